Source: an optimization exercise on an open RTL-to-GDS flow (aim: small area, a short achievable clock period and few clock cycles per item). Production flows keep margins and buffers that such runs may drop.
At most, simulation tests tie the RTL to the original design; equivalence was not proved.
Order is by start time. A run may have started before the one above it ended, and the first run may already hold edits.
Some runs may be left out. An edit can pass the tests and still lose a function that they never use.
Only the layout flow was run in run 11; the RTL was not checked for function there.
Power figures rest on the tool's default switching activity, not on a simulated workload.

`run.sh`:
```
#!/bin/bash
# synth_recipe.tcl (not shown) runs the flow's synth.tcl, then flattens the netlist and writes it again
# the make line also repeats each setting of config.mk as NAME=value (left out here)
make -C /OpenROAD-flow-scripts/flow DESIGN_CONFIG=/design/flow/config.mk WORK_HOME=/design/flow/orfs CLKGATE_MAP_FILE= SYNTH_SCRIPT=/design/flow/synth_recipe.tcl finish
```
`config.mk`:
```
export PLATFORM = sky130hd
export DESIGN_NAME = cdh26_hill
export DESIGN_NICKNAME = cdh26_hill
export VERILOG_FILES = /design/flow/design.v
export SDC_FILE = /design/flow/constraint.sdc
export NUM_CORES = 4
export LEC_CHECK = 0
export CAP_MARGIN = 20
export CORE_MARGIN = 2
export CORE_UTILIZATION = 40
export SLEW_MARGIN = 20
```
`constraint.sdc`:
```
create_clock -name core_clock -period 20.0 [get_ports {clk}]
set_input_delay 4.0000 -clock core_clock [delete_from_list [all_inputs] [get_ports {clk}]]
set_output_delay 4.0000 -clock core_clock [all_outputs]
set_load 0.01 [all_outputs]
```
`design.v`:
```
module cdh26_hill (
    input             clk,
    input             rst,
    input             cmd_valid,
    output            cmd_ready,
    input      [1:0]  cmd_op,
    input      [15:0] cmd_len,
    input      [31:0] k00,
    input      [31:0] k01,
    input      [31:0] k10,
    input      [31:0] k11,
    input             in_valid,
    output            in_ready,
    input      [7:0]  in_data,
    output reg        out_valid,
    output reg [7:0]  out_data,
    output reg        done,
    output reg [1:0]  err,
    output reg [15:0] olen,
    output reg [63:0] det,
    output reg [4:0]  detm,
    output reg [4:0]  dinv,
    output reg [4:0]  ki00,
    output reg [4:0]  ki01,
    output reg [4:0]  ki10,
    output reg [4:0]  ki11,
    output reg        kiv
);
    localparam OP_MDET = 2'd0, OP_MINV = 2'd1, OP_HENC = 2'd2, OP_HDEC = 2'd3;
    localparam S_IDLE   = 3'd0,
               S_CALC   = 3'd1,
               S_KEY    = 3'd2,
               S_STREAM = 3'd3,
               S_FILL   = 3'd4,
               S_DRAIN  = 3'd5;
    localparam [4:0] FILLER = 5'd10;
    function [4:0] mod26s;
        input signed [31:0] x;
        reg signed [31:0] r;
        begin
            r = x % 32'sd26;
            if (r < 0)
                r = r + 32'sd26;
            mod26s = r[4:0];
        end
    endfunction
    function [4:0] mod26u;
        input [11:0] x;
        reg [11:0] r;
        begin
            r = x % 12'd26;
            mod26u = r[4:0];
        end
    endfunction
    function [4:0] inv26;
        input [4:0] d;
        begin
            case (d)
                5'd1:  inv26 = 5'd1;
                5'd3:  inv26 = 5'd9;
                5'd5:  inv26 = 5'd21;
                5'd7:  inv26 = 5'd15;
                5'd9:  inv26 = 5'd3;
                5'd11: inv26 = 5'd19;
                5'd15: inv26 = 5'd7;
                5'd17: inv26 = 5'd23;
                5'd19: inv26 = 5'd11;
                5'd21: inv26 = 5'd5;
                5'd23: inv26 = 5'd17;
                5'd25: inv26 = 5'd25;
                default: inv26 = 5'd0;
            endcase
        end
    endfunction
    function [9:0] mul5;
        input [4:0] a;
        input [4:0] b;
        begin
            mul5 = a * b;
        end
    endfunction
    function [4:0] neg26;
        input [4:0] x;
        begin
            neg26 = (x == 5'd0) ? 5'd0 : 5'd26 - x;
        end
    endfunction
    reg [2:0]  state;
    reg [1:0]  op;
    reg [15:0] len;
    reg [15:0] cnt;
    reg [15:0] nout;
    reg signed [31:0] ka, kb, kc, kd;    
    reg [4:0]  r00, r01, r10, r11;       
    reg [4:0]  m00, m01, m10, m11;       
    reg        bad;                      
    reg        have_v0;
    reg [4:0]  v0;
    reg        pend;
    reg [7:0]  pend_data;
    assign cmd_ready = (state == S_IDLE);
    assign in_ready  = (state == S_STREAM) && (cnt != len);
    wire [4:0] detm_c = mod26u({2'b0, mul5(r00, r11)} + 12'd650 - {2'b0, mul5(r01, r10)});
    wire       unit_c = detm_c[0] && (detm_c != 5'd13);
    wire [4:0] dinv_c = inv26(detm_c);
    wire [4:0] ki00_c = mod26u({2'b0, mul5(dinv_c, r11)});
    wire [4:0] ki01_c = mod26u({2'b0, mul5(dinv_c, neg26(r01))});
    wire [4:0] ki10_c = mod26u({2'b0, mul5(dinv_c, neg26(r10))});
    wire [4:0] ki11_c = mod26u({2'b0, mul5(dinv_c, r00)});
    wire       is_upper = (in_data >= 8'h41) && (in_data <= 8'h5A);
    wire       is_lower = (in_data >= 8'h61) && (in_data <= 8'h7A);
    wire       is_letter = is_upper || is_lower;
    wire [7:0] idx_full = is_upper ? in_data - 8'h41 : in_data - 8'h61;
    wire [4:0] idx = idx_full[4:0];
    wire [4:0] v1 = (state == S_FILL) ? FILLER : idx;
    wire [4:0] w0 = mod26u({2'b0, mul5(m00, v0)} + {2'b0, mul5(m01, v1)});
    wire [4:0] w1 = mod26u({2'b0, mul5(m10, v0)} + {2'b0, mul5(m11, v1)});
    wire take = in_valid && in_ready;
    always @(posedge clk) begin
        if (rst) begin
            state     <= S_IDLE;
            done      <= 1'b0;
            out_valid <= 1'b0;
            pend      <= 1'b0;
        end else begin
            done      <= 1'b0;
            out_valid <= 1'b0;
            if (pend) begin
                out_valid <= 1'b1;
                out_data  <= pend_data;
                pend      <= 1'b0;
            end
            case (state)
                S_IDLE: begin
                    if (cmd_valid) begin
                        op      <= cmd_op;
                        len     <= cmd_len;
                        ka      <= k00;
                        kb      <= k01;
                        kc      <= k10;
                        kd      <= k11;
                        cnt     <= 16'd0;
                        nout    <= 16'd0;
                        have_v0 <= 1'b0;
                        bad     <= 1'b0;
                        state   <= S_CALC;
                    end
                end
                S_CALC: begin
                    if (op != OP_HENC)
                        det <= ka * kd - kb * kc;
                    r00 <= mod26s(ka);
                    r01 <= mod26s(kb);
                    r10 <= mod26s(kc);
                    r11 <= mod26s(kd);
                    state <= S_KEY;
                end
                S_KEY: begin
                    if (op != OP_HENC)
                        detm <= detm_c;
                    if (op == OP_MINV || op == OP_HDEC) begin
                        if (unit_c) begin
                            dinv <= dinv_c;
                            ki00 <= ki00_c;
                            ki01 <= ki01_c;
                            ki10 <= ki10_c;
                            ki11 <= ki11_c;
                            kiv  <= 1'b1;
                        end else begin
                            dinv <= 5'd0;
                            ki00 <= 5'd0;
                            ki01 <= 5'd0;
                            ki10 <= 5'd0;
                            ki11 <= 5'd0;
                            kiv  <= 1'b0;
                        end
                    end
                    if (op == OP_HENC) begin
                        m00 <= r00; m01 <= r01; m10 <= r10; m11 <= r11;
                    end else begin
                        m00 <= ki00_c; m01 <= ki01_c; m10 <= ki10_c; m11 <= ki11_c;
                    end
                    case (op)
                        OP_MDET: begin
                            done  <= 1'b1;
                            err   <= 2'd0;
                            olen  <= 16'd0;
                            state <= S_IDLE;
                        end
                        OP_MINV: begin
                            done  <= 1'b1;
                            err   <= unit_c ? 2'd0 : 2'd1;
                            olen  <= 16'd0;
                            state <= S_IDLE;
                        end
                        OP_HENC: state <= S_STREAM;
                        default: begin
                            bad   <= !unit_c;
                            state <= S_STREAM;
                        end
                    endcase
                end
                S_STREAM: begin
                    if (take) begin
                        cnt <= cnt + 16'd1;
                        if (is_letter) begin
                            if (!have_v0) begin
                                v0      <= idx;
                                have_v0 <= 1'b1;
                            end else begin
                                have_v0 <= 1'b0;
                                if (!bad) begin
                                    out_valid <= 1'b1;
                                    out_data  <= 8'h41 + {3'b0, w0};
                                    pend      <= 1'b1;
                                    pend_data <= 8'h41 + {3'b0, w1};
                                    nout      <= nout + 16'd2;
                                end
                            end
                        end
                    end else if (cnt == len) begin
                        if (op == OP_HENC && have_v0)
                            state <= S_FILL;
                        else
                            state <= S_DRAIN;
                    end
                end
                S_FILL: begin
                    if (!pend) begin
                        out_valid <= 1'b1;
                        out_data  <= 8'h41 + {3'b0, w0};
                        pend      <= 1'b1;
                        pend_data <= 8'h41 + {3'b0, w1};
                        nout      <= nout + 16'd2;
                        have_v0   <= 1'b0;
                        state     <= S_DRAIN;
                    end
                end
                S_DRAIN: begin
                    if (!pend) begin
                        done  <= 1'b1;
                        state <= S_IDLE;
                        if (bad) begin
                            err  <= 2'd1;
                            olen <= 16'd0;
                        end else if (op == OP_HDEC && have_v0) begin
                            err  <= 2'd2;
                            olen <= 16'd0;
                        end else begin
                            err  <= 2'd0;
                            olen <= nout;
                        end
                    end
                end
                default: state <= S_IDLE;
            endcase
        end
    end
endmodule
```
==> results of run 1 <==
how the worst max path moves through the flow:
| stage | start | end | slack, ps | cells after the start |
|---|---|---|---|---|
| floorplan | kc[13] | r10[3] | 1940 | 69 |
| global placement | kb[4] | r01[2] | 400 | 66 |
| detailed placement | kb[4] | r01[2] | 260 | 63 |
| CTS | kb[4] | r01[2] | 160 | 63 |
| global route | kc[14] | r10[3] | -80 | 69 |
| finish | kd[13] | r11[2] | 900 | 69 |
cells in the mapped netlist (100+ instances only):
| cell | instances |
|---|---|
| a21oi_1 | 466 |
| ha_1 | 535 |
| o21ai_0 | 399 |
| a211oi_1 | 104 |
| xnor2_1 | 407 |
| nand2_1 | 2048 |
| buf_1 | 109 |
| and2_1 | 775 |
| edfxtp_1 | 350 |
| nor2_1 | 682 |
| and3_1 | 101 |
| fa_1 | 2453 |
| xor2_1 | 196 |
| nor3_1 | 237 |
| o211ai_1 | 110 |
| nand2b_1 | 100 |
| inv_1 | 1867 |
| nand3_1 | 235 |
| mux2i_1 | 109 |
| clkbuf_1 | 508 |
worst max-delay path: cells and delay by family (launching register included):
kind / cells / cell delay (ps)
buf+inv: 5 / 930
xor+xnor: 1 / 150
compound gates: 34 / 8830
mux: 3 / 1090
fa+ha+maj: 3 / 890
simple gates: 23 / 6480
flops: 1 / 490
flip-flops by register name (all words and copies together), names as in the netlist, 6 cells and up:
name,cells
kc,32
nout,15
cnt,16
out_data,8
kd,32
pend_data,6
det,64
ka,32
len,16
olen,15
kb,32
logic make-up after synthesis:
kind of cell / Yosys count / synth area share (%)
xor gates and xnor gates: 611 / 4.34
AOI/OAI and AO/OA: 2421 / 14.0
buffers and inverters: 2662 / 8.64
other: 1 / 0.00300
DFF: 356 / 8.50
adders and majority gates: 3026 / 44.9
muxes: 191 / 1.66
and+or+nand+nor: 4697 / 18.0
final cells by class:
class | instances | area, µm² | area share, %
antenna | 5 | 12.5 | 0.00922
clock buffer | 59 | 1410 | 1.04
clock inverter | 46 | 558 | 0.411
timing repair buffer | 742 | 6340 | 4.67
inverter | 1870 | 7020 | 5.18
multi-input combinational | 10900 | 105000 | 77.0
tap | 4140 | 5180 | 3.82
sequential | 356 | 10600 | 7.84
what timing repair did:
item,CTS,global route
gates resized for setup,0,148
endpoints found under the setup margin,0,47
setup buffers,0,23
endpoints found under the hold margin,0,0
through the flow:
step | worst slack [ps] | utilization, %
6_report | 896 | 43.5
5_1_grt | -79.6 | 43.5
4_1_cts | 155 | 43.2
3_5_place_dp | 256 | 42.6
3_3_place_gp | 397 | 42.6
2_1_floorplan | 1940 | -
layer usage:
metal / wire length, µm / track usage, %
met1: 171000 / 35.1
met2: 168000 / 37.2
met3: 27800 / 3.75
met4: 10700 / 6.14
met5: 39 / 0
==> results.json, run 1 <==
{
  "status": "no timing/DRC/antenna violations",
  "hp-class": "reg -> reg",
  "path_class": "reg -> reg",
  "ios": 283,
  "hold_path_depth": 1,
  "grt_max_degree": 97,
  "max_freq_mhz": 52.3,
  "drc": 0,
  "start_util_pct": 40.1,
  "die_w_um": 563,
  "gp_congestion": 0.929,
  "layout-drive-gt1-share_pct": 7.80,
  "drt-pass1-iter-count": 6,
  "yosys.area.top_type_share_pct": 39.3,
  "synth_cells": 14000,
  "final_area_um2": 136000,
  "clk_latency_ps": 790,
  "skew_ps": 69.1,
  "hold_viol_final": 0,
  "ys_types": 182,
  "maxCapViolations": 0,
  "synth_edf_count": 350,
  "postPlaceCellArea_um2": 133000,
  "overflow": 0,
  "worst_r2r_path_depth": 69,
  "via_per_inst": 5.62,
  "layout.cells.non_filler": 18200,
  "ys_warn_count": 1,
  "antenna_found_initial": 12,
  "reg2reg_from": "kd[13]",
  "crit_path_frequent_cell": "buf_4",
  "clkTransAtPathRegs_ps": 60,
  "synthArstFlopShare_pct": 0,
  "drtIter0Drc": 8197,
  "crit_arrival_ps": 19620,
  "tightest_slew_ps": 1140,
  "ys.flop_type": "edfxtp_1",
  "critPathSlowestCell": "or4_1",
  "clockBufferDepth": 3,
  "r2r_slack_ps": 900,
  "post_drt_wl_per_cell_um": 20.8,
  "die_area_um2": 317000,
  "holdBufCountCts": 0,
  "yosys-top-cells-area": "fa_1 39%, edfxtp_1 8.4%, nand2_1 6.1%",
  "dpl.hpwl_mm": 302,
  "setup-tns-final_ps": 0,
  "cts.sinks": 356,
  "layout_common_cells": "2450 x fa_1, 2047 x nand2_1, 1867 x inv_1, 771 x and2_1, 675 x nor2_1",
  "core_um2": 312000,
  "setup_viol": 0,
  "r2r-end": "r11[2]",
  "crit_path_end_kind": "flop",
  "portBuffers": 281,
  "grt_use_total_pct": 24.1,
  "h-tree-depth": 2,
  "cp-start-kind": "flop",
  "fill_cells": 30400,
  "cp.required_ps": 20510,
  "yosysSeqAreaShare_pct": 8.50,
  "cts_root_buffer": "clkbuf_16",
  "yosys_register_bits": 356,
  "crit_fanout": 7,
  "numCtsBuffers": 56,
  "min_period_over_period_pct": 95.5,
  "hp-start": "out_data[6]",
  "layout_commonest_cell": "fa_1",
  "synth_area_um2": 125000,
  "finalCriticalPeriod_ps": 19100,
  "min_to": "out_data[6]",
  "ant_nets": 0,
  "whs_ps": 564,
  "grt_first_pass_wirelength_mm": 604,
  "tritoncts": "done",
  "wl_mm": 377,
  "die_h_um": 563,
  "final_nets": 17100,
  "syn_area_per_cell_um2": 8.96,
  "slew_viol_final": 0,
  "grt_pass1_vias": 103000,
  "dp.cells": 18000,
  "vias": 102000,
  "relSlewSlack_pct": 23.3,
  "rows": 205,
  "synth_top_area_cell": "fa_1",
  "max_stage_delay_ps": 630,
  "syn2layout_area_growth_pct": 8.44
}
Testbench counts, summed over its fixed seeds: cycles 13,471, commands 480.
Power of run 1 is left out: the tool's default activity adds up to more than one toggle a clock period on the data nets, which glitch-free logic cannot reach.
==> run 2: changes to the inputs <==
==> design.v (replaced) <==
module cdh26_hill (
    input             clk,
    input             rst,
    input             cmd_valid,
    output reg        cmd_ready,
    input      [1:0]  cmd_op,
    input      [15:0] cmd_len,
    input      [31:0] k00,
    input      [31:0] k01,
    input      [31:0] k10,
    input      [31:0] k11,
    input             in_valid,
    output reg        in_ready,
    input      [7:0]  in_data,
    output reg        out_valid,
    output     [7:0]  out_data,
    output reg        done,
    output reg [1:0]  err,
    output     [15:0] olen,
    output reg [63:0] det,
    output reg [4:0]  detm,
    output reg [4:0]  dinv,
    output     [4:0]  ki00,
    output     [4:0]  ki01,
    output     [4:0]  ki10,
    output     [4:0]  ki11,
    output reg        kiv
);
    localparam OP_MDET = 2'd0, OP_MINV = 2'd1, OP_HENC = 2'd2, OP_HDEC = 2'd3;
    localparam [4:0] FILLER = 5'd10;
    function [4:0] add26;
        input [4:0] a;
        input [4:0] b;
        reg [5:0] s;
        begin
            s = a + b;
            add26 = (s >= 6'd26) ? s - 6'd26 : s[4:0];
        end
    endfunction
    function [4:0] red26;
        input [10:0] x;
        reg [8:0] y;
        reg [6:0] z;
        begin
            y = {3'b0, x[5:0]} + x[10:6] * 4'd12;           
            z = {1'b0, y[5:0]} + y[8:6] * 4'd12;            
            if (z >= 7'd104)     red26 = z - 7'd104;
            else if (z >= 7'd78) red26 = z - 7'd78;
            else if (z >= 7'd52) red26 = z - 7'd52;
            else if (z >= 7'd26) red26 = z - 7'd26;
            else                 red26 = z[4:0];
        end
    endfunction
    function [4:0] inv26;
        input [4:0] d;
        begin
            case (d)
                5'd1:  inv26 = 5'd1;
                5'd3:  inv26 = 5'd9;
                5'd5:  inv26 = 5'd21;
                5'd7:  inv26 = 5'd15;
                5'd9:  inv26 = 5'd3;
                5'd11: inv26 = 5'd19;
                5'd15: inv26 = 5'd7;
                5'd17: inv26 = 5'd23;
                5'd19: inv26 = 5'd11;
                5'd21: inv26 = 5'd5;
                5'd23: inv26 = 5'd17;
                5'd25: inv26 = 5'd25;
                default: inv26 = 5'd0;
            endcase
        end
    endfunction
    function [4:0] pw4;
        input [3:0] s;
        begin
            case (s)
                4'd0:  pw4 = 5'd1;
                4'd1, 4'd7, 4'd13:  pw4 = 5'd4;
                4'd2, 4'd8, 4'd14:  pw4 = 5'd16;
                4'd3, 4'd9, 4'd15:  pw4 = 5'd12;
                4'd4, 4'd10: pw4 = 5'd22;
                4'd5, 4'd11: pw4 = 5'd10;
                default:     pw4 = 5'd14;    
            endcase
        end
    endfunction
    localparam S_IDLE = 2'd0, S_PRE = 2'd1, S_TXT = 2'd2, S_POST = 2'd3;
    reg [1:0]  st;
    reg [5:0]  p;           
    reg [1:0]  op;
    reg        cpa;         
    wire [4:0] bidx = p[4:0];
    wire [3:0] didx = p[3:0];
    reg        dsel, csel;              
    reg [1:0]  dg0, dg1, dg2, dg3;      
    reg        S32;
    wire [32:0] S = {S32, det[63:32]};    
    reg [32:0] C;
    wire       mlast = (p == 6'd32);
    wire [31:0] rowA, rowB;
    genvar j;
    generate
        for (j = 0; j < 31; j = j + 1) begin : g_rows
            assign rowA[j] = dsel & (k00[j] ^ mlast);
            assign rowB[j] = csel & ~(k01[j] ^ mlast);
        end
    endgenerate
    assign rowA[31] = ~(dsel & (k00[31] ^ mlast));
    assign rowB[31] = ~(csel & ~(k01[31] ^ mlast));
    wire       inj = mlast ? dsel : csel;
    wire [33:0] s1, c1, s2, c2;
    assign c1[0] = inj;
    assign c2[0] = 1'b0;
    generate
        for (j = 0; j < 33; j = j + 1) begin : g_csa
            wire a_j = (j < 32) ? rowA[j] : 1'b0;
            wire b_j = (j < 32) ? rowB[j] : 1'b0;
            assign s1[j]   = S[j] ^ C[j] ^ a_j;
            assign c1[j+1] = (S[j] & C[j]) | (S[j] & a_j) | (C[j] & a_j);
            assign s2[j]   = s1[j] ^ c1[j] ^ b_j;
            assign c2[j+1] = (s1[j] & c1[j]) | (s1[j] & b_j) | (c1[j] & b_j);
        end
    endgenerate
    assign s1[33] = 1'b0;
    assign s2[33] = c1[33];
    wire [31:0] dhi = S[31:0] + C[31:0] + 32'd1;
    reg [4:0] m00, m01, m10, m11;       
    assign ki00 = m00;
    assign ki01 = m01;
    assign ki10 = m10;
    assign ki11 = m11;
    wire [3:0] ms = p[3:0] - 4'd1;      
    wire [4:0] g1 = pw4(ms);
    wire [4:0] g2 = add26(g1, g1);
    wire [4:0] g3 = add26(g2, g1);
    function [4:0] dterm;
        input [1:0] dd;
        input [4:0] a1, a2, a3;
        begin
            case (dd)
                2'd0: dterm = 5'd0;
                2'd1: dterm = a1;
                2'd2: dterm = a2;
                default: dterm = a3;
            endcase
        end
    endfunction
    wire [4:0] t0 = dterm(dg0, g1, g2, g3);
    wire [4:0] t1 = dterm(dg1, g1, g2, g3);
    wire [4:0] t2 = dterm(dg2, g1, g2, g3);
    wire [4:0] t3 = dterm(dg3, g1, g2, g3);
    wire       negc = (op != OP_HENC);
    wire [4:0] t2n = (negc && t2 != 5'd0) ? 5'd26 - t2 : t2;
    reg  [4:0] x0, y0, x1, y1;
    reg        e0, e1, sub;
    wire [9:0] pr0 = e0 ? x0 * y0 : 10'd0;
    wire [9:0] pr1 = e1 ? x1 * y1 : 10'd0;
    wire [10:0] dsum = sub ? ({1'b0, pr0} + 11'd650 - {1'b0, pr1}) : ({1'b0, pr0} + {1'b0, pr1});
    wire [4:0] w = red26(dsum);
    reg [15:0] rem;
    reg        lq_v;
    reg [4:0]  lq_i;
    reg        have_v0, ph2;
    reg [4:0]  v0, v1;
    reg [14:0] npair;
    reg [4:0]  od;
    assign out_data = {3'b010, od};
    assign olen = {npair, 1'b0};
    wire take = in_valid & in_ready;
    wire in_letter = (in_data[7:6] == 2'b01) && (in_data[4:0] != 5'd0) && (in_data[4:0] <= 5'd26);
    wire [4:0] in_idx = in_data[4:0] - 5'd1;
    wire txt   = (st == S_TXT);
    wire pairA = txt & lq_v & have_v0 & ~ph2;
    wire fill  = txt & ~lq_v & have_v0 & ~ph2 & (rem == 16'd0) & (op == OP_HENC);
    wire fin   = txt & ~lq_v & (rem == 16'd0) & ~(have_v0 & (op == OP_HENC));
    wire k_detm = (st == S_PRE) && (p == 6'd17);
    wire k_dinv = (st == S_PRE) && (p == 6'd18);
    wire k_i00  = (st == S_PRE) && (p == 6'd19);
    wire k_i11  = (st == S_PRE) && (p == 6'd20);
    wire k_i01  = (st == S_PRE) && (p == 6'd21);
    wire k_i10  = (st == S_PRE) && (p == 6'd22);
    always @* begin
        x0 = m00; y0 = v0; x1 = m01; y1 = lq_i; e0 = 1'b1; e1 = 1'b1; sub = 1'b0;
        if (st == S_PRE) begin
            y0 = m11; y1 = m10;
            if (k_i00) begin e0 = 1'b0; x1 = m11; y1 = dinv; end
            if (k_i11) begin y0 = dinv; e1 = 1'b0; end
            if (k_i01) begin e0 = 1'b0; y1 = dinv; sub = 1'b1; end
            if (k_i10) begin x0 = m10; y0 = dinv; e1 = 1'b0; end
        end else if (ph2) begin
            x0 = m10; x1 = m11; y1 = v1;
        end else if (fill) begin
            y1 = FILLER;
        end
    end
    wire supp = (op == OP_HDEC) & ~kiv;     
    wire acc  = (st == S_PRE) & cmd_ready;   
    wire mstep = (st == S_PRE) && (p != 6'd0) && (p <= 6'd32);
    wire rstep = (st == S_PRE) && (p != 6'd0) && (p <= 6'd16);
    always @(posedge clk) begin
        dsel <= k11[bidx];
        csel <= k10[bidx];
        dg0  <= k00[{didx, 1'b1} -: 2];
        dg1  <= k01[{didx, 1'b1} -: 2];
        dg2  <= k10[{didx, 1'b1} -: 2];
        dg3  <= k11[{didx, 1'b1} -: 2];
        lq_i <= in_idx;
    end
    always @(posedge clk) begin
        if (st == S_IDLE) begin
            {S32, det[63:32]} <= 33'd0;
            C <= 33'd0;
        end else if (mstep) begin
            {S32, det[63:32]} <= s2[33:1];
            C <= c2[33:1];
            det[31:0] <= {s2[0], det[31:1]};
        end else if (cpa) begin
            det[63:32] <= dhi;
        end
    end
    always @(posedge clk) begin
        if (st == S_IDLE) begin
            m00 <= k00[31] ? 5'd4 : 5'd0;
            m01 <= k01[31] ? 5'd4 : 5'd0;
            m10 <= k10[31] ? ((cmd_op != OP_HENC) ? 5'd22 : 5'd4) : 5'd0;
            m11 <= k11[31] ? 5'd4 : 5'd0;
        end else if (rstep) begin
            m00 <= add26(m00, t0);
            m01 <= add26(m01, t1);
            m10 <= add26(m10, t2n);
            m11 <= add26(m11, t3);
        end else begin
            if (k_i11) begin m11 <= w; m00 <= v1; end
            if (k_i01) m01 <= w;
            if (k_i10) m10 <= w;
        end
    end
    always @(posedge clk) begin
        if (k_detm) detm <= w;
        if (k_dinv) begin
            dinv <= inv26(detm);
            kiv  <= detm[0] && (detm != 5'd13);
        end
    end
    always @(posedge clk) begin
        done      <= 1'b0;
        out_valid <= 1'b0;
        cmd_ready <= 1'b0;
        cpa       <= 1'b0;
        lq_v      <= take & in_letter;
        if (rst) begin
            st        <= S_IDLE;
            p         <= 6'd0;
            in_ready  <= 1'b0;
            have_v0   <= 1'b0;
            ph2       <= 1'b0;
            lq_v      <= 1'b0;
        end else begin
            case (st)
                S_IDLE: begin
                    p  <= 6'd0;
                    op <= cmd_op;
                    if (cmd_valid) begin
                        st <= S_PRE;
                        p  <= 6'd1;
                    end
                end
                S_PRE: begin
                    p <= p + 6'd1;
                    if (cmd_valid && ((op == OP_HENC) ? (p == 6'd16) : (p == 6'd31)))
                        cmd_ready <= 1'b1;
                    if (acc) begin
                        rem      <= cmd_len;
                        npair    <= 15'd0;
                        have_v0  <= 1'b0;
                        ph2      <= 1'b0;
                        cpa      <= (op != OP_HENC);
                        if (op[1]) begin
                            in_ready <= (cmd_len != 16'd0);
                            st       <= S_TXT;
                        end else begin
                            st       <= S_POST;
                        end
                    end else if (!cmd_valid) begin
                        st <= S_IDLE;
                        p  <= 6'd0;
                    end
                end
                S_POST: begin
                    p     <= 6'd0;
                    done  <= 1'b1;
                    err   <= (op == OP_MINV && !kiv) ? 2'd1 : 2'd0;
                    st    <= S_IDLE;
                end
                default: begin   
                    p <= 6'd0;
                    if (take) begin
                        rem      <= rem - 16'd1;
                        in_ready <= (rem != 16'd1);
                    end
                    if (lq_v && !have_v0) begin
                        v0      <= lq_i;
                        have_v0 <= 1'b1;
                    end
                    if (ph2) begin
                        od        <= w + 5'd1;
                        out_valid <= !supp;
                        ph2       <= 1'b0;
                    end else if (pairA || fill) begin
                        od        <= w + 5'd1;
                        out_valid <= !supp;
                        v1        <= fill ? FILLER : lq_i;
                        ph2       <= 1'b1;
                        have_v0   <= 1'b0;
                        if (!supp) npair <= npair + 15'd1;
                    end
                    if (fin) begin
                        done     <= 1'b1;
                        st       <= S_IDLE;
                        in_ready <= 1'b0;
                        have_v0  <= 1'b0;
                        if (op == OP_HDEC && (!kiv || have_v0)) begin
                            err   <= kiv ? 2'd2 : 2'd1;
                            npair <= 15'd0;
                        end else begin
                            err   <= 2'd0;
                        end
                    end
                end
            endcase
        end
        if (k_i00) v1 <= w;
    end
endmodule
==> run 2 against run 1 <==
Against the previous run: synthesized area shrank 84%; utilization is 5.5 points higher; non-clock buffer count down 449; first-iteration DRC count fell by 88%; clock skew fell by 31 ps; fmax is 46% higher; final cell count is 83% lower; critical path depth is 25 lower; via count fell by 83%; clock-buffer cell count decreased by 27; hold slack lost 130 ps; largest cell class unchanged.
==> results.json, run 2 <==
{
  "clockBufferDepth": 3,
  "start_util_pct": 40.4,
  "status": "no timing/DRC/antenna violations",
  "largest_register_ffs": 64,
  "via_per_inst": 5.43,
  "final_nets": 2846,
  "layout_commonest_cell": "clkdlybuf4s50_1",
  "dpl.hpwl_mm": 46.2,
  "synth_common_cells": "256 x nand2_1, 180 x ha_1, 177 x nor2_1",
  "ios": 283,
  "yosys-top-cells-area": "edfxtp_1 17%, ha_1 11%, dfxtp_1 9.6%",
  "antenna_found_initial": 4,
  "grt_pass1_vias": 17200,
  "synth_top_area_cell": "edfxtp_1",
  "crit_buf_inv": 3,
  "clk_latency_ps": 570,
  "rsz0062_at_grt": "no",
  "min_period_over_period_pct": 65.6,
  "tritoncts": "done",
  "setup-tns-final_ps": 0,
  "path_class": "reg -> reg",
  "crit_arrival_ps": 13510,
  "worstSetupStartpoint": "p[0]",
  "rows": 82,
  "drtIter0Drc": 969,
  "synth_edf_count": 113,
  "cp-start-kind": "flop",
  "tightest_slew_ps": 1000,
  "gp_congestion": 0.925,
  "clkTransAtPathRegs_ps": 60,
  "syn_area_per_cell_um2": 9.23,
  "yosysSeqAreaShare_pct": 26.4,
  "syn2layout_area_growth_pct": 21.2,
  "vias": 16900,
  "overflow": 0,
  "h-tree-depth": 1,
  "hp-start": "lq_i[2]",
  "layout-drive-gt1-share_pct": 6.74,
  "synth_area_um2": 20200,
  "yosys.area.top_type_share_pct": 16.8,
  "crit_fanout": 60,
  "critPathSlowestCell": "dfxtp_4",
  "grt_use_total_pct": 22.4,
  "die_area_um2": 52300,
  "skew_ps": 38.2,
  "crit_path_frequent_cell": "ha_1",
  "max_stage_delay_ps": 960,
  "relSlewSlack_pct": 33.2,
  "drt-pass1-iter-count": 5,
  "finalCriticalPeriod_ps": 13120,
  "die_w_um": 229,
  "ys_warn_count": 1,
  "crit_path_end_kind": "flop",
  "maxCapViolations": 0,
  "yosys_register_bits": 210,
  "core_um2": 50000,
  "max_freq_mhz": 76.2,
  "synthArstFlopShare_pct": 0,
  "ys.flop_type": "edfxtp_1",
  "ys_types": 86,
  "cp_top_family": "adder cells",
  "grt_max_degree": 83,
  "cts_root_buffer": "clkbuf_16",
  "slew_viol_final": 0,
  "numCtsBuffers": 26,
  "cp.required_ps": 20380,
  "reg2reg_from": "p[0]",
  "portBuffers": 277,
  "drc": 0,
  "cts.sinks": 210,
  "synth_cells": 2188,
  "hold_viol_final": 0,
  "holdBufCountCts": 0,
  "ant_nets": 0,
  "wl_mm": 59.2,
  "postCtsSetupRepairBufs": 0,
  "largest-register": "det",
  "setup_viol": 0,
  "post_drt_wl_per_cell_um": 19.1,
  "ctsResizeCount": 0,
  "yosys.cell_count.top_type": "nand2_1",
  "layout_common_cells": "277 x clkdlybuf4s50_1, 255 x nand2_1, 178 x ha_1, 176 x nor2_1, 165 x a21oi_1",
  "grt_first_pass_wirelength_mm": 94.2,
  "hp-class": "reg -> reg",
  "die_h_um": 229
}
## run 2: metal layers
metal / track usage [%] / wire (µm)
met1: 28.5 / 25000
met5: 0 / 35
met3: 4.65 / 3940
met4: 6.94 / 1840
met2: 38.2 / 28400
## run 2: kinds of logic (layout without fill, tap and decap cells)
logic type / Yosys count / count (layout) / synth area share [%]
flip-flops: 210 / 210 / 26.4
adder cells (fa/ha/maj): 274 / 274 / 20.5
XOR/XNOR: 183 / 183 / 8.09
multiplexers: 109 / 109 / 9.05
other: 2 / 5 / 0.0372
AO/OA/AOI/OAI: 479 / 479 / 15.1
buffers and inverters: 225 / 469 / 4.30
AND/OR/NAND/NOR: 706 / 706 / 16.6
## run 2: worst register-to-register path: cells and delay by family, from the launching register on
kind	cells	cell delay [ps]
DFF	1	960
buffers and inverters	3	350
AOI/OAI and AO/OA	11	2990
adders and majority gates	14	5290
xor gates and xnor gates	4	1000
and+or+nand+nor	12	2370
## run 2: final timing paths
| kind | end | slack (ps) | depth (start not counted) |
|---|---|---|---|
| hold / removal | v0[2] | 430 | 0 |
| setup reg to reg | m01[2] | 6880 | 44 |
| hold reg to reg | v0[2] | 430 | 0 |
| setup / recovery | m01[2] | 6880 | 44 |
## run 2: area by class of cell
cell class                      count  area (µm²)
Sequential cell                   210        5340
Clock buffer                       32         704
Clock inverter                     16         175
Tap cell                          672         841
Multi-Input combinational cell   1755       14100
Antenna cell                        1        2.50
Inverter                          128         480
Fill cell                        4748       25500
Timing Repair Buffer              293        2890
## run 2: stage by stage
step | hold slack (ps) | utilization, % | area, µm² | instances | setup WS (ps)
after floorplan | 408 | - | 20200 | 2190 | 7950
after global placement | 427 | 47.2 | 23600 | 3058 | 7080
after detailed placement | 421 | 47.2 | 23600 | 3058 | 6890
after CTS | 435 | 49.0 | 24500 | 3106 | 6810
after global routing | 450 | 49.0 | 24500 | 3106 | 5690
final | 434 | 49.0 | 24500 | 3107 | 6880
Testbench counts for the RTL of run 2, summed over its fixed seeds: cycles 25,403, commands 480.
Power of run 2 is left out for the same reason.
==> run 3: changes to the inputs <==
==> design.v (replaced) <==
module cdh26_hill (
    input             clk,
    input             rst,
    input             cmd_valid,
    output reg        cmd_ready,
    input      [1:0]  cmd_op,
    input      [15:0] cmd_len,
    input      [31:0] k00,
    input      [31:0] k01,
    input      [31:0] k10,
    input      [31:0] k11,
    input             in_valid,
    output reg        in_ready,
    input      [7:0]  in_data,
    output reg        out_valid,
    output     [7:0]  out_data,
    output reg        done,
    output reg [1:0]  err,
    output     [15:0] olen,
    output reg [63:0] det,
    output reg [4:0]  detm,
    output reg [4:0]  dinv,
    output     [4:0]  ki00,
    output     [4:0]  ki01,
    output     [4:0]  ki10,
    output     [4:0]  ki11,
    output reg        kiv
);
    localparam OP_MDET = 2'd0, OP_MINV = 2'd1, OP_HENC = 2'd2, OP_HDEC = 2'd3;
    localparam [5:0] FILL_L = 6'd10;     
    function [5:0] lgb;
        input [4:0] a;
        begin
            case (a)
                5'd0: lgb = 6'd16;
                5'd1: lgb = 6'd32;
                5'd2: lgb = 6'd1;
                5'd3: lgb = 6'd36;
                5'd4: lgb = 6'd2;
                5'd5: lgb = 6'd41;
                5'd6: lgb = 6'd5;
                5'd7: lgb = 6'd43;
                5'd8: lgb = 6'd3;
                5'd9: lgb = 6'd40;
                5'd10: lgb = 6'd10;
                5'd11: lgb = 6'd39;
                5'd12: lgb = 6'd6;
                5'd13: lgb = 6'd48;
                5'd14: lgb = 6'd0;
                5'd15: lgb = 6'd33;
                5'd16: lgb = 6'd4;
                5'd17: lgb = 6'd34;
                5'd18: lgb = 6'd9;
                5'd19: lgb = 6'd37;
                5'd20: lgb = 6'd11;
                5'd21: lgb = 6'd35;
                5'd22: lgb = 6'd8;
                5'd23: lgb = 6'd42;
                5'd24: lgb = 6'd7;
                5'd25: lgb = 6'd38;
                default: lgb = 6'd0;
            endcase
        end
    endfunction
    function [5:0] lgi;
        input [4:0] a;
        begin
            case (a)
                5'd1: lgi = 6'd16;
                5'd2: lgi = 6'd32;
                5'd3: lgi = 6'd1;
                5'd4: lgi = 6'd36;
                5'd5: lgi = 6'd2;
                5'd6: lgi = 6'd41;
                5'd7: lgi = 6'd5;
                5'd8: lgi = 6'd43;
                5'd9: lgi = 6'd3;
                5'd10: lgi = 6'd40;
                5'd11: lgi = 6'd10;
                5'd12: lgi = 6'd39;
                5'd13: lgi = 6'd6;
                5'd14: lgi = 6'd48;
                5'd15: lgi = 6'd0;
                5'd16: lgi = 6'd33;
                5'd17: lgi = 6'd4;
                5'd18: lgi = 6'd34;
                5'd19: lgi = 6'd9;
                5'd20: lgi = 6'd37;
                5'd21: lgi = 6'd11;
                5'd22: lgi = 6'd35;
                5'd23: lgi = 6'd8;
                5'd24: lgi = 6'd42;
                5'd25: lgi = 6'd7;
                5'd26: lgi = 6'd38;
                default: lgi = 6'd0;
            endcase
        end
    endfunction
    function [3:0] ex13;
        input [4:0] a;
        begin
            case (a)
                5'd0: ex13 = 4'd1;
                5'd1: ex13 = 4'd2;
                5'd2: ex13 = 4'd4;
                5'd3: ex13 = 4'd8;
                5'd4: ex13 = 4'd3;
                5'd5: ex13 = 4'd6;
                5'd6: ex13 = 4'd12;
                5'd7: ex13 = 4'd11;
                5'd8: ex13 = 4'd9;
                5'd9: ex13 = 4'd5;
                5'd10: ex13 = 4'd10;
                5'd11: ex13 = 4'd7;
                5'd12: ex13 = 4'd1;
                5'd13: ex13 = 4'd2;
                5'd14: ex13 = 4'd4;
                5'd15: ex13 = 4'd8;
                5'd16: ex13 = 4'd3;
                5'd17: ex13 = 4'd6;
                5'd18: ex13 = 4'd12;
                5'd19: ex13 = 4'd11;
                5'd20: ex13 = 4'd9;
                5'd21: ex13 = 4'd5;
                5'd22: ex13 = 4'd10;
                5'd23: ex13 = 4'd7;
                5'd24: ex13 = 4'd1;
                5'd25: ex13 = 4'd2;
                5'd26: ex13 = 4'd4;
                5'd27: ex13 = 4'd8;
                5'd28: ex13 = 4'd3;
                default: ex13 = 4'd0;
            endcase
        end
    endfunction
    function [4:0] crt0;
        input [5:0] a;
        begin
            case (a)
                6'd0: crt0 = 5'd0;
                6'd1: crt0 = 5'd14;
                6'd2: crt0 = 5'd2;
                6'd3: crt0 = 5'd16;
                6'd4: crt0 = 5'd4;
                6'd5: crt0 = 5'd18;
                6'd6: crt0 = 5'd6;
                6'd7: crt0 = 5'd20;
                6'd8: crt0 = 5'd8;
                6'd9: crt0 = 5'd22;
                6'd10: crt0 = 5'd10;
                6'd11: crt0 = 5'd24;
                6'd12: crt0 = 5'd12;
                6'd13: crt0 = 5'd0;
                6'd14: crt0 = 5'd14;
                6'd15: crt0 = 5'd2;
                6'd16: crt0 = 5'd16;
                6'd17: crt0 = 5'd4;
                6'd18: crt0 = 5'd18;
                6'd19: crt0 = 5'd6;
                6'd20: crt0 = 5'd20;
                6'd21: crt0 = 5'd8;
                6'd22: crt0 = 5'd22;
                6'd23: crt0 = 5'd10;
                6'd24: crt0 = 5'd24;
                6'd32: crt0 = 5'd13;
                6'd33: crt0 = 5'd1;
                6'd34: crt0 = 5'd15;
                6'd35: crt0 = 5'd3;
                6'd36: crt0 = 5'd17;
                6'd37: crt0 = 5'd5;
                6'd38: crt0 = 5'd19;
                6'd39: crt0 = 5'd7;
                6'd40: crt0 = 5'd21;
                6'd41: crt0 = 5'd9;
                6'd42: crt0 = 5'd23;
                6'd43: crt0 = 5'd11;
                6'd44: crt0 = 5'd25;
                6'd45: crt0 = 5'd13;
                6'd46: crt0 = 5'd1;
                6'd47: crt0 = 5'd15;
                6'd48: crt0 = 5'd3;
                6'd49: crt0 = 5'd17;
                6'd50: crt0 = 5'd5;
                6'd51: crt0 = 5'd19;
                6'd52: crt0 = 5'd7;
                6'd53: crt0 = 5'd21;
                6'd54: crt0 = 5'd9;
                6'd55: crt0 = 5'd23;
                6'd56: crt0 = 5'd11;
                default: crt0 = 5'd0;
            endcase
        end
    endfunction
    function [4:0] crt1;
        input [5:0] a;
        begin
            case (a)
                6'd0: crt1 = 5'd1;
                6'd1: crt1 = 5'd15;
                6'd2: crt1 = 5'd3;
                6'd3: crt1 = 5'd17;
                6'd4: crt1 = 5'd5;
                6'd5: crt1 = 5'd19;
                6'd6: crt1 = 5'd7;
                6'd7: crt1 = 5'd21;
                6'd8: crt1 = 5'd9;
                6'd9: crt1 = 5'd23;
                6'd10: crt1 = 5'd11;
                6'd11: crt1 = 5'd25;
                6'd12: crt1 = 5'd13;
                6'd13: crt1 = 5'd1;
                6'd14: crt1 = 5'd15;
                6'd15: crt1 = 5'd3;
                6'd16: crt1 = 5'd17;
                6'd17: crt1 = 5'd5;
                6'd18: crt1 = 5'd19;
                6'd19: crt1 = 5'd7;
                6'd20: crt1 = 5'd21;
                6'd21: crt1 = 5'd9;
                6'd22: crt1 = 5'd23;
                6'd23: crt1 = 5'd11;
                6'd24: crt1 = 5'd25;
                6'd32: crt1 = 5'd14;
                6'd33: crt1 = 5'd2;
                6'd34: crt1 = 5'd16;
                6'd35: crt1 = 5'd4;
                6'd36: crt1 = 5'd18;
                6'd37: crt1 = 5'd6;
                6'd38: crt1 = 5'd20;
                6'd39: crt1 = 5'd8;
                6'd40: crt1 = 5'd22;
                6'd41: crt1 = 5'd10;
                6'd42: crt1 = 5'd24;
                6'd43: crt1 = 5'd12;
                6'd44: crt1 = 5'd26;
                6'd45: crt1 = 5'd14;
                6'd46: crt1 = 5'd2;
                6'd47: crt1 = 5'd16;
                6'd48: crt1 = 5'd4;
                6'd49: crt1 = 5'd18;
                6'd50: crt1 = 5'd6;
                6'd51: crt1 = 5'd20;
                6'd52: crt1 = 5'd8;
                6'd53: crt1 = 5'd22;
                6'd54: crt1 = 5'd10;
                6'd55: crt1 = 5'd24;
                6'd56: crt1 = 5'd12;
                default: crt1 = 5'd0;
            endcase
        end
    endfunction
    function [29:0] mterm;
        input [3:0] a;
        begin
            case (a)
                4'd0: mterm = 30'd797740097;
                4'd1: mterm = 30'd489369860;
                4'd2: mterm = 30'd155539664;
                4'd3: mterm = 30'd539437836;
                4'd4: mterm = 30'd411187798;
                4'd5: mterm = 30'd745017994;
                4'd6: mterm = 30'd361119822;
                4'd7: mterm = 30'd489369860;
                4'd8: mterm = 30'd155539664;
                4'd9: mterm = 30'd539437836;
                4'd10: mterm = 30'd411187798;
                4'd11: mterm = 30'd745017994;
                4'd12: mterm = 30'd361119822;
                4'd13: mterm = 30'd489369860;
                4'd14: mterm = 30'd155539664;
                4'd15: mterm = 30'd539437836;
                default: mterm = 30'd0;
            endcase
        end
    endfunction
    function [4:0] add26;
        input [4:0] a;
        input [4:0] b;
        reg [5:0] s;
        begin
            s = a + b;
            add26 = (s >= 6'd26) ? s - 6'd26 : s[4:0];
        end
    endfunction
    function [4:0] inv26;
        input [4:0] d;
        begin
            case (d)
                5'd1:  inv26 = 5'd1;
                5'd3:  inv26 = 5'd9;
                5'd5:  inv26 = 5'd21;
                5'd7:  inv26 = 5'd15;
                5'd9:  inv26 = 5'd3;
                5'd11: inv26 = 5'd19;
                5'd15: inv26 = 5'd7;
                5'd17: inv26 = 5'd23;
                5'd19: inv26 = 5'd11;
                5'd21: inv26 = 5'd5;
                5'd23: inv26 = 5'd17;
                5'd25: inv26 = 5'd25;
                default: inv26 = 5'd0;
            endcase
        end
    endfunction
    function [4:0] dterm;
        input [1:0]  dd;
        input [14:0] t;
        begin
            case (dd)
                2'd0: dterm = 5'd0;
                2'd1: dterm = t[4:0];
                2'd2: dterm = t[9:5];
                default: dterm = t[14:10];
            endcase
        end
    endfunction
    localparam S_IDLE = 2'd0, S_PRE = 2'd1, S_TXT = 2'd2, S_POST = 2'd3;
    reg [1:0]  st;
    reg [5:0]  p;           
    reg [1:0]  op;
    reg        f_m;         
    reg        f_ml;        
    reg        f_r;         
    reg        i_detm, i_k00, i_k11, i_k01, i_k10;    
    reg        w_detm, w_k00, w_k11, w_k01, w_k10;    
    reg        w_txt;
    reg        f_dinv;
    reg        cpa;         
    reg [1:0]  cpk;
    reg        cy;
    wire [31:0] oh32 = 32'd1 << p[4:0];
    wire [15:0] oh16 = 16'd1 << p[3:0];
    function [15:0] evn;
        input [31:0] x;
        integer k;
        begin
            for (k = 0; k < 16; k = k + 1) evn[k] = x[2*k];
        end
    endfunction
    function [15:0] odd;
        input [31:0] x;
        integer k;
        begin
            for (k = 0; k < 16; k = k + 1) odd[k] = x[2*k+1];
        end
    endfunction
    reg        dsel, csel;              
    reg [1:0]  dg0, dg1, dg2, dg3;      
    reg [3:0]  rs;                      
    reg        S32;
    wire [32:0] S = {S32, det[63:32]};    
    reg [32:0] C;
    wire [31:0] rowA, rowB;
    genvar j;
    generate
        for (j = 0; j < 31; j = j + 1) begin : g_rows
            assign rowA[j] = k00[j] ? (dsel & ~f_ml) : (dsel & f_ml);
            assign rowB[j] = k01[j] ? (csel & f_ml) : (csel & ~f_ml);
        end
    endgenerate
    assign rowA[31] = ~(k00[31] ? (dsel & ~f_ml) : (dsel & f_ml));
    assign rowB[31] = ~(k01[31] ? (csel & f_ml) : (csel & ~f_ml));
    wire       inj = f_ml ? dsel : csel;
    wire [33:0] s1, c1, s2, c2;
    assign c1[0] = inj;
    assign c2[0] = 1'b0;
    generate
        for (j = 0; j < 33; j = j + 1) begin : g_csa
            wire a_j = (j < 32) ? rowA[j] : 1'b0;
            wire b_j = (j < 32) ? rowB[j] : 1'b0;
            assign s1[j]   = S[j] ^ C[j] ^ a_j;
            assign c1[j+1] = (S[j] & C[j]) | (S[j] & a_j) | (C[j] & a_j);
            assign s2[j]   = s1[j] ^ c1[j] ^ b_j;
            assign c2[j+1] = (s1[j] & c1[j]) | (s1[j] & b_j) | (c1[j] & b_j);
        end
    endgenerate
    assign s1[33] = 1'b0;
    assign s2[33] = c1[33];
    wire [8:0] csum = {1'b0, det[39:32]} + {1'b0, C[7:0]} + {8'd0, cy};
    reg [4:0] m00, m01, m10, m11;       
    assign ki00 = m00;
    assign ki01 = m01;
    assign ki10 = m10;
    assign ki11 = m11;
    wire [29:0] mt = mterm(rs);
    wire       negc = (op != OP_HENC);
    wire [4:0] t0 = dterm(dg0, mt[14:0]);
    wire [4:0] t1 = dterm(dg1, mt[14:0]);
    wire [4:0] t2 = dterm(dg2, negc ? mt[29:15] : mt[14:0]);
    wire [4:0] t3 = dterm(dg3, mt[14:0]);
    reg        rem_z_hi;
    reg [7:0]  rem_lo, rem_hi;
    reg        lq_v;
    reg [5:0]  lq;              
    reg        have_v0, ph2;
    reg [5:0]  v0, v1;
    reg [7:0]  np_lo;
    reg [6:0]  np_hi;
    reg [4:0]  od;
    assign out_data = {3'b010, od};
    assign olen = {np_hi, np_lo, 1'b0};
    wire take = in_valid & in_ready;
    wire in_letter = (in_data[7:6] == 2'b01) && (in_data[4:0] != 5'd0) && (in_data[4:0] <= 5'd26);
    wire rem_lz = (rem_lo == 8'd0);
    wire rem_z  = rem_lz & (rem_hi == 8'd0);
    wire rem_1  = (rem_lo == 8'd1) & (rem_hi == 8'd0);
    wire txt   = (st == S_TXT);
    wire fill  = txt & ~ph2 & ~lq_v & have_v0 & rem_z & (op == OP_HENC);
    wire pairA = txt & ~ph2 & ((lq_v & have_v0) | fill);
    wire cpa_busy = cpa & (cpk != 2'd3);
    wire fin   = txt & ~lq_v & ~ph2 & rem_z & ~(have_v0 & (op == OP_HENC)) & ~cpa_busy;
    wire supp  = (op == OP_HDEC) & ~kiv;     
    wire [4:0] xb0 = (ph2 | i_k10) ? m10 : m00;
    wire [4:0] xb1 = (ph2 | i_k00) ? m11 : m01;
    wire [4:0] yb0 = i_detm ? m11 : dinv;
    wire [4:0] yb1 = i_detm ? m10 : dinv;
    wire       ky0 = i_detm | i_k11 | i_k10;
    wire       ky1 = i_detm | i_k00 | i_k01;
    wire [5:0] xl0 = lgb(xb0);
    wire [5:0] xl1 = lgb(xb1);
    wire [5:0] yl0 = ky0 ? lgb(yb0) : v0;
    wire [5:0] yl1 = ky1 ? lgb(yb1) : (ph2 ? v1 : (fill ? FILL_L : lq));
    wire       e0 = ~(i_k00 | i_k01);
    wire       e1 = ~(i_k11 | i_k10);
    wire [4:0] sl0 = xl0[3:0] + yl0[3:0];
    wire [4:0] sl1 = xl1[3:0] + yl1[3:0] + (i_k01 ? 5'd6 : 5'd0);
    wire [3:0] pr0 = (xl0[4] | yl0[4] | ~e0) ? 4'd0 : ex13(sl0);
    wire [3:0] pr1 = (xl1[4] | yl1[4] | ~e1) ? 4'd0 : ex13(sl1);
    wire       ppar = (e0 & xl0[5] & yl0[5]) ^ (e1 & xl1[5] & yl1[5]);
    reg  [3:0] P0, P1;
    reg        PP;
    wire [4:0] psum = P0 + P1;
    wire [4:0] w  = crt0({PP, psum});
    wire [4:0] w1 = crt1({PP, psum});
    always @(posedge clk) begin
        dsel <= |(k11 & oh32);
        csel <= |(k10 & oh32);
        dg0  <= {|(odd(k00) & oh16), |(evn(k00) & oh16)};
        dg1  <= {|(odd(k01) & oh16), |(evn(k01) & oh16)};
        dg2  <= {|(odd(k10) & oh16), |(evn(k10) & oh16)};
        dg3  <= {|(odd(k11) & oh16), |(evn(k11) & oh16)};
        rs   <= p[3:0];
        lq   <= lgi(in_data[4:0]);
        P0   <= pr0;
        P1   <= pr1;
        PP   <= ppar;
    end
    always @(posedge clk) begin
        if (st == S_IDLE) begin
            {S32, det[63:32]} <= 33'd0;
            C <= 33'd0;
        end else if (f_m) begin
            {S32, det[63:32]} <= s2[33:1];
            C <= c2[33:1];
            det[31:0] <= {s2[0], det[31:1]};
        end else if (cpa) begin
            det[63:32] <= {csum[7:0], det[63:40]};
            C <= {8'd0, C[32:8]};
        end
        if (cpa) cy <= csum[8];
        else     cy <= 1'b1;
    end
    always @(posedge clk) begin
        if (st == S_IDLE) begin
            m00 <= k00[31] ? 5'd4 : 5'd0;
            m01 <= k01[31] ? 5'd4 : 5'd0;
            m10 <= k10[31] ? ((cmd_op != OP_HENC) ? 5'd22 : 5'd4) : 5'd0;
            m11 <= k11[31] ? 5'd4 : 5'd0;
        end else if (f_r) begin
            m00 <= add26(m00, t0);
            m01 <= add26(m01, t1);
            m10 <= add26(m10, t2);
            m11 <= add26(m11, t3);
        end else begin
            if (w_k11) begin m11 <= w; m00 <= v1[4:0]; end
            if (w_k01) m01 <= w;
            if (w_k10) m10 <= w;
        end
    end
    always @(posedge clk) begin
        if (w_detm) detm <= w;
        if (f_dinv) begin
            dinv <= inv26(detm);
            kiv  <= detm[0] && (detm != 5'd13);
        end
    end
    always @(posedge clk) begin
        done      <= 1'b0;
        out_valid <= 1'b0;
        cmd_ready <= 1'b0;
        f_m  <= 1'b0;
        f_ml <= 1'b0;
        f_r  <= 1'b0;
        i_detm <= 1'b0; i_k00 <= 1'b0; i_k11 <= 1'b0; i_k01 <= 1'b0; i_k10 <= 1'b0;
        w_detm <= i_detm; w_k00 <= i_k00; w_k11 <= i_k11; w_k01 <= i_k01; w_k10 <= i_k10;
        f_dinv <= 1'b0;
        w_txt  <= 1'b0;
        lq_v   <= take & in_letter;
        if (w_txt) begin
            od        <= w1;
            out_valid <= !supp;
        end
        if (cpa) begin
            cpk <= cpk + 2'd1;
            if (cpk == 2'd3) cpa <= 1'b0;
        end
        if (rst) begin
            st        <= S_IDLE;
            p         <= 6'd0;
            in_ready  <= 1'b0;
            have_v0   <= 1'b0;
            ph2       <= 1'b0;
            lq_v      <= 1'b0;
            cpa       <= 1'b0;
            w_detm <= 1'b0; w_k00 <= 1'b0; w_k11 <= 1'b0; w_k01 <= 1'b0; w_k10 <= 1'b0;
            out_valid <= 1'b0;
        end else begin
            case (st)
                S_IDLE: begin
                    p  <= 6'd0;
                    op <= cmd_op;
                    if (cmd_valid) begin
                        st  <= S_PRE;
                        p   <= 6'd1;
                        f_m <= 1'b1;
                        f_r <= 1'b1;
                    end
                end
                S_PRE: begin
                    p <= p + 6'd1;
                    if (cmd_ready) begin
                        p        <= 6'd0;
                        rem_lo   <= cmd_len[7:0];
                        rem_hi   <= cmd_len[15:8];
                        np_lo    <= 8'd0;
                        np_hi    <= 7'd0;
                        have_v0  <= 1'b0;
                        ph2      <= 1'b0;
                        if (op != OP_HENC) begin
                            cpa <= 1'b1;
                            cpk <= 2'd0;
                        end
                        if (op[1]) begin
                            in_ready <= (cmd_len != 16'd0);
                            st       <= S_TXT;
                        end else begin
                            st       <= S_POST;
                        end
                    end else if (!cmd_valid) begin
                        st <= S_IDLE;
                        p  <= 6'd0;
                    end else begin
                        if ((op == OP_HENC) ? (p == 6'd16) : (p == 6'd31))
                            cmd_ready <= 1'b1;
                        f_m  <= (p <= 6'd31);
                        f_ml <= (p == 6'd31);
                        f_r  <= (p <= 6'd15);
                        if (op != OP_HENC) begin
                            i_detm <= (p == 6'd16);
                            f_dinv <= (p == 6'd18);
                            i_k00  <= (p == 6'd19);
                            i_k11  <= (p == 6'd20);
                            i_k01  <= (p == 6'd21);
                            i_k10  <= (p == 6'd22);
                        end
                    end
                end
                S_POST: begin
                    if (!cpa_busy) begin
                        done <= 1'b1;
                        err  <= (op == OP_MINV && !kiv) ? 2'd1 : 2'd0;
                        st   <= S_IDLE;
                    end
                end
                default: begin   
                    if (take) begin
                        rem_lo   <= rem_lo - 8'd1;
                        if (rem_lz) rem_hi <= rem_hi - 8'd1;
                        in_ready <= !rem_1;
                    end
                    if (lq_v && !have_v0) begin
                        v0      <= lq;
                        have_v0 <= 1'b1;
                    end
                    if (ph2) begin
                        ph2   <= 1'b0;
                        w_txt <= 1'b1;
                    end else if (pairA) begin
                        v1      <= fill ? FILL_L : lq;
                        ph2     <= 1'b1;
                        have_v0 <= 1'b0;
                        w_txt   <= 1'b1;
                        if (!supp) begin
                            np_lo <= np_lo + 8'd1;
                            if (np_lo == 8'hff) np_hi <= np_hi + 7'd1;
                        end
                    end
                    if (fin) begin
                        done     <= 1'b1;
                        st       <= S_IDLE;
                        in_ready <= 1'b0;
                        have_v0  <= 1'b0;
                        if (op == OP_HDEC && (!kiv || have_v0)) begin
                            err   <= kiv ? 2'd2 : 2'd1;
                            np_lo <= 8'd0;
                            np_hi <= 7'd0;
                        end else begin
                            err   <= 2'd0;
                        end
                    end
                end
            endcase
        end
        if (w_k00) v1 <= {1'b0, w};
    end
endmodule
==> run 3 against run 2 <==
Against the previous run: final cell count increased by 2.0%; die area decreased by 0.38%; wire length increased by 14%; critical endpoint is now det[62]; synthesized area decreased by 0.38%; global-route usage increased by 3.0 points; sequential share of layout area increased by 4.3 points; design area increased by 0.33%; via count increased by 6.8%; still clean on timing, DRC and antenna; critical path depth decreased by 37; sequential cell count increased by 53.
==> results.json, run 3 <==
{
  "grt_max_degree": 97,
  "numCtsBuffers": 34,
  "power.internal_w": 0.00158,
  "die_area_um2": 52100,
  "wl_mm": 67.7,
  "drc": 0,
  "ios": 283,
  "finalCriticalPeriod_ps": 6000,
  "crit_path_frequent_cell": "fa_1",
  "largest_register_ffs": 64,
  "dp.cells": 3107,
  "layout.cells.non_filler": 3168,
  "tritoncts": "done",
  "path_depth": 7,
  "max_freq_mhz": 167,
  "yosys.area.top_type_share_pct": 17.0,
  "cts.sinks": 263,
  "die_h_um": 228,
  "critPathSlowestCell": "clkdlybuf4s50_1",
  "yosysSeqAreaShare_pct": 31.8,
  "crit_path_end_kind": "flop",
  "hp-class": "reg -> reg",
  "synthArstFlopShare_pct": 0,
  "ys_types": 83,
  "max_stage_delay_ps": 920,
  "portBuffers": 277,
  "vias": 18000,
  "relSlewSlack_pct": 25.5,
  "yosys-top-cells-area": "edfxtp_1 17%, dfxtp_1 15%, ha_1 7.8%",
  "post_drt_wl_per_cell_um": 21.4,
  "core_um2": 49900,
  "p_sw_share_pct": 42.3,
  "layout_commonest_cell": "clkdlybuf4s50_1",
  "crit_fanout": 3,
  "grt_pass1_vias": 17600,
  "yosys_register_bits": 263,
  "cts_root_buffer": "clkbuf_16",
  "syn2layout_area_growth_pct": 22.1,
  "ctsResizeCount": 0,
  "cp.required_ps": 20470,
  "crit_arrival_ps": 6470,
  "postCtsSetupRepairBufs": 0,
  "synth_area_um2": 20100,
  "layout_common_cells": "277 x clkdlybuf4s50_1, 256 x nor2_1, 197 x nand2_1, 191 x a21oi_1, 143 x dfxtp_1",
  "crit_path_cell_trace": "clkdlybuf4s50_1 > xor2_1 > nand2_1 > fa_1 > inv_1 > fa_1 > a221oi_1",
  "gp_congestion": 0.950,
  "largest-register": "det",
  "synth_top_area_cell": "edfxtp_1",
  "p_per_area_nw_per_um2": 112,
  "setup_viol": 0,
  "crit_buf_inv": 2,
  "path_class": "in -> reg",
  "drt-pass1-iter-count": 6,
  "grt_first_pass_wirelength_mm": 104,
  "syn_area_per_cell_um2": 8.84,
  "dpl.hpwl_mm": 52.1,
  "clockBufferDepth": 3,
  "clk_latency_ps": 570,
  "antenna_found_initial": 2,
  "tightest_slew_ps": 1120,
  "slew_viol_final": 0,
  "rsz0062_at_grt": "no",
  "p_leak_nw": 9.37,
  "die_w_um": 228,
  "via_per_inst": 5.68,
  "p_seq_share_pct": 26.9,
  "drtIter0Drc": 1658,
  "rows": 82,
  "vdd_ir_drop_max_mv": 0.0659,
  "layout-drive-gt1-share_pct": 5.69,
  "hold_viol_final": 0,
  "h-tree-depth": 2,
  "yosys.cell_count.top_type": "nor2_1",
  "worst_r2r_path_depth": 15,
  "cp_top_family": "buffers and inverters",
  "start_util_pct": 40.4,
  "grt_use_total_pct": 25.4,
  "switching_power_w": 0.00116,
  "antennaDiodeCount": 0,
  "hold_path_depth": 0,
  "status": "no timing/DRC/antenna violations",
  "maxCapViolations": 0,
  "ys_warn_count": 1,
  "ys.flop_type": "dfxtp_1",
  "setup-tns-final_ps": 0,
  "synth_common_cells": "256 x nor2_1, 197 x nand2_1, 192 x a21oi_1",
  "synth_cells": 2276,
  "p_clk_share_pct": 24.4,
  "overflow": 0,
  "ant_nets": 0,
  "clkTransAtPathRegs_ps": 60,
  "holdBufCountCts": 0,
  "skew_ps": 32.7,
  "final_nets": 2829,
  "synth_edf_count": 114,
  "min_period_over_period_pct": 30.0,
  "cp-start-kind": "input port",
  "combPwrFrac_pct": 48.7
}
[run 3: worst reg2reg max path, delay by kind of cell (launching register included)]
family                     cells  cell delay (ps)
buffers and inverters          2              240
and+or+nand+nor                3              360
DFF                            1              860
xor gates and xnor gates       1              580
adders and majority gates      4             1330
AOI/OAI and AO/OA              5             1690
[run 3: cells by family (layout without fill, tap and decap cells)]
kind of cell	after synthesis	in the layout	synth area share, %
AOI/OAI and AO/OA	590	590	19.1
other	2	4	0.0373
muxes	128	128	6.70
xor gates and xnor gates	121	121	5.30
and+or+nand+nor	727	727	17.1
adders and majority gates	201	201	15.3
DFF	263	263	31.8
buffers and inverters	244	462	4.65
[run 3: layout make-up]
| class | count | area, µm² |
|---|---|---|
| clock buffers | 42 | 902 |
| flip-flops and latches | 263 | 6420 |
| repair buffers | 296 | 2920 |
| inverters | 105 | 394 |
| multi-input cells | 1771 | 12800 |
| fillers | 4780 | 25300 |
| well taps | 672 | 841 |
| clock inverters | 19 | 297 |
[run 3: path summary, 6_finish.rpt]
| path | start | slack (ps) | to |
|---|---|---|---|
| worst min-delay path | det[23] | 450 | det[22] |
| worst max-delay path | k00[31] | 14000 | det[62] |
| worst max register to register | i_detm | 14800 | P1[0] |
| worst min register to register | det[23] | 450 | det[22] |
[run 3: metal layers]
layer  GRT usage [%]  share of wire (%)  up-vias
met5               0              0.015        -
met4            10.2                3.7        2
met3            4.17                7.0      143
met2            40.9                 46      757
met1            34.0                 43     8568
li1                -                  -     8527
[run 3: power groups by stage]
stage               Sequential, W  Combinational, W  Clock [W]
CTS                      0.000739           0.00132   0.000685
finish                   0.000739           0.00134   0.000669
floorplan                0.000705          0.000932          0
global route             0.000745           0.00149   0.000704
global placement         0.000749           0.00129          0
detailed placement       0.000750           0.00131          0
[run 3: per-stage QoR]
stage | power, W | hold WS [ps] | utilization, % | cell area (µm²) | setup slack, ps
3_3_place_gp | 0.00204 | 432 | 46.9 | 23400 | 13450
6_report | 0.00275 | 447 | 49.3 | 24600 | 14000
3_5_place_dp | 0.00206 | 436 | 46.9 | 23400 | 13440
2_1_floorplan | 0.00164 | 401 | - | 20100 | 13950
4_1_cts | 0.00275 | 451 | 49.3 | 24600 | 14050
5_1_grt | 0.00294 | 456 | 49.3 | 24600 | 13980
Testbench counts for the RTL of run 3, summed over its fixed seeds: cycles 26,068, commands 480.
==> run 4: changes to the inputs <==
==> flow/run.sh (new file) <==
#!/bin/bash
# The standard synthesis and layout, with ORFS's repair_timing asked for a
# larger setup slack than the clock needs, so that it sizes and buffers the
# paths that set the period the design achieves. The clock and constraints
# are the standard flow's own (constraint.sdc, config.mk), unchanged.
set -euo pipefail
bash standard.sh synth > synth.log 2>&1
bash standard.sh SETUP_SLACK_MARGIN=14.5 finish > layout.log 2>&1
==> standard.sh (new file) <==
#!/bin/bash
# synth_recipe.tcl (not shown) runs the flow's synth.tcl, then flattens the netlist and writes it again
# the make line also repeats each setting of config.mk as NAME=value (left out here)
make -C /OpenROAD-flow-scripts/flow DESIGN_CONFIG=/design/flow/config.mk WORK_HOME=/design/flow/orfs CLKGATE_MAP_FILE= SYNTH_SCRIPT=/design/flow/synth_recipe.tcl "${@:-finish}"
removed: run.sh
==> run 4 against run 3 <==
Against the previous run: global-route usage up 0.34 points; clock skew down 9.0 ps; wire length up 2.3%; power down 2.0%; worst setup slack better by 480 ps; highest routed layer unchanged; clock-buffer cell count up 8; design area up 0.95%.
==> results.json, run 4 <==
{
  "gp_congestion": 0.942,
  "ant_nets": 0,
  "synth_area_um2": 20100,
  "drc": 0,
  "whs_ps": 442,
  "grt_pass1_vias": 17700,
  "skew_ps": 23.6,
  "drt-pass1-iter-count": 8,
  "final_util_pct": 49.7,
  "antenna_found_initial": 3,
  "layout_commonest_cell": "nor2_1",
  "grt_first_pass_wirelength_mm": 104,
  "relSlewSlack_pct": 36.4,
  "slew_viol_final": 0,
  "synth_edf_count": 114,
  "rows": 82,
  "clk_latency_ps": 540,
  "numCtsBuffers": 34,
  "crit_arrival_ps": 5890,
  "clockBufferDepth": 3,
  "final_nets": 2874,
  "p_per_area_nw_per_um2": 108,
  "min_period_over_period_pct": 27.6,
  "synth_top_area_cell": "edfxtp_1",
  "cts_root_buffer": "clkbuf_16",
  "synth_mux_area_share_pct": 6.70,
  "yosysSeqAreaShare_pct": 31.8,
  "synth_cells": 2276,
  "yosys.area_share.simple_pct": 17.1,
  "postPlaceCellArea_um2": 23400,
  "cp.required_ps": 20380,
  "cts.sinks": 263,
  "yosys-top-cells-area": "edfxtp_1 17%, dfxtp_1 15%, ha_1 7.8%",
  "crit_path_end_kind": "flop",
  "die_w_um": 228,
  "max_freq_mhz": 181,
  "largest_register_ffs": 64,
  "antennaDiodeCount": 0,
  "core_um2": 49900,
  "vdd_ir_drop_max_mv": 0.0604,
  "setup-tns-final_ps": 0,
  "synth_common_cells": "256 x nor2_1, 197 x nand2_1, 192 x a21oi_1",
  "rsz0062_at_grt": "yes",
  "portBuffers": 277,
  "p_leak_nw": 10.0,
  "ys_warn_count": 1,
  "ios": 283,
  "start_util_pct": 40.4,
  "largest-register": "det",
  "drtIter0Drc": 1639,
  "synthArstFlopShare_pct": 0,
  "overflow": 0,
  "setup_viol": 0,
  "vias": 18300,
  "grt_max_degree": 87,
  "grt_use_total_pct": 25.7,
  "status": "no timing/DRC/antenna violations",
  "hp-class": "reg -> reg",
  "post_drt_wl_per_cell_um": 21.6,
  "yosys.area_share.adder_pct": 15.3,
  "via_per_inst": 5.69,
  "yosys.area.top_type_share_pct": 17.0,
  "crit_fanout": 6,
  "tritoncts": "done",
  "syn_area_per_cell_um2": 8.84,
  "layout-drive-gt1-share_pct": 8.98,
  "hold_viol_final": 0,
  "tightest_slew_ps": 951,
  "dpl.hpwl_mm": 51.7,
  "die_area_um2": 52100,
  "cp-start-kind": "input port",
  "yosys.cell_count.top_type": "nor2_1",
  "ys_types": 83,
  "die_h_um": 228,
  "final_area_um2": 24800,
  "finalCriticalPeriod_ps": 5510,
  "path_class": "in -> reg",
  "ys.flop_type": "dfxtp_1",
  "syn2layout_area_growth_pct": 23.2,
  "synth_comb_area_leader": "compound AO/OA/AOI/OAI gates",
  "holdBufCountCts": 0,
  "maxCapViolations": 0,
  "synth-compound-area-share_pct": 19.1,
  "layout_common_cells": "256 x nor2_1, 197 x nand2_1, 188 x a21oi_1, 165 x clkdlybuf4s50_1, 124 x ha_1",
  "yosys_register_bits": 263,
  "fill_cells": 4760,
  "h-tree-depth": 2,
  "synth_xor_area_share_pct": 5.30,
  "clkTransAtPathRegs_ps": 60,
  "wl_mm": 69.3
}
-- run 4: cell counts after synthesis --
Identical to the previous run, type by type.
-- run 4: stage by stage --
stage | power, W | worst slack [ps] | cells
2_1_floorplan | 0.00164 | 14440 | 2278
3_3_place_gp | 0.00203 | 13650 | 3108
3_5_place_dp | 0.00206 | 13610 | 3108
4_1_cts | 0.00268 | 14380 | 3206
5_1_grt | 0.00287 | 14450 | 3210
6_report | 0.00269 | 14490 | 3210
-- run 4: repair_timing --
item | 4_1_cts | 5_1_grt
gates cloned | 0 | 0
endpoints found under the setup margin | 135 | 39
gates resized for setup | 136 | 31
setup buffers | 40 | 4
pin swaps | 13 | 9
-- run 4: power by group --
| group | total [W] | internal (W) | switching (W) |
|---|---|---|---|
| registers | 0.000713 | 0.000643 | 0.0000702 |
| clock network | 0.000585 | 0.000340 | 0.000245 |
| logic | 0.00139 | 0.000538 | 0.000855 |
| total | 0.00269 | 0.00152 | 0.00117 |
-- run 4: logic make-up after synthesis --
| family | after synthesis |
|---|---|
| other | 2 |
| and+or+nand+nor | 727 |
| buffers and inverters | 244 |
| adders and majority gates | 201 |
| xor gates and xnor gates | 121 |
| DFF | 263 |
| muxes | 128 |
| AOI/OAI and AO/OA | 590 |
-- run 4: worst paths after layout --
kind	cells past startpoint	from	slack [ps]	end
worst max register to register	19	ph2	14910	P1[1]
worst min register to register	0	det[13]	440	det[12]
worst max-delay path	5	cmd_valid	14490	f_dinv
worst min-delay path	0	det[13]	440	det[12]
-- run 4: critical path, stage by stage --
cell and delay (ps):
clkdlybuf4s50_1 700, and2_2 310, nand3_1 140, or2_2 380, nor2_1 350
-- run 4: metal layers --
metal	global-route usage, %	wire length (µm)	up-vias
li1	-	-	8589
met3	4.77	4980	144
met1	34.5	30400	8768
met5	0	11	-
met2	41.9	31500	770
met4	8.39	2390	2
-- run 4: layout make-up --
type	count	area [µm²]	share of cell area, %
timing repair buffer	341	3200	12.9
clock inverter	8	83.8	0.338
multi-input combinational	1771	12900	52.0
clock buffer	50	941	3.79
inverter	105	394	1.59
tap	672	841	3.39
sequential	263	6460	26.0
==> run 5: changes to the inputs <==
--- a/design.v
+++ b/design.v
@@ -316,19 +316,15 @@
     endfunction
     localparam S_IDLE = 2'd0, S_PRE = 2'd1, S_TXT = 2'd2, S_POST = 2'd3;
     reg [1:0]  st;
-    reg [5:0]  p;           
+    reg [4:0]  p;           
     reg [1:0]  op;
-    reg        f_m;         
-    reg        f_ml;        
-    reg        f_r;         
-    reg        i_detm, i_k00, i_k11, i_k01, i_k10;    
-    reg        w_detm, w_k00, w_k11, w_k01, w_k10;    
+    reg        f_s;         
+    reg        i_detm, i_k1, i_k2;    
+    reg        w_detm, w_k1, w_k2;    
     reg        w_txt;
-    reg        f_dinv;
     reg        cpa;         
     reg [1:0]  cpk;
     reg        cy;
-    wire [31:0] oh32 = 32'd1 << p[4:0];
     wire [15:0] oh16 = 16'd1 << p[3:0];
     function [15:0] evn;
         input [31:0] x;
@@ -344,39 +340,43 @@
             for (k = 0; k < 16; k = k + 1) odd[k] = x[2*k+1];
         end
     endfunction
-    reg        dsel, csel;              
     reg [1:0]  dg0, dg1, dg2, dg3;      
     reg [3:0]  rs;                      
-    reg        S32;
-    wire [32:0] S = {S32, det[63:32]};    
-    reg [32:0] C;
-    wire [31:0] rowA, rowB;
+    reg        cprev, dprev;            
+    reg  [35:0] S;
+    reg  [35:0] C;
+    wire da = dg3[0] ^ dprev;                                   
+    wire db = (dg3[1] & ~dg3[0] & ~dprev) | (~dg3[1] & dg3[0] & dprev);    
+    wire dn = dg3[1] & ~(dg3[0] & dprev);                       
+    wire ca = dg2[0] ^ cprev;
+    wire cb = (dg2[1] & ~dg2[0] & ~cprev) | (~dg2[1] & dg2[0] & cprev);
+    wire cn = ~dg2[1] & (dg2[0] | cprev);                       
+    wire [32:0] xa = ({33{da}} & {k00[31], k00}) | ({33{db}} & {k00, 1'b0});
+    wire [32:0] xb = ({33{ca}} & {k01[31], k01}) | ({33{cb}} & {k01, 1'b0});
+    wire [35:0] rowA = {1'b1, 1'b0, ~(xa[32] ^ dn), xa ^ {33{dn}}};
+    wire [35:0] rowB = {1'b0, 1'b0, ~(xb[32] ^ cn), xb ^ {33{cn}}};
+    wire [37:0] s1, c1, s2, c2;
+    assign c1[0] = dn;
+    assign c2[0] = cn;
     genvar j;
     generate
-        for (j = 0; j < 31; j = j + 1) begin : g_rows
-            assign rowA[j] = k00[j] ? (dsel & ~f_ml) : (dsel & f_ml);
-            assign rowB[j] = k01[j] ? (csel & f_ml) : (csel & ~f_ml);
-        end
-    endgenerate
-    assign rowA[31] = ~(k00[31] ? (dsel & ~f_ml) : (dsel & f_ml));
-    assign rowB[31] = ~(k01[31] ? (csel & f_ml) : (csel & ~f_ml));
-    wire       inj = f_ml ? dsel : csel;
-    wire [33:0] s1, c1, s2, c2;
-    assign c1[0] = inj;
-    assign c2[0] = 1'b0;
-    generate
-        for (j = 0; j < 33; j = j + 1) begin : g_csa
-            wire a_j = (j < 32) ? rowA[j] : 1'b0;
-            wire b_j = (j < 32) ? rowB[j] : 1'b0;
-            assign s1[j]   = S[j] ^ C[j] ^ a_j;
-            assign c1[j+1] = (S[j] & C[j]) | (S[j] & a_j) | (C[j] & a_j);
+        for (j = 0; j < 37; j = j + 1) begin : g_csa
+            wire s_j = (j < 36) ? S[j] : 1'b0;
+            wire c_j = (j < 36) ? C[j] : 1'b0;
+            wire a_j = (j < 36) ? rowA[j] : 1'b0;
+            wire b_j = (j < 36) ? rowB[j] : 1'b0;
+            assign s1[j]   = s_j ^ c_j ^ a_j;
+            assign c1[j+1] = (s_j & c_j) | (s_j & a_j) | (c_j & a_j);
             assign s2[j]   = s1[j] ^ c1[j] ^ b_j;
             assign c2[j+1] = (s1[j] & c1[j]) | (s1[j] & b_j) | (c1[j] & b_j);
         end
     endgenerate
-    assign s1[33] = 1'b0;
-    assign s2[33] = c1[33];
-    wire [8:0] csum = {1'b0, det[39:32]} + {1'b0, C[7:0]} + {8'd0, cy};
+    assign s1[37] = 1'b0;
+    assign s2[37] = c1[37];
+    reg  [1:0] ps, pc;
+    reg        f_low;
+    wire [2:0] low = {1'b0, ps} + {1'b0, pc} + {2'b0, cy};
+    wire [8:0] csum = {1'b0, S[7:0]} + {1'b0, C[7:0]} + {8'd0, (cpk == 2'd0) ? low[2] : cy};
     reg [4:0] m00, m01, m10, m11;       
     assign ki00 = m00;
     assign ki01 = m01;
@@ -388,7 +388,6 @@
     wire [4:0] t1 = dterm(dg1, mt[14:0]);
     wire [4:0] t2 = dterm(dg2, negc ? mt[29:15] : mt[14:0]);
     wire [4:0] t3 = dterm(dg3, mt[14:0]);
-    reg        rem_z_hi;
     reg [7:0]  rem_lo, rem_hi;
     reg        lq_v;
     reg [5:0]  lq;              
@@ -405,36 +404,34 @@
     wire rem_z  = rem_lz & (rem_hi == 8'd0);
     wire rem_1  = (rem_lo == 8'd1) & (rem_hi == 8'd0);
     wire txt   = (st == S_TXT);
-    wire fill  = txt & ~ph2 & ~lq_v & have_v0 & rem_z & (op == OP_HENC);
+    wire henc  = (op == OP_HENC);
+    wire fill  = txt & ~ph2 & ~lq_v & have_v0 & rem_z & henc;
     wire pairA = txt & ~ph2 & ((lq_v & have_v0) | fill);
     wire cpa_busy = cpa & (cpk != 2'd3);
-    wire fin   = txt & ~lq_v & ~ph2 & rem_z & ~(have_v0 & (op == OP_HENC)) & ~cpa_busy;
+    wire kbusy = ~henc & (p < 5'd21);        
+    wire fin   = txt & ~lq_v & ~ph2 & rem_z & ~(have_v0 & henc) & ~cpa_busy & ~kbusy;
     wire supp  = (op == OP_HDEC) & ~kiv;     
-    wire [4:0] xb0 = (ph2 | i_k10) ? m10 : m00;
-    wire [4:0] xb1 = (ph2 | i_k00) ? m11 : m01;
+    wire [4:0] xb0 = (ph2 | i_k2) ? m10 : m00;
+    wire [4:0] xb1 = (ph2 | i_k1) ? m11 : m01;
     wire [4:0] yb0 = i_detm ? m11 : dinv;
     wire [4:0] yb1 = i_detm ? m10 : dinv;
-    wire       ky0 = i_detm | i_k11 | i_k10;
-    wire       ky1 = i_detm | i_k00 | i_k01;
+    wire       ky  = i_detm | i_k1 | i_k2;
     wire [5:0] xl0 = lgb(xb0);
     wire [5:0] xl1 = lgb(xb1);
-    wire [5:0] yl0 = ky0 ? lgb(yb0) : v0;
-    wire [5:0] yl1 = ky1 ? lgb(yb1) : (ph2 ? v1 : (fill ? FILL_L : lq));
-    wire       e0 = ~(i_k00 | i_k01);
-    wire       e1 = ~(i_k11 | i_k10);
+    wire [5:0] yl0 = ky ? lgb(yb0) : v0;
+    wire [5:0] yl1 = ky ? lgb(yb1) : (ph2 ? v1 : (fill ? FILL_L : lq));
     wire [4:0] sl0 = xl0[3:0] + yl0[3:0];
-    wire [4:0] sl1 = xl1[3:0] + yl1[3:0] + (i_k01 ? 5'd6 : 5'd0);
-    wire [3:0] pr0 = (xl0[4] | yl0[4] | ~e0) ? 4'd0 : ex13(sl0);
-    wire [3:0] pr1 = (xl1[4] | yl1[4] | ~e1) ? 4'd0 : ex13(sl1);
-    wire       ppar = (e0 & xl0[5] & yl0[5]) ^ (e1 & xl1[5] & yl1[5]);
+    wire [4:0] sl1 = xl1[3:0] + yl1[3:0] + (i_k2 ? 5'd6 : 5'd0);
+    wire [3:0] pr0 = (xl0[4] | yl0[4]) ? 4'd0 : ex13(sl0);
+    wire [3:0] pr1 = (xl1[4] | yl1[4]) ? 4'd0 : ex13(sl1);
     reg  [3:0] P0, P1;
-    reg        PP;
+    reg        PP0, PP1;
     wire [4:0] psum = P0 + P1;
-    wire [4:0] w  = crt0({PP, psum});
-    wire [4:0] w1 = crt1({PP, psum});
+    wire [4:0] w   = crt0({PP0 ^ PP1, psum});
+    wire [4:0] w1  = crt1({PP0 ^ PP1, psum});
+    wire [4:0] wl0 = crt0({PP0, 1'b0, P0});
+    wire [4:0] wl1 = crt0({PP1, 1'b0, P1});
     always @(posedge clk) begin
-        dsel <= |(k11 & oh32);
-        csel <= |(k10 & oh32);
         dg0  <= {|(odd(k00) & oh16), |(evn(k00) & oh16)};
         dg1  <= {|(odd(k01) & oh16), |(evn(k01) & oh16)};
         dg2  <= {|(odd(k10) & oh16), |(evn(k10) & oh16)};
@@ -443,22 +440,33 @@
         lq   <= lgi(in_data[4:0]);
         P0   <= pr0;
         P1   <= pr1;
-        PP   <= ppar;
+        PP0  <= xl0[5] & yl0[5];
+        PP1  <= xl1[5] & yl1[5];
     end
     always @(posedge clk) begin
         if (st == S_IDLE) begin
-            {S32, det[63:32]} <= 33'd0;
-            C <= 33'd0;
-        end else if (f_m) begin
-            {S32, det[63:32]} <= s2[33:1];
-            C <= c2[33:1];
-            det[31:0] <= {s2[0], det[31:1]};
+            S <= 36'h4_0000_0000;
+            C <= 36'd0;
+            cy <= 1'b0;
+            cprev <= 1'b0;
+            dprev <= 1'b0;
+        end else if (f_s) begin
+            S <= s2[37:2];
+            C <= c2[37:2];
+            cprev <= dg2[1];
+            dprev <= dg3[1];
         end else if (cpa) begin
             det[63:32] <= {csum[7:0], det[63:40]};
-            C <= {8'd0, C[32:8]};
+            S <= {8'd0, S[35:8]};
+            C <= {8'd0, C[35:8]};
         end
-        if (cpa) cy <= csum[8];
-        else     cy <= 1'b1;
+        ps <= s2[1:0];
+        pc <= c2[1:0];
+        f_low <= f_s;
+        if (st == S_IDLE) cy <= 1'b0;
+        else if (cpa) cy <= csum[8];
+        else if (f_low) cy <= low[2];
+        if (f_low) det[31:0] <= {low[1:0], det[31:2]};
     end
     always @(posedge clk) begin
         if (st == S_IDLE) begin
@@ -466,36 +474,36 @@
             m01 <= k01[31] ? 5'd4 : 5'd0;
             m10 <= k10[31] ? ((cmd_op != OP_HENC) ? 5'd22 : 5'd4) : 5'd0;
             m11 <= k11[31] ? 5'd4 : 5'd0;
-        end else if (f_r) begin
+        end else if (f_s) begin
             m00 <= add26(m00, t0);
             m01 <= add26(m01, t1);
             m10 <= add26(m10, t2);
             m11 <= add26(m11, t3);
-        end else begin
-            if (w_k11) begin m11 <= w; m00 <= v1[4:0]; end
-            if (w_k01) m01 <= w;
-            if (w_k10) m10 <= w;
+        end else if (w_k1) begin
+            m11 <= wl0;
+            m00 <= wl1;
+        end else if (w_k2) begin
+            m10 <= wl0;
+            m01 <= wl1;
         end
     end
     always @(posedge clk) begin
-        if (w_detm) detm <= w;
-        if (f_dinv) begin
-            dinv <= inv26(detm);
-            kiv  <= detm[0] && (detm != 5'd13);
+        if (w_detm) begin
+            detm <= w;
+            dinv <= inv26(w);
+            kiv  <= w[0] && (w != 5'd13);
         end
     end
     always @(posedge clk) begin
         done      <= 1'b0;
         out_valid <= 1'b0;
         cmd_ready <= 1'b0;
-        f_m  <= 1'b0;
-        f_ml <= 1'b0;
-        f_r  <= 1'b0;
-        i_detm <= 1'b0; i_k00 <= 1'b0; i_k11 <= 1'b0; i_k01 <= 1'b0; i_k10 <= 1'b0;
-        w_detm <= i_detm; w_k00 <= i_k00; w_k11 <= i_k11; w_k01 <= i_k01; w_k10 <= i_k10;
-        f_dinv <= 1'b0;
+        f_s    <= 1'b0;
+        i_detm <= 1'b0; i_k1 <= 1'b0; i_k2 <= 1'b0;
+        w_detm <= i_detm; w_k1 <= i_k1; w_k2 <= i_k2;
         w_txt  <= 1'b0;
         lq_v   <= take & in_letter;
+        if (p != 5'd31) p <= p + 5'd1;
         if (w_txt) begin
             od        <= w1;
             out_valid <= !supp;
@@ -504,72 +512,63 @@
             cpk <= cpk + 2'd1;
             if (cpk == 2'd3) cpa <= 1'b0;
         end
+        if (~henc) begin
+            i_detm <= (p == 5'd16);
+            i_k1   <= (p == 5'd18);
+            i_k2   <= (p == 5'd19);
+        end
         if (rst) begin
             st        <= S_IDLE;
-            p         <= 6'd0;
+            p         <= 5'd0;
             in_ready  <= 1'b0;
             have_v0   <= 1'b0;
             ph2       <= 1'b0;
             lq_v      <= 1'b0;
             cpa       <= 1'b0;
-            w_detm <= 1'b0; w_k00 <= 1'b0; w_k11 <= 1'b0; w_k01 <= 1'b0; w_k10 <= 1'b0;
+            w_detm <= 1'b0; w_k1 <= 1'b0; w_k2 <= 1'b0;
             out_valid <= 1'b0;
         end else begin
             case (st)
                 S_IDLE: begin
-                    p  <= 6'd0;
+                    p  <= 5'd0;
                     op <= cmd_op;
+                    i_detm <= 1'b0; i_k1 <= 1'b0; i_k2 <= 1'b0;
                     if (cmd_valid) begin
                         st  <= S_PRE;
-                        p   <= 6'd1;
-                        f_m <= 1'b1;
-                        f_r <= 1'b1;
+                        p   <= 5'd1;
+                        f_s <= 1'b1;
                     end
                 end
                 S_PRE: begin
-                    p <= p + 6'd1;
                     if (cmd_ready) begin
-                        p        <= 6'd0;
                         rem_lo   <= cmd_len[7:0];
                         rem_hi   <= cmd_len[15:8];
                         np_lo    <= 8'd0;
                         np_hi    <= 7'd0;
                         have_v0  <= 1'b0;
                         ph2      <= 1'b0;
-                        if (op != OP_HENC) begin
-                            cpa <= 1'b1;
-                            cpk <= 2'd0;
-                        end
+                        cpa      <= ~henc;
+                        cpk      <= 2'd0;
                         if (op[1]) begin
-                            in_ready <= (cmd_len != 16'd0);
+                            in_ready <= henc && (cmd_len != 16'd0);
                             st       <= S_TXT;
                         end else begin
                             st       <= S_POST;
                         end
                     end else if (!cmd_valid) begin
                         st <= S_IDLE;
-                        p  <= 6'd0;
+                        p  <= 5'd0;
                     end else begin
-                        if ((op == OP_HENC) ? (p == 6'd16) : (p == 6'd31))
-                            cmd_ready <= 1'b1;
-                        f_m  <= (p <= 6'd31);
-                        f_ml <= (p == 6'd31);
-                        f_r  <= (p <= 6'd15);
-                        if (op != OP_HENC) begin
-                            i_detm <= (p == 6'd16);
-                            f_dinv <= (p == 6'd18);
-                            i_k00  <= (p == 6'd19);
-                            i_k11  <= (p == 6'd20);
-                            i_k01  <= (p == 6'd21);
-                            i_k10  <= (p == 6'd22);
-                        end
+                        if (p == 5'd15) cmd_ready <= 1'b1;
+                        f_s <= (p <= 5'd15);
                     end
                 end
                 S_POST: begin
-                    if (!cpa_busy) begin
+                    if (!cpa_busy && !(op == OP_MINV && kbusy)) begin
                         done <= 1'b1;
                         err  <= (op == OP_MINV && !kiv) ? 2'd1 : 2'd0;
                         st   <= S_IDLE;
+                        p    <= 5'd0;
                     end
                 end
                 default: begin   
@@ -578,6 +577,8 @@
                         if (rem_lz) rem_hi <= rem_hi - 8'd1;
                         in_ready <= !rem_1;
                     end
+                    if (!henc && p == 5'd19)
+                        in_ready <= !rem_z;
                     if (lq_v && !have_v0) begin
                         v0      <= lq;
                         have_v0 <= 1'b1;
@@ -598,6 +599,7 @@
                     if (fin) begin
                         done     <= 1'b1;
                         st       <= S_IDLE;
+                        p        <= 5'd0;
                         in_ready <= 1'b0;
                         have_v0  <= 1'b0;
                         if (op == OP_HDEC && (!kiv || have_v0)) begin
@@ -611,6 +613,5 @@
                 end
             endcase
         end
-        if (w_k00) v1 <= {1'b0, w};
     end
 endmodule
==> flow/run.sh (replaced) <==
#!/bin/bash
# The standard synthesis and layout, with two changes to how the layout is
# made (the clock and constraints are the standard flow's own constraint.sdc/config.mk):
#  * ORFS's repair_timing is asked for a larger setup slack than the clock
#    needs, so that it sizes and buffers the paths that set the period the
#    design achieves;
#  * the port buffers that buffer_ports inserts are buf_1 cells (upsized by
#    repair where timing needs it) instead of the default delay-buffer cell.
set -euo pipefail
bash standard.sh synth > synth.log 2>&1
bash standard.sh SETUP_SLACK_MARGIN=14.8 "BUFFER_PORTS_ARGS=-buffer_cell sky130_fd_sc_hd__buf_1" finish > layout.log 2>&1
==> run 5 against run 4 <==
Against the previous run: highest routed layer is now met4; largest power group unchanged; global-route usage is 2.1 points lower; wire length decreased by 4.9%; first-iteration DRC count is 3.0% higher; sequential share of layout area up 3.8 points; non-clock buffer count grew 6; via count is 0.70% higher; critical endpoint is now S[7]; hold slack better by 3.6 ps; design area grew 0.51%; register-to-register slack about the same; clock skew increased by 4.9 ps; clock-buffer cell count stayed put.
==> results.json, run 5 <==
{
  "vdd_ir_drop_max_mv": 0.0534,
  "layout-drive-gt1-share_pct": 12.6,
  "yosysSeqAreaShare_pct": 35.1,
  "syn2layout_area_growth_pct": 18.0,
  "final_nets": 2918,
  "drc": 0,
  "hold_viol_final": 0,
  "p_leak_nw": 9.55,
  "die_w_um": 234,
  "power.internal_w": 0.00174,
  "synth_area_um2": 21100,
  "synth_top_area_cell": "edfxtp_1",
  "dpl.hpwl_mm": 48.6,
  "post_drt_wl_per_cell_um": 20.1,
  "relSlewSlack_pct": 25.6,
  "core_um2": 52300,
  "ios": 283,
  "maxCapViolations": 0,
  "crit_buf_inv": 1,
  "combPwrFrac_pct": 50.6,
  "tightest_slew_ps": 1120,
  "die_h_um": 234,
  "regArea_um2": 7430,
  "synth_edf_count": 147,
  "max_stage_delay_ps": 590,
  "cts.sinks": 297,
  "start_util_pct": 40.4,
  "path_class": "in -> reg",
  "h-tree-depth": 2,
  "ant_nets": 0,
  "synthArstFlopShare_pct": 0,
  "gp_congestion": 1.00,
  "slew_viol_final": 0,
  "rows": 84,
  "clkTransAtPathRegs_ps": 60,
  "fill_cells": 5056,
  "via_per_inst": 5.63,
  "finalCriticalPeriod_ps": 5430,
  "yosys.area.top_type_share_pct": 20.9,
  "p_clk_share_pct": 22.2,
  "grt_first_pass_wirelength_mm": 100,
  "grt_pass1_vias": 17700,
  "portBuffers": 277,
  "synth_common_cells": "264 x nor2_1, 208 x a21oi_1, 193 x nand2_1",
  "yosys_register_bits": 297,
  "cp_top_family": "adder cells",
  "numCtsBuffers": 36,
  "final_area_um2": 24900,
  "clockBufferDepth": 3,
  "tritoncts": "done",
  "grt_use_total_pct": 23.6,
  "syn_area_per_cell_um2": 9.17,
  "largest-register": "det",
  "layout_commonest_cell": "nor2_1",
  "largest_register_ffs": 64,
  "ys_types": 75,
  "crit_path_frequent_cell": "fa_2",
  "crit_arrival_ps": 5810,
  "wl_mm": 65.8,
  "overflow": 0,
  "status": "no timing/DRC/antenna violations",
  "crit_path_cell_trace": "buf_2 > a22oi_2 > xnor2_1 > fa_2 > fa_2 > a21oi_1 > nor2_1",
  "drt-pass1-iter-count": 6,
  "min_period_over_period_pct": 27.1,
  "yosys.cell_count.top_type": "nor2_1",
  "ys.flop_type": "dfxtp_1",
  "p_sw_share_pct": 42.0,
  "skew_ps": 28.5,
  "cp-start-kind": "input port",
  "ys_warn_count": 1,
  "rsz0062_at_grt": "yes",
  "hp-class": "reg -> reg",
  "postPlaceCellArea_um2": 23000,
  "setup-tns-final_ps": 0,
  "setup_viol": 0,
  "synth_cells": 2304,
  "switching_power_w": 0.00126,
  "cts_root_buffer": "clkbuf_16",
  "die_area_um2": 54700,
  "layout_common_cells": "260 x nor2_1, 239 x buf_1, 197 x a21oi_1, 192 x nand2_1, 147 x edfxtp_1",
  "grt_max_degree": 116,
  "p_seq_share_pct": 27.2,
  "clk_latency_ps": 560,
  "crit_fanout": 3,
  "vias": 18400,
  "cp.required_ps": 20380,
  "multi_input_area_um2": 13300,
  "critPathSlowestCell": "fa_2",
  "max_freq_mhz": 184,
  "yosys-top-cells-area": "edfxtp_1 21%, dfxtp_1 14%, fa_1 7.7%",
  "antenna_found_initial": 2,
  "drtIter0Drc": 1688,
  "p_per_area_nw_per_um2": 120,
  "crit_path_end_kind": "flop"
}
run 5: cell count changes after synthesis, moves of 11 or more:
cell | previous run | this run
edfxtp_1 | 114 | 147
mux2i_1 | 84 | 109
xor2_1 | 54 | 34
a22oi_1 | 34 | 78
a211oi_1 | 32 | 20
nand2b_1 | 20 | 32
and2_1 | 70 | 13
mux2_2 | 43 | 24
a21oi_1 | 192 | 208
a222oi_1 | 7 | 18
xnor2_1 | 66 | 104
a221oi_1 | 29 | 13
run 5: area by class of cell:
type                       instances  area share [%]
antenna                            1          0.0100
clock buffer                      50            4.24
clock inverter                    16           0.602
inverter                         101            1.52
multi-input combinational       1769            53.4
sequential                       297            29.8
tap                              688            3.45
timing repair buffer             347            6.99
run 5: logic make-up after synthesis:
kind of cell / after synthesis / share of synthesized area, %
mux: 133 / 6.44
simple gates: 667 / 14.3
fa+ha+maj: 208 / 15.2
compound gates: 619 / 18.8
other cells: 2 / 0.0355
flops: 297 / 35.1
buf+inv: 240 / 4.35
xor+xnor: 138 / 5.72
run 5: power groups by stage:
stage,logic [W],registers (W),clock network (W)
2_1_floorplan,0.00107,0.000797,0
3_3_place_gp,0.00136,0.000837,0
3_5_place_dp,0.00140,0.000840,0
4_1_cts,0.00147,0.000811,0.000678
5_1_grt,0.00169,0.000821,0.000701
6_report,0.00151,0.000814,0.000664
run 5: final timing paths:
check	slack (ps)	from	end	cells past startpoint
worst min-delay path	450	det[59]	det[51]	0
worst max register to register	14920	st[0]	P1[0]	17
worst min register to register	450	det[59]	det[51]	0
worst max-delay path	14570	k00[9]	S[7]	7
run 5: worst register-to-register path: cells and delay by family (launching register included):
family          cells  cell delay [ps]
compound gates      4             1170
xor+xnor            1              330
fa+ha+maj           4             1520
buf+inv             1              140
flops               1              320
mux                 1              100
simple gates        6             1350
run 5: what timing repair did:
action,CTS,global route
gates resized for setup,68,49
setup endpoints to repair,86,79
setup buffers,34,14
hold buffers,0,0
pin swaps,63,42
run 5: metrics by stage:
stage               setup slack, ps  utilization, %  cells  total power (W)  hold slack (ps)
floorplan                     14390               -   2306          0.00186              347
global placement              13760            43.9   3154          0.00219              428
detailed placement            13710            43.9   3154          0.00224              430
CTS                           14620            47.0   3254          0.00296              445
global route                  14530            47.6   3268          0.00321              447
finish                        14570            47.6   3269          0.00299              446
run 5: per-layer routing:
metal	share of wire (%)	routed length, µm	global-route usage (%)	vias to the layer above
li1	-	-	-	8717
met1	45	29400	33.2	8902
met2	45	29600	37.0	675
met3	7.7	5070	4.29	107
met4	2.6	1740	6.84	0
met5	0	0	0	-
Testbench counts for the RTL of run 5, summed over its fixed seeds: cycles 21,454, commands 480.
==> run 6: changes to the inputs <==
==> run.sh (new file) <==
#!/bin/bash
# synth_recipe.tcl (not shown) runs the flow's synth.tcl, then flattens the netlist and writes it again
# the make line also repeats each setting of config.mk as NAME=value (left out here)
make -C /OpenROAD-flow-scripts/flow DESIGN_CONFIG=/design/flow/config.mk WORK_HOME=/design/flow/orfs CLKGATE_MAP_FILE= SYNTH_SCRIPT=/design/flow/synth_recipe.tcl finish
removed: flow/run.sh
removed: standard.sh
==> run 6 against run 5 <==
Against the previous run: still clean on timing, DRC and antenna; global-route usage down 0.68 points; sequential power up 2%; die area unchanged; clock power up 6.0%; final cell count down 1.3%; synthesized area unchanged; highest routed layer unchanged.
==> results.json, run 6 <==
{
  "status": "no timing/DRC/antenna violations",
  "vdd_ir_drop_max_mv": 0.0528,
  "synthArstFlopShare_pct": 0,
  "max_freq_mhz": 158,
  "yosys.area.top_type_share_pct": 20.9,
  "finalCriticalPeriod_ps": 6340,
  "crit_fanout": 4,
  "core_um2": 52300,
  "via_per_inst": 5.64,
  "postCtsSetupRepairBufs": 0,
  "setup-tns-final_ps": 0,
  "yosys_register_bits": 297,
  "die_w_um": 234,
  "post_drt_wl_per_cell_um": 19.7,
  "die_area_um2": 54700,
  "start_util_pct": 40.4,
  "path_class": "in -> reg",
  "tightest_slew_ps": 1100,
  "drt-pass1-iter-count": 6,
  "layout_common_cells": "277 x clkdlybuf4s50_1, 263 x nor2_1, 208 x a21oi_1, 193 x nand2_1, 147 x edfxtp_1",
  "layout.cells.non_filler": 3225,
  "ios": 283,
  "hp-class": "reg -> reg",
  "cp.required_ps": 20400,
  "power.total_w": 0.00297,
  "maxCapViolations": 0,
  "drc": 0,
  "grt_use_total_pct": 22.9,
  "synth_edf_count": 147,
  "holdBufCountCts": 0,
  "skew_ps": 27.5,
  "p_per_area_nw_per_um2": 115,
  "wl_mm": 63.4,
  "final_nets": 2874,
  "final_util_pct": 49.2,
  "tritoncts": "done",
  "synth_top_area_cell": "edfxtp_1",
  "largest-register": "det",
  "ant_nets": 0,
  "die_h_um": 234,
  "crit_path_end_kind": "flop",
  "grt_max_degree": 78,
  "relSlewSlack_pct": 26.6,
  "synth_common_cells": "264 x nor2_1, 208 x a21oi_1, 193 x nand2_1",
  "drtIter0Drc": 1636,
  "syn2layout_area_growth_pct": 21.9,
  "rsz0062_at_grt": "no",
  "portBuffers": 277,
  "grt_first_pass_wirelength_mm": 98.3,
  "hold_viol_final": 0,
  "slew_viol_final": 0,
  "overflow": 0,
  "min_period_over_period_pct": 31.7,
  "dpl.hpwl_mm": 48.4,
  "clkTransAtPathRegs_ps": 60,
  "syn_area_per_cell_um2": 9.17,
  "layout_commonest_cell": "clkdlybuf4s50_1",
  "cts_root_buffer": "clkbuf_16",
  "cts.sinks": 297,
  "ys.flop_type": "dfxtp_1",
  "layout-drive-gt1-share_pct": 5.60,
  "cp-start-kind": "input port",
  "ys_types": 75,
  "crit_arrival_ps": 6740,
  "numCtsBuffers": 37,
  "setup_viol": 0,
  "fill_cells": 4918,
  "largest_register_ffs": 64,
  "vias": 18200,
  "p_leak_nw": 9.91,
  "antenna_found_initial": 0,
  "clockBufferDepth": 3,
  "h-tree-depth": 2,
  "clk_latency_ps": 560,
  "grt_pass1_vias": 17700,
  "ys_warn_count": 1,
  "yosys-top-cells-area": "edfxtp_1 21%, dfxtp_1 14%, fa_1 7.7%",
  "gp_congestion": 0.965,
  "rows": 84,
  "ctsResizeCount": 0,
  "synth_area_um2": 21100,
  "antennaDiodeCount": 0,
  "yosysSeqAreaShare_pct": 35.1,
  "whs_ps": 434,
  "dp.cells": 3157,
  "synth_cells": 2304,
  "yosys.cell_count.top_type": "nor2_1"
}
==> run 6: cell counts after synthesis <==
No cell type changed its count.
==> run 6: cells by family after synthesis <==
| family | count (synthesis) | synth area share [%] |
|---|---|---|
| buffers and inverters | 240 | 4.35 |
| xor gates and xnor gates | 138 | 5.72 |
| adders and majority gates | 208 | 15.2 |
| and+or+nand+nor | 667 | 14.3 |
| muxes | 133 | 6.44 |
| DFF | 297 | 35.1 |
| other | 2 | 0.0355 |
| AOI/OAI and AO/OA | 619 | 18.8 |
==> run 6: power by group <==
part / leakage, nW / internal, W / switching (W) / total, W
logic: 6.67 / 0.000601 / 0.000836 / 0.00144
clock network: 0.630 / 0.000431 / 0.000273 / 0.000704
registers: 2.61 / 0.000726 / 0.000100 / 0.000827
total: 9.91 / 0.00176 / 0.00121 / 0.00297
==> run 6: metal layers <==
| layer | wire, µm | global-route usage [%] | up-vias | part of all wire (%) |
|---|---|---|---|---|
| li1 | - | - | 8645 | - |
| met1 | 28900 | 31.9 | 8787 | 46 |
| met2 | 28800 | 36.5 | 647 | 45 |
| met3 | 4160 | 3.68 | 97 | 6.6 |
| met4 | 1580 | 7.08 | 0 | 2.5 |
| met5 | 0 | 0 | - | 0 |
==> run 6: final cells by class <==
cell class / instances / area (µm²) / share of cell area (%)
clock buffer: 47 / 1070 / 4.14
inverter: 101 / 379 / 1.47
clock inverter: 21 / 225 / 0.874
timing repair buffer: 302 / 2960 / 11.5
multi-input combinational: 1769 / 12800 / 49.8
sequential: 297 / 7430 / 28.8
tap: 688 / 861 / 3.34
==> run 6: metrics by stage <==
stage,instance area [µm²],setup slack (ps)
floorplan,21100,14350
global route,25800,13560
CTS,25700,13660
finish,25800,13660
detailed placement,24400,13100
global placement,24400,13090
==> run 6: final timing paths <==
kind / startpoint / to / slack [ps] / cells past startpoint
worst min register to register: lq[5] / v0[5] / 430 / 0
worst min-delay path: lq[5] / v0[5] / 430 / 0
worst max register to register: ph2 / P1[0] / 14520 / 16
worst max-delay path: k00[31] / S[30] / 13660 / 8
==> run 6: worst max-delay path, cell delays in order <==
cell             delay [ps]
clkdlybuf4s50_1         700
o21ai_0                 190
xnor2_1                 490
fa_1                    550
fa_1                    520
nand2b_1                100
o31a_1                  140
nor2_1                   40
==> run 7: changes to the inputs <==
--- a/design.v
+++ b/design.v
@@ -31,246 +31,87 @@
     function [5:0] lgb;
         input [4:0] a;
         begin
-            case (a)
-                5'd0: lgb = 6'd16;
-                5'd1: lgb = 6'd32;
-                5'd2: lgb = 6'd1;
-                5'd3: lgb = 6'd36;
-                5'd4: lgb = 6'd2;
-                5'd5: lgb = 6'd41;
-                5'd6: lgb = 6'd5;
-                5'd7: lgb = 6'd43;
-                5'd8: lgb = 6'd3;
-                5'd9: lgb = 6'd40;
-                5'd10: lgb = 6'd10;
-                5'd11: lgb = 6'd39;
-                5'd12: lgb = 6'd6;
-                5'd13: lgb = 6'd48;
-                5'd14: lgb = 6'd0;
-                5'd15: lgb = 6'd33;
-                5'd16: lgb = 6'd4;
-                5'd17: lgb = 6'd34;
-                5'd18: lgb = 6'd9;
-                5'd19: lgb = 6'd37;
-                5'd20: lgb = 6'd11;
-                5'd21: lgb = 6'd35;
-                5'd22: lgb = 6'd8;
-                5'd23: lgb = 6'd42;
-                5'd24: lgb = 6'd7;
-                5'd25: lgb = 6'd38;
-                default: lgb = 6'd0;
-            endcase
+            lgb[0] = (a == 5'd2) | (a == 5'd5) | (a == 5'd6) | (a == 5'd7) | (a == 5'd8) | (a == 5'd11) | (a == 5'd15) | (a == 5'd18) | (a == 5'd19) | (a == 5'd20) | (a == 5'd21) | (a == 5'd24);
+            lgb[1] = (a == 5'd4) | (a == 5'd7) | (a == 5'd8) | (a == 5'd10) | (a == 5'd11) | (a == 5'd12) | (a == 5'd17) | (a == 5'd20) | (a == 5'd21) | (a == 5'd23) | (a == 5'd24) | (a == 5'd25);
+            lgb[2] = (a == 5'd3) | (a == 5'd6) | (a == 5'd11) | (a == 5'd12) | (a == 5'd16) | (a == 5'd19) | (a == 5'd24) | (a == 5'd25);
+            lgb[3] = (a == 5'd5) | (a == 5'd7) | (a == 5'd9) | (a == 5'd10) | (a == 5'd18) | (a == 5'd20) | (a == 5'd22) | (a == 5'd23);
+            lgb[4] = (a == 5'd0) | (a == 5'd13);
+            lgb[5] = (a == 5'd1) | (a == 5'd3) | (a == 5'd5) | (a == 5'd7) | (a == 5'd9) | (a == 5'd11) | (a == 5'd13) | (a == 5'd15) | (a == 5'd17) | (a == 5'd19) | (a == 5'd21) | (a == 5'd23) | (a == 5'd25);
         end
     endfunction
     function [5:0] lgi;
         input [4:0] a;
         begin
-            case (a)
-                5'd1: lgi = 6'd16;
-                5'd2: lgi = 6'd32;
-                5'd3: lgi = 6'd1;
-                5'd4: lgi = 6'd36;
-                5'd5: lgi = 6'd2;
-                5'd6: lgi = 6'd41;
-                5'd7: lgi = 6'd5;
-                5'd8: lgi = 6'd43;
-                5'd9: lgi = 6'd3;
-                5'd10: lgi = 6'd40;
-                5'd11: lgi = 6'd10;
-                5'd12: lgi = 6'd39;
-                5'd13: lgi = 6'd6;
-                5'd14: lgi = 6'd48;
-                5'd15: lgi = 6'd0;
-                5'd16: lgi = 6'd33;
-                5'd17: lgi = 6'd4;
-                5'd18: lgi = 6'd34;
-                5'd19: lgi = 6'd9;
-                5'd20: lgi = 6'd37;
-                5'd21: lgi = 6'd11;
-                5'd22: lgi = 6'd35;
-                5'd23: lgi = 6'd8;
-                5'd24: lgi = 6'd42;
-                5'd25: lgi = 6'd7;
-                5'd26: lgi = 6'd38;
-                default: lgi = 6'd0;
-            endcase
+            lgi[0] = (a == 5'd3) | (a == 5'd6) | (a == 5'd7) | (a == 5'd8) | (a == 5'd9) | (a == 5'd12) | (a == 5'd16) | (a == 5'd19) | (a == 5'd20) | (a == 5'd21) | (a == 5'd22) | (a == 5'd25);
+            lgi[1] = (a == 5'd5) | (a == 5'd8) | (a == 5'd9) | (a == 5'd11) | (a == 5'd12) | (a == 5'd13) | (a == 5'd18) | (a == 5'd21) | (a == 5'd22) | (a == 5'd24) | (a == 5'd25) | (a == 5'd26);
+            lgi[2] = (a == 5'd4) | (a == 5'd7) | (a == 5'd12) | (a == 5'd13) | (a == 5'd17) | (a == 5'd20) | (a == 5'd25) | (a == 5'd26);
+            lgi[3] = (a == 5'd6) | (a == 5'd8) | (a == 5'd10) | (a == 5'd11) | (a == 5'd19) | (a == 5'd21) | (a == 5'd23) | (a == 5'd24);
+            lgi[4] = (a == 5'd1) | (a == 5'd14);
+            lgi[5] = (a == 5'd2) | (a == 5'd4) | (a == 5'd6) | (a == 5'd8) | (a == 5'd10) | (a == 5'd12) | (a == 5'd14) | (a == 5'd16) | (a == 5'd18) | (a == 5'd20) | (a == 5'd22) | (a == 5'd24) | (a == 5'd26);
         end
     endfunction
     function [3:0] ex13;
         input [4:0] a;
         begin
-            case (a)
-                5'd0: ex13 = 4'd1;
-                5'd1: ex13 = 4'd2;
-                5'd2: ex13 = 4'd4;
-                5'd3: ex13 = 4'd8;
-                5'd4: ex13 = 4'd3;
-                5'd5: ex13 = 4'd6;
-                5'd6: ex13 = 4'd12;
-                5'd7: ex13 = 4'd11;
-                5'd8: ex13 = 4'd9;
-                5'd9: ex13 = 4'd5;
-                5'd10: ex13 = 4'd10;
-                5'd11: ex13 = 4'd7;
-                5'd12: ex13 = 4'd1;
-                5'd13: ex13 = 4'd2;
-                5'd14: ex13 = 4'd4;
-                5'd15: ex13 = 4'd8;
-                5'd16: ex13 = 4'd3;
-                5'd17: ex13 = 4'd6;
-                5'd18: ex13 = 4'd12;
-                5'd19: ex13 = 4'd11;
-                5'd20: ex13 = 4'd9;
-                5'd21: ex13 = 4'd5;
-                5'd22: ex13 = 4'd10;
-                5'd23: ex13 = 4'd7;
-                5'd24: ex13 = 4'd1;
-                5'd25: ex13 = 4'd2;
-                5'd26: ex13 = 4'd4;
-                5'd27: ex13 = 4'd8;
-                5'd28: ex13 = 4'd3;
-                default: ex13 = 4'd0;
-            endcase
+            ex13[0] = (a == 5'd0) | (a == 5'd4) | (a == 5'd7) | (a == 5'd8) | (a == 5'd9) | (a == 5'd11) | (a == 5'd12) | (a == 5'd16) | (a == 5'd19) | (a == 5'd20) | (a == 5'd21) | (a == 5'd23) | (a == 5'd24) | (a == 5'd28);
+            ex13[1] = (a == 5'd1) | (a == 5'd4) | (a == 5'd5) | (a == 5'd7) | (a == 5'd10) | (a == 5'd11) | (a == 5'd13) | (a == 5'd16) | (a == 5'd17) | (a == 5'd19) | (a == 5'd22) | (a == 5'd23) | (a == 5'd25) | (a == 5'd28);
+            ex13[2] = (a == 5'd2) | (a == 5'd5) | (a == 5'd6) | (a == 5'd9) | (a == 5'd11) | (a == 5'd14) | (a == 5'd17) | (a == 5'd18) | (a == 5'd21) | (a == 5'd23) | (a == 5'd26);
+            ex13[3] = (a == 5'd3) | (a == 5'd6) | (a == 5'd7) | (a == 5'd8) | (a == 5'd10) | (a == 5'd15) | (a == 5'd18) | (a == 5'd19) | (a == 5'd20) | (a == 5'd22) | (a == 5'd27);
         end
     endfunction
     function [4:0] crt0;
         input [5:0] a;
         begin
-            case (a)
-                6'd0: crt0 = 5'd0;
-                6'd1: crt0 = 5'd14;
-                6'd2: crt0 = 5'd2;
-                6'd3: crt0 = 5'd16;
-                6'd4: crt0 = 5'd4;
-                6'd5: crt0 = 5'd18;
-                6'd6: crt0 = 5'd6;
-                6'd7: crt0 = 5'd20;
-                6'd8: crt0 = 5'd8;
-                6'd9: crt0 = 5'd22;
-                6'd10: crt0 = 5'd10;
-                6'd11: crt0 = 5'd24;
-                6'd12: crt0 = 5'd12;
-                6'd13: crt0 = 5'd0;
-                6'd14: crt0 = 5'd14;
-                6'd15: crt0 = 5'd2;
-                6'd16: crt0 = 5'd16;
-                6'd17: crt0 = 5'd4;
-                6'd18: crt0 = 5'd18;
-                6'd19: crt0 = 5'd6;
-                6'd20: crt0 = 5'd20;
-                6'd21: crt0 = 5'd8;
-                6'd22: crt0 = 5'd22;
-                6'd23: crt0 = 5'd10;
-                6'd24: crt0 = 5'd24;
-                6'd32: crt0 = 5'd13;
-                6'd33: crt0 = 5'd1;
-                6'd34: crt0 = 5'd15;
-                6'd35: crt0 = 5'd3;
-                6'd36: crt0 = 5'd17;
-                6'd37: crt0 = 5'd5;
-                6'd38: crt0 = 5'd19;
-                6'd39: crt0 = 5'd7;
-                6'd40: crt0 = 5'd21;
-                6'd41: crt0 = 5'd9;
-                6'd42: crt0 = 5'd23;
-                6'd43: crt0 = 5'd11;
-                6'd44: crt0 = 5'd25;
-                6'd45: crt0 = 5'd13;
-                6'd46: crt0 = 5'd1;
-                6'd47: crt0 = 5'd15;
-                6'd48: crt0 = 5'd3;
-                6'd49: crt0 = 5'd17;
-                6'd50: crt0 = 5'd5;
-                6'd51: crt0 = 5'd19;
-                6'd52: crt0 = 5'd7;
-                6'd53: crt0 = 5'd21;
-                6'd54: crt0 = 5'd9;
-                6'd55: crt0 = 5'd23;
-                6'd56: crt0 = 5'd11;
-                default: crt0 = 5'd0;
-            endcase
+            crt0[0] = (a == 6'd32) | (a == 6'd33) | (a == 6'd34) | (a == 6'd35) | (a == 6'd36) | (a == 6'd37) | (a == 6'd38) | (a == 6'd39) | (a == 6'd40) | (a == 6'd41) | (a == 6'd42) | (a == 6'd43) | (a == 6'd44) | (a == 6'd45) | (a == 6'd46) | (a == 6'd47) | (a == 6'd48) | (a == 6'd49) | (a == 6'd50) | (a == 6'd51) | (a == 6'd52) | (a == 6'd53) | (a == 6'd54) | (a == 6'd55) | (a == 6'd56);
+            crt0[1] = (a == 6'd1) | (a == 6'd2) | (a == 6'd5) | (a == 6'd6) | (a == 6'd9) | (a == 6'd10) | (a == 6'd14) | (a == 6'd15) | (a == 6'd18) | (a == 6'd19) | (a == 6'd22) | (a == 6'd23) | (a == 6'd34) | (a == 6'd35) | (a == 6'd38) | (a == 6'd39) | (a == 6'd42) | (a == 6'd43) | (a == 6'd47) | (a == 6'd48) | (a == 6'd51) | (a == 6'd52) | (a == 6'd55) | (a == 6'd56);
+            crt0[2] = (a == 6'd1) | (a == 6'd4) | (a == 6'd6) | (a == 6'd7) | (a == 6'd9) | (a == 6'd12) | (a == 6'd14) | (a == 6'd17) | (a == 6'd19) | (a == 6'd20) | (a == 6'd22) | (a == 6'd32) | (a == 6'd34) | (a == 6'd37) | (a == 6'd39) | (a == 6'd40) | (a == 6'd42) | (a == 6'd45) | (a == 6'd47) | (a == 6'd50) | (a == 6'd52) | (a == 6'd53) | (a == 6'd55);
+            crt0[3] = (a == 6'd1) | (a == 6'd8) | (a == 6'd10) | (a == 6'd11) | (a == 6'd12) | (a == 6'd14) | (a == 6'd21) | (a == 6'd23) | (a == 6'd24) | (a == 6'd32) | (a == 6'd34) | (a == 6'd41) | (a == 6'd43) | (a == 6'd44) | (a == 6'd45) | (a == 6'd47) | (a == 6'd54) | (a == 6'd56);
+            crt0[4] = (a == 6'd3) | (a == 6'd5) | (a == 6'd7) | (a == 6'd9) | (a == 6'd11) | (a == 6'd16) | (a == 6'd18) | (a == 6'd20) | (a == 6'd22) | (a == 6'd24) | (a == 6'd36) | (a == 6'd38) | (a == 6'd40) | (a == 6'd42) | (a == 6'd44) | (a == 6'd49) | (a == 6'd51) | (a == 6'd53) | (a == 6'd55);
         end
     endfunction
     function [4:0] crt1;
         input [5:0] a;
         begin
-            case (a)
-                6'd0: crt1 = 5'd1;
-                6'd1: crt1 = 5'd15;
-                6'd2: crt1 = 5'd3;
-                6'd3: crt1 = 5'd17;
-                6'd4: crt1 = 5'd5;
-                6'd5: crt1 = 5'd19;
-                6'd6: crt1 = 5'd7;
-                6'd7: crt1 = 5'd21;
-                6'd8: crt1 = 5'd9;
-                6'd9: crt1 = 5'd23;
-                6'd10: crt1 = 5'd11;
-                6'd11: crt1 = 5'd25;
-                6'd12: crt1 = 5'd13;
-                6'd13: crt1 = 5'd1;
-                6'd14: crt1 = 5'd15;
-                6'd15: crt1 = 5'd3;
-                6'd16: crt1 = 5'd17;
-                6'd17: crt1 = 5'd5;
-                6'd18: crt1 = 5'd19;
-                6'd19: crt1 = 5'd7;
-                6'd20: crt1 = 5'd21;
-                6'd21: crt1 = 5'd9;
-                6'd22: crt1 = 5'd23;
-                6'd23: crt1 = 5'd11;
-                6'd24: crt1 = 5'd25;
-                6'd32: crt1 = 5'd14;
-                6'd33: crt1 = 5'd2;
-                6'd34: crt1 = 5'd16;
-                6'd35: crt1 = 5'd4;
-                6'd36: crt1 = 5'd18;
-                6'd37: crt1 = 5'd6;
-                6'd38: crt1 = 5'd20;
-                6'd39: crt1 = 5'd8;
-                6'd40: crt1 = 5'd22;
-                6'd41: crt1 = 5'd10;
-                6'd42: crt1 = 5'd24;
-                6'd43: crt1 = 5'd12;
-                6'd44: crt1 = 5'd26;
-                6'd45: crt1 = 5'd14;
-                6'd46: crt1 = 5'd2;
-                6'd47: crt1 = 5'd16;
-                6'd48: crt1 = 5'd4;
-                6'd49: crt1 = 5'd18;
-                6'd50: crt1 = 5'd6;
-                6'd51: crt1 = 5'd20;
-                6'd52: crt1 = 5'd8;
-                6'd53: crt1 = 5'd22;
-                6'd54: crt1 = 5'd10;
-                6'd55: crt1 = 5'd24;
-                6'd56: crt1 = 5'd12;
-                default: crt1 = 5'd0;
-            endcase
+            crt1[0] = (a == 6'd0) | (a == 6'd1) | (a == 6'd2) | (a == 6'd3) | (a == 6'd4) | (a == 6'd5) | (a == 6'd6) | (a == 6'd7) | (a == 6'd8) | (a == 6'd9) | (a == 6'd10) | (a == 6'd11) | (a == 6'd12) | (a == 6'd13) | (a == 6'd14) | (a == 6'd15) | (a == 6'd16) | (a == 6'd17) | (a == 6'd18) | (a == 6'd19) | (a == 6'd20) | (a == 6'd21) | (a == 6'd22) | (a == 6'd23) | (a == 6'd24);
+            crt1[1] = (a == 6'd1) | (a == 6'd2) | (a == 6'd5) | (a == 6'd6) | (a == 6'd9) | (a == 6'd10) | (a == 6'd14) | (a == 6'd15) | (a == 6'd18) | (a == 6'd19) | (a == 6'd22) | (a == 6'd23) | (a == 6'd32) | (a == 6'd33) | (a == 6'd36) | (a == 6'd37) | (a == 6'd40) | (a == 6'd41) | (a == 6'd44) | (a == 6'd45) | (a == 6'd46) | (a == 6'd49) | (a == 6'd50) | (a == 6'd53) | (a == 6'd54);
+            crt1[2] = (a == 6'd1) | (a == 6'd4) | (a == 6'd6) | (a == 6'd7) | (a == 6'd9) | (a == 6'd12) | (a == 6'd14) | (a == 6'd17) | (a == 6'd19) | (a == 6'd20) | (a == 6'd22) | (a == 6'd32) | (a == 6'd35) | (a == 6'd37) | (a == 6'd38) | (a == 6'd40) | (a == 6'd43) | (a == 6'd45) | (a == 6'd48) | (a == 6'd50) | (a == 6'd51) | (a == 6'd53) | (a == 6'd56);
+            crt1[3] = (a == 6'd1) | (a == 6'd8) | (a == 6'd10) | (a == 6'd11) | (a == 6'd12) | (a == 6'd14) | (a == 6'd21) | (a == 6'd23) | (a == 6'd24) | (a == 6'd32) | (a == 6'd39) | (a == 6'd41) | (a == 6'd42) | (a == 6'd43) | (a == 6'd44) | (a == 6'd45) | (a == 6'd52) | (a == 6'd54) | (a == 6'd55) | (a == 6'd56);
+            crt1[4] = (a == 6'd3) | (a == 6'd5) | (a == 6'd7) | (a == 6'd9) | (a == 6'd11) | (a == 6'd16) | (a == 6'd18) | (a == 6'd20) | (a == 6'd22) | (a == 6'd24) | (a == 6'd34) | (a == 6'd36) | (a == 6'd38) | (a == 6'd40) | (a == 6'd42) | (a == 6'd44) | (a == 6'd47) | (a == 6'd49) | (a == 6'd51) | (a == 6'd53) | (a == 6'd55);
         end
     endfunction
     function [29:0] mterm;
-        input [3:0] a;
+        input [4:0] a;
         begin
-            case (a)
-                4'd0: mterm = 30'd797740097;
-                4'd1: mterm = 30'd489369860;
-                4'd2: mterm = 30'd155539664;
-                4'd3: mterm = 30'd539437836;
-                4'd4: mterm = 30'd411187798;
-                4'd5: mterm = 30'd745017994;
-                4'd6: mterm = 30'd361119822;
-                4'd7: mterm = 30'd489369860;
-                4'd8: mterm = 30'd155539664;
-                4'd9: mterm = 30'd539437836;
-                4'd10: mterm = 30'd411187798;
-                4'd11: mterm = 30'd745017994;
-                4'd12: mterm = 30'd361119822;
-                4'd13: mterm = 30'd489369860;
-                4'd14: mterm = 30'd155539664;
-                4'd15: mterm = 30'd539437836;
-                default: mterm = 30'd0;
-            endcase
+            mterm[0] = (a == 5'd1);
+            mterm[1] = (a == 5'd5) | (a == 5'd6) | (a == 5'd7) | (a == 5'd11) | (a == 5'd12) | (a == 5'd13);
+            mterm[2] = (a == 5'd2) | (a == 5'd4) | (a == 5'd5) | (a == 5'd7) | (a == 5'd8) | (a == 5'd10) | (a == 5'd11) | (a == 5'd13) | (a == 5'd14) | (a == 5'd16);
+            mterm[3] = (a == 5'd4) | (a == 5'd6) | (a == 5'd7) | (a == 5'd10) | (a == 5'd12) | (a == 5'd13) | (a == 5'd16);
+            mterm[4] = (a == 5'd3) | (a == 5'd5) | (a == 5'd9) | (a == 5'd11) | (a == 5'd15);
+            mterm[5] = 1'b0;
+            mterm[6] = (a == 5'd1) | (a == 5'd3) | (a == 5'd5) | (a == 5'd7) | (a == 5'd9) | (a == 5'd11) | (a == 5'd13) | (a == 5'd15);
+            mterm[7] = (a == 5'd3) | (a == 5'd6) | (a == 5'd9) | (a == 5'd12) | (a == 5'd15);
+            mterm[8] = (a == 5'd2) | (a == 5'd4) | (a == 5'd8) | (a == 5'd10) | (a == 5'd14) | (a == 5'd16);
+            mterm[9] = (a == 5'd4) | (a == 5'd5) | (a == 5'd6) | (a == 5'd10) | (a == 5'd11) | (a == 5'd12) | (a == 5'd16);
+            mterm[10] = (a == 5'd1);
+            mterm[11] = (a == 5'd1) | (a == 5'd3) | (a == 5'd4) | (a == 5'd5) | (a == 5'd9) | (a == 5'd10) | (a == 5'd11) | (a == 5'd15) | (a == 5'd16);
+            mterm[12] = (a == 5'd2) | (a == 5'd3) | (a == 5'd5) | (a == 5'd6) | (a == 5'd8) | (a == 5'd9) | (a == 5'd11) | (a == 5'd12) | (a == 5'd14) | (a == 5'd15);
+            mterm[13] = (a == 5'd2) | (a == 5'd4) | (a == 5'd5) | (a == 5'd8) | (a == 5'd10) | (a == 5'd11) | (a == 5'd14) | (a == 5'd16);
+            mterm[14] = (a == 5'd3) | (a == 5'd7) | (a == 5'd9) | (a == 5'd13) | (a == 5'd15);
+            mterm[15] = (a == 5'd1);
+            mterm[16] = (a == 5'd2) | (a == 5'd3) | (a == 5'd4) | (a == 5'd8) | (a == 5'd9) | (a == 5'd10) | (a == 5'd14) | (a == 5'd15) | (a == 5'd16);
+            mterm[17] = (a == 5'd2) | (a == 5'd4) | (a == 5'd5) | (a == 5'd7) | (a == 5'd8) | (a == 5'd10) | (a == 5'd11) | (a == 5'd13) | (a == 5'd14) | (a == 5'd16);
+            mterm[18] = (a == 5'd1) | (a == 5'd3) | (a == 5'd4) | (a == 5'd7) | (a == 5'd9) | (a == 5'd10) | (a == 5'd13) | (a == 5'd15) | (a == 5'd16);
+            mterm[19] = (a == 5'd1) | (a == 5'd2) | (a == 5'd6) | (a == 5'd8) | (a == 5'd12) | (a == 5'd14);
+            mterm[20] = 1'b0;
+            mterm[21] = (a == 5'd2) | (a == 5'd4) | (a == 5'd6) | (a == 5'd8) | (a == 5'd10) | (a == 5'd12) | (a == 5'd14) | (a == 5'd16);
+            mterm[22] = (a == 5'd3) | (a == 5'd6) | (a == 5'd9) | (a == 5'd12) | (a == 5'd15);
+            mterm[23] = (a == 5'd1) | (a == 5'd5) | (a == 5'd7) | (a == 5'd11) | (a == 5'd13);
+            mterm[24] = (a == 5'd1) | (a == 5'd2) | (a == 5'd3) | (a == 5'd7) | (a == 5'd8) | (a == 5'd9) | (a == 5'd13) | (a == 5'd14) | (a == 5'd15);
+            mterm[25] = (a == 5'd1);
+            mterm[26] = (a == 5'd1) | (a == 5'd2) | (a == 5'd6) | (a == 5'd7) | (a == 5'd8) | (a == 5'd12) | (a == 5'd13) | (a == 5'd14);
+            mterm[27] = (a == 5'd1) | (a == 5'd2) | (a == 5'd3) | (a == 5'd5) | (a == 5'd6) | (a == 5'd8) | (a == 5'd9) | (a == 5'd11) | (a == 5'd12) | (a == 5'd14) | (a == 5'd15);
+            mterm[28] = (a == 5'd2) | (a == 5'd5) | (a == 5'd7) | (a == 5'd8) | (a == 5'd11) | (a == 5'd13) | (a == 5'd14);
+            mterm[29] = (a == 5'd1) | (a == 5'd4) | (a == 5'd6) | (a == 5'd10) | (a == 5'd12) | (a == 5'd16);
         end
     endfunction
     function [4:0] add26;
@@ -341,9 +182,9 @@
         end
     endfunction
     reg [1:0]  dg0, dg1, dg2, dg3;      
-    reg [3:0]  rs;                      
     reg        cprev, dprev;            
-    reg  [35:0] S;
+    reg  [3:0]  Sx;
+    wire [35:0] S = {Sx, det[63:32]};    
     reg  [35:0] C;
     wire da = dg3[0] ^ dprev;                                   
     wire db = (dg3[1] & ~dg3[0] & ~dprev) | (~dg3[1] & dg3[0] & dprev);    
@@ -382,7 +223,7 @@
     assign ki01 = m01;
     assign ki10 = m10;
     assign ki11 = m11;
-    wire [29:0] mt = mterm(rs);
+    wire [29:0] mt = mterm(p);           
     wire       negc = (op != OP_HENC);
     wire [4:0] t0 = dterm(dg0, mt[14:0]);
     wire [4:0] t1 = dterm(dg1, mt[14:0]);
@@ -436,7 +277,6 @@
         dg1  <= {|(odd(k01) & oh16), |(evn(k01) & oh16)};
         dg2  <= {|(odd(k10) & oh16), |(evn(k10) & oh16)};
         dg3  <= {|(odd(k11) & oh16), |(evn(k11) & oh16)};
-        rs   <= p[3:0];
         lq   <= lgi(in_data[4:0]);
         P0   <= pr0;
         P1   <= pr1;
@@ -445,19 +285,18 @@
     end
     always @(posedge clk) begin
         if (st == S_IDLE) begin
-            S <= 36'h4_0000_0000;
+            {Sx, det[63:32]} <= 36'h4_0000_0000;
             C <= 36'd0;
             cy <= 1'b0;
             cprev <= 1'b0;
             dprev <= 1'b0;
         end else if (f_s) begin
-            S <= s2[37:2];
+            {Sx, det[63:32]} <= s2[37:2];
             C <= c2[37:2];
             cprev <= dg2[1];
             dprev <= dg3[1];
         end else if (cpa) begin
             det[63:32] <= {csum[7:0], det[63:40]};
-            S <= {8'd0, S[35:8]};
             C <= {8'd0, C[35:8]};
         end
         ps <= s2[1:0];
==> flow/run.sh (new file) <==
#!/bin/bash
# The standard synthesis and layout, with two changes to how the layout is
# made (the clock and constraints are the standard flow's own constraint.sdc/config.mk):
#  * ORFS's repair_timing is asked for a larger setup slack than the clock
#    needs, so that it sizes and buffers the paths that set the period the
#    design achieves;
#  * the port buffers that buffer_ports inserts are buf_1 cells (upsized by
#    repair where timing needs it) instead of the default delay-buffer cell.
set -euo pipefail
bash standard.sh synth > synth.log 2>&1
bash standard.sh SETUP_SLACK_MARGIN=14.8 "BUFFER_PORTS_ARGS=-buffer_cell sky130_fd_sc_hd__buf_1" finish > layout.log 2>&1
==> standard.sh (new file) <==
#!/bin/bash
# synth_recipe.tcl (not shown) runs the flow's synth.tcl, then flattens the netlist and writes it again
# the make line also repeats each setting of config.mk as NAME=value (left out here)
make -C /OpenROAD-flow-scripts/flow DESIGN_CONFIG=/design/flow/config.mk WORK_HOME=/design/flow/orfs CLKGATE_MAP_FILE= SYNTH_SCRIPT=/design/flow/synth_recipe.tcl "${@:-finish}"
removed: run.sh
==> run 7 against run 6 <==
Against the previous run: critical endpoint is now dinv[2]; synthesized cell count fell by 0.74%; worst setup slack improved by 1000 ps; design area fell by 10%; largest cell class unchanged; global-route usage rose by 3.0 points; sequential share of layout area fell by 2.6 points; still clean; critical path type is now reg -> out; sequential cell count fell by 55.
==> results.json, run 7 <==
{
  "status": "no timing/DRC/antenna violations",
  "tritoncts": "done",
  "crit_path_cell_trace": "buf_1",
  "max_stage_delay_ps": 540,
  "final_nets": 2784,
  "numCtsBuffers": 31,
  "relSlewSlack_pct": 22.7,
  "clk_latency_ps": 590,
  "die_w_um": 226,
  "drtIter0Drc": 2107,
  "syn2layout_area_growth_pct": 17.5,
  "synth_cells": 2287,
  "h-tree-depth": 1,
  "antenna_found_initial": 6,
  "layout-drive-gt1-share_pct": 15.7,
  "ios": 283,
  "yosysSeqAreaShare_pct": 30.4,
  "hold_viol_final": 0,
  "overflow": 0,
  "synth_edf_count": 115,
  "fill_cells": 4739,
  "ys_types": 90,
  "p_per_area_nw_per_um2": 99.3,
  "rows": 81,
  "dpl.hpwl_mm": 49.0,
  "finalCriticalPeriod_ps": 5330,
  "gp_congestion": 0.947,
  "largest_register_ffs": 64,
  "cp-start-kind": "flop",
  "preCtsSetupSlack_ps": 13810,
  "synth_top_area_cell": "edfxtp_1",
  "core_um2": 48800,
  "ant_nets": 0,
  "ys_warn_count": 1,
  "via_per_inst": 5.94,
  "drt-pass1-iter-count": 6,
  "skew_ps": 16.3,
  "critPathSlowestCell": "edfxtp_1",
  "crit_buf_inv": 1,
  "cp.required_ps": 16000,
  "layout_commonest_cell": "nor2_1",
  "cts.sinks": 242,
  "yosys-top-cells-area": "edfxtp_1 17%, dfxtp_1 13%, fa_1 8.2%",
  "vias": 18800,
  "grt_use_total_pct": 25.9,
  "rsz0062_at_grt": "yes",
  "min_period_over_period_pct": 26.6,
  "grt_max_degree": 105,
  "post_drt_wl_per_cell_um": 21.4,
  "synth_area_um2": 19700,
  "tightest_slew_ps": 1160,
  "p_leak_nw": 8.48,
  "setup_viol": 0,
  "maxCapViolations": 0,
  "crit_arrival_ps": 1330,
  "ys.flop_type": "dfxtp_1",
  "hp-class": "reg -> reg",
  "largest-register": "det",
  "finalWorstSetupSlack_ps": 14670,
  "max_freq_mhz": 188,
  "whs_ps": 438,
  "slew_viol_final": 0,
  "cts_root_buffer": "clkbuf_16",
  "crit_path_end_kind": "output port",
  "grt_pass1_vias": 17600,
  "wl_mm": 67.8,
  "syn_area_per_cell_um2": 8.63,
  "vdd_ir_drop_max_mv": 0.0714,
  "crit_fanout": 4,
  "grt_first_pass_wirelength_mm": 103,
  "yosys.cell_count.top_type": "nor2_1",
  "holdBufCountCts": 0,
  "die_h_um": 226,
  "final_area_um2": 23200,
  "setup-tns-final_ps": 0,
  "clockBufferDepth": 3,
  "drc": 0,
  "cp_top_family": "flip-flops",
  "start_util_pct": 40.4,
  "clkTransAtPathRegs_ps": 60,
  "path_class": "reg -> out",
  "yosys.area.top_type_share_pct": 17.5,
  "synth_common_cells": "280 x nor2_1, 195 x a21oi_1, 157 x nand2_1",
  "synthArstFlopShare_pct": 0,
  "portBuffers": 277,
  "yosys_register_bits": 242,
  "postPlaceCellArea_um2": 21200,
  "die_area_um2": 51100,
  "layout_common_cells": "277 x nor2_1, 213 x buf_1, 190 x a21oi_1, 157 x nand2_1, 115 x edfxtp_1"
}
run 7: changes by cell type in the layout (fill, tap and decap cells not counted), sizes merged, moves of 17 or more:
cell	previous run	this run
buf	25	330
clkdlybuf4s50	277	0
a22oi	78	99
nor2	264	282
edfxtp	147	115
inv	102	82
dfxtp	150	127
nand2	193	158
ha	127	66
o22ai	6	23
run 7: per-layer routing:
| layer | vias to the layer above | GRT usage [%] | share of wire, % |
|---|---|---|---|
| met1 | 9075 | 36.9 | 44 |
| met4 | 4 | 7.43 | 2.4 |
| met2 | 970 | 39.0 | 44 |
| met5 | - | 0 | 0.040 |
| met3 | 112 | 6.17 | 10 |
| li1 | 8668 | - | - |
run 7: through the flow:
step / utilization [%] / instances / power (W)
after floorplan: - / 2289 / 0.00136
after global placement: 43.5 / 3060 / 0.00159
after detailed placement: 43.5 / 3060 / 0.00162
after CTS: 46.9 / 3156 / 0.00228
after global routing: 47.5 / 3170 / 0.00244
final: 47.5 / 3171 / 0.00230
run 7: kinds of logic after synthesis:
| family | synth area share (%) |
|---|---|
| AOI/OAI and AO/OA | 21.4 |
| xor gates and xnor gates | 5.86 |
| adders and majority gates | 12.7 |
| buffers and inverters | 6.02 |
| DFF | 30.4 |
| muxes | 6.70 |
| other | 0.0380 |
| and+or+nand+nor | 16.9 |
run 7: timing repair:
| item | in CTS | in global routing |
|---|---|---|
| endpoints found under the setup margin | 132 | 77 |
| setup buffers | 38 | 11 |
| resized for setup | 116 | 52 |
| pin swaps | 27 | 26 |
run 7: path summary, 6_finish.rpt:
path                               from  endpoint  slack [ps]  depth (start not counted)
worst max-delay path            dinv[2]   dinv[2]       14670                          1
worst min-delay path              lq[4]     v0[4]         440                          0
worst max register to register     p[0]    m00[1]       15060                         16
worst min register to register    lq[4]     v0[4]         440                          0
run 7: worst register-to-register path, cell delays in order, from the launching register on:
cell	delay [ps]
dfxtp_1	360
inv_1	130
ha_1	690
buf_4	400
a21oi_1	70
o211a_1	260
o21ai_1	530
nor3_1	110
a21oi_1	150
a22o_1	250
ha_1	290
or2_2	300
and3_1	210
o22ai_1	300
a21boi_0	370
xnor2_1	160
o21ai_0	90
run 7: final cells by class:
type	count	area (µm²)	share of cell area (%)
well taps	664	831	3.58
diodes	3	7.51	0.0324
inverters	82	308	1.33
flip-flops and latches	242	6070	26.2
multi-input cells	1772	13100	56.4
clock inverters	19	258	1.11
repair buffers	350	1770	7.65
clock buffers	39	856	3.69
run 7: where the power goes:
| group | internal [W] | switching [W] |
|---|---|---|
| registers | 0.000578 | 0.0000608 |
| clock network | 0.000379 | 0.000235 |
| logic | 0.000409 | 0.000642 |
Testbench counts for the RTL of run 7, summed over its fixed seeds: cycles 21,454, commands 480.
==> run 8: changes to the inputs <==
--- a/design.v
+++ b/design.v
@@ -163,9 +163,9 @@
     reg        i_detm, i_k1, i_k2;    
     reg        w_detm, w_k1, w_k2;    
     reg        w_txt;
+    reg        f_z;         
     reg        cpa;         
     reg [1:0]  cpk;
-    reg        cy;
     wire [15:0] oh16 = 16'd1 << p[3:0];
     function [15:0] evn;
         input [31:0] x;
@@ -186,6 +186,7 @@
     reg  [3:0]  Sx;
     wire [35:0] S = {Sx, det[63:32]};    
     reg  [35:0] C;
+    reg  [33:0] D;
     wire da = dg3[0] ^ dprev;                                   
     wire db = (dg3[1] & ~dg3[0] & ~dprev) | (~dg3[1] & dg3[0] & dprev);    
     wire dn = dg3[1] & ~(dg3[0] & dprev);                       
@@ -204,20 +205,21 @@
         for (j = 0; j < 37; j = j + 1) begin : g_csa
             wire s_j = (j < 36) ? S[j] : 1'b0;
             wire c_j = (j < 36) ? C[j] : 1'b0;
+            wire d_j = (j < 34) ? D[j] : 1'b0;
             wire a_j = (j < 36) ? rowA[j] : 1'b0;
-            wire b_j = (j < 36) ? rowB[j] : 1'b0;
-            assign s1[j]   = s_j ^ c_j ^ a_j;
-            assign c1[j+1] = (s_j & c_j) | (s_j & a_j) | (c_j & a_j);
-            assign s2[j]   = s1[j] ^ c1[j] ^ b_j;
-            assign c2[j+1] = (s1[j] & c1[j]) | (s1[j] & b_j) | (c1[j] & b_j);
+            assign s1[j]   = s_j ^ c_j ^ d_j;
+            assign c1[j+1] = (s_j & c_j) | (s_j & d_j) | (c_j & d_j);
+            assign s2[j]   = s1[j] ^ c1[j] ^ a_j;
+            assign c2[j+1] = (s1[j] & c1[j]) | (s1[j] & a_j) | (c1[j] & a_j);
         end
     endgenerate
     assign s1[37] = 1'b0;
     assign s2[37] = c1[37];
-    reg  [1:0] ps, pc;
+    reg  [1:0] ps, pc, pb;
     reg        f_low;
-    wire [2:0] low = {1'b0, ps} + {1'b0, pc} + {2'b0, cy};
-    wire [8:0] csum = {1'b0, S[7:0]} + {1'b0, C[7:0]} + {8'd0, (cpk == 2'd0) ? low[2] : cy};
+    reg  [1:0] cy;
+    wire [3:0] low = {2'b0, ps} + {2'b0, pc} + {2'b0, pb} + {2'b0, cy};
+    wire [8:0] csum = {1'b0, S[7:0]} + {1'b0, C[7:0]} + {7'd0, cy};
     reg [4:0] m00, m01, m10, m11;       
     assign ki00 = m00;
     assign ki01 = m01;
@@ -248,7 +250,7 @@
     wire henc  = (op == OP_HENC);
     wire fill  = txt & ~ph2 & ~lq_v & have_v0 & rem_z & henc;
     wire pairA = txt & ~ph2 & ((lq_v & have_v0) | fill);
-    wire cpa_busy = cpa & (cpk != 2'd3);
+    wire cpa_busy = f_z | (cpa & (cpk != 2'd3));
     wire kbusy = ~henc & (p < 5'd21);        
     wire fin   = txt & ~lq_v & ~ph2 & rem_z & ~(have_v0 & henc) & ~cpa_busy & ~kbusy;
     wire supp  = (op == OP_HDEC) & ~kiv;     
@@ -287,24 +289,30 @@
         if (st == S_IDLE) begin
             {Sx, det[63:32]} <= 36'h4_0000_0000;
             C <= 36'd0;
-            cy <= 1'b0;
+            D <= 34'd0;
             cprev <= 1'b0;
             dprev <= 1'b0;
         end else if (f_s) begin
             {Sx, det[63:32]} <= s2[37:2];
             C <= c2[37:2];
+            D <= rowB[35:2];
             cprev <= dg2[1];
             dprev <= dg3[1];
+        end else if (f_z) begin
+            {Sx, det[63:32]} <= s1[35:0];
+            C <= {c1[35:1], 1'b0};
+            D <= 34'd0;
         end else if (cpa) begin
             det[63:32] <= {csum[7:0], det[63:40]};
             C <= {8'd0, C[35:8]};
         end
         ps <= s2[1:0];
         pc <= c2[1:0];
+        pb <= rowB[1:0];
         f_low <= f_s;
-        if (st == S_IDLE) cy <= 1'b0;
-        else if (cpa) cy <= csum[8];
-        else if (f_low) cy <= low[2];
+        if (st == S_IDLE) cy <= 2'd0;
+        else if (cpa) cy <= {1'b0, csum[8]};
+        else if (f_low) cy <= low[3:2];
         if (f_low) det[31:0] <= {low[1:0], det[31:2]};
     end
     always @(posedge clk) begin
@@ -338,6 +346,7 @@
         out_valid <= 1'b0;
         cmd_ready <= 1'b0;
         f_s    <= 1'b0;
+        f_z    <= f_s & (p == 5'd16) & ~henc;
         i_detm <= 1'b0; i_k1 <= 1'b0; i_k2 <= 1'b0;
         w_detm <= i_detm; w_k1 <= i_k1; w_k2 <= i_k2;
         w_txt  <= 1'b0;
@@ -351,6 +360,10 @@
             cpk <= cpk + 2'd1;
             if (cpk == 2'd3) cpa <= 1'b0;
         end
+        if (f_z) begin
+            cpa <= 1'b1;
+            cpk <= 2'd0;
+        end
         if (~henc) begin
             i_detm <= (p == 5'd16);
             i_k1   <= (p == 5'd18);
@@ -364,6 +377,7 @@
             ph2       <= 1'b0;
             lq_v      <= 1'b0;
             cpa       <= 1'b0;
+            f_z       <= 1'b0;
             w_detm <= 1'b0; w_k1 <= 1'b0; w_k2 <= 1'b0;
             out_valid <= 1'b0;
         end else begin
@@ -386,7 +400,6 @@
                         np_hi    <= 7'd0;
                         have_v0  <= 1'b0;
                         ph2      <= 1'b0;
-                        cpa      <= ~henc;
                         cpk      <= 2'd0;
                         if (op[1]) begin
                             in_ready <= henc && (cmd_len != 16'd0);
==> run 8 against run 7 <==
Against the previous run: synthesized area rose by 10%; first-iteration DRC count fell by 2.4%; critical endpoint is now ki01[2]; final cell count is 10% higher; design area is 6.2% higher; still clean on timing, DRC and antenna; register-to-register slack lost 30 ps; power is 3.4% higher; global-route usage shrank 0.58 points; sequential share of layout area increased by 1.4 points; critical path type unchanged; clock-buffer cell count up 7; fmax up 1.3%.
==> results.json, run 8 <==
{
  "status": "no timing/DRC/antenna violations",
  "relSlewSlack_pct": 24.3,
  "fill_cells": 5298,
  "synth_top_area_cell": "edfxtp_1",
  "min_to": "v0[1]",
  "whs_ps": 444,
  "rows": 85,
  "p_leak_nw": 9.16,
  "grt_first_pass_wirelength_mm": 113,
  "p_clk_share_pct": 28.9,
  "ys_warn_count": 1,
  "clockBufferDepth": 3,
  "critPathSlowestCell": "edfxtp_1",
  "ios": 283,
  "synth_edf_count": 115,
  "yosysSeqAreaShare_pct": 31.0,
  "grt_max_degree": 103,
  "ys.flop_type": "dfxtp_1",
  "crit_arrival_ps": 1260,
  "dpl.hpwl_mm": 52.8,
  "tritoncts": "done",
  "syn_area_per_cell_um2": 8.34,
  "cp_top_family": "flip-flops",
  "hold_path_depth": 0,
  "yosys.cell_count.top_type": "nor2_1",
  "power.total_w": 0.00238,
  "antenna_found_initial": 3,
  "reg2reg_from": "ph2",
  "combPwrFrac_pct": 41.1,
  "core_um2": 53800,
  "finalWorstSetupSlack_ps": 14740,
  "post_drt_wl_per_cell_um": 21.0,
  "die_w_um": 237,
  "clk_latency_ps": 570,
  "grt_pass1_vias": 19400,
  "overflow": 0,
  "slew_viol_final": 0,
  "regArea_um2": 6800,
  "yosys.area.top_type_share_pct": 15.9,
  "hp-start": "lq[1]",
  "cts.sinks": 280,
  "layout_common_cells": "289 x nor2_1, 255 x buf_1, 210 x inv_1, 196 x a21oi_1, 157 x nand2_1",
  "largest-register": "det",
  "cp-start-kind": "flop",
  "skew_ps": 32.6,
  "rsz0062_at_grt": "yes",
  "crit_path_cell_trace": "clkbuf_2",
  "synth_common_cells": "293 x nor2_1, 210 x inv_1, 197 x a21oi_1",
  "gp_congestion": 0.915,
  "drtIter0Drc": 2056,
  "min_period_over_period_pct": 26.3,
  "via_per_inst": 5.96,
  "hold_viol_final": 0,
  "maxCapViolations": 0,
  "clkTransAtPathRegs_ps": 60,
  "yosys-top-cells-area": "edfxtp_1 16%, dfxtp_1 15%, fa_1 7.4%",
  "finalCriticalPeriod_ps": 5260,
  "vdd_ir_drop_max_mv": 0.0736,
  "yosys_register_bits": 280,
  "setup_viol": 0,
  "tightest_slew_ps": 1130,
  "synth_cells": 2611,
  "portBuffers": 277,
  "crit_path_end_kind": "output port",
  "grt_use_total_pct": 25.3,
  "syn2layout_area_growth_pct": 13.1,
  "ys_types": 86,
  "r2r-end": "P0[2]",
  "worst_r2r_path_depth": 13,
  "wl_mm": 73.3,
  "vias": 20800,
  "p_per_area_nw_per_um2": 96.8,
  "numCtsBuffers": 36,
  "layout-drive-gt1-share_pct": 8.77,
  "setup-tns-final_ps": 0,
  "largest_register_ffs": 64,
  "start_util_pct": 40.5,
  "p_seq_share_pct": 29.9,
  "crit_fanout": 2,
  "die_h_um": 237,
  "synthArstFlopShare_pct": 0,
  "p_sw_share_pct": 40.0,
  "multi_input_area_um2": 13300,
  "h-tree-depth": 2,
  "ant_nets": 0,
  "switching_power_w": 0.000953,
  "die_area_um2": 56300,
  "max_stage_delay_ps": 500,
  "drc": 0,
  "path_class": "reg -> out",
  "cp.required_ps": 16000,
  "preCtsSetupSlack_ps": 14130,
  "r2r_slack_ps": 15030,
  "crit_buf_inv": 1,
  "layout_commonest_cell": "nor2_1",
  "drt-pass1-iter-count": 6,
  "final_nets": 3084,
  "synth_area_um2": 21800,
  "max_freq_mhz": 190,
  "hp-class": "reg -> reg",
  "power.internal_w": 0.00143,
  "cts_root_buffer": "clkbuf_16"
}
-- run 8: cell families after synthesis --
family | after synthesis | synth area share, %
simple gates | 785 | 16.9
mux | 75 | 3.57
other cells | 2 | 0.0345
buf+inv | 439 | 8.25
flops | 280 | 31.0
fa+ha+maj | 164 | 12.2
compound gates | 739 | 23.0
xor+xnor | 127 | 5.11
-- run 8: stage by stage --
step	cells	area (µm²)	utilization [%]
detailed placement	3386	23000	42.7
global placement	3386	23000	42.7
floorplan	2613	21800	-
CTS	3481	24500	45.5
finish	3493	24600	45.8
global route	3493	24600	45.8
-- run 8: worst max-delay path by stage --
stage | start | end | slack, ps | depth (start not counted)
2_1_floorplan | rst | rem_hi[0] | 14840 | 3
3_3_place_gp | k00[31] | det[63] | 14140 | 6
3_5_place_dp | k00[31] | det[63] | 14130 | 6
4_1_cts | m01[2] | ki01[2] | 14720 | 1
5_1_grt | m01[2] | ki01[2] | 14730 | 1
6_report | m01[2] | ki01[2] | 14740 | 1
-- run 8: layout make-up --
type	instances	area share (%)
Tap cell	696	3.54
Multi-Input combinational cell	1894	54.2
Antenna cell	2	0.0203
Clock buffer	46	4.07
Sequential cell	280	27.6
Clock inverter	20	0.935
Inverter	212	3.23
Timing Repair Buffer	343	6.37
-- run 8: power by group through the flow --
stage | registers, W | clock network (W) | logic (W)
2_1_floorplan | 0.000704 | 0 | 0.000702
3_3_place_gp | 0.000733 | 0 | 0.000898
3_5_place_dp | 0.000734 | 0 | 0.000918
4_1_cts | 0.000712 | 0.000705 | 0.000958
5_1_grt | 0.000718 | 0.000725 | 0.00108
6_report | 0.000713 | 0.000689 | 0.000980
-- run 8: per-layer routing --
metal  share of wire, %  track usage [%]  routed length (µm)
met5                  0                0                   0
met4                2.2             6.50                1600
met3                8.3             4.15                6070
met2                 44             38.7               32000
met1                 46             37.1               33600
-- run 8: timing repair --
action | CTS | global route
hold buffers | 0 | 0
setup endpoints to repair | 55 | 45
setup buffers | 29 | 10
resized for setup | 35 | 24
Testbench counts for the RTL of run 8, summed over its fixed seeds: cycles 21,515, commands 480.
==> run 9: changes to the inputs <==
==> design.v: back to that of run 7 <==
--- a/config.mk
+++ b/config.mk
@@ -8,4 +8,5 @@
 export CAP_MARGIN = 20
 export CORE_MARGIN = 2
 export CORE_UTILIZATION = 40
+export CTS_BUF_LIST = sky130_fd_sc_hd__clkbuf_4
 export SLEW_MARGIN = 20
==> run 9 against run 8 <==
Against the previous run: still clean; power shrank 7.2%; critical path depth is the same; sequential power shrank 11%; worst setup slack lost 260 ps; first-iteration DRC count grew 0.68%; sequential cell count shrank 38; fmax shrank 4.8%; wire length shrank 4.9%; design area shrank 4.0%; final cell count shrank 5.2%.
==> results.json, run 9 <==
{
  "status": "no timing/DRC/antenna violations",
  "die_w_um": 226,
  "ys_types": 90,
  "synth_edf_count": 115,
  "crit_buf_inv": 1,
  "core_um2": 48800,
  "crit_path_cell_trace": "buf_1",
  "worstSetupStartpoint": "dinv[1]",
  "ys.flop_type": "dfxtp_1",
  "grt_first_pass_wirelength_mm": 105,
  "antenna_found_initial": 6,
  "crit_fanout": 4,
  "layout_commonest_cell": "nor2_1",
  "p_seq_share_pct": 28.6,
  "wl_mm": 69.7,
  "yosys-top-cells-area": "edfxtp_1 17%, dfxtp_1 13%, fa_1 8.2%",
  "portBuffers": 277,
  "gp_congestion": 0.947,
  "vias": 19400,
  "synth_common_cells": "280 x nor2_1, 195 x a21oi_1, 157 x nand2_1",
  "yosys_register_bits": 242,
  "routedLengthMet1_mm": 30.3,
  "hp-start": "det[23]",
  "grt_pass1_vias": 18400,
  "holdBufCountCts": 0,
  "hp-class": "reg -> reg",
  "grt_max_degree": 105,
  "largest-register": "det",
  "synth_top_area_cell": "edfxtp_1",
  "setup-tns-final_ps": 0,
  "post_drt_wl_per_cell_um": 21.1,
  "slew_viol_final": 0,
  "setup_viol": 0,
  "ys_warn_count": 1,
  "p_sw_share_pct": 42.9,
  "maxCapViolations": 0,
  "routed.top_layer": "met5",
  "syn2layout_area_growth_pct": 19.8,
  "critPathSlowestCell": "edfxtp_1",
  "path_class": "reg -> out",
  "drtIter0Drc": 2070,
  "h-tree-depth": 3,
  "final_area_um2": 23600,
  "switching_power_w": 0.000949,
  "reg2reg_from": "dinv[3]",
  "layout_common_cells": "278 x nor2_1, 195 x a21oi_1, 172 x buf_1, 157 x nand2_1, 129 x buf_4",
  "synth_cells": 2287,
  "min_period_over_period_pct": 27.6,
  "rows": 81,
  "combPwrFrac_pct": 48.2,
  "r2r_slack_ps": 15180,
  "p_leak_nw": 8.89,
  "fill_cells": 4766,
  "clkTransAtPathRegs_ps": 70,
  "die_area_um2": 51100,
  "dpl.hpwl_mm": 49.0,
  "synthArstFlopShare_pct": 0,
  "crit_path_end_kind": "output port",
  "yosys.area.top_type_share_pct": 17.5,
  "tightest_slew_ps": 1160,
  "grt_use_total_pct": 26.9,
  "syn_area_per_cell_um2": 8.63,
  "layout-drive-gt1-share_pct": 20.2,
  "final_nets": 2884,
  "cp_top_family": "flip-flops",
  "clk_latency_ps": 770,
  "yosys.cell_count.top_type": "nor2_1",
  "drc": 0,
  "wl_met2_mm": 30.1,
  "power.internal_w": 0.00126,
  "overflow": 0,
  "via_per_inst": 5.85,
  "finalWorstSetupSlack_ps": 14480,
  "p_clk_share_pct": 23.2,
  "numCtsBuffers": 75,
  "postPlaceCellArea_um2": 21200,
  "cts_root_buffer": "clkbuf_4",
  "met3_length_mm": 7.10,
  "hold_viol_final": 0,
  "synth_area_um2": 19700,
  "drt-pass1-iter-count": 6,
  "cp.required_ps": 16000,
  "vdd_ir_drop_max_mv": 0.0651,
  "crit_arrival_ps": 1520,
  "cts.sinks": 242,
  "clockBufferDepth": 3,
  "skew_ps": 45.7,
  "finalCriticalPeriod_ps": 5520,
  "largest_register_ffs": 64,
  "die_h_um": 226,
  "rsz0062_at_grt": "yes",
  "tritoncts": "done",
  "yosysSeqAreaShare_pct": 30.4,
  "p_per_area_nw_per_um2": 93.5,
  "relSlewSlack_pct": 22.6,
  "max_freq_mhz": 181,
  "max_stage_delay_ps": 540,
  "cp-start-kind": "flop",
  "ant_nets": 0,
  "ios": 283,
  "start_util_pct": 40.4,
  "preCtsSetupSlack_ps": 13810
}
[run 9: cell count changes in the layout (fill, tap and decap cells not counted), sizes merged, moves of 14 or more]
cell,delta
inv,-136
clkbuf,+102
nor3,-67
a221oi,-59
mux2i,+51
dfxtp,-38
xnor2,+37
xor2,-32
clkinv,+24
buf,+19
a22oi,-14
[run 9: layer usage]
layer | vias to the layer above | global-route usage, %
met4 | 2 | 10.1
met5 | - | 0
met3 | 142 | 7.47
met2 | 984 | 39.9
li1 | 8928 | -
met1 | 9306 | 37.0
[run 9: area by class of cell]
class	count	area [µm²]	area share, %
sequential	242	6140	26.0
clock inverter	36	198	0.836
clock buffer	104	781	3.30
antenna	4	10.0	0.0423
timing repair buffer	406	2400	10.2
inverter	82	308	1.30
multi-input combinational	1772	13000	54.9
tap	664	831	3.51
[run 9: cells by family (layout without fill, tap and decap cells)]
logic type,Yosys count,in the layout,synth area share (%)
fa+ha+maj,153,153,12.7
mux,127,127,6.70
xor+xnor,132,132,5.86
compound gates,650,650,21.4
buf+inv,275,628,6.02
simple gates,706,706,16.9
flops,242,242,30.4
other cells,2,8,0.0380
[run 9: final timing paths]
| check | cells past startpoint | endpoint |
|---|---|---|
| setup reg to reg | 14 | P0[3] |
| setup / recovery | 1 | dinv[1] |
| hold reg to reg | 0 | det[21] |
| hold / removal | 0 | det[21] |
[run 9: timing repair]
item,in CTS,in global routing
endpoints found under the setup margin,128,143
gates resized for setup,170,72
setup buffers,87,19
pin swaps,0,0
[run 9: per-stage QoR]
stage                     util, %  instances  power, W  hold slack [ps]
after floorplan                 -       2289   0.00136              401
after global placement       43.5       3060   0.00159              427
after detailed placement     43.5       3060   0.00162              429
after CTS                    47.7       3287   0.00219              435
after global routing         48.4       3309   0.00236              445
final                        48.4       3310   0.00221              418
[run 9: power by group through the flow]
stage / sequential, W / clock, W / combinational (W)
finish: 0.000632 / 0.000513 / 0.00106
global placement: 0.000656 / 0 / 0.000938
global route: 0.000636 / 0.000552 / 0.00117
floorplan: 0.000629 / 0 / 0.000729
detailed placement: 0.000657 / 0 / 0.000963
CTS: 0.000630 / 0.000528 / 0.00103
[run 9: worst register-to-register path, delay by kind of cell, from the launching register on]
| family | cells | cell delay [ps] |
|---|---|---|
| AOI/OAI and AO/OA | 5 | 1490 |
| muxes | 2 | 790 |
| xor gates and xnor gates | 1 | 600 |
| and+or+nand+nor | 3 | 590 |
| DFF | 1 | 520 |
| buffers and inverters | 2 | 340 |
| adders and majority gates | 1 | 320 |
Testbench counts for the RTL of run 9, summed over its fixed seeds: cycles 21,454, commands 480.
==> run 10: changes to the inputs <==
--- a/flow/run.sh
+++ b/flow/run.sh
@@ -8,4 +8,4 @@
 #    repair where timing needs it) instead of the default delay-buffer cell.
 set -euo pipefail
 bash standard.sh synth > synth.log 2>&1
-bash standard.sh SETUP_SLACK_MARGIN=14.8 "BUFFER_PORTS_ARGS=-buffer_cell sky130_fd_sc_hd__buf_1" finish > layout.log 2>&1
+bash standard.sh SETUP_SLACK_MARGIN=14.5 "BUFFER_PORTS_ARGS=-buffer_cell sky130_fd_sc_hd__buf_1" finish > layout.log 2>&1
--- a/config.mk
+++ b/config.mk
@@ -8,5 +8,6 @@
 export CAP_MARGIN = 20
 export CORE_MARGIN = 2
 export CORE_UTILIZATION = 40
-export CTS_BUF_LIST = sky130_fd_sc_hd__clkbuf_4
+export CTS_BUF_LIST = sky130_fd_sc_hd__clkbuf_8
+export CTS_CLUSTER_SIZE = 30
 export SLEW_MARGIN = 20
==> run 10 against run 9 <==
Against the previous run: largest power group unchanged; synthesized area unchanged; via count decreased by 4.8%; power shrank 4.2%; utilization decreased by 3.1 points; non-clock buffer count fell by 102; sequential cell count unchanged; final cell count down 4.7%; clock skew fell by 15 ps; largest cell class unchanged; critical path depth grew 6; highest routed layer is now met4; combinational power shrank 8%.
==> results.json, run 10 <==
{
  "status": "no timing/DRC/antenna violations",
  "multi_input_area_um2": 12800,
  "ys_types": 90,
  "die_w_um": 226,
  "tritoncts": "done",
  "syn2layout_area_growth_pct": 12.1,
  "clockBufferDepth": 3,
  "drc": 0,
  "yosysSeqAreaShare_pct": 30.4,
  "min_period_over_period_pct": 27.4,
  "synth_area_um2": 19700,
  "cp.required_ps": 20480,
  "layout.cells.non_filler": 3153,
  "tightest_slew_ps": 1120,
  "ys_warn_count": 1,
  "synth-compound-area-share_pct": 21.4,
  "setup_viol": 0,
  "clk_latency_ps": 630,
  "h-tree-depth": 2,
  "overflow": 0,
  "grt_use_total_pct": 24.6,
  "regArea_um2": 6010,
  "setup-tns-final_ps": 0,
  "yosys.area.top_type_share_pct": 17.5,
  "yosys.area_share.simple_pct": 16.9,
  "rows": 81,
  "cts_root_buffer": "clkbuf_8",
  "yosys_register_bits": 242,
  "die_h_um": 226,
  "skew_ps": 30.7,
  "synth_top_area_cell": "edfxtp_1",
  "crit_path_end_kind": "flop",
  "preCtsSetupSlack_ps": 13780,
  "ant_nets": 0,
  "crit_arrival_ps": 5970,
  "vdd_ir_drop_max_mv": 0.0615,
  "portBuffers": 277,
  "synthArstFlopShare_pct": 0,
  "wl_mm": 64.4,
  "finalCriticalPeriod_ps": 5490,
  "ys.flop_type": "dfxtp_1",
  "synth_edf_count": 115,
  "rsz0062_at_grt": "no",
  "finalWorstSetupSlack_ps": 14510,
  "final_util_pct": 45.3,
  "clkTransAtPathRegs_ps": 60,
  "slew_viol_final": 0,
  "worst_r2r_path_depth": 12,
  "synth_xor_area_share_pct": 5.86,
  "max_freq_mhz": 182,
  "synth_comb_area_leader": "compound AO/OA/AOI/OAI gates",
  "synth_cells": 2287,
  "numCtsBuffers": 47,
  "p_per_area_nw_per_um2": 95.7,
  "layout-drive-gt1-share_pct": 8.16,
  "antenna_found_initial": 1,
  "dpl.hpwl_mm": 48.3,
  "layout_common_cells": "279 x nor2_1, 275 x buf_1, 195 x a21oi_1, 157 x nand2_1, 123 x dfxtp_1",
  "layout_commonest_cell": "nor2_1",
  "core_um2": 48800,
  "hold_viol_final": 0,
  "yosys-top-cells-area": "edfxtp_1 17%, dfxtp_1 13%, fa_1 8.2%",
  "drtIter0Drc": 1820,
  "holdBufCountCts": 0,
  "hp-class": "reg -> reg",
  "final_nets": 2754,
  "synth_common_cells": "280 x nor2_1, 195 x a21oi_1, 157 x nand2_1",
  "drt-pass1-iter-count": 6,
  "die_area_um2": 51100,
  "largest_register_ffs": 64,
  "start_util_pct": 40.4,
  "via_per_inst": 5.84,
  "gp_congestion": 0.940,
  "grt_max_degree": 87,
  "p_leak_nw": 7.91,
  "syn_area_per_cell_um2": 8.63,
  "hold_path_depth": 0,
  "largest-register": "det",
  "relSlewSlack_pct": 25.4,
  "post_drt_wl_per_cell_um": 20.4,
  "path_class": "in -> reg",
  "cts.sinks": 242,
  "crit_fanout": 3,
  "yosys.area_share.adder_pct": 12.7,
  "grt_pass1_vias": 17200,
  "fill_cells": 4887,
  "yosys.cell_count.top_type": "nor2_1",
  "maxCapViolations": 0,
  "grt_first_pass_wirelength_mm": 98.2,
  "ios": 283,
  "cp-start-kind": "input port",
  "whs_ps": 442,
  "dp.cells": 3064,
  "vias": 18400,
  "synth_mux_area_share_pct": 6.70
}
## run 10: timing repair
action	in CTS	in global routing
pin swaps	0	0
setup buffers	0	0
endpoints found under the setup margin	3	4
resized for setup	1	6
## run 10: metrics by stage
step           power, W  area [µm²]
2_1_floorplan   0.00135       19900
3_3_place_gp    0.00159       21200
3_5_place_dp    0.00161       21200
4_1_cts         0.00212       22100
5_1_grt         0.00227       22100
6_report        0.00212       22100
## run 10: area by class of cell
type / count / share of cell area (%)
multi-input cells: 1772 / 57.9
clock inverters: 34 / 0.854
flip-flops and latches: 242 / 27.1
diodes: 1 / 0.0113
clock buffers: 54 / 3.36
inverters: 82 / 1.39
well taps: 664 / 3.75
repair buffers: 304 / 5.63
## run 10: worst paths after layout
kind              startpoint       to  slack, ps
setup reg to reg      i_detm    P0[3]      15080
hold / removal         lq[4]    v0[4]        440
setup / recovery     k00[14]  det[45]      14510
hold reg to reg        lq[4]    v0[4]        440
## run 10: power by group
part           total [W]  switching [W]  internal [W]
clock network   0.000499       0.000237      0.000262
registers       0.000646      0.0000678      0.000578
logic           0.000974       0.000602      0.000372
## run 10: cells by family after synthesis
kind of cell | Yosys count
fa+ha+maj | 153
simple gates | 706
xor+xnor | 132
compound gates | 650
other cells | 2
buf+inv | 275
mux | 127
flops | 242
## run 10: per-layer routing
layer	part of all wire (%)	up-vias	wire [µm]	global-route usage, %
met3	7.5	122	4860	3.97
met1	45	8882	28700	34.5
met2	45	800	28700	38.4
met5	0	-	0	0
li1	-	8620	-	-
met4	3.2	0	2090	8.74
## run 10: critical path, cell delays in order
cell     delay (ps)
buf_1           320
a22oi_2         100
xnor2_1         330
fa_1            520
fa_1            490
a21oi_1         160
nor2_1           50
==> run 11: changes to the inputs <==
--- a/design.v
+++ b/design.v
@@ -79,39 +79,14 @@
             crt1[4] = (a == 6'd3) | (a == 6'd5) | (a == 6'd7) | (a == 6'd9) | (a == 6'd11) | (a == 6'd16) | (a == 6'd18) | (a == 6'd20) | (a == 6'd22) | (a == 6'd24) | (a == 6'd34) | (a == 6'd36) | (a == 6'd38) | (a == 6'd40) | (a == 6'd42) | (a == 6'd44) | (a == 6'd47) | (a == 6'd49) | (a == 6'd51) | (a == 6'd53) | (a == 6'd55);
         end
     endfunction
-    function [29:0] mterm;
+    function [4:0] mul16;
         input [4:0] a;
         begin
-            mterm[0] = (a == 5'd1);
-            mterm[1] = (a == 5'd5) | (a == 5'd6) | (a == 5'd7) | (a == 5'd11) | (a == 5'd12) | (a == 5'd13);
-            mterm[2] = (a == 5'd2) | (a == 5'd4) | (a == 5'd5) | (a == 5'd7) | (a == 5'd8) | (a == 5'd10) | (a == 5'd11) | (a == 5'd13) | (a == 5'd14) | (a == 5'd16);
-            mterm[3] = (a == 5'd4) | (a == 5'd6) | (a == 5'd7) | (a == 5'd10) | (a == 5'd12) | (a == 5'd13) | (a == 5'd16);
-            mterm[4] = (a == 5'd3) | (a == 5'd5) | (a == 5'd9) | (a == 5'd11) | (a == 5'd15);
-            mterm[5] = 1'b0;
-            mterm[6] = (a == 5'd1) | (a == 5'd3) | (a == 5'd5) | (a == 5'd7) | (a == 5'd9) | (a == 5'd11) | (a == 5'd13) | (a == 5'd15);
-            mterm[7] = (a == 5'd3) | (a == 5'd6) | (a == 5'd9) | (a == 5'd12) | (a == 5'd15);
-            mterm[8] = (a == 5'd2) | (a == 5'd4) | (a == 5'd8) | (a == 5'd10) | (a == 5'd14) | (a == 5'd16);
-            mterm[9] = (a == 5'd4) | (a == 5'd5) | (a == 5'd6) | (a == 5'd10) | (a == 5'd11) | (a == 5'd12) | (a == 5'd16);
-            mterm[10] = (a == 5'd1);
-            mterm[11] = (a == 5'd1) | (a == 5'd3) | (a == 5'd4) | (a == 5'd5) | (a == 5'd9) | (a == 5'd10) | (a == 5'd11) | (a == 5'd15) | (a == 5'd16);
-            mterm[12] = (a == 5'd2) | (a == 5'd3) | (a == 5'd5) | (a == 5'd6) | (a == 5'd8) | (a == 5'd9) | (a == 5'd11) | (a == 5'd12) | (a == 5'd14) | (a == 5'd15);
-            mterm[13] = (a == 5'd2) | (a == 5'd4) | (a == 5'd5) | (a == 5'd8) | (a == 5'd10) | (a == 5'd11) | (a == 5'd14) | (a == 5'd16);
-            mterm[14] = (a == 5'd3) | (a == 5'd7) | (a == 5'd9) | (a == 5'd13) | (a == 5'd15);
-            mterm[15] = (a == 5'd1);
-            mterm[16] = (a == 5'd2) | (a == 5'd3) | (a == 5'd4) | (a == 5'd8) | (a == 5'd9) | (a == 5'd10) | (a == 5'd14) | (a == 5'd15) | (a == 5'd16);
-            mterm[17] = (a == 5'd2) | (a == 5'd4) | (a == 5'd5) | (a == 5'd7) | (a == 5'd8) | (a == 5'd10) | (a == 5'd11) | (a == 5'd13) | (a == 5'd14) | (a == 5'd16);
-            mterm[18] = (a == 5'd1) | (a == 5'd3) | (a == 5'd4) | (a == 5'd7) | (a == 5'd9) | (a == 5'd10) | (a == 5'd13) | (a == 5'd15) | (a == 5'd16);
-            mterm[19] = (a == 5'd1) | (a == 5'd2) | (a == 5'd6) | (a == 5'd8) | (a == 5'd12) | (a == 5'd14);
-            mterm[20] = 1'b0;
-            mterm[21] = (a == 5'd2) | (a == 5'd4) | (a == 5'd6) | (a == 5'd8) | (a == 5'd10) | (a == 5'd12) | (a == 5'd14) | (a == 5'd16);
-            mterm[22] = (a == 5'd3) | (a == 5'd6) | (a == 5'd9) | (a == 5'd12) | (a == 5'd15);
-            mterm[23] = (a == 5'd1) | (a == 5'd5) | (a == 5'd7) | (a == 5'd11) | (a == 5'd13);
-            mterm[24] = (a == 5'd1) | (a == 5'd2) | (a == 5'd3) | (a == 5'd7) | (a == 5'd8) | (a == 5'd9) | (a == 5'd13) | (a == 5'd14) | (a == 5'd15);
-            mterm[25] = (a == 5'd1);
-            mterm[26] = (a == 5'd1) | (a == 5'd2) | (a == 5'd6) | (a == 5'd7) | (a == 5'd8) | (a == 5'd12) | (a == 5'd13) | (a == 5'd14);
-            mterm[27] = (a == 5'd1) | (a == 5'd2) | (a == 5'd3) | (a == 5'd5) | (a == 5'd6) | (a == 5'd8) | (a == 5'd9) | (a == 5'd11) | (a == 5'd12) | (a == 5'd14) | (a == 5'd15);
-            mterm[28] = (a == 5'd2) | (a == 5'd5) | (a == 5'd7) | (a == 5'd8) | (a == 5'd11) | (a == 5'd13) | (a == 5'd14);
-            mterm[29] = (a == 5'd1) | (a == 5'd4) | (a == 5'd6) | (a == 5'd10) | (a == 5'd12) | (a == 5'd16);
+            mul16[0] = 1'b0;
+            mul16[1] = (a == 5'd2) | (a == 5'd3) | (a == 5'd5) | (a == 5'd6) | (a == 5'd9) | (a == 5'd12) | (a == 5'd15) | (a == 5'd16) | (a == 5'd18) | (a == 5'd19) | (a == 5'd22) | (a == 5'd25);
+            mul16[2] = (a == 5'd2) | (a == 5'd3) | (a == 5'd4) | (a == 5'd9) | (a == 5'd10) | (a == 5'd11) | (a == 5'd15) | (a == 5'd16) | (a == 5'd17) | (a == 5'd22) | (a == 5'd23) | (a == 5'd24);
+            mul16[3] = (a == 5'd4) | (a == 5'd7) | (a == 5'd8) | (a == 5'd9) | (a == 5'd12) | (a == 5'd17) | (a == 5'd20) | (a == 5'd21) | (a == 5'd22) | (a == 5'd25);
+            mul16[4] = (a == 5'd1) | (a == 5'd3) | (a == 5'd6) | (a == 5'd8) | (a == 5'd11) | (a == 5'd14) | (a == 5'd16) | (a == 5'd19) | (a == 5'd21) | (a == 5'd24);
         end
     endfunction
     function [4:0] add26;
@@ -143,16 +118,18 @@
             endcase
         end
     endfunction
-    function [4:0] dterm;
-        input [1:0]  dd;
-        input [14:0] t;
+    function [4:0] hstep;
+        input [4:0] m;
+        input [3:0] d;
+        input       n;
+        reg [4:0] f;
+        reg signed [6:0] t;
         begin
-            case (dd)
-                2'd0: dterm = 5'd0;
-                2'd1: dterm = t[4:0];
-                2'd2: dterm = t[9:5];
-                default: dterm = t[14:10];
-            endcase
+            f = mul16(m);
+            t = n ? $signed({2'b0, f}) - $signed({3'b0, d}) : $signed({2'b0, f}) + $signed({3'b0, d});
+            if (t < 0)               hstep = t + 7'sd26;
+            else if (t >= 7'sd26)    hstep = t - 7'sd26;
+            else                     hstep = t[4:0];
         end
     endfunction
     localparam S_IDLE = 2'd0, S_PRE = 2'd1, S_TXT = 2'd2, S_POST = 2'd3;
@@ -160,6 +137,7 @@
     reg [4:0]  p;           
     reg [1:0]  op;
     reg        f_s;         
+    reg        f_r;         
     reg        i_detm, i_k1, i_k2;    
     reg        w_detm, w_k1, w_k2;    
     reg        w_txt;
@@ -181,7 +159,20 @@
             for (k = 0; k < 16; k = k + 1) odd[k] = x[2*k+1];
         end
     endfunction
-    reg [1:0]  dg0, dg1, dg2, dg3;      
+    reg [1:0]  dg2, dg3;                
+    reg [3:0]  md0, md1, md2, md3;      
+    wire [7:0] oh8 = 8'd1 << ~p[2:0];    
+    function [3:0] dsel4;
+        input [31:0] x;
+        input [7:0]  oh;
+        integer k, b;
+        begin
+            for (b = 0; b < 4; b = b + 1) begin
+                dsel4[b] = 1'b0;
+                for (k = 0; k < 8; k = k + 1) dsel4[b] = dsel4[b] | (x[4*k+b] & oh[k]);
+            end
+        end
+    endfunction
     reg        cprev, dprev;            
     reg  [3:0]  Sx;
     wire [35:0] S = {Sx, det[63:32]};    
@@ -223,12 +214,7 @@
     assign ki01 = m01;
     assign ki10 = m10;
     assign ki11 = m11;
-    wire [29:0] mt = mterm(p);           
     wire       negc = (op != OP_HENC);
-    wire [4:0] t0 = dterm(dg0, mt[14:0]);
-    wire [4:0] t1 = dterm(dg1, mt[14:0]);
-    wire [4:0] t2 = dterm(dg2, negc ? mt[29:15] : mt[14:0]);
-    wire [4:0] t3 = dterm(dg3, mt[14:0]);
     reg [7:0]  rem_lo, rem_hi;
     reg        lq_v;
     reg [5:0]  lq;              
@@ -249,7 +235,7 @@
     wire fill  = txt & ~ph2 & ~lq_v & have_v0 & rem_z & henc;
     wire pairA = txt & ~ph2 & ((lq_v & have_v0) | fill);
     wire cpa_busy = cpa & (cpk != 2'd3);
-    wire kbusy = ~henc & (p < 5'd21);        
+    wire kbusy = ~henc & (p < 5'd14);        
     wire fin   = txt & ~lq_v & ~ph2 & rem_z & ~(have_v0 & henc) & ~cpa_busy & ~kbusy;
     wire supp  = (op == OP_HDEC) & ~kiv;     
     wire [4:0] xb0 = (ph2 | i_k2) ? m10 : m00;
@@ -273,8 +259,10 @@
     wire [4:0] wl0 = crt0({PP0, 1'b0, P0});
     wire [4:0] wl1 = crt0({PP1, 1'b0, P1});
     always @(posedge clk) begin
-        dg0  <= {|(odd(k00) & oh16), |(evn(k00) & oh16)};
-        dg1  <= {|(odd(k01) & oh16), |(evn(k01) & oh16)};
+        md0  <= dsel4(k00, oh8);
+        md1  <= dsel4(k01, oh8);
+        md2  <= dsel4(k10, oh8);
+        md3  <= dsel4(k11, oh8);
         dg2  <= {|(odd(k10) & oh16), |(evn(k10) & oh16)};
         dg3  <= {|(odd(k11) & oh16), |(evn(k11) & oh16)};
         lq   <= lgi(in_data[4:0]);
@@ -309,15 +297,15 @@
     end
     always @(posedge clk) begin
         if (st == S_IDLE) begin
-            m00 <= k00[31] ? 5'd4 : 5'd0;
-            m01 <= k01[31] ? 5'd4 : 5'd0;
-            m10 <= k10[31] ? ((cmd_op != OP_HENC) ? 5'd22 : 5'd4) : 5'd0;
-            m11 <= k11[31] ? 5'd4 : 5'd0;
-        end else if (f_s) begin
-            m00 <= add26(m00, t0);
-            m01 <= add26(m01, t1);
-            m10 <= add26(m10, t2);
-            m11 <= add26(m11, t3);
+            m00 <= k00[31] ? 5'd25 : 5'd0;
+            m01 <= k01[31] ? 5'd25 : 5'd0;
+            m10 <= k10[31] ? ((cmd_op != OP_HENC) ? 5'd1 : 5'd25) : 5'd0;
+            m11 <= k11[31] ? 5'd25 : 5'd0;
+        end else if (f_r) begin
+            m00 <= hstep(m00, md0, 1'b0);
+            m01 <= hstep(m01, md1, 1'b0);
+            m10 <= hstep(m10, md2, negc);
+            m11 <= hstep(m11, md3, 1'b0);
         end else if (w_k1) begin
             m11 <= wl0;
             m00 <= wl1;
@@ -338,6 +326,7 @@
         out_valid <= 1'b0;
         cmd_ready <= 1'b0;
         f_s    <= 1'b0;
+        f_r    <= 1'b0;
         i_detm <= 1'b0; i_k1 <= 1'b0; i_k2 <= 1'b0;
         w_detm <= i_detm; w_k1 <= i_k1; w_k2 <= i_k2;
         w_txt  <= 1'b0;
@@ -352,9 +341,9 @@
             if (cpk == 2'd3) cpa <= 1'b0;
         end
         if (~henc) begin
-            i_detm <= (p == 5'd16);
-            i_k1   <= (p == 5'd18);
-            i_k2   <= (p == 5'd19);
+            i_detm <= (p == 5'd8);
+            i_k1   <= (p == 5'd10);
+            i_k2   <= (p == 5'd11);
         end
         if (rst) begin
             st        <= S_IDLE;
@@ -376,6 +365,7 @@
                         st  <= S_PRE;
                         p   <= 5'd1;
                         f_s <= 1'b1;
+                        f_r <= 1'b1;
                     end
                 end
                 S_PRE: begin
@@ -389,7 +379,7 @@
                         cpa      <= ~henc;
                         cpk      <= 2'd0;
                         if (op[1]) begin
-                            in_ready <= henc && (cmd_len != 16'd0);
+                            in_ready <= (cmd_len != 16'd0);
                             st       <= S_TXT;
                         end else begin
                             st       <= S_POST;
@@ -398,8 +388,9 @@
                         st <= S_IDLE;
                         p  <= 5'd0;
                     end else begin
-                        if (p == 5'd15) cmd_ready <= 1'b1;
+                        if (p == (henc ? 5'd7 : 5'd15)) cmd_ready <= 1'b1;
                         f_s <= (p <= 5'd15);
+                        f_r <= (p <= 5'd7);
                     end
                 end
                 S_POST: begin
@@ -416,8 +407,6 @@
                         if (rem_lz) rem_hi <= rem_hi - 8'd1;
                         in_ready <= !rem_1;
                     end
-                    if (!henc && p == 5'd19)
-                        in_ready <= !rem_z;
                     if (lq_v && !have_v0) begin
                         v0      <= lq;
                         have_v0 <= 1'b1;
--- a/flow/run.sh
+++ b/flow/run.sh
@@ -8,4 +8,4 @@
 #    repair where timing needs it) instead of the default delay-buffer cell.
 set -euo pipefail
 bash standard.sh synth > synth.log 2>&1
-bash standard.sh SETUP_SLACK_MARGIN=14.5 "BUFFER_PORTS_ARGS=-buffer_cell sky130_fd_sc_hd__buf_1" finish > layout.log 2>&1
+bash standard.sh SETUP_SLACK_MARGIN=14.8 "BUFFER_PORTS_ARGS=-buffer_cell sky130_fd_sc_hd__buf_1" finish > layout.log 2>&1
--- a/config.mk
+++ b/config.mk
@@ -7,7 +7,6 @@
 export LEC_CHECK = 0
 export CAP_MARGIN = 20
 export CORE_MARGIN = 2
-export CORE_UTILIZATION = 40
-export CTS_BUF_LIST = sky130_fd_sc_hd__clkbuf_8
-export CTS_CLUSTER_SIZE = 30
+export CORE_UTILIZATION = 55
+export PLACE_DENSITY = 0.7
 export SLEW_MARGIN = 20
==> run 11 against run 10 <==
Against the previous run: still clean on timing, DRC and antenna; clock power increased by 22%; clock skew down 9.2 ps; worst setup slack better by 150 ps; critical path depth stayed put; synthesized cell count decreased by 1.2%; synthesized area increased by 1.7%; largest power group unchanged.
==> results.json, run 11 <==
{
  "status": "no timing/DRC/antenna violations",
  "tritoncts": "done",
  "antenna_found_initial": 2,
  "yosysSeqAreaShare_pct": 31.2,
  "grt_use_total_pct": 31.9,
  "path_class": "in -> reg",
  "hp-start": "lq[5]",
  "vdd_ir_drop_max_mv": 0.0874,
  "hold_path_depth": 0,
  "rows": 69,
  "power.total_w": 0.00317,
  "grtUsageMet3_pct": 6.17,
  "crit_path_cell_trace": "buf_8 > a22oi_2 > xnor2_2 > fa_1 > fa_1 > a21oi_2 > nor2_1",
  "dpl.hpwl_mm": 45.0,
  "grt.busiest_layer": "met2",
  "ys.flop_type": "dfxtp_1",
  "slew_viol_final": 0,
  "relSlewSlack_pct": 26.2,
  "drt-pass1-iter-count": 9,
  "cp-start-kind": "input port",
  "post_drt_wl_per_cell_um": 21.5,
  "worst_r2r_path_depth": 17,
  "hp-class": "reg -> reg",
  "synth_common_cells": "267 x nor2_1, 186 x a21oi_1, 145 x nand2_1",
  "hold_viol_final": 0,
  "ys_types": 98,
  "cp.required_ps": 20440,
  "grt_first_pass_wirelength_mm": 96.4,
  "cts.sinks": 255,
  "grt_max_degree": 85,
  "p_per_area_nw_per_um2": 137,
  "die_h_um": 195,
  "die_w_um": 195,
  "numCtsBuffers": 29,
  "layout-drive-gt1-share_pct": 14.0,
  "syn_area_per_cell_um2": 8.88,
  "wl_mm": 63.1,
  "synth_cells": 2260,
  "syn2layout_area_growth_pct": 15.1,
  "grt_pass1_vias": 17400,
  "crit_fanout": 3,
  "setup-tns-final_ps": 0,
  "drtIter0Drc": 1908,
  "rsz0062_at_grt": "yes",
  "ys_warn_count": 1,
  "final_nets": 2753,
  "maxCapViolations": 0,
  "r2r-end": "P1[3]",
  "tightest_slew_ps": 1110,
  "yosys-top-cells-area": "edfxtp_1 17%, dfxtp_1 14%, fa_1 8.2%",
  "finalCriticalPeriod_ps": 5330,
  "ios": 283,
  "skew_ps": 21.6,
  "die_area_um2": 38000,
  "crit_path_end_kind": "flop",
  "holdBufCountCts": 0,
  "portBuffers": 277,
  "min_to": "v0[5]",
  "clkTransAtPathRegs_ps": 70,
  "layout_commonest_cell": "nor2_1",
  "yosys_register_bits": 255,
  "crit_arrival_ps": 5770,
  "yosys.cell_count.top_type": "nor2_1",
  "r2r_slack_ps": 15170,
  "fill_cells": 2999,
  "gr-usage-met1_pct": 43.1,
  "synth_edf_count": 115,
  "largest_register_ffs": 64,
  "crit_path_frequent_cell": "fa_1",
  "max_stage_delay_ps": 650,
  "start_util_pct": 56.2,
  "gp_congestion": 0.954,
  "ant_nets": 0,
  "synth_area_um2": 20100,
  "largest-register": "det",
  "via_per_inst": 6.34,
  "h-tree-depth": 1,
  "min_period_over_period_pct": 26.7,
  "clockBufferDepth": 3,
  "max_freq_mhz": 188,
  "setup_viol": 0,
  "vias": 18600,
  "p_leak_nw": 8.66,
  "reg2reg_from": "i_detm",
  "yosys.area.top_type_share_pct": 17.2,
  "critPathSlowestCell": "fa_1",
  "use_met2_pct": 51.1,
  "overflow": 0,
  "synth_top_area_cell": "edfxtp_1",
  "cts_root_buffer": "clkbuf_16",
  "drc": 0,
  "layout_common_cells": "265 x nor2_1, 231 x buf_1, 176 x a21oi_1, 145 x nand2_1, 115 x edfxtp_1",
  "core_um2": 35700,
  "clk_latency_ps": 590,
  "synthArstFlopShare_pct": 0
}
-- run 11: cell count changes in the layout (fill, tap and decap cells not counted), sizes merged, moves of 13 or more --
cell / delta
nor2b: +14
a222oi: +43
dfxtp: +13
nor2: -13
nand2: -13
o21ai: -19
a221o: +16
a22oi: -31
buf: +30
o22ai: -13
-- run 11: logic make-up (layout without fill, tap and decap cells) --
family / after synthesis / in the layout / share of synthesized area (%)
AO/OA/AOI/OAI: 642 / 642 / 22.0
XOR/XNOR: 137 / 137 / 6.05
adder cells (fa/ha/maj): 149 / 149 / 12.3
buffers and inverters: 282 / 493 / 6.10
flip-flops: 255 / 255 / 31.2
multiplexers: 127 / 127 / 6.50
other: 2 / 5 / 0.0374
AND/OR/NAND/NOR: 666 / 666 / 15.8
-- run 11: power by group --
group	switching (W)	leakage, nW	internal, W
sequential	0.0000788	2.25	0.000636
combinational	0.00112	5.90	0.000731
clock	0.000237	0.511	0.000371
-- run 11: repair_timing --
| action | in CTS | in global routing |
|---|---|---|
| setup buffers | 37 | 12 |
| setup endpoints to repair | 122 | 87 |
| pin swaps | 38 | 36 |
| endpoints found under the hold margin | 0 | 0 |
| resized for setup | 101 | 42 |
-- run 11: area by class of cell --
class | instances | area, µm² | share of cell area [%]
Sequential cell | 255 | 6310 | 27.3
Multi-Input combinational cell | 1725 | 13100 | 56.6
Inverter | 93 | 349 | 1.51
Tap cell | 461 | 577 | 2.50
Clock inverter | 21 | 332 | 1.44
Timing Repair Buffer | 346 | 1710 | 7.40
Clock buffer | 33 | 741 | 3.21
Antenna cell | 1 | 2.50 | 0.0108
-- run 11: routing by layer --
layer	up-vias	share of wire, %	wire [µm]
met5	-	0.019	12
met3	157	8.8	5550
li1	8581	-	-
met1	8999	41	25800
met4	2	3.7	2340
met2	873	47	29400
-- run 11: critical path, delay by kind of cell --
family          cells  cell delay [ps]
fa+ha+maj           2             1090
compound gates      2              370
xor+xnor            1              160
buf+inv             1              110
simple gates        1               50
-- run 11: worst max path at each step --
stage | endpoint | start | slack [ps] | cells past startpoint
final | det[57] | k00[27] | 14670 | 7
after global routing | det[57] | k00[27] | 14620 | 7
after CTS | det[55] | k00[25] | 14710 | 7
after global placement | det[57] | k00[27] | 13890 | 7
after floorplan | det[61] | k00[31] | 14470 | 7
after detailed placement | det[57] | k00[27] | 13850 | 7
-- run 11: per-stage QoR --
step | setup slack, ps | util (%) | std cells | area, µm² | hold slack, ps
after floorplan | 14470 | - | 2262 | 20300 | 329
after global placement | 13890 | 59.5 | 2831 | 21300 | 409
after detailed placement | 13850 | 59.5 | 2831 | 21300 | 415
after CTS | 14710 | 64.1 | 2922 | 22900 | 432
after global routing | 14620 | 64.6 | 2934 | 23100 | 436
final | 14670 | 64.6 | 2935 | 23100 | 427
==> run 12: changes to the inputs <==
--- a/design.v
+++ b/design.v
@@ -123,13 +123,16 @@
         input [3:0] d;
         input       n;
         reg [4:0] f;
-        reg signed [6:0] t;
+        reg [5:0] t;
         begin
             f = mul16(m);
-            t = n ? $signed({2'b0, f}) - $signed({3'b0, d}) : $signed({2'b0, f}) + $signed({3'b0, d});
-            if (t < 0)               hstep = t + 7'sd26;
-            else if (t >= 7'sd26)    hstep = t - 7'sd26;
-            else                     hstep = t[4:0];
+            if (n) begin
+                t = {1'b0, f} - {2'b0, d};
+                hstep = (f < {1'b0, d}) ? t[4:0] + 5'd26 : t[4:0];
+            end else begin
+                t = {1'b0, f} + {2'b0, d};
+                hstep = (t >= 6'd26) ? t[4:0] - 5'd26 : t[4:0];
+            end
         end
     endfunction
     localparam S_IDLE = 2'd0, S_PRE = 2'd1, S_TXT = 2'd2, S_POST = 2'd3;
--- a/config.mk
+++ b/config.mk
@@ -7,6 +7,5 @@
 export LEC_CHECK = 0
 export CAP_MARGIN = 20
 export CORE_MARGIN = 2
-export CORE_UTILIZATION = 55
-export PLACE_DENSITY = 0.7
+export CORE_UTILIZATION = 40
 export SLEW_MARGIN = 20
==> run 12 against run 11 <==
Against the previous run: first-iteration DRC count fell by 13%; wire length rose by 5.9%; critical path depth rose by 2; largest cell class unchanged; non-clock buffer count rose by 8; via count fell by 0.61%; design area rose by 0.64%.
==> results.json, run 12 <==
{
  "hp-class": "reg -> reg",
  "largest_register_ffs": 64,
  "tightest_slew_ps": 1140,
  "core_um2": 49200,
  "vdd_ir_drop_max_mv": 0.0851,
  "cts_root_buffer": "clkbuf_16",
  "regArea_um2": 6330,
  "synth_area_um2": 20000,
  "drt-pass1-iter-count": 8,
  "min_period_over_period_pct": 26.6,
  "multi_input_area_um2": 12900,
  "portBuffers": 277,
  "yosysSeqAreaShare_pct": 31.3,
  "grt_pass1_vias": 17300,
  "syn_area_per_cell_um2": 8.75,
  "slew_viol_final": 0,
  "yosys.area.top_type_share_pct": 17.3,
  "gp_congestion": 0.923,
  "vias": 18500,
  "fill_cells": 4714,
  "setup_viol": 0,
  "post_drt_wl_per_cell_um": 21.0,
  "ys.flop_type": "dfxtp_1",
  "clockBufferDepth": 3,
  "synth_cells": 2287,
  "synth_top_area_cell": "edfxtp_1",
  "grt_first_pass_wirelength_mm": 99.4,
  "ant_nets": 0,
  "syn2layout_area_growth_pct": 16.2,
  "ios": 283,
  "largest-register": "det",
  "start_util_pct": 40.7,
  "wl_mm": 66.8,
  "finalCriticalPeriod_ps": 5320,
  "ys_warn_count": 1,
  "layout_common_cells": "257 x nor2_1, 205 x buf_1, 193 x a21oi_1, 159 x nand2_1, 115 x edfxtp_1",
  "hold_viol_final": 0,
  "path_class": "in -> reg",
  "holdBufCountCts": 0,
  "cp.required_ps": 20440,
  "max_freq_mhz": 188,
  "layout_commonest_cell": "nor2_1",
  "setup-tns-final_ps": 0,
  "antenna_found_initial": 5,
  "status": "no timing/DRC/antenna violations",
  "die_area_um2": 51800,
  "ys_types": 88,
  "yosys-top-cells-area": "edfxtp_1 17%, dfxtp_1 14%, fa_1 8.2%",
  "synth_common_cells": "260 x nor2_1, 195 x a21oi_1, 160 x nand2_1",
  "rsz0062_at_grt": "yes",
  "crit_arrival_ps": 5760,
  "clk_latency_ps": 600,
  "maxCapViolations": 0,
  "via_per_inst": 5.82,
  "power.total_w": 0.00307,
  "grt_max_degree": 102,
  "die_h_um": 228,
  "p_per_area_nw_per_um2": 132,
  "crit_path_end_kind": "flop",
  "synthArstFlopShare_pct": 0,
  "overflow": 0,
  "skew_ps": 18.5,
  "tritoncts": "done",
  "numCtsBuffers": 31,
  "drc": 0,
  "die_w_um": 228,
  "cp-start-kind": "input port",
  "crit_fanout": 3,
  "relSlewSlack_pct": 24.0,
  "final_nets": 2787,
  "grt_use_total_pct": 24.7,
  "yosys_register_bits": 255,
  "p_leak_nw": 8.61,
  "synth_edf_count": 115,
  "clkTransAtPathRegs_ps": 60,
  "dpl.hpwl_mm": 48.2,
  "h-tree-depth": 1,
  "cts.sinks": 255,
  "layout-drive-gt1-share_pct": 14.9,
  "rows": 81,
  "yosys.cell_count.top_type": "nor2_1",
  "drtIter0Drc": 1668
}
-- run 12: cell count changes after synthesis, moves of 8 or more --
cell	before	now
xnor2_1	108	117
nand2b_1	38	30
nor3_1	36	48
nor3b_1	16	7
clkbuf_1	117	128
o221ai_1	4	12
a21oi_1	186	195
o21ai_0	94	112
inv_1	90	100
nand2_1	145	160
-- run 12: logic make-up (layout without fill, tap and decap cells) --
group,Yosys count,in the layout,synth area share [%]
AND/OR/NAND/NOR,668,668,15.7
multiplexers,119,119,6.09
flip-flops,255,255,31.3
AO/OA/AOI/OAI,659,659,22.1
adder cells (fa/ha/maj),149,149,12.3
XOR/XNOR,142,142,6.21
buffers and inverters,293,514,6.28
other,2,7,0.0375
-- run 12: area by class of cell --
cell class / count / share of cell area [%]
Sequential cell: 255 / 27.2
Clock inverter: 18 / 0.791
Timing Repair Buffer: 354 / 7.54
Antenna cell: 3 / 0.0323
Clock buffer: 40 / 3.61
Inverter: 102 / 1.65
Tap cell: 664 / 3.57
Multi-Input combinational cell: 1741 / 55.6
-- run 12: path summary, 6_finish.rpt --
kind / from / slack (ps) / to / depth (start not counted)
setup / recovery: k00[31] / 14680 / det[63] / 9
hold / removal: lq[5] / 420 / v0[5] / 0
setup reg to reg: rem_lo[0] / 15030 / P1[3] / 17
hold reg to reg: lq[5] / 420 / v0[5] / 0
-- run 12: through the flow --
stage | cell area [µm²] | util [%] | setup slack, ps | hold slack, ps | std cells
floorplan | 20300 | - | 14360 | 329 | 2289
global placement | 21500 | 43.7 | 13740 | 418 | 3062
detailed placement | 21500 | 43.8 | 13720 | 409 | 3062
CTS | 23000 | 46.8 | 14650 | 426 | 3160
global route | 23200 | 47.3 | 14610 | 452 | 3176
finish | 23300 | 47.3 | 14680 | 425 | 3177
-- run 12: power breakdown --
group | leakage (nW) | total [W] | internal, W | switching, W
clock network | 0.501 | 0.000580 | 0.000335 | 0.000245
logic | 5.85 | 0.00179 | 0.000703 | 0.00108
registers | 2.26 | 0.000707 | 0.000633 | 0.0000747
-- run 12: what timing repair did --
item / in CTS / in global routing
gates resized for setup: 97 / 45
pin swaps: 19 / 8
setup endpoints to repair: 116 / 87
setup buffers: 40 / 14
-- run 12: layer usage --
| layer | vias up | GRT usage (%) | wire (µm) |
|---|---|---|---|
| li1 | 8690 | - | - |
| met1 | 8904 | 32.8 | 27600 |
| met2 | 779 | 41.1 | 31700 |
| met3 | 123 | 3.74 | 5420 |
| met4 | 2 | 8.37 | 2120 |
| met5 | - | 0 | 13 |
-- run 12: worst max-delay path, stage by stage --
cell and delay (ps):
buf_12 90, o21ai_4 50, xnor2_2 190, fa_1 530, inv_2 40, fa_1 500, nor3_1 40, a41oi_1 210
o41ai_1 100
Testbench counts for the RTL of run 12, summed over its fixed seeds: cycles 19,536, commands 480.
==> run 13: changes to the inputs <==
--- a/design.v
+++ b/design.v
@@ -141,6 +141,7 @@
     reg [1:0]  op;
     reg        f_s;         
     reg        f_r;         
+    reg        c_m11, c_m10, c_dinv;  
     reg        i_detm, i_k1, i_k2;    
     reg        w_detm, w_k1, w_k2;    
     reg        w_txt;
@@ -238,18 +239,15 @@
     wire fill  = txt & ~ph2 & ~lq_v & have_v0 & rem_z & henc;
     wire pairA = txt & ~ph2 & ((lq_v & have_v0) | fill);
     wire cpa_busy = cpa & (cpk != 2'd3);
-    wire kbusy = ~henc & (p < 5'd14);        
+    wire kbusy = ~henc & (p < 5'd17);        
     wire fin   = txt & ~lq_v & ~ph2 & rem_z & ~(have_v0 & henc) & ~cpa_busy & ~kbusy;
     wire supp  = (op == OP_HDEC) & ~kiv;     
-    wire [4:0] xb0 = (ph2 | i_k2) ? m10 : m00;
+    wire [4:0] xb0 = (c_m10 | ph2 | i_k2) ? m10 : (c_m11 ? m11 : (c_dinv ? dinv : m00));
     wire [4:0] xb1 = (ph2 | i_k1) ? m11 : m01;
-    wire [4:0] yb0 = i_detm ? m11 : dinv;
-    wire [4:0] yb1 = i_detm ? m10 : dinv;
-    wire       ky  = i_detm | i_k1 | i_k2;
     wire [5:0] xl0 = lgb(xb0);
     wire [5:0] xl1 = lgb(xb1);
-    wire [5:0] yl0 = ky ? lgb(yb0) : v0;
-    wire [5:0] yl1 = ky ? lgb(yb1) : (ph2 ? v1 : (fill ? FILL_L : lq));
+    wire [5:0] yl0 = v0;
+    wire [5:0] yl1 = (ph2 | i_detm | i_k1 | i_k2) ? v1 : (fill ? FILL_L : lq);
     wire [4:0] sl0 = xl0[3:0] + yl0[3:0];
     wire [4:0] sl1 = xl1[3:0] + yl1[3:0] + (i_k2 ? 5'd6 : 5'd0);
     wire [3:0] pr0 = (xl0[4] | yl0[4]) ? 4'd0 : ex13(sl0);
@@ -331,6 +329,7 @@
         f_s    <= 1'b0;
         f_r    <= 1'b0;
         i_detm <= 1'b0; i_k1 <= 1'b0; i_k2 <= 1'b0;
+        c_m11 <= 1'b0; c_m10 <= 1'b0; c_dinv <= 1'b0;
         w_detm <= i_detm; w_k1 <= i_k1; w_k2 <= i_k2;
         w_txt  <= 1'b0;
         lq_v   <= take & in_letter;
@@ -344,9 +343,12 @@
             if (cpk == 2'd3) cpa <= 1'b0;
         end
         if (~henc) begin
-            i_detm <= (p == 5'd8);
-            i_k1   <= (p == 5'd10);
-            i_k2   <= (p == 5'd11);
+            c_m11  <= (p == 5'd8);
+            c_m10  <= (p == 5'd9);
+            i_detm <= (p == 5'd10);
+            c_dinv <= (p == 5'd12);
+            i_k1   <= (p == 5'd13);
+            i_k2   <= (p == 5'd14);
         end
         if (rst) begin
             st        <= S_IDLE;
@@ -364,6 +366,7 @@
                     p  <= 5'd0;
                     op <= cmd_op;
                     i_detm <= 1'b0; i_k1 <= 1'b0; i_k2 <= 1'b0;
+                    c_m11 <= 1'b0; c_m10 <= 1'b0; c_dinv <= 1'b0;
                     if (cmd_valid) begin
                         st  <= S_PRE;
                         p   <= 5'd1;
@@ -444,5 +447,7 @@
                 end
             endcase
         end
+        if (c_m11 | c_dinv) v0 <= xl0;
+        if (c_m10 | c_dinv) v1 <= xl0;
     end
 endmodule
==> run 13 against run 12 <==
Against the previous run: still clean; clock-buffer cell count up 12; register-to-register slack hardly changed; non-clock buffer count fell by 13; synthesized area down 2.6%; clock skew is 3.5 ps higher; critical path depth fell by 2; highest routed layer unchanged.
==> results.json, run 13 <==
{
  "grt_first_pass_wirelength_mm": 95.2,
  "vdd_ir_drop_max_mv": 0.0729,
  "layout_commonest_cell": "nor2_1",
  "tightest_slew_ps": 1180,
  "wl_mm": 63.0,
  "power.total_w": 0.00324,
  "post_drt_wl_per_cell_um": 20.7,
  "grt_use_total_pct": 24.1,
  "grt_pass1_vias": 16800,
  "maxCapViolations": 0,
  "via_per_inst": 5.90,
  "hold_path_depth": 0,
  "numCtsBuffers": 34,
  "drc": 0,
  "clk_latency_ps": 540,
  "min_period_over_period_pct": 27.1,
  "synth_area_um2": 19500,
  "synth_cells": 2208,
  "syn2layout_area_growth_pct": 17.3,
  "start_util_pct": 40.7,
  "worst_r2r_path_depth": 18,
  "yosys-top-cells-area": "edfxtp_1 18%, dfxtp_1 15%, fa_1 8.4%",
  "cts.sinks": 258,
  "cp-start-kind": "input port",
  "drt-pass1-iter-count": 9,
  "vias": 17900,
  "rsz0062_at_grt": "yes",
  "skew_ps": 22.0,
  "syn_area_per_cell_um2": 8.83,
  "slew_viol_final": 0,
  "layout_common_cells": "275 x nor2_1, 233 x buf_1, 165 x a21oi_1, 155 x nand2_1, 115 x edfxtp_1",
  "synth_common_cells": "278 x nor2_1, 181 x a21oi_1, 156 x nand2_1",
  "max_freq_mhz": 185,
  "synthArstFlopShare_pct": 0,
  "ant_nets": 0,
  "yosys_register_bits": 258,
  "antenna_found_initial": 1,
  "path_class": "in -> reg",
  "ys_warn_count": 1,
  "relSlewSlack_pct": 19.5,
  "overflow": 0,
  "hp-class": "reg -> reg",
  "final_nets": 2701,
  "crit_arrival_ps": 5810,
  "core_um2": 47900,
  "clkTransAtPathRegs_ps": 60,
  "r2r-end": "P1[1]",
  "holdBufCountCts": 0,
  "layout-drive-gt1-share_pct": 14.3,
  "yosysSeqAreaShare_pct": 32.4,
  "drtIter0Drc": 1952,
  "cts_root_buffer": "clkbuf_16",
  "gr-usage-met1_pct": 33.4,
  "use_met2_pct": 37.8,
  "finalCriticalPeriod_ps": 5410,
  "gp_congestion": 0.979,
  "ys_types": 81,
  "dpl.hpwl_mm": 46.4,
  "largest_register_ffs": 64,
  "min_to": "det[25]",
  "r2r_slack_ps": 15030,
  "portBuffers": 277,
  "p_per_area_nw_per_um2": 142,
  "setup-tns-final_ps": 0,
  "grt_max_degree": 93,
  "antennaDiodeCount": 0,
  "setup_viol": 0,
  "yosys.cell_count.top_type": "nor2_1",
  "die_area_um2": 50500,
  "h-tree-depth": 2,
  "p_leak_nw": 8.48,
  "hold_viol_final": 0,
  "ys.flop_type": "dfxtp_1",
  "reg2reg_from": "rem_lo[0]",
  "ios": 283,
  "crit_path_end_kind": "flop",
  "hp-start": "det[27]",
  "grt.busiest_layer": "met2",
  "die_w_um": 225,
  "tritoncts": "done",
  "largest-register": "det",
  "synth_edf_count": 115,
  "clockBufferDepth": 3,
  "status": "no timing/DRC/antenna violations",
  "yosys.area.top_type_share_pct": 17.7,
  "grtUsageMet3_pct": 4.48,
  "die_h_um": 225,
  "crit_fanout": 3,
  "rows": 80,
  "synth_top_area_cell": "edfxtp_1",
  "cp.required_ps": 20390
}
run 13: cell families after synthesis:
logic type	Yosys count	synth area share [%]
buf+inv	282	6.13
xor+xnor	139	6.24
fa+ha+maj	147	12.6
other cells	2	0.0385
simple gates	644	15.1
flops	258	32.4
mux	124	6.64
compound gates	612	20.9
run 13: layer usage:
metal / wire length [µm] / vias to the layer above / part of all wire, %
met5: 13 / - / 0.021
met4: 1850 / 2 / 2.9
met3: 5150 / 107 / 8.2
met2: 28100 / 858 / 45
met1: 27800 / 8612 / 44
li1: - / 8338 / -
run 13: final cells by class:
cell class / instances / area [µm²]
Clock inverter: 9 / 98.8
Fill cell: 4557 / 25100
Clock buffer: 52 / 1030
Tap cell: 615 / 769
Inverter: 94 / 353
Sequential cell: 258 / 6370
Timing Repair Buffer: 341 / 1710
Multi-Input combinational cell: 1670 / 12500
run 13: power breakdown:
group	switching [W]	total [W]	internal (W)
logic	0.00113	0.00188	0.000750
registers	0.0000848	0.000732	0.000647
clock network	0.000239	0.000622	0.000383
run 13: critical path, cell delays in order:
cell     delay (ps)
buf_8           100
a22oi_2         310
xnor2_2         140
fa_2            640
fa_2            440
a21oi_2         120
nor2_1           50
run 13: stage by stage:
stage	hold WS, ps	instance area, µm²	setup WS (ps)	utilization, %	instances
floorplan	329	19800	14470	-	2210
global placement	429	21000	13690	43.7	2939
detailed placement	433	21000	13680	43.7	2939
CTS	450	22700	14650	47.3	3030
global route	459	22900	14570	47.7	3039
finish	448	22900	14590	47.7	3039
run 13: repair_timing:
action,in CTS,in global routing
setup buffers,30,9
endpoints found under the hold margin,0,0
setup endpoints to repair,119,93
gates resized for setup,126,39
gates cloned,0,0
pin swaps,80,32
run 13: worst max path at each step:
stage          slack, ps       to  depth (start not counted)    start
2_1_floorplan      14470  det[63]                          6  k00[31]
5_1_grt            14570  det[47]                          7  k00[17]
6_report           14590  det[47]                          7  k00[17]
4_1_cts            14650  det[47]                          7  k00[17]
3_3_place_gp       13690  det[61]                          8  k00[31]
3_5_place_dp       13680  det[61]                          8  k00[31]
Testbench counts for the RTL of run 13, summed over its fixed seeds: cycles 19,536, commands 480.
==> run 14: changes to the inputs <==
--- a/flow/run.sh
+++ b/flow/run.sh
@@ -8,4 +8,4 @@
 #    repair where timing needs it) instead of the default delay-buffer cell.
 set -euo pipefail
 bash standard.sh synth > synth.log 2>&1
-bash standard.sh SETUP_SLACK_MARGIN=14.8 "BUFFER_PORTS_ARGS=-buffer_cell sky130_fd_sc_hd__buf_1" finish > layout.log 2>&1
+bash standard.sh SETUP_SLACK_MARGIN=14.6 "BUFFER_PORTS_ARGS=-buffer_cell sky130_fd_sc_hd__buf_1" finish > layout.log 2>&1
==> run 14 against run 13 <==
Against the previous run: still clean; combinational power decreased by 3%; power decreased by 2.5%; critical path depth unchanged; worst setup slack improved by 30 ps; sequential cell count unchanged; wire length decreased by 0.45%; final cell count decreased by 0.76%; sequential share of layout area increased by 0.51 points; highest routed layer unchanged.
==> results.json, run 14 <==
{
  "hold_viol_final": 0,
  "p_per_area_nw_per_um2": 142,
  "hold_path_depth": 0,
  "syn2layout_area_growth_pct": 14.3,
  "fill_cells": 4594,
  "maxCapViolations": 0,
  "synth_common_cells": "278 x nor2_1, 181 x a21oi_1, 156 x nand2_1",
  "crit_fanout": 3,
  "hp-class": "reg -> reg",
  "whs_ps": 446,
  "p_leak_nw": 8.18,
  "drt-pass1-iter-count": 12,
  "grt_max_degree": 74,
  "clk_latency_ps": 580,
  "layout.cells.non_filler": 3016,
  "ys.flop_type": "dfxtp_1",
  "status": "no timing/DRC/antenna violations",
  "max_freq_mhz": 186,
  "layout-drive-gt1-share_pct": 9.08,
  "die_w_um": 225,
  "path_class": "in -> reg",
  "worstSetupStartpoint": "k00[9]",
  "dpl.hpwl_mm": 46.4,
  "grt_pass1_vias": 16700,
  "hp-start": "det[14]",
  "finalCriticalPeriod_ps": 5380,
  "setup_viol": 0,
  "start_util_pct": 40.7,
  "setup-tns-final_ps": 0,
  "synth_edf_count": 115,
  "crit_path_end_kind": "flop",
  "cp-start-kind": "input port",
  "layout_common_cells": "277 x nor2_1, 271 x buf_1, 180 x a21oi_1, 156 x nand2_1, 140 x dfxtp_1",
  "rsz0062_at_grt": "yes",
  "yosys_register_bits": 258,
  "cp.required_ps": 20510,
  "clockBufferDepth": 3,
  "antennaDiodeCount": 0,
  "tightest_slew_ps": 1110,
  "cts_root_buffer": "clkbuf_16",
  "grt_first_pass_wirelength_mm": 95.8,
  "portBuffers": 277,
  "relSlewSlack_pct": 24.1,
  "wl_mm": 62.7,
  "min_period_over_period_pct": 26.9,
  "slew_viol_final": 0,
  "synth_cells": 2208,
  "overflow": 0,
  "final_nets": 2679,
  "reg2reg_from": "rem_lo[0]",
  "h-tree-depth": 1,
  "post_drt_wl_per_cell_um": 20.8,
  "worst_r2r_path_depth": 18,
  "largest_register_ffs": 64,
  "ys_warn_count": 1,
  "syn_area_per_cell_um2": 8.83,
  "crit_arrival_ps": 5900,
  "antenna_found_initial": 4,
  "dp.cells": 2940,
  "grt_use_total_pct": 24.1,
  "ios": 283,
  "yosys-top-cells-area": "edfxtp_1 18%, dfxtp_1 15%, fa_1 8.4%",
  "synthArstFlopShare_pct": 0,
  "vdd_ir_drop_max_mv": 0.0821,
  "die_h_um": 225,
  "rows": 80,
  "layout_commonest_cell": "nor2_1",
  "yosys.cell_count.top_type": "nor2_1",
  "cts.sinks": 258,
  "numCtsBuffers": 30,
  "yosys.area.top_type_share_pct": 17.7,
  "holdBufCountCts": 0,
  "ant_nets": 0,
  "synth_area_um2": 19500,
  "core_um2": 47900,
  "r2r_slack_ps": 14940,
  "ys_types": 81,
  "drc": 0,
  "clkTransAtPathRegs_ps": 60,
  "vias": 17600,
  "yosysSeqAreaShare_pct": 32.4,
  "via_per_inst": 5.84,
  "synth_top_area_cell": "edfxtp_1",
  "die_area_um2": 50500,
  "drtIter0Drc": 1790,
  "largest-register": "det",
  "gp_congestion": 0.955,
  "tritoncts": "done",
  "skew_ps": 22.1
}
-- run 14: kinds of logic after synthesis --
kind of cell / Yosys count / synth area share, %
multiplexers: 124 / 6.64
buffers and inverters: 282 / 6.13
AO/OA/AOI/OAI: 612 / 20.9
flip-flops: 258 / 32.4
adder cells (fa/ha/maj): 147 / 12.6
other: 2 / 0.0385
XOR/XNOR: 139 / 6.24
AND/OR/NAND/NOR: 644 / 15.1
-- run 14: path summary, 6_finish.rpt --
kind                                 to
worst max-delay path            det[39]
worst min-delay path            det[12]
worst max register to register    P1[1]
worst min register to register  det[12]
-- run 14: cell type report --
cell class	count	area, µm²	area share (%)
sequential	258	6320	28.4
clock inverter	10	148	0.663
multi-input combinational	1670	12400	55.6
inverter	94	353	1.58
clock buffer	46	893	4.01
tap	615	769	3.45
timing repair buffer	323	1420	6.35
-- run 14: repair_timing --
| item | 4_1_cts | 5_1_grt |
|---|---|---|
| cloned | 0 | 0 |
| gates resized for setup | 10 | 16 |
| setup buffers | 19 | 0 |
| pin swaps | 0 | 2 |
| setup endpoints to repair | 41 | 26 |
-- run 14: where the power goes --
| part | total, W | internal, W | leakage, nW | switching [W] |
|---|---|---|---|---|
| Sequential | 0.000738 | 0.000645 | 2.26 | 0.0000935 |
| Clock | 0.000582 | 0.000357 | 0.510 | 0.000225 |
| Combinational | 0.00183 | 0.000731 | 5.40 | 0.00110 |
| Total | 0.00315 | 0.00173 | 8.18 | 0.00142 |
-- run 14: layer usage --
layer  track usage (%)  share of wire [%]
met1              33.5                 44
met2              39.1                 45
met3              3.15                7.5
met4              7.03                3.0
met5                 0              0.018
-- run 14: through the flow --
step,total power (W),util (%),setup WS (ps),cell area (µm²)
after floorplan,0.00208,-,14470,19700
after global placement,0.00245,43.6,13700,20900
after detailed placement,0.00251,43.6,13690,20900
after CTS,0.00313,46.2,14550,22100
after global routing,0.00340,46.5,14590,22300
final,0.00315,46.5,14620,22300
-- run 14: worst max-delay path, stage by stage --
cell and delay (ps):
buf_1 220, a22oi_2 140, xnor2_1 340, fa_1 500, fa_2 530, a21oi_1 60
nor2_1 110
==> run 15: changes to the inputs <==
--- a/flow/run.sh
+++ b/flow/run.sh
@@ -8,4 +8,4 @@
 #    repair where timing needs it) instead of the default delay-buffer cell.
 set -euo pipefail
 bash standard.sh synth > synth.log 2>&1
-bash standard.sh SETUP_SLACK_MARGIN=14.6 "BUFFER_PORTS_ARGS=-buffer_cell sky130_fd_sc_hd__buf_1" finish > layout.log 2>&1
+bash standard.sh SETUP_SLACK_MARGIN=14.4 "BUFFER_PORTS_ARGS=-buffer_cell sky130_fd_sc_hd__buf_1" finish > layout.log 2>&1
==> run 15 against run 14 <==
Against the previous run: largest power group unchanged; design area decreased by 1.8%; hold slack improved by 3.0 ps; clock-buffer cell count down 3; combinational power down 5%; sequential share of layout area rose by 0.50 points; clock power rose by 6.9%; critical path type unchanged; still clean.
==> results.json, run 15 <==
{
  "portBuffers": 277,
  "clkTransAtPathRegs_ps": 60,
  "die_w_um": 225,
  "core_um2": 47900,
  "grt_max_degree": 82,
  "drtIter0Drc": 1742,
  "grt_pass1_vias": 16700,
  "cts_root_buffer": "clkbuf_16",
  "largest-register": "det",
  "gp_congestion": 0.937,
  "ant_nets": 0,
  "via_per_inst": 5.88,
  "preCtsSetupSlack_ps": 13480,
  "grt_use_total_pct": 23.7,
  "path_class": "in -> reg",
  "skew_ps": 15.0,
  "yosysSeqAreaShare_pct": 32.4,
  "synthArstFlopShare_pct": 0,
  "r2r_slack_ps": 14850,
  "syn_area_per_cell_um2": 8.83,
  "synth_cells": 2208,
  "layout_common_cells": "277 x nor2_1, 276 x buf_1, 181 x a21oi_1, 156 x nand2_1, 141 x dfxtp_1",
  "relSlewSlack_pct": 23.4,
  "clk_latency_ps": 540,
  "syn2layout_area_growth_pct": 12.3,
  "power.total_w": 0.00314,
  "clockBufferDepth": 3,
  "tritoncts": "done",
  "yosys-top-cells-area": "edfxtp_1 18%, dfxtp_1 15%, fa_1 8.4%",
  "cp.required_ps": 20390,
  "ios": 283,
  "crit_arrival_ps": 5970,
  "hold_viol_final": 0,
  "finalCriticalPeriod_ps": 5580,
  "yosys_register_bits": 258,
  "fill_cells": 4665,
  "p_per_area_nw_per_um2": 143,
  "dpl.hpwl_mm": 45.8,
  "slew_viol_final": 0,
  "tightest_slew_ps": 1130,
  "status": "no timing/DRC/antenna violations",
  "setup_viol": 0,
  "start_util_pct": 40.7,
  "vdd_ir_drop_max_mv": 0.0737,
  "synth_area_um2": 19500,
  "numCtsBuffers": 34,
  "wl_mm": 61.1,
  "cp-start-kind": "input port",
  "ys_types": 81,
  "hold_path_depth": 0,
  "finalWorstSetupSlack_ps": 14420,
  "final_nets": 2662,
  "drc": 0,
  "crit_path_end_kind": "flop",
  "yosys.cell_count.top_type": "nor2_1",
  "ys_warn_count": 1,
  "synth_top_area_cell": "edfxtp_1",
  "max_freq_mhz": 179,
  "synth_edf_count": 115,
  "die_h_um": 225,
  "overflow": 0,
  "ys.flop_type": "dfxtp_1",
  "r2r-end": "P1[1]",
  "antennaDiodeCount": 0,
  "crit_end": "det[60]",
  "layout-drive-gt1-share_pct": 5.79,
  "synth_common_cells": "278 x nor2_1, 181 x a21oi_1, 156 x nand2_1",
  "hp-class": "reg -> reg",
  "maxCapViolations": 0,
  "setup-tns-final_ps": 0,
  "crit_fanout": 3,
  "rows": 80,
  "reg2reg_from": "rem_lo[0]",
  "die_area_um2": 50500,
  "grt_first_pass_wirelength_mm": 93.9,
  "post_drt_wl_per_cell_um": 20.4,
  "multi_input_area_um2": 12100,
  "p_leak_nw": 8.07,
  "yosys.area.top_type_share_pct": 17.7,
  "vias": 17600,
  "min_period_over_period_pct": 27.9,
  "antenna_found_initial": 1,
  "rsz0062_at_grt": "no",
  "cts.sinks": 258,
  "regArea_um2": 6320,
  "layout_commonest_cell": "nor2_1",
  "drt-pass1-iter-count": 9,
  "h-tree-depth": 2,
  "largest_register_ffs": 64,
  "worst_r2r_path_depth": 18,
  "worstSetupStartpoint": "k00[30]",
  "whs_ps": 449
}
==> run 15: cell counts after synthesis <==
No cell type changed its count.
==> run 15: through the flow <==
step	instances	utilization, %	cell area [µm²]
global placement	2938	43.2	20700
floorplan	2210	-	19500
CTS	2998	45.6	21800
finish	2999	45.7	21900
global route	2999	45.7	21900
detailed placement	2938	43.2	20700
==> run 15: layout make-up <==
cell class / instances / share of cell area [%]
clock buffer: 43 / 4.33
clock inverter: 17 / 0.840
inverter: 94 / 1.61
multi-input combinational: 1670 / 55.2
sequential: 258 / 28.9
tap: 615 / 3.52
timing repair buffer: 302 / 5.61
==> run 15: how the worst min path moves through the flow <==
stage	start	slack [ps]	endpoint
after floorplan	f_s	330	f_low
after global placement	det[29]	430	det[27]
after detailed placement	det[11]	430	det[9]
after CTS	det[5]	450	det[3]
after global routing	det[27]	460	det[25]
final	det[5]	450	det[3]
==> run 15: layer usage <==
metal	track usage, %	wire length [µm]	vias up
li1	-	-	8256
met1	32.8	26700	8472
met2	37.3	27300	819
met3	4.61	5260	89
met4	7.52	1740	2
met5	0	16	-
==> run 15: where the power goes <==
part	internal, W	switching [W]	total (W)
clock	0.000386	0.000235	0.000622
combinational	0.000697	0.00104	0.00173
sequential	0.000645	0.000136	0.000781
==> run 15: worst max-delay path: stages <==
cell	delay, ps
buf_1	170
a22oi_1	130
xnor2_1	440
fa_1	510
inv_1	100
fa_1	420
a21oi_1	150
nor2_1	50
==> run 15: logic make-up (layout without fill, tap and decap cells) <==
logic type	Yosys count	after routing	share of synthesized area, %
AO/OA/AOI/OAI	612	612	20.9
XOR/XNOR	139	139	6.24
adder cells (fa/ha/maj)	147	147	12.6
buffers and inverters	282	456	6.13
flip-flops	258	258	32.4
multiplexers	124	124	6.64
other	2	4	0.0385
AND/OR/NAND/NOR	644	644	15.1
==> run 15: timing repair <==
| action | in CTS | in global routing |
|---|---|---|
| hold buffers | 0 | 0 |
| gates resized for setup | 2 | 3 |
| cloned | 0 | 0 |
| setup endpoints to repair | 5 | 11 |
| setup buffers | 0 | 0 |
| pin swaps | 0 | 1 |
==> run 16: changes to the inputs <==
--- a/design.v
+++ b/design.v
@@ -376,6 +376,7 @@
                 end
                 S_PRE: begin
                     if (cmd_ready) begin
+                        f_r      <= henc;
                         rem_lo   <= cmd_len[7:0];
                         rem_hi   <= cmd_len[15:8];
                         np_lo    <= 8'd0;
@@ -394,7 +395,7 @@
                         st <= S_IDLE;
                         p  <= 5'd0;
                     end else begin
-                        if (p == (henc ? 5'd7 : 5'd15)) cmd_ready <= 1'b1;
+                        if (p == (henc ? 5'd6 : 5'd15)) cmd_ready <= 1'b1;
                         f_s <= (p <= 5'd15);
                         f_r <= (p <= 5'd7);
                     end
--- a/flow/run.sh
+++ b/flow/run.sh
@@ -8,4 +8,4 @@
 #    repair where timing needs it) instead of the default delay-buffer cell.
 set -euo pipefail
 bash standard.sh synth > synth.log 2>&1
-bash standard.sh SETUP_SLACK_MARGIN=14.4 "BUFFER_PORTS_ARGS=-buffer_cell sky130_fd_sc_hd__buf_1" finish > layout.log 2>&1
+bash standard.sh SETUP_SLACK_MARGIN=14.6 "BUFFER_PORTS_ARGS=-buffer_cell sky130_fd_sc_hd__buf_1" finish > layout.log 2>&1
==> run 16 against run 15 <==
Against the previous run: global-route usage is 0.22 points lower; clock skew is 3.2 ps higher; wire length is 1.6% higher; design area rose by 3.7%; sequential power down 13%; clock-buffer cell count up 11; sequential cell count unchanged; clock power down 8.0%; synthesized area increased by 1.7%; power decreased by 12%; worst setup slack better by 76 ps; still clean; fmax increased by 1.4%.
==> results.json, run 16 <==
{
  "status": "no timing/DRC/antenna violations",
  "syn_area_per_cell_um2": 8.79,
  "synth_cells": 2256,
  "cp-start-kind": "input port",
  "path_class": "in -> reg",
  "min_to": "det[16]",
  "yosysSeqAreaShare_pct": 31.9,
  "critPathSlowestCell": "fa_1",
  "setup_viol": 0,
  "clockBufferDepth": 3,
  "syn2layout_area_growth_pct": 14.5,
  "yosys.area.top_type_share_pct": 17.4,
  "final_area_um2": 22700,
  "die_h_um": 227,
  "hp-start": "det[18]",
  "cp.required_ps": 20420,
  "dpl.hpwl_mm": 46.5,
  "yosys-top-cells-area": "edfxtp_1 17%, dfxtp_1 14%, fa_1 8.3%",
  "worstSetupStartpoint": "k00[28]",
  "die_w_um": 227,
  "ios": 283,
  "layout_commonest_cell": "buf_1",
  "postPlaceCellArea_um2": 21300,
  "yosys_register_bits": 258,
  "max_freq_mhz": 182,
  "h-tree-depth": 1,
  "synth_common_cells": "253 x nor2_1, 189 x a21oi_1, 156 x nand2_1",
  "crit_arrival_ps": 5930,
  "grt_max_degree": 100,
  "cts.sinks": 258,
  "reg2reg_from": "rem_hi[0]",
  "vdd_ir_drop_max_mv": 0.0695,
  "synth_top_area_cell": "edfxtp_1",
  "largest-register": "det",
  "wl_mm": 62.1,
  "synth_xor_area_share_pct": 6.23,
  "gp_congestion": 0.934,
  "tritoncts": "done",
  "hold_viol_final": 0,
  "clk_latency_ps": 590,
  "core_um2": 49000,
  "clkTransAtPathRegs_ps": 60,
  "relSlewSlack_pct": 28.8,
  "rows": 81,
  "layout-drive-gt1-share_pct": 9.89,
  "worst_r2r_path_depth": 18,
  "skew_ps": 18.2,
  "crit_path_end_kind": "flop",
  "layout_common_cells": "269 x buf_1, 252 x nor2_1, 188 x a21oi_1, 156 x nand2_1, 140 x dfxtp_1",
  "synthArstFlopShare_pct": 0,
  "synth-compound-area-share_pct": 20.8,
  "grt_first_pass_wirelength_mm": 94.3,
  "drtIter0Drc": 1638,
  "vias": 17800,
  "ys_types": 81,
  "largest_register_ffs": 64,
  "numCtsBuffers": 31,
  "max_stage_delay_ps": 490,
  "setup-tns-final_ps": 0,
  "die_area_um2": 51400,
  "slew_viol_final": 0,
  "maxCapViolations": 0,
  "overflow": 0,
  "yosys.area_share.simple_pct": 15.7,
  "p_per_area_nw_per_um2": 121,
  "hold_path_depth": 0,
  "min_period_over_period_pct": 27.5,
  "r2r-end": "P1[3]",
  "finalCriticalPeriod_ps": 5500,
  "yosys.cell_count.top_type": "nor2_1",
  "grt_pass1_vias": 16500,
  "final_nets": 2724,
  "drc": 0,
  "yosys.area_share.adder_pct": 12.3,
  "p_leak_nw": 8.40,
  "post_drt_wl_per_cell_um": 20.0,
  "ant_nets": 0,
  "start_util_pct": 40.5,
  "synth_comb_area_leader": "compound AO/OA/AOI/OAI gates",
  "antenna_found_initial": 1,
  "via_per_inst": 5.74,
  "portBuffers": 277,
  "holdBufCountCts": 0,
  "synth_mux_area_share_pct": 6.61,
  "crit_path_cell_trace": "buf_1 > a22oi_2 > xnor2_1 > fa_1 > inv_1 > fa_2 > a21oi_1 > nor2_1",
  "ys.flop_type": "dfxtp_1",
  "rsz0062_at_grt": "yes",
  "ys_warn_count": 1,
  "antennaDiodeCount": 0,
  "grt_use_total_pct": 23.5,
  "hp-class": "reg -> reg",
  "tightest_slew_ps": 1070,
  "r2r_slack_ps": 15080,
  "crit_fanout": 3,
  "synth_edf_count": 115,
  "synth_area_um2": 19800,
  "cts_root_buffer": "clkbuf_16",
  "drt-pass1-iter-count": 9
}
## run 16: changes by cell type after synthesis, moves of 6 or more
cell | before | now
nor2_1 | 278 | 253
inv_1 | 88 | 102
nand3_1 | 33 | 47
nor4_1 | 11 | 20
a21oi_1 | 181 | 189
a22oi_1 | 73 | 81
and2_1 | 9 | 15
mux2i_1 | 99 | 105
## run 16: worst max-delay path, delay by kind of cell
kind | cells | cell delay (ps)
fa+ha+maj | 2 | 920
xor+xnor | 1 | 400
compound gates | 2 | 250
buf+inv | 2 | 300
simple gates | 1 | 50
## run 16: final cells by class
cell class | instances | area (µm²)
Clock inverter | 4 | 25.0
Multi-Input combinational cell | 1702 | 12700
Sequential cell | 258 | 6320
Timing Repair Buffer | 325 | 1430
Fill cell | 4761 | 26200
Clock buffer | 54 | 1020
Inverter | 104 | 390
Tap cell | 664 | 831
## run 16: per-stage QoR
stage               total power [W]  setup slack [ps]  hold WS, ps  instances  util, %
finish                      0.00276             14500          444       3111     46.4
global route                0.00296             14520          455       3111     46.4
CTS                         0.00274             14500          448       3102     46.0
detailed placement          0.00214             13650          434       3029     43.5
global placement            0.00211             13610          428       3029     43.5
floorplan                   0.00178             14470          329       2258        -
## run 16: where the power goes
part,total (W),switching (W),internal (W),leakage [nW]
clock,0.000572,0.000229,0.000343,0.518
sequential,0.000681,0.0000589,0.000622,2.26
combinational,0.00150,0.000918,0.000586,5.62
## run 16: repair_timing
action | CTS | global route
setup endpoints to repair | 39 | 23
setup buffers | 15 | 8
resized for setup | 11 | 18
pin swaps | 1 | 7
## run 16: cells by family (layout without fill, tap and decap cells)
logic type	count (synthesis)	count (layout)
adder cells (fa/ha/maj)	147	147
AO/OA/AOI/OAI	619	619
other	2	4
buffers and inverters	298	487
XOR/XNOR	141	141
AND/OR/NAND/NOR	664	664
flip-flops	258	258
multiplexers	127	127
## run 16: worst max path at each step
| stage | end | slack (ps) | cells past startpoint |
|---|---|---|---|
| after global placement | det[61] | 13610 | 8 |
| final | det[58] | 14500 | 8 |
| after global routing | det[63] | 14520 | 7 |
| after detailed placement | det[61] | 13650 | 8 |
| after floorplan | det[63] | 14470 | 6 |
| after CTS | det[37] | 14500 | 7 |
## run 16: per-layer routing
layer  wire, µm  up-vias  share of wire, %  GRT usage, %
met3       4330       85               7.0          3.27
met4       1830        2               2.9          7.36
met2      28900      764                47          38.9
met1      27000     8522                43          31.7
met5          8        -             0.013             0
li1           -     8469                 -             -
Testbench counts for the RTL of run 16, summed over its fixed seeds: cycles 19,372, commands 480.
==> run 17: changes to the inputs <==
--- a/config.mk
+++ b/config.mk
@@ -8,4 +8,6 @@
 export CAP_MARGIN = 20
 export CORE_MARGIN = 2
 export CORE_UTILIZATION = 40
+export CTS_CLUSTER_DIAMETER = 60
+export CTS_CLUSTER_SIZE = 30
 export SLEW_MARGIN = 20
==> run 17 against run 16 <==
Against the previous run: hold slack better by 3.4 ps; critical path type unchanged; sequential power is essentially flat; worst setup slack better by 60 ps; critical endpoint unchanged; non-clock buffer count increased by 1; clock skew up 2.4 ps; design area barely moved; final cell count about the same; clock-buffer cell count is 20 lower; global-route usage about the same; sequential share of layout area hardly changed; still clean.
==> results.json, run 17 <==
{
  "synth_top_area_cell": "edfxtp_1",
  "rsz0062_at_grt": "yes",
  "portBuffers": 277,
  "min_period_over_period_pct": 27.2,
  "synth_edf_count": 115,
  "maxCapViolations": 0,
  "vias": 17900,
  "regArea_um2": 6320,
  "final_nets": 2723,
  "via_per_inst": 5.75,
  "yosysSeqAreaShare_pct": 31.9,
  "yosys_register_bits": 258,
  "hold_viol_final": 0,
  "max_stage_delay_ps": 480,
  "crit_arrival_ps": 5900,
  "drc": 0,
  "critPathSlowestCell": "fa_1",
  "antennaDiodeCount": 0,
  "post_drt_wl_per_cell_um": 20.0,
  "wl_mm": 62.1,
  "largest-register": "det",
  "drt-pass1-iter-count": 11,
  "die_h_um": 227,
  "p_leak_nw": 8.38,
  "ys.flop_type": "dfxtp_1",
  "largest_register_ffs": 64,
  "crit_path_cell_trace": "buf_1 > a22oi_2 > xnor2_1 > fa_1 > inv_1 > fa_2 > a21oi_1 > nor2_1",
  "die_w_um": 227,
  "r2r_slack_ps": 15100,
  "finalCriticalPeriod_ps": 5440,
  "power.total_w": 0.00276,
  "layout.cells.non_filler": 3108,
  "setup_viol": 0,
  "clockBufferDepth": 3,
  "yosys.cell_count.top_type": "nor2_1",
  "slew_viol_final": 0,
  "status": "no timing/DRC/antenna violations",
  "cp_top_family": "adder cells",
  "synthArstFlopShare_pct": 0,
  "syn2layout_area_growth_pct": 14.6,
  "whs_ps": 448,
  "tightest_slew_ps": 1100,
  "layout_commonest_cell": "buf_1",
  "synth_area_um2": 19800,
  "crit_path_end_kind": "flop",
  "syn_area_per_cell_um2": 8.79,
  "ys_warn_count": 1,
  "rows": 81,
  "path_class": "in -> reg",
  "yosys.area.top_type_share_pct": 17.4,
  "clkTransAtPathRegs_ps": 70,
  "multi_input_area_um2": 12700,
  "layout_common_cells": "270 x buf_1, 252 x nor2_1, 188 x a21oi_1, 156 x nand2_1, 140 x dfxtp_1",
  "core_um2": 49000,
  "relSlewSlack_pct": 27.0,
  "hp-class": "reg -> reg",
  "drtIter0Drc": 1626,
  "synth_cells": 2256,
  "ant_nets": 0,
  "vdd_ir_drop_max_mv": 0.107,
  "grt_pass1_vias": 16500,
  "cp-start-kind": "input port",
  "final_area_um2": 22700,
  "crit_fanout": 3,
  "grt_use_total_pct": 23.5,
  "grt.busiest_layer": "met2",
  "h-tree-depth": 1,
  "skew_ps": 20.6,
  "postPlaceCellArea_um2": 21300,
  "gp_congestion": 0.934,
  "numCtsBuffers": 29,
  "cp.required_ps": 20450,
  "setup-tns-final_ps": 0,
  "tritoncts": "done",
  "p_per_area_nw_per_um2": 122,
  "die_area_um2": 51400,
  "gr-usage-met1_pct": 31.7,
  "cts_root_buffer": "clkbuf_16",
  "layout-drive-gt1-share_pct": 10.0,
  "overflow": 0,
  "crit_buf_inv": 2,
  "start_util_pct": 40.5,
  "yosys-top-cells-area": "edfxtp_1 17%, dfxtp_1 14%, fa_1 8.3%",
  "ys_types": 81,
  "clk_latency_ps": 590,
  "fill_cells": 4749,
  "grt_max_degree": 100,
  "grtUsageMet3_pct": 3.45,
  "cts.sinks": 258,
  "ios": 283,
  "antenna_found_initial": 1,
  "use_met2_pct": 39.0,
  "synth_common_cells": "253 x nor2_1, 189 x a21oi_1, 156 x nand2_1",
  "max_freq_mhz": 184,
  "dpl.hpwl_mm": 46.5,
  "grt_first_pass_wirelength_mm": 94.2,
  "holdBufCountCts": 0,
  "dp.cells": 3029
}
## run 17: cell counts after synthesis
Identical to the previous run, type by type.
## run 17: kinds of logic after synthesis
kind of cell    after synthesis  share of synthesized area, %
compound gates              619                          20.8
xor+xnor                    141                          6.23
fa+ha+maj                   147                          12.3
buf+inv                     298                          6.40
flops                       258                          31.9
mux                         127                          6.61
other cells                   2                        0.0379
simple gates                664                          15.7
## run 17: final cells by class
type                            count  share of cell area [%]
Clock buffer                       34                    3.42
Inverter                          104                    1.72
Multi-Input combinational cell   1702                    55.9
Timing Repair Buffer              326                    6.36
Tap cell                          664                    3.66
Sequential cell                   258                    27.8
Clock inverter                     20                    1.12
## run 17: per-layer routing
metal  up-vias  share of wire, %  wire (µm)
met5         -             0.013          8
met4         2               3.1       1900
met3        99               6.4       3980
met2       697                47      29000
met1      8594                44      27200
li1       8474                 -          -
## run 17: power breakdown
| group | internal, W | switching, W | total [W] |
|---|---|---|---|
| sequential | 0.000622 | 0.0000584 | 0.000680 |
| combinational | 0.000587 | 0.000923 | 0.00151 |
| clock | 0.000316 | 0.000255 | 0.000571 |
## run 17: worst paths after layout
path / cells after the start / start / end
min reg2reg: 0 / det[18] / det[16]
max reg2reg: 18 / rem_hi[0] / P1[3]
max: 8 / k00[28] / det[58]
min: 0 / det[18] / det[16]
## run 17: worst reg2reg max path, cell delays in order (launching register included)
cell and delay [ps]:
edfxtp_1 420, inv_1 80, ha_1 180, or3b_2 500
nor3_1 270, nand3_1 260, nor3_1 450, nor2_1 130
nor2_1 110, a21oi_1 70, fa_1 490, inv_1 40
ha_1 210, fa_1 630, inv_1 190, or4_1 520
o21ai_0 90, a21oi_1 70, nor2_1 120
## run 17: timing repair
item	in CTS	in global routing
hold endpoints to repair	0	0
setup buffers	15	9
setup endpoints to repair	36	17
gates resized for setup	18	15
pin swaps	2	12
## run 17: metrics by stage
stage,setup WS (ps),util [%]
CTS,14550,46.1
floorplan,14470,-
global placement,13610,43.5
global route,14570,46.4
finish,14560,46.4
detailed placement,13650,43.5
==> run 18: changes to the inputs <==
--- a/config.mk
+++ b/config.mk
@@ -5,9 +5,8 @@
 export SDC_FILE = /design/flow/constraint.sdc
 export NUM_CORES = 4
 export LEC_CHECK = 0
+export ABC_CLOCK_PERIOD_IN_PS = 5000
 export CAP_MARGIN = 20
 export CORE_MARGIN = 2
 export CORE_UTILIZATION = 40
-export CTS_CLUSTER_DIAMETER = 60
-export CTS_CLUSTER_SIZE = 30
 export SLEW_MARGIN = 20
==> run 18 against run 17 <==
Against the previous run: wire length about the same; highest routed layer unchanged; power decreased by 0.15%; synthesized cell count stayed put; sequential cell count did not move; critical path depth stayed put; largest cell class unchanged; non-clock buffer count shrank 1; clock power about the same; clock skew is 2.4 ps lower.
==> results.json, run 18 <==
{
  "max_freq_mhz": 182,
  "regArea_um2": 6320,
  "grt_first_pass_wirelength_mm": 94.3,
  "cts.sinks": 258,
  "tritoncts": "done",
  "final_nets": 2724,
  "ys_warn_count": 1,
  "dp.cells": 3029,
  "ys_types": 81,
  "path_class": "in -> reg",
  "p_per_area_nw_per_um2": 121,
  "crit_fanout": 3,
  "min_period_over_period_pct": 27.5,
  "status": "no timing/DRC/antenna violations",
  "preCtsSetupSlack_ps": 13650,
  "tightest_slew_ps": 1070,
  "h-tree-depth": 1,
  "cp.required_ps": 20420,
  "postPlaceCellArea_um2": 21300,
  "grt_use_total_pct": 23.5,
  "synth_edf_count": 115,
  "finalCriticalPeriod_ps": 5500,
  "drtIter0Drc": 1638,
  "ys.flop_type": "dfxtp_1",
  "crit_path_end_kind": "flop",
  "antennaDiodeCount": 0,
  "power.total_w": 0.00276,
  "via_per_inst": 5.74,
  "layout_commonest_cell": "buf_1",
  "largest-register": "det",
  "grt_pass1_vias": 16500,
  "overflow": 0,
  "core_um2": 49000,
  "finalWorstSetupSlack_ps": 14500,
  "die_h_um": 227,
  "drc": 0,
  "largest_register_ffs": 64,
  "layout-drive-gt1-share_pct": 9.89,
  "fill_cells": 4761,
  "synthArstFlopShare_pct": 0,
  "clk_latency_ps": 590,
  "maxCapViolations": 0,
  "syn2layout_area_growth_pct": 14.5,
  "synth_area_um2": 19800,
  "clockBufferDepth": 3,
  "final_area_um2": 22700,
  "hp-class": "reg -> reg",
  "skew_ps": 18.2,
  "vdd_ir_drop_max_mv": 0.0695,
  "start_util_pct": 40.5,
  "rows": 81,
  "synth_top_area_cell": "edfxtp_1",
  "ant_nets": 0,
  "yosysSeqAreaShare_pct": 31.9,
  "p_leak_nw": 8.40,
  "slew_viol_final": 0,
  "crit_arrival_ps": 5930,
  "ios": 283,
  "drt-pass1-iter-count": 9,
  "setup-tns-final_ps": 0,
  "multi_input_area_um2": 12700,
  "dpl.hpwl_mm": 46.5,
  "synth_cells": 2256,
  "grt_max_degree": 100,
  "wl_mm": 62.1,
  "die_area_um2": 51400,
  "setup_viol": 0,
  "hold_viol_final": 0,
  "gp_congestion": 0.934,
  "yosys-top-cells-area": "edfxtp_1 17%, dfxtp_1 14%, fa_1 8.3%",
  "layout_common_cells": "269 x buf_1, 252 x nor2_1, 188 x a21oi_1, 156 x nand2_1, 140 x dfxtp_1",
  "die_w_um": 227,
  "cp-start-kind": "input port",
  "synth_common_cells": "253 x nor2_1, 189 x a21oi_1, 156 x nand2_1",
  "rsz0062_at_grt": "yes",
  "vias": 17800,
  "clkTransAtPathRegs_ps": 60,
  "layout.cells.non_filler": 3111,
  "relSlewSlack_pct": 28.8,
  "cts_root_buffer": "clkbuf_16",
  "yosys_register_bits": 258,
  "portBuffers": 277,
  "numCtsBuffers": 31,
  "antenna_found_initial": 1,
  "yosys.cell_count.top_type": "nor2_1",
  "post_drt_wl_per_cell_um": 20.0,
  "syn_area_per_cell_um2": 8.79,
  "yosys.area.top_type_share_pct": 17.4
}
[run 18: worst paths after layout]
check / slack (ps) / cells past startpoint / startpoint / to
setup / recovery: 14500 / 8 / k00[28] / det[58]
hold / removal: 440 / 0 / det[18] / det[16]
setup reg to reg: 15080 / 18 / rem_hi[0] / P1[3]
hold reg to reg: 440 / 0 / det[18] / det[16]
[run 18: cells by family after synthesis]
family / Yosys count / share of synthesized area (%)
flip-flops: 258 / 31.9
XOR/XNOR: 141 / 6.23
buffers and inverters: 298 / 6.40
AND/OR/NAND/NOR: 664 / 15.7
other: 2 / 0.0379
multiplexers: 127 / 6.61
adder cells (fa/ha/maj): 147 / 12.3
AO/OA/AOI/OAI: 619 / 20.8
[run 18: cell type report]
type | instances | area share, %
clock buffer | 54 | 4.48
clock inverter | 4 | 0.110
inverter | 104 | 1.72
multi-input combinational | 1702 | 55.9
sequential | 258 | 27.9
tap | 664 | 3.66
timing repair buffer | 325 | 6.30
[run 18: per-layer routing]
layer  global-route usage [%]  wire, µm  vias up
li1                         -         -     8469
met3                     3.27      4330       85
met5                        0         8        -
met4                     7.36      1830        2
met1                     31.7     27000     8522
met2                     38.9     28900      764
[run 18: metrics by stage]
step | util (%) | hold slack, ps
finish | 46.4 | 444
global route | 46.4 | 455
CTS | 46.0 | 448
detailed placement | 43.5 | 434
global placement | 43.5 | 428
floorplan | - | 329
[run 18: repair_timing]
action,CTS,global route
resized for setup,11,18
setup buffers,15,8
hold buffers,0,0
pin swaps,1,7
gates cloned,0,0
setup endpoints to repair,39,23
[run 18: where the power goes]
group | switching (W) | internal [W]
registers | 0.0000589 | 0.000622
logic | 0.000918 | 0.000586
clock network | 0.000229 | 0.000343
[run 18: critical path, cell delays in order]
cell and delay (ps):
buf_1 210, a22oi_2 120, xnor2_1 400, fa_1 490
inv_1 90, fa_2 430, a21oi_1 130, nor2_1 50
==> run 19: changes to the inputs <==
--- a/flow/run.sh
+++ b/flow/run.sh
@@ -8,4 +8,4 @@
 #    repair where timing needs it) instead of the default delay-buffer cell.
 set -euo pipefail
 bash standard.sh synth > synth.log 2>&1
-bash standard.sh SETUP_SLACK_MARGIN=14.6 "BUFFER_PORTS_ARGS=-buffer_cell sky130_fd_sc_hd__buf_1" finish > layout.log 2>&1
+bash standard.sh SETUP_SLACK_MARGIN=14.7 "BUFFER_PORTS_ARGS=-buffer_cell sky130_fd_sc_hd__buf_1" finish > layout.log 2>&1
--- a/config.mk
+++ b/config.mk
@@ -5,7 +5,6 @@
 export SDC_FILE = /design/flow/constraint.sdc
 export NUM_CORES = 4
 export LEC_CHECK = 0
-export ABC_CLOCK_PERIOD_IN_PS = 5000
 export CAP_MARGIN = 20
 export CORE_MARGIN = 2
 export CORE_UTILIZATION = 40
==> run 19 against run 18 <==
Against the previous run: wire length grew 1.3%; highest routed layer is now met4; still clean on timing, DRC and antenna; final cell count is the same; synthesized area is the same; combinational power is essentially flat; critical endpoint is now det[38]; largest power group unchanged; clock power grew 4.9%.
==> results.json, run 19 <==
{
  "core_um2": 49000,
  "p_sw_share_pct": 44.1,
  "hold_path_depth": 0,
  "yosys.cell_count.top_type": "nor2_1",
  "postPlaceCellArea_um2": 21300,
  "min_period_over_period_pct": 26.9,
  "p_per_area_nw_per_um2": 122,
  "cts_root_buffer": "clkbuf_16",
  "switching_power_w": 0.00123,
  "final_area_um2": 22900,
  "hp-class": "reg -> reg",
  "crit_path_end_kind": "flop",
  "crit_arrival_ps": 5780,
  "synth_edf_count": 115,
  "synth_mux_area_share_pct": 6.61,
  "yosys_register_bits": 258,
  "r2r-end": "P1[1]",
  "p_leak_nw": 8.53,
  "yosys.area_share.adder_pct": 12.3,
  "ios": 283,
  "min_to": "det[9]",
  "synth_cells": 2256,
  "h-tree-depth": 2,
  "layout-drive-gt1-share_pct": 11.8,
  "via_per_inst": 5.77,
  "die_area_um2": 51400,
  "ys_warn_count": 1,
  "cts.sinks": 258,
  "hp-start": "det[11]",
  "p_clk_share_pct": 21.5,
  "yosys-top-cells-area": "edfxtp_1 17%, dfxtp_1 14%, fa_1 8.3%",
  "clkTransAtPathRegs_ps": 60,
  "status": "no timing/DRC/antenna violations",
  "maxCapViolations": 0,
  "dpl.hpwl_mm": 46.8,
  "p_seq_share_pct": 24.4,
  "ant_nets": 0,
  "largest-register": "det",
  "yosysSeqAreaShare_pct": 31.9,
  "die_h_um": 227,
  "reg2reg_from": "rem_hi[0]",
  "grt_pass1_vias": 16800,
  "final_nets": 2722,
  "layout_commonest_cell": "nor2_1",
  "post_drt_wl_per_cell_um": 20.2,
  "cp-start-kind": "input port",
  "gp_congestion": 0.930,
  "numCtsBuffers": 34,
  "slew_viol_final": 0,
  "crit_fanout": 3,
  "clockBufferDepth": 3,
  "vias": 17900,
  "synth_top_area_cell": "edfxtp_1",
  "layout_common_cells": "252 x nor2_1, 245 x buf_1, 183 x a21oi_1, 156 x nand2_1, 135 x dfxtp_1",
  "tightest_slew_ps": 1130,
  "relSlewSlack_pct": 24.8,
  "skew_ps": 21.2,
  "synth_xor_area_share_pct": 6.23,
  "drc": 0,
  "syn2layout_area_growth_pct": 15.5,
  "tritoncts": "done",
  "wl_mm": 62.9,
  "die_w_um": 227,
  "syn_area_per_cell_um2": 8.79,
  "synth_common_cells": "253 x nor2_1, 189 x a21oi_1, 156 x nand2_1",
  "portBuffers": 277,
  "grt_first_pass_wirelength_mm": 96.7,
  "synth_comb_area_leader": "compound AO/OA/AOI/OAI gates",
  "grt_use_total_pct": 24.2,
  "synth-compound-area-share_pct": 20.8,
  "hold_viol_final": 0,
  "max_freq_mhz": 186,
  "yosys.area_share.simple_pct": 15.7,
  "grt_max_degree": 88,
  "drt-pass1-iter-count": 9,
  "synth_area_um2": 19800,
  "rsz0062_at_grt": "yes",
  "antenna_found_initial": 0,
  "ys.flop_type": "dfxtp_1",
  "yosys.area.top_type_share_pct": 17.4,
  "start_util_pct": 40.5,
  "setup-tns-final_ps": 0,
  "power.internal_w": 0.00156,
  "setup_viol": 0,
  "vdd_ir_drop_max_mv": 0.0570,
  "largest_register_ffs": 64,
  "drtIter0Drc": 1645,
  "cp.required_ps": 20400,
  "multi_input_area_um2": 12800,
  "ys_types": 81,
  "overflow": 0,
  "combPwrFrac_pct": 54.1,
  "clk_latency_ps": 560,
  "regArea_um2": 6330,
  "rows": 81,
  "finalCriticalPeriod_ps": 5380,
  "r2r_slack_ps": 15060,
  "worst_r2r_path_depth": 20,
  "fill_cells": 4717,
  "synthArstFlopShare_pct": 0,
  "path_class": "in -> reg"
}
-- run 19: cell count changes in the layout (fill, tap and decap cells not counted), sizes merged --
cell	previous run	this run
diode	0	1
bufinv	0	1
buf	320	309
clkbuf	59	58
clkinvlp	0	2
clkinv	3	11
-- run 19: per-stage QoR --
stage          power [W]  utilization [%]  setup slack, ps  instances  hold WS, ps
4_1_cts          0.00278             46.6            14620       3110          448
6_report         0.00279             46.8            14620       3111          447
3_3_place_gp     0.00210             43.5            13730       3027          428
2_1_floorplan    0.00178                -            14460       2258          329
5_1_grt          0.00299             46.8            14550       3110          456
3_5_place_dp     0.00214             43.5            13730       3027          435
-- run 19: cell type report --
| cell class | count | share of cell area (%) |
|---|---|---|
| diodes | 1 | 0.0109 |
| flip-flops and latches | 258 | 27.6 |
| multi-input cells | 1702 | 55.9 |
| clock inverters | 15 | 0.563 |
| inverters | 104 | 1.71 |
| clock buffers | 47 | 4.15 |
| repair buffers | 320 | 6.43 |
| well taps | 664 | 3.63 |
-- run 19: worst max-delay path, stage by stage --
cell and delay (ps):
buf_8 100, a22oi_2 250, xnor2_2 150, fa_2 640, fa_2 460, a21oi_2 120, nor2_1 50
-- run 19: what timing repair did --
| item | in CTS | in global routing |
|---|---|---|
| gates resized for setup | 61 | 38 |
| endpoints found under the hold margin | 0 | 0 |
| endpoints found under the setup margin | 72 | 42 |
| setup buffers | 21 | 0 |
| pin swaps | 32 | 42 |
| hold buffers | 0 | 0 |
-- run 19: cell families (layout without fill, tap and decap cells) --
| group | Yosys count | after routing |
|---|---|---|
| compound gates | 619 | 619 |
| flops | 258 | 258 |
| fa+ha+maj | 147 | 147 |
| mux | 127 | 127 |
| buf+inv | 298 | 486 |
| other cells | 2 | 5 |
| xor+xnor | 141 | 141 |
| simple gates | 664 | 664 |
-- run 19: layer usage --
metal,vias to the layer above,GRT usage (%),wire length [µm]
met3,93,3.42,4200
li1,8472,-,-
met2,732,39.0,29300
met4,0,8.85,1970
met5,-,0,0
met1,8651,33.1,27500
-- run 19: power by group through the flow --
stage	combinational, W	clock, W	sequential, W
floorplan	0.00111	0	0.000673
global placement	0.00139	0	0.000716
detailed placement	0.00142	0	0.000719
CTS	0.00149	0.000615	0.000681
global route	0.00168	0.000631	0.000687
finish	0.00151	0.000600	0.000682
-- run 19: how the worst max path moves through the flow --
| stage | slack [ps] | end | cells after the start | from |
|---|---|---|---|---|
| floorplan | 14460 | det[62] | 7 | k00[31] |
| global placement | 13730 | det[61] | 8 | k00[31] |
| detailed placement | 13730 | det[61] | 8 | k00[31] |
| CTS | 14620 | det[38] | 7 | k00[8] |
| global route | 14550 | det[38] | 7 | k00[8] |
| finish | 14620 | det[38] | 7 | k00[8] |
==> run 20: changes to the inputs <==
--- a/flow/run.sh
+++ b/flow/run.sh
@@ -8,4 +8,4 @@
 #    repair where timing needs it) instead of the default delay-buffer cell.
 set -euo pipefail
 bash standard.sh synth > synth.log 2>&1
-bash standard.sh SETUP_SLACK_MARGIN=14.7 "BUFFER_PORTS_ARGS=-buffer_cell sky130_fd_sc_hd__buf_1" finish > layout.log 2>&1
+bash standard.sh SETUP_SLACK_MARGIN=14.6 "BUFFER_PORTS_ARGS=-buffer_cell sky130_fd_sc_hd__buf_1" finish > layout.log 2>&1
--- a/config.mk
+++ b/config.mk
@@ -5,7 +5,7 @@
 export SDC_FILE = /design/flow/constraint.sdc
 export NUM_CORES = 4
 export LEC_CHECK = 0
-export CAP_MARGIN = 20
+export CAP_MARGIN = 5
 export CORE_MARGIN = 2
 export CORE_UTILIZATION = 40
-export SLEW_MARGIN = 20
+export SLEW_MARGIN = 5
==> run 20 against run 19 <==
Against the previous run: worst setup slack lost 89 ps; sequential share of layout area increased by 0.26 points; utilization shrank 0.48 points; power down 1.3%; synthesized cell count unchanged; design area fell by 1.0%; global-route usage down 0.72 points; hold slack got worse by 2.8 ps; die area is the same; critical path depth is the same; clock power decreased by 4.7%; wire length down 1.4%; critical endpoint is now det[52].
==> results.json, run 20 <==
{
  "overflow": 0,
  "regArea_um2": 6320,
  "synthArstFlopShare_pct": 0,
  "largest_register_ffs": 64,
  "final_nets": 2723,
  "ys.flop_type": "dfxtp_1",
  "crit_arrival_ps": 5970,
  "ant_nets": 0,
  "cts_root_buffer": "clkbuf_16",
  "tritoncts": "done",
  "finalCriticalPeriod_ps": 5460,
  "die_w_um": 227,
  "clockBufferDepth": 3,
  "crit_path_cell_trace": "buf_1 > a22oi_2 > xnor2_1 > fa_1 > fa_2 > a21oi_1 > nor2_1",
  "p_leak_nw": 8.40,
  "grt_use_total_pct": 23.5,
  "grt_first_pass_wirelength_mm": 94.3,
  "via_per_inst": 5.72,
  "use_met2_pct": 38.9,
  "cp.required_ps": 20510,
  "synth_cells": 2256,
  "cp-start-kind": "input port",
  "grt.busiest_layer": "met2",
  "fill_cells": 4768,
  "skew_ps": 18.1,
  "setup_viol": 0,
  "synth_area_um2": 19800,
  "r2r_slack_ps": 15020,
  "vdd_ir_drop_max_mv": 0.0696,
  "p_per_area_nw_per_um2": 122,
  "yosys-top-cells-area": "edfxtp_1 17%, dfxtp_1 14%, fa_1 8.3%",
  "max_freq_mhz": 183,
  "layout-drive-gt1-share_pct": 9.81,
  "wl_mm": 62.0,
  "core_um2": 49000,
  "start_util_pct": 40.5,
  "grtUsageMet3_pct": 3.27,
  "rows": 81,
  "die_h_um": 227,
  "gr-usage-met1_pct": 31.7,
  "syn2layout_area_growth_pct": 14.4,
  "synth_common_cells": "253 x nor2_1, 189 x a21oi_1, 156 x nand2_1",
  "clk_latency_ps": 590,
  "crit_path_end_kind": "flop",
  "clkTransAtPathRegs_ps": 60,
  "yosys.area.top_type_share_pct": 17.4,
  "rsz0062_at_grt": "yes",
  "cp_top_family": "adder cells",
  "final_util_pct": 46.3,
  "relSlewSlack_pct": 21.1,
  "synth_edf_count": 115,
  "layout_commonest_cell": "buf_1",
  "h-tree-depth": 1,
  "portBuffers": 277,
  "grt_pass1_vias": 16500,
  "ios": 283,
  "crit_buf_inv": 1,
  "gp_congestion": 0.934,
  "layout_common_cells": "268 x buf_1, 252 x nor2_1, 188 x a21oi_1, 156 x nand2_1, 140 x dfxtp_1",
  "hp-class": "reg -> reg",
  "ys_warn_count": 1,
  "drtIter0Drc": 1667,
  "slew_viol_final": 0,
  "grt_max_degree": 100,
  "die_area_um2": 51400,
  "antenna_found_initial": 1,
  "drc": 0,
  "yosys.cell_count.top_type": "nor2_1",
  "vias": 17800,
  "ys_types": 81,
  "drt-pass1-iter-count": 9,
  "min_period_over_period_pct": 27.3,
  "setup-tns-final_ps": 0,
  "path_class": "in -> reg",
  "syn_area_per_cell_um2": 8.79,
  "dpl.hpwl_mm": 46.5,
  "max_stage_delay_ps": 530,
  "antennaDiodeCount": 0,
  "multi_input_area_um2": 12700,
  "crit_fanout": 3,
  "yosys_register_bits": 258,
  "maxCapViolations": 0,
  "synth_top_area_cell": "edfxtp_1",
  "largest-register": "det",
  "cts.sinks": 258,
  "numCtsBuffers": 31,
  "tightest_slew_ps": 1150,
  "hold_viol_final": 0,
  "status": "no timing/DRC/antenna violations",
  "critPathSlowestCell": "fa_2",
  "yosysSeqAreaShare_pct": 31.9,
  "post_drt_wl_per_cell_um": 19.9
}
==> run 20: what timing repair did <==
| action | in CTS | in global routing |
|---|---|---|
| setup endpoints to repair | 39 | 37 |
| gates resized for setup | 11 | 20 |
| pin swaps | 1 | 11 |
| setup buffers | 15 | 8 |
| endpoints found under the hold margin | 0 | 0 |
| hold buffers | 0 | 0 |
==> run 20: logic make-up (layout without fill, tap and decap cells) <==
kind of cell             after synthesis  after routing  share of synthesized area [%]
AO/OA/AOI/OAI                        619            619                           20.8
XOR/XNOR                             141            141                           6.23
adder cells (fa/ha/maj)              147            147                           12.3
buffers and inverters                298            486                           6.40
flip-flops                           258            258                           31.9
multiplexers                         127            127                           6.61
other                                  2              4                         0.0379
AND/OR/NAND/NOR                      664            664                           15.7
==> run 20: per-layer routing <==
layer | routed length [µm] | vias to the layer above
met4 | 1850 | 2
met3 | 4510 | 85
met1 | 26800 | 8493
met2 | 28800 | 754
li1 | - | 8460
met5 | 8 | -
==> run 20: cell type report <==
class | count | share of cell area [%]
timing repair buffer | 324 | 6.20
inverter | 104 | 1.72
tap | 664 | 3.66
sequential | 258 | 27.9
clock inverter | 4 | 0.110
clock buffer | 54 | 4.49
multi-input combinational | 1702 | 55.9
==> run 20: path summary, 6_finish.rpt <==
| path | endpoint | cells after the start | startpoint |
|---|---|---|---|
| worst max-delay path | det[52] | 7 | k00[22] |
| worst min-delay path | det[16] | 0 | det[18] |
| worst max register to register | P1[1] | 16 | ph2 |
| worst min register to register | det[16] | 0 | det[18] |
==> run 20: power breakdown <==
| group | leakage, nW | switching, W | total [W] | internal [W] |
|---|---|---|---|---|
| registers | 2.26 | 0.0000589 | 0.000681 | 0.000622 |
| logic | 5.61 | 0.000918 | 0.00150 | 0.000584 |
| clock network | 0.518 | 0.000229 | 0.000572 | 0.000343 |
==> run 20: per-stage QoR <==
step                instance area, µm²  hold slack, ps  total power (W)  cells  setup slack, ps
finish                           22700             444          0.00275   3110            14540
global route                     22700             455          0.00296   3110            14490
CTS                              22500             448          0.00274   3102            14500
detailed placement               21300             434          0.00214   3029            13650
global placement                 21300             428          0.00211   3029            13610
floorplan                        20100             329          0.00178   2258            14470
==> run 20: worst reg2reg max path, delay by kind of cell, from the launching register on <==
kind | cells | cell delay, ps
DFF | 1 | 370
and+or+nand+nor | 5 | 980
adders and majority gates | 2 | 790
xor gates and xnor gates | 2 | 600
muxes | 1 | 1020
AOI/OAI and AO/OA | 6 | 1100
==> run 21: changes to the inputs <==
==> flow/run.sh (replaced) <==
#!/bin/bash
set -euo pipefail
bash standard.sh synth > synth.log 2>&1
bash standard.sh SETUP_SLACK_MARGIN=14.7 "BUFFER_PORTS_ARGS=-buffer_cell sky130_fd_sc_hd__buf_1" finish > layout.log 2>&1
==> run 21 against run 20 <==
Against the previous run: design area rose by 0.97%; die area unchanged; utilization increased by 0.45 points; register-to-register slack barely moved; via count is 0.93% higher; clock-buffer cell count decreased by 7; worst setup slack gained 26 ps; critical endpoint is now det[58].
==> results.json, run 21 <==
{
  "die_w_um": 227,
  "synth_cells": 2256,
  "finalCriticalPeriod_ps": 5440,
  "postPlaceCellArea_um2": 21300,
  "relSlewSlack_pct": 23.3,
  "synth_common_cells": "253 x nor2_1, 189 x a21oi_1, 156 x nand2_1",
  "gp_congestion": 0.930,
  "ys.flop_type": "dfxtp_1",
  "largest_register_ffs": 64,
  "grt_max_degree": 88,
  "maxCapViolations": 0,
  "grtUsageMet3_pct": 3.42,
  "rsz0062_at_grt": "yes",
  "drc": 0,
  "die_area_um2": 51400,
  "rows": 81,
  "ios": 283,
  "vdd_ir_drop_max_mv": 0.0582,
  "drtIter0Drc": 1629,
  "start_util_pct": 40.5,
  "hold_viol_final": 0,
  "path_class": "in -> reg",
  "dpl.hpwl_mm": 46.8,
  "wl_mm": 62.9,
  "hp-class": "reg -> reg",
  "cp.required_ps": 20410,
  "syn_area_per_cell_um2": 8.79,
  "final_nets": 2722,
  "vias": 18000,
  "drt-pass1-iter-count": 8,
  "p_leak_nw": 8.53,
  "cts_root_buffer": "clkbuf_16",
  "combPwrFrac_pct": 54.1,
  "power.internal_w": 0.00156,
  "cts.sinks": 258,
  "largest-register": "det",
  "max_freq_mhz": 184,
  "power.total_w": 0.00279,
  "min_period_over_period_pct": 27.2,
  "h-tree-depth": 2,
  "clockBufferDepth": 3,
  "cp-start-kind": "input port",
  "setup_viol": 0,
  "ys_types": 81,
  "p_clk_share_pct": 21.5,
  "slew_viol_final": 0,
  "setup-tns-final_ps": 0,
  "die_h_um": 227,
  "switching_power_w": 0.00123,
  "syn2layout_area_growth_pct": 15.5,
  "grt_use_total_pct": 24.2,
  "portBuffers": 277,
  "worst_r2r_path_depth": 20,
  "overflow": 0,
  "grt_pass1_vias": 16800,
  "regArea_um2": 6330,
  "yosys_register_bits": 258,
  "numCtsBuffers": 34,
  "holdBufCountCts": 0,
  "via_per_inst": 5.77,
  "status": "no timing/DRC/antenna violations",
  "antenna_found_initial": 0,
  "layout-drive-gt1-share_pct": 11.8,
  "final_util_pct": 46.8,
  "skew_ps": 23.8,
  "crit_arrival_ps": 5850,
  "post_drt_wl_per_cell_um": 20.2,
  "tightest_slew_ps": 1140,
  "yosysSeqAreaShare_pct": 31.9,
  "crit_path_end_kind": "flop",
  "antennaDiodeCount": 0,
  "final_area_um2": 22900,
  "yosys-top-cells-area": "edfxtp_1 17%, dfxtp_1 14%, fa_1 8.3%",
  "synth_area_um2": 19800,
  "grt_first_pass_wirelength_mm": 96.7,
  "tritoncts": "done",
  "synthArstFlopShare_pct": 0,
  "dp.cells": 3027,
  "layout_common_cells": "252 x nor2_1, 244 x buf_1, 182 x a21oi_1, 156 x nand2_1, 135 x dfxtp_1",
  "synth_top_area_cell": "edfxtp_1",
  "crit_fanout": 3,
  "synth_edf_count": 115,
  "yosys.cell_count.top_type": "nor2_1",
  "hold_path_depth": 0,
  "use_met2_pct": 39.0,
  "layout_commonest_cell": "nor2_1",
  "core_um2": 49000,
  "yosys.area.top_type_share_pct": 17.4,
  "fill_cells": 4716,
  "clk_latency_ps": 560,
  "layout.cells.non_filler": 3110,
  "p_seq_share_pct": 24.4,
  "p_sw_share_pct": 44.2,
  "grt.busiest_layer": "met2",
  "multi_input_area_um2": 12800,
  "ys_warn_count": 1,
  "p_per_area_nw_per_um2": 122,
  "clkTransAtPathRegs_ps": 60,
  "gr-usage-met1_pct": 33.1,
  "ant_nets": 0
}
==> run 21: power by group through the flow <==
stage	clock network (W)	logic, W	registers [W]
5_1_grt	0.000631	0.00168	0.000687
4_1_cts	0.000615	0.00149	0.000681
2_1_floorplan	0	0.00111	0.000673
3_5_place_dp	0	0.00142	0.000719
6_report	0.000600	0.00151	0.000682
3_3_place_gp	0	0.00139	0.000716
==> run 21: area by class of cell <==
cell class	instances	area share, %
Tap cell	664	3.63
Sequential cell	258	27.7
Clock inverter	15	0.563
Timing Repair Buffer	320	6.43
Multi-Input combinational cell	1702	55.9
Clock buffer	47	4.15
Inverter	104	1.71
==> run 21: through the flow <==
stage          setup WS [ps]  hold WS [ps]
2_1_floorplan          14460           329
3_3_place_gp           13730           428
3_5_place_dp           13730           435
4_1_cts                14620           448
5_1_grt                14540           456
6_report               14560           447
==> run 21: cells by family after synthesis <==
logic type / after synthesis / share of synthesized area [%]
AND/OR/NAND/NOR: 664 / 15.7
AO/OA/AOI/OAI: 619 / 20.8
buffers and inverters: 298 / 6.40
flip-flops: 258 / 31.9
adder cells (fa/ha/maj): 147 / 12.3
XOR/XNOR: 141 / 6.23
multiplexers: 127 / 6.61
other: 2 / 0.0379
==> run 21: timing repair <==
item / 4_1_cts / 5_1_grt
pin swaps: 32 / 48
endpoints found under the hold margin: 0 / 0
endpoints found under the setup margin: 72 / 40
setup buffers: 21 / 0
resized for setup: 61 / 39
==> run 21: final timing paths <==
path	start	to	slack, ps
worst max register to register	rem_hi[0]	P1[1]	15010
worst min register to register	det[11]	det[9]	450
worst max-delay path	k00[28]	det[58]	14560
worst min-delay path	det[11]	det[9]	450
==> run 21: critical path, cell delays in order <==
cell and delay (ps):
buf_2 130, a22oi_2 90, xnor2_1 410, fa_1 510, inv_1 90, fa_2 430, a21oi_1 130, nor2_1 50
==> run 21: metal layers <==
metal  up-vias  wire length (µm)  part of all wire (%)
li1       8474                 -                     -
met1      8651             27800                    44
met2       733             29100                    46
met3       101              3990                   6.3
met4         0              1960                   3.1
met5         -                 0                     0

what the ideal ports hide:
The flow's constraints put no driver on any port. The routed layouts listed below were extracted and timed again, unchanged, in two steps.
Step 1 (the two cells are an assumption about what drives the block):
set clk [get_ports {clk}]
set_driving_cell -lib_cell sky130_fd_sc_hd__clkbuf_16 $clk
set_driving_cell -lib_cell sky130_fd_sc_hd__buf_2 [delete_from_list [all_inputs] $clk]
Step 2 also shifts input and output timing later by t, the mid clock arrival at the registers, as if the neighbouring blocks saw the same clock.
Slacks: ideal / step 1 / step 2; pairs: ideal / step 1.
run	shift t [ns]	setup WS [ns]	worst hold slack (ns)	worst setup path at the end	worst data-port slew with drivers (ns)
run 1	0.853	0.896 / 0.896 / 0.896	0.564 / 0.564 / 0.564	register to register	0.10
run 2	0.613	6.875 / 6.875 / 6.875	0.434 / 0.434 / 0.434	register to register	0.12
run 3	0.611	14.002 / 14.040 / 13.429	0.447 / 0.447 / 0.447	input to register	0.07
run 4	0.588	14.486 / 14.469 / 13.901	0.442 / 0.442 / 0.442	input to register	0.11
run 5	0.601	14.571 / 14.590 / 13.988	0.446 / 0.446 / 0.446	input to register	0.11
run 6	0.603	13.659 / 13.668 / 13.065	0.434 / 0.434 / 0.434	input to register	0.06
run 7	0.644	14.672 / 14.610 / 14.064	0.438 / 0.438 / 0.438	input to register	0.07
run 8	0.609	14.742 / 14.689 / 14.218	0.444 / 0.444 / 0.444	input to register	0.08
run 9	0.818	14.478 / 14.418 / 13.980	0.418 / 0.418 / 0.418	input to register	0.08
run 10	0.667	14.512 / 14.521 / 13.873	0.442 / 0.442 / 0.442	input to register	0.09
run 11	0.638	14.667 / 14.675 / 14.037	0.427 / 0.427 / 0.427	input to register	0.10
run 12	0.647	14.676 / 14.630 / 13.983	0.425 / 0.425 / 0.425	input to register	0.19
run 13	0.589	14.587 / 14.608 / 14.018	0.448 / 0.448 / 0.448	input to register	0.07
run 14	0.633	14.617 / 14.567 / 14.020	0.446 / 0.446 / 0.446	input to register	0.10
run 15	0.591	14.422 / 14.415 / 13.825	0.449 / 0.449 / 0.449	input to register	0.08
run 16	0.643	14.498 / 14.537 / 13.894	0.444 / 0.444 / 0.444	input to register	0.07
run 17	0.645	14.557 / 14.591 / 13.946	0.448 / 0.448 / 0.448	input to register	0.07
run 18	0.643	14.498 / 14.537 / 13.894	0.444 / 0.444 / 0.444	input to register	0.07
run 19	0.608	14.625 / 14.640 / 14.032	0.447 / 0.447 / 0.447	input to register	0.06
run 20	0.641	14.536 / 14.573 / 13.932	0.444 / 0.444 / 0.444	input to register	0.07
run 21	0.610	14.562 / 14.597 / 13.987	0.447 / 0.447 / 0.447	input to register	0.07
After both steps every run listed still meets setup and hold. The setup slack of run 12, which loses most, moves by -0.046 ns with the drivers and by -0.693 ns with both steps.
